Source: an optimization exercise on an open RTL-to-GDS flow (aim: small area, a short achievable clock period and few clock cycles). Production flows keep margins and buffers that such runs may drop. Where RTL was checked, it was by simulation tests only, not by an equivalence proof against the original. Order is by start time. A run may have started before the one above it ended, and the first run may already hold edits. Not every run is shown, and edits may drop behaviour that the tests do not exercise. The RTL of runs 8 to 10, 15, 16, 20 and 21 was laid out without a check of its function. No activity file was given, so power comes from the tool's default toggle rates.

==> design.v <==
module hall_engine (
    input  wire        clk,
    input  wire        rst,
    input  wire        ev_valid,
    input  wire [1:0]  ev_kind,       
    input  wire [31:0] ev_cmd,
    output wire        ev_ready,
    output reg         rsp_valid,
    output reg  [31:0] rsp_result,
    output reg  [7:0]  rsp_status,
    output wire        bus_valid,
    output reg         bus_write,
    output reg  [7:0]  bus_addr,
    output reg  [7:0]  bus_wdata,
    output reg  [4:0]  bus_len,
    input  wire        bus_ready,
    input  wire        bus_ack,
    input  wire [23:0] bus_rdata,
    output wire        irq_request,
    input  wire        irq_grant,
    output reg         irq_release,
    output reg         sched_valid,
    output reg  [15:0] sched_ms,
    output reg         cancel_valid,
    output reg         pub_valid,
    output reg  [1:0]  pub_zone,
    output reg         log_valid,
    output reg  [2:0]  log_code,
    output reg         alive,
    output reg         dead
);
    localparam [7:0] ADDR_ID      = 8'h00;
    localparam [7:0] ID_VALUE     = 8'h5A;
    localparam [7:0] SAMPLE_ADDR  = 8'h10;
    localparam [4:0] SAMPLE_LEN   = 5'd3;
    localparam [7:0] ADDR_INTSRS  = 8'h20;
    localparam [7:0] ADDR_HTH_H   = 8'h21;
    localparam [7:0] ADDR_HTH_L   = 8'h22;
    localparam [7:0] ADDR_LTH_H   = 8'h23;
    localparam [7:0] ADDR_LTH_L   = 8'h24;
    localparam [7:0] ADDR_LATCH   = 8'h25;
    localparam [7:0] LATCH_CLEAR  = 8'h01;
    localparam [7:0] ADDR_OPF     = 8'h30;
    localparam [7:0] ADDR_SRST    = 8'h3F;
    localparam [7:0] SRST_VALUE   = 8'h01;
    localparam [7:0] OPF_ACTIVE   = 8'h01;
    localparam [7:0] OPF_FUSE     = 8'h02;
    localparam [7:0] OPF_FREQ     = 8'h0C;
    localparam [7:0] FREQ_40HZ    = 8'h0C;
    localparam [7:0] OPF_RES      = 8'h10;
    localparam [7:0] INT_DET      = 8'h80;
    localparam [7:0] INT_TYPE     = 8'h40;
    localparam [7:0] TYPE_BESIDE  = 8'h40;
    localparam [7:0] INT_SENS     = 8'h07;
    localparam [7:0] CAL_SENS     = 8'h00;
    localparam [15:0] DELAY_MIN   = 16'd10;
    localparam [15:0] DELAY_RESET = 16'd200;
    localparam signed [15:0] TH_RESET = 16'sd100;
    localparam signed [15:0] TL_RESET = -16'sd100;
    localparam [1:0]  ZONE_A = 2'd0, ZONE_B = 2'd1, ZONE_C = 2'd2;
    localparam integer HYST    = 15;
    localparam integer CAL_TOL = 12;
    localparam [3:0]  CAL_N    = 4'd10;
    localparam [7:0] ST_OK = 8'd0, ST_TRANSPORT = 8'd1, ST_IDMISMATCH = 8'd2,
                     ST_IRQATTACH = 8'd3, ST_NOTREADY = 8'd4, ST_CAL = 8'd5,
                     ST_ILLEGAL = 8'd6;
    localparam [6:0]
        S_INIT0 = 7'd0,  S_INIT1 = 7'd1,  S_INIT2 = 7'd2,  S_INIT3 = 7'd3,
        S_DEAD  = 7'd4,  S_IDLE  = 7'd5,  S_EXEC  = 7'd6,  S_BUS   = 7'd7,
        S_EVFIN = 7'd8,  S_CFIN  = 7'd9,  S_ERRFIN = 7'd10, S_WFIN = 7'd11,
        S_THR0 = 7'd12, S_THR1 = 7'd13, S_THR2 = 7'd14, S_THR3 = 7'd15,
        S_THR4 = 7'd16, S_THR5 = 7'd17,
        S_PD0 = 7'd18, S_PD1 = 7'd19, S_PD2 = 7'd20,
        S_MS0 = 7'd21, S_MS1 = 7'd22, S_IRQW = 7'd23,
        S_DP0 = 7'd24, S_DP1 = 7'd25,
        S_DI0 = 7'd26, S_DI1 = 7'd27, S_DI2 = 7'd28, S_DI3 = 7'd29, S_DI4 = 7'd30,
        S_SP0 = 7'd31, S_SP1 = 7'd32, S_SP2 = 7'd33, S_SP3 = 7'd34, S_SP4 = 7'd35,
        S_SP5 = 7'd36, S_SPEND = 7'd37, S_SPSCH = 7'd38,
        S_C0 = 7'd39, S_C1 = 7'd40, S_C2 = 7'd41, S_C3 = 7'd42, S_C4 = 7'd43,
        S_C5 = 7'd44, S_C6 = 7'd45, S_C7 = 7'd46,
        S_CR0 = 7'd47, S_CR1 = 7'd48, S_CR1B = 7'd49, S_CR2 = 7'd50, S_CR3 = 7'd51,
        S_CR4 = 7'd52, S_CR5 = 7'd53,
        S_EN1 = 7'd54, S_EN2 = 7'd55, S_EN3 = 7'd56,
        S_DS1 = 7'd57, S_DS2 = 7'd58,
        S_SD1 = 7'd59,
        S_KFIN = 7'd60, S_RDFIN = 7'd61, S_IDFIN = 7'd62, S_INIT4 = 7'd63;
    reg [7:0]         opf, intsrs;
    reg               enabled, debug;
    reg [15:0]        delay;
    reg [1:0]         last_zone;
    reg signed [15:0] th, tl, cal_ref, pol;
    reg               cal_high_done, cal_low_done;
    reg               irq_attached;
    reg               pending;
    reg [6:0]  state;
    reg [6:0]  bret;             
    reg [6:0]  stk0, stk1;       
    reg [2:0]  err;              
    reg [31:0] cmd;              
    reg        b_ack;            
    reg [23:0] b_data;
    reg [7:0]  s_intsrs, s_opf;
    reg        s_was;
    reg        c_fail, c_rfail;
    reg [3:0]  c_idx;
    reg signed [15:0] c_sum;
    wire res10      = (opf & OPF_RES) == OPF_RES;
    wire det_int    = (intsrs & INT_DET) != 8'h00;
    wire beside     = (intsrs & INT_TYPE) == TYPE_BESIDE;
    wire pol_pos    = (pol > 16'sd0);
    function [15:0] encode;
        input               r10;
        input signed [17:0] v;
        reg signed [17:0]   c;
        begin
            if (r10) begin
                if (v < -18'sd512)      c = -18'sd512;
                else if (v > 18'sd511)  c = 18'sd511;
                else                    c = v;
                encode = {c[9], c[8], 6'b000000, c[7:0]};
            end else begin
                if (v < -18'sd128)      c = -18'sd128;
                else if (v > 18'sd127)  c = 18'sd127;
                else                    c = v;
                encode = {8'h00, c[7:0]};
            end
        end
    endfunction
    function signed [15:0] decode;
        input       r10;
        input [7:0] hi;
        input [7:0] lo;
        begin
            if (r10) decode = {{6{hi[7]}}, hi[7], hi[6], lo};
            else     decode = {{8{lo[7]}}, lo};
        end
    endfunction
    function [1:0] classify;
        input signed [15:0] raw;
        input signed [15:0] t_hi;
        input signed [15:0] t_lo;
        input               ppos;
        begin
            if (ppos) begin
                if (raw >= t_hi)      classify = ZONE_C;
                else if (raw <= t_lo) classify = ZONE_A;
                else                  classify = ZONE_B;
            end else begin
                if (raw <= t_lo)      classify = ZONE_C;
                else if (raw >= t_hi) classify = ZONE_A;
                else                  classify = ZONE_B;
            end
        end
    endfunction
    wire signed [17:0] th_x = {{2{th[15]}}, th};
    wire signed [17:0] tl_x = {{2{tl[15]}}, tl};
    wire signed [17:0] hv   = beside ? th_x + HYST : th_x - HYST;
    wire signed [17:0] lv   = beside ? tl_x - HYST : tl_x + HYST;
    wire [15:0] enc_h = encode(res10, hv);
    wire [15:0] enc_l = encode(res10, lv);
    wire signed [15:0] sample = decode(res10, b_data[15:8], b_data[23:16]);
    wire [1:0] sample_zone = classify(sample, th, tl, pol_pos);
    wire       drdy = b_data[0];
    wire [7:0]  c_op  = cmd[31:24];
    wire [7:0]  c_a   = cmd[23:16];
    wire [15:0] c_imm = cmd[15:0];
    wire signed [15:0] c_simm = c_imm;
    wire signed [15:0] c_mean = c_sum / 16'sd10;
    localparam [5:0]
        K_ILLEGAL = 6'd0,  K_ENC = 6'd1, K_DEC = 6'd2, K_CLS = 6'd3, K_UPDTHR = 6'd4,
        K_GETZONE = 6'd5,  K_MODEPD = 6'd6, K_MODEMEAS = 6'd7, K_MODEFUSE = 6'd8,
        K_DETPOLL = 6'd9,  K_DETINT = 6'd10, K_ENABLE = 6'd11, K_DISABLE = 6'd12,
        K_SETDLY = 6'd13,  K_GETEN = 6'd14, K_GETDLY = 6'd15, K_SETDBG = 6'd16,
        K_GETDBG = 6'd17,  K_SETTH = 6'd18, K_GETTH = 6'd19, K_SETTL = 6'd20,
        K_GETTL = 6'd21,   K_SETPOL = 6'd22, K_GETPOL = 6'd23, K_CAL = 6'd24,
        K_CALPASS = 6'd25, K_GETREF = 6'd26, K_GETCALST = 6'd27, K_CALAPPLY = 6'd28,
        K_REGRD = 6'd29,   K_REGWR = 6'd30, K_CHKID = 6'd31, K_GETSHADOW = 6'd32;
    reg [5:0] kind;
    always @(*) begin
        kind = K_ILLEGAL;
        case (c_op)
            8'h01: if (c_a == 8'h00 || c_a == 8'h01) kind = K_ENC;
            8'h02: if (c_a == 8'h00 || c_a == 8'h01) kind = K_DEC;
            8'h10: if (c_a == 8'h00) kind = K_CLS;
            8'h11: if (cmd[23:0] == 24'h0) kind = K_UPDTHR;
            8'h12: if (cmd[23:0] == 24'h0) kind = K_GETZONE;
            8'h20: if (c_imm == 16'h0) begin
                       if (c_a == 8'h00) kind = K_MODEPD;
                       else if (c_a == 8'h01) kind = K_MODEMEAS;
                       else if (c_a == 8'h02) kind = K_MODEFUSE;
                   end
            8'h21: if (c_imm == 16'h0) begin
                       if (c_a == 8'h00) kind = K_DETPOLL;
                       else if (c_a == 8'h01) kind = K_DETINT;
                   end
            8'h22: if (cmd[23:0] == 24'h0) kind = K_ENABLE;
            8'h23: if (cmd[23:0] == 24'h0) kind = K_DISABLE;
            8'h24: if (c_a == 8'h00) kind = K_SETDLY;
            8'h25: if (cmd[23:0] == 24'h0) kind = K_GETEN;
            8'h26: if (cmd[23:0] == 24'h0) kind = K_GETDLY;
            8'h27: if (c_a[7:1] == 7'h0 && c_imm == 16'h0) kind = K_SETDBG;
            8'h28: if (cmd[23:0] == 24'h0) kind = K_GETDBG;
            8'h30: if (c_a == 8'h00) kind = K_SETTH;
            8'h31: if (cmd[23:0] == 24'h0) kind = K_GETTH;
            8'h32: if (c_a == 8'h00) kind = K_SETTL;
            8'h33: if (cmd[23:0] == 24'h0) kind = K_GETTL;
            8'h34: if (c_a == 8'h00) kind = K_SETPOL;
            8'h35: if (cmd[23:0] == 24'h0) kind = K_GETPOL;
            8'h40: if (cmd[23:0] == 24'h0) kind = K_CAL;
            8'h41: if (c_imm == 16'h0 && (c_a == 8'h01 || c_a == 8'h02)) kind = K_CALPASS;
            8'h42: if (cmd[23:0] == 24'h0) kind = K_GETREF;
            8'h43: if (cmd[23:0] == 24'h0) kind = K_GETCALST;
            8'h44: if (c_imm == 16'h0 && (c_a == 8'h01 || c_a == 8'h02)) kind = K_CALAPPLY;
            8'h50: if (c_imm == 16'h0) kind = K_REGRD;
            8'h51: if (c_imm[15:8] == 8'h0) kind = K_REGWR;
            8'h52: if (cmd[23:0] == 24'h0) kind = K_CHKID;
            8'h53: if (c_imm == 16'h0 && (c_a == 8'h00 || c_a == 8'h01)) kind = K_GETSHADOW;
            default: kind = K_ILLEGAL;
        endcase
    end
    assign ev_ready    = (state == S_IDLE);
    assign bus_valid   = (state == S_BUS);
    assign irq_request = (state == S_IRQW);
    always @(posedge clk) begin
        if (rst) begin
            opf           <= 8'h00;
            intsrs        <= 8'h00;
            enabled       <= 1'b0;
            debug         <= 1'b0;
            delay         <= DELAY_RESET;
            last_zone     <= ZONE_B;
            th            <= TH_RESET;
            tl            <= TL_RESET;
            cal_ref       <= 16'sd0;
            pol           <= -16'sd1;
            cal_high_done <= 1'b0;
            cal_low_done  <= 1'b0;
            irq_attached  <= 1'b0;
            pending       <= 1'b0;
            state         <= S_INIT0;
            bret          <= S_IDLE;
            stk0          <= S_IDLE;
            stk1          <= S_IDLE;
            err           <= 3'd0;
            cmd           <= 32'h0;
            b_ack         <= 1'b0;
            b_data        <= 24'h0;
            s_intsrs      <= 8'h00;
            s_opf         <= 8'h00;
            s_was         <= 1'b0;
            c_fail        <= 1'b0;
            c_rfail       <= 1'b0;
            c_idx         <= 4'd0;
            c_sum         <= 16'sd0;
            bus_write     <= 1'b0;
            bus_addr      <= 8'h00;
            bus_wdata     <= 8'h00;
            bus_len       <= 5'd0;
            rsp_valid     <= 1'b0;
            rsp_result    <= 32'h0;
            rsp_status    <= 8'h0;
            irq_release   <= 1'b0;
            sched_valid   <= 1'b0;
            sched_ms      <= 16'h0;
            cancel_valid  <= 1'b0;
            pub_valid     <= 1'b0;
            pub_zone      <= 2'd0;
            log_valid     <= 1'b0;
            log_code      <= 3'd0;
            alive         <= 1'b0;
            dead          <= 1'b0;
        end else begin
            rsp_valid    <= 1'b0;
            irq_release  <= 1'b0;
            sched_valid  <= 1'b0;
            cancel_valid <= 1'b0;
            pub_valid    <= 1'b0;
            log_valid    <= 1'b0;
            case (state)
            S_INIT0: begin
                bus_write <= 1'b1; bus_addr <= ADDR_SRST; bus_wdata <= SRST_VALUE; bus_len <= 5'd1;
                bret <= S_INIT1; state <= S_BUS;
            end
            S_INIT1: begin
                if (!b_ack) state <= S_DEAD;
                else begin
                    opf <= 8'h00; intsrs <= 8'h00;
                    bus_write <= 1'b0; bus_addr <= ADDR_ID; bus_len <= 5'd1;
                    bret <= S_INIT2; state <= S_BUS;
                end
            end
            S_INIT2: begin
                if (!b_ack || b_data[7:0] != ID_VALUE) state <= S_DEAD;
                else begin
                    stk0 <= S_INIT3; stk1 <= stk0; state <= S_PD0;
                end
            end
            S_INIT3: begin
                if (err != 3'd0) state <= S_DEAD;
                else state <= S_INIT4;
            end
            S_INIT4: begin
                alive <= 1'b1;
                state <= S_IDLE;
            end
            S_DEAD: begin
                dead <= 1'b1;
            end
            S_BUS: begin
                if (bus_ready) begin
                    b_ack  <= bus_ack;
                    b_data <= bus_rdata;
                    if (bus_ack && bus_write && bus_len == 5'd1) begin
                        if (bus_addr == ADDR_OPF)    opf    <= bus_wdata;
                        if (bus_addr == ADDR_INTSRS) intsrs <= bus_wdata;
                    end
                    state <= bret;
                end
            end
            S_IDLE: begin
                if (ev_valid) begin
                    cmd <= ev_cmd;
                    case (ev_kind)
                        2'd0: state <= S_EXEC;
                        2'd1: begin
                            if (pending) begin
                                pending <= 1'b0;
                                stk0 <= S_EVFIN; stk1 <= stk0; state <= S_SP0;
                            end else state <= S_EVFIN;
                        end
                        2'd2: begin
                            if (irq_attached) begin
                                sched_valid <= 1'b1; sched_ms <= 16'd0;
                                pending <= 1'b1;
                            end
                            state <= S_EVFIN;
                        end
                        default: state <= S_EVFIN;
                    endcase
                end
            end
            S_EVFIN: begin
                rsp_valid <= 1'b1;
                state <= S_IDLE;
            end
            S_CFIN: begin
                rsp_valid <= 1'b1;
                state <= S_IDLE;
            end
            S_ERRFIN: begin
                rsp_result <= 32'h0;
                rsp_status <= {5'd0, err};
                rsp_valid  <= 1'b1;
                state <= S_IDLE;
            end
            S_WFIN: begin
                rsp_result <= 32'h0;
                rsp_status <= b_ack ? ST_OK : ST_TRANSPORT;
                rsp_valid  <= 1'b1;
                state <= S_IDLE;
            end
            S_EXEC: begin
                rsp_result <= 32'h0;
                rsp_status <= ST_OK;
                state <= S_CFIN;
                case (kind)
                    K_ILLEGAL:  rsp_status <= ST_ILLEGAL;
                    K_ENC:      rsp_result <= {16'h0, encode(c_a[0], {{2{c_simm[15]}}, c_simm})};
                    K_DEC:      rsp_result <= {{16{decode(c_a[0], c_imm[15:8], c_imm[7:0]) < 0}},
                                               decode(c_a[0], c_imm[15:8], c_imm[7:0])};
                    K_CLS:      rsp_result <= {30'h0, classify(c_simm, th, tl, pol_pos)};
                    K_UPDTHR:   begin stk0 <= S_ERRFIN; stk1 <= stk0; state <= S_THR0; end
                    K_GETZONE:  rsp_result <= {30'h0, last_zone};
                    K_MODEPD:   begin stk0 <= S_ERRFIN; stk1 <= stk0; state <= S_PD0; end
                    K_MODEMEAS: begin stk0 <= S_ERRFIN; stk1 <= stk0; state <= S_MS0; end
                    K_MODEFUSE: begin
                        bus_write <= 1'b1; bus_addr <= ADDR_OPF; bus_len <= 5'd1;
                        bus_wdata <= opf | OPF_FUSE | OPF_ACTIVE;
                        bret <= S_WFIN; state <= S_BUS;
                    end
                    K_DETPOLL:  begin stk0 <= S_ERRFIN; stk1 <= stk0; state <= S_DP0; end
                    K_DETINT:   begin stk0 <= S_ERRFIN; stk1 <= stk0; state <= S_DI0; end
                    K_ENABLE: begin
                        if (!enabled) begin
                            stk0 <= S_EN1; stk1 <= stk0;
                            state <= det_int ? S_DI0 : S_DP0;
                        end
                    end
                    K_DISABLE: begin
                        if (enabled) begin
                            cancel_valid <= 1'b1;
                            pending <= 1'b0;
                            state <= S_DS1;
                        end
                    end
                    K_SETDLY: begin
                        delay <= (c_imm < DELAY_MIN) ? DELAY_MIN : c_imm;
                        if (enabled && !det_int) begin
                            cancel_valid <= 1'b1;
                            pending <= 1'b0;
                            state <= S_SD1;
                        end
                    end
                    K_GETEN:    rsp_result <= {31'h0, enabled};
                    K_GETDLY:   rsp_result <= {16'h0, delay};
                    K_SETDBG:   debug <= c_a[0];
                    K_GETDBG:   rsp_result <= {31'h0, debug};
                    K_SETTH:    th <= c_simm;
                    K_GETTH:    rsp_result <= {{16{th[15]}}, th};
                    K_SETTL:    tl <= c_simm;
                    K_GETTL:    rsp_result <= {{16{tl[15]}}, tl};
                    K_SETPOL:   pol <= c_simm;
                    K_GETPOL:   rsp_result <= {{16{pol[15]}}, pol};
                    K_CAL, K_CALPASS: begin stk0 <= S_KFIN; stk1 <= stk0; state <= S_C0; end
                    K_GETREF:   rsp_result <= {{16{cal_ref[15]}}, cal_ref};
                    K_GETCALST: rsp_result <= {30'h0, cal_low_done, cal_high_done};
                    K_CALAPPLY: begin
                        if (pol_pos == (c_a == 8'h01)) th <= cal_ref - CAL_TOL;
                        else                           tl <= cal_ref + CAL_TOL;
                    end
                    K_REGRD: begin
                        bus_write <= 1'b0; bus_addr <= c_a; bus_len <= 5'd1;
                        bret <= S_RDFIN; state <= S_BUS;
                    end
                    K_REGWR: begin
                        bus_write <= 1'b1; bus_addr <= c_a; bus_wdata <= c_imm[7:0]; bus_len <= 5'd1;
                        bret <= S_WFIN; state <= S_BUS;
                    end
                    K_CHKID: begin
                        bus_write <= 1'b0; bus_addr <= ADDR_ID; bus_len <= 5'd1;
                        bret <= S_IDFIN; state <= S_BUS;
                    end
                    K_GETSHADOW: rsp_result <= {24'h0, c_a[0] ? intsrs : opf};
                    default:    rsp_status <= ST_ILLEGAL;
                endcase
            end
            S_RDFIN: begin
                rsp_result <= b_ack ? {24'h0, b_data[7:0]} : 32'h0;
                rsp_status <= b_ack ? ST_OK : ST_TRANSPORT;
                rsp_valid  <= 1'b1;
                state <= S_IDLE;
            end
            S_IDFIN: begin
                rsp_result <= (b_ack && b_data[7:0] == ID_VALUE) ? 32'h1 : 32'h0;
                rsp_status <= b_ack ? ST_OK : ST_TRANSPORT;
                rsp_valid  <= 1'b1;
                state <= S_IDLE;
            end
            S_KFIN: begin
                if (c_fail || c_rfail) begin
                    rsp_result <= 32'h0;
                    rsp_status <= ST_CAL;
                end else begin
                    rsp_result <= {{16{cal_ref[15]}}, cal_ref};
                    rsp_status <= ST_OK;
                    if (c_op == 8'h41 && c_a == 8'h01) cal_high_done <= 1'b1;
                    if (c_op == 8'h41 && c_a == 8'h02) cal_low_done  <= 1'b1;
                end
                rsp_valid <= 1'b1;
                state <= S_IDLE;
            end
            S_EN1: begin
                if (err != 3'd0) state <= S_ERRFIN;
                else begin stk0 <= S_EN2; stk1 <= stk0; state <= S_MS0; end
            end
            S_EN2: begin
                if (err != 3'd0) state <= S_ERRFIN;
                else if (!det_int) begin
                    sched_valid <= 1'b1; sched_ms <= delay;
                    pending <= 1'b1;
                    state <= S_EN3;
                end else begin
                    stk0 <= S_EN3; stk1 <= stk0; state <= S_SP0;
                end
            end
            S_EN3: begin
                enabled <= 1'b1;
                rsp_result <= 32'h0;
                rsp_status <= ST_OK;
                rsp_valid <= 1'b1;
                state <= S_IDLE;
            end
            S_DS1: begin
                stk0 <= S_DS2; stk1 <= stk0; state <= S_PD0;
            end
            S_DS2: begin
                if (err != 3'd0) state <= S_ERRFIN;
                else begin
                    enabled <= 1'b0;
                    rsp_result <= 32'h0;
                    rsp_status <= ST_OK;
                    rsp_valid <= 1'b1;
                    state <= S_IDLE;
                end
            end
            S_SD1: begin
                sched_valid <= 1'b1; sched_ms <= delay;
                pending <= 1'b1;
                state <= S_CFIN;
            end
            S_THR0: begin
                bus_write <= 1'b1; bus_addr <= ADDR_HTH_H; bus_wdata <= enc_h[15:8]; bus_len <= 5'd1;
                bret <= S_THR1; state <= S_BUS;
            end
            S_THR1: begin
                if (!b_ack) begin err <= 3'd1; state <= stk0; stk0 <= stk1; end
                else begin
                    bus_addr <= ADDR_HTH_L; bus_wdata <= enc_h[7:0];
                    bret <= S_THR2; state <= S_BUS;
                end
            end
            S_THR2: begin
                if (!b_ack) begin err <= 3'd1; state <= stk0; stk0 <= stk1; end
                else begin
                    bus_addr <= ADDR_LTH_H; bus_wdata <= enc_l[15:8];
                    bret <= S_THR3; state <= S_BUS;
                end
            end
            S_THR3: begin
                if (!b_ack) begin err <= 3'd1; state <= stk0; stk0 <= stk1; end
                else begin
                    bus_addr <= ADDR_LTH_L; bus_wdata <= enc_l[7:0];
                    bret <= S_THR4; state <= S_BUS;
                end
            end
            S_THR4: begin
                if (!b_ack) begin err <= 3'd1; state <= stk0; stk0 <= stk1; end
                else begin
                    bus_addr <= ADDR_LATCH; bus_wdata <= LATCH_CLEAR;
                    bret <= S_THR5; state <= S_BUS;
                end
            end
            S_THR5: begin
                err <= b_ack ? 3'd0 : 3'd1;
                state <= stk0; stk0 <= stk1;
            end
            S_PD0: begin
                if (irq_attached) begin
                    irq_release <= 1'b1;
                    irq_attached <= 1'b0;
                end
                state <= S_PD1;
            end
            S_PD1: begin
                bus_write <= 1'b1; bus_addr <= ADDR_OPF; bus_len <= 5'd1;
                bus_wdata <= opf & ~OPF_ACTIVE;
                bret <= S_PD2; state <= S_BUS;
            end
            S_PD2: begin
                err <= b_ack ? 3'd0 : 3'd1;
                state <= stk0; stk0 <= stk1;
            end
            S_MS0: begin
                bus_write <= 1'b1; bus_addr <= ADDR_OPF; bus_len <= 5'd1;
                bus_wdata <= (opf & ~OPF_FUSE) | OPF_ACTIVE;
                bret <= S_MS1; state <= S_BUS;
            end
            S_MS1: begin
                if (!b_ack) begin err <= 3'd1; state <= stk0; stk0 <= stk1; end
                else if (det_int && !irq_attached) begin
                    state <= S_IRQW;
                end else begin
                    err <= 3'd0; state <= stk0; stk0 <= stk1;
                end
            end
            S_IRQW: begin
                if (irq_grant) begin
                    irq_attached <= 1'b1;
                    err <= 3'd0;
                end else begin
                    err <= 3'd3;
                end
                state <= stk0; stk0 <= stk1;
            end
            S_DP0: begin
                bus_write <= 1'b1; bus_addr <= ADDR_INTSRS; bus_len <= 5'd1;
                bus_wdata <= intsrs & ~INT_DET;
                bret <= S_DP1; state <= S_BUS;
            end
            S_DP1: begin
                err <= b_ack ? 3'd0 : 3'd1;
                state <= stk0; stk0 <= stk1;
            end
            S_DI0: begin
                if (beside == (last_zone == ZONE_B)) begin
                    bus_write <= 1'b1; bus_addr <= ADDR_INTSRS; bus_len <= 5'd1;
                    bus_wdata <= (intsrs & ~INT_TYPE) | ((last_zone == ZONE_B) ? 8'h00 : TYPE_BESIDE);
                    bret <= S_DI1; state <= S_BUS;
                end else begin
                    state <= S_DI2;
                end
            end
            S_DI1: begin
                if (!b_ack) begin err <= 3'd1; state <= stk0; stk0 <= stk1; end
                else state <= S_DI2;
            end
            S_DI2: begin
                stk0 <= S_DI3; stk1 <= stk0; state <= S_THR0;
            end
            S_DI3: begin
                if (err != 3'd0) begin state <= stk0; stk0 <= stk1; end
                else begin
                    bus_write <= 1'b1; bus_addr <= ADDR_INTSRS; bus_len <= 5'd1;
                    bus_wdata <= intsrs | INT_DET;
                    bret <= S_DI4; state <= S_BUS;
                end
            end
            S_DI4: begin
                err <= b_ack ? 3'd0 : 3'd1;
                state <= stk0; stk0 <= stk1;
            end
            S_SP0: begin
                bus_write <= 1'b0; bus_addr <= SAMPLE_ADDR; bus_len <= SAMPLE_LEN;
                bret <= S_SP1; state <= S_BUS;
            end
            S_SP1: begin
                if (!b_ack) begin
                    log_valid <= 1'b1; log_code <= 3'd1; state <= S_SPEND;
                end else if (!drdy) begin
                    log_valid <= 1'b1; log_code <= 3'd4; state <= S_SPEND;
                end else begin
                    last_zone <= sample_zone;
                    pub_valid <= 1'b1; pub_zone <= sample_zone;
                    state <= S_SP2;
                end
            end
            S_SP2: begin
                if (det_int) begin
                    if (beside == (last_zone == ZONE_B)) begin
                        bus_write <= 1'b1; bus_addr <= ADDR_INTSRS; bus_len <= 5'd1;
                        bus_wdata <= (intsrs & ~INT_TYPE) | ((last_zone == ZONE_B) ? 8'h00 : TYPE_BESIDE);
                        bret <= S_SP3; state <= S_BUS;
                    end else state <= S_SP4;
                end else state <= S_SPEND;
            end
            S_SP3: begin
                if (!b_ack) begin
                    log_valid <= 1'b1; log_code <= 3'd1; state <= S_SPEND;
                end else state <= S_SP4;
            end
            S_SP4: begin
                stk0 <= S_SP5; stk1 <= stk0; state <= S_THR0;
            end
            S_SP5: begin
                if (err != 3'd0) begin
                    log_valid <= 1'b1; log_code <= 3'd1;
                end
                state <= S_SPEND;
            end
            S_SPEND: begin
                if (enabled && !det_int) begin
                    sched_valid <= 1'b1; sched_ms <= delay;
                    pending <= 1'b1;
                    state <= S_SPSCH;
                end else begin
                    state <= stk0; stk0 <= stk1;
                end
            end
            S_SPSCH: begin
                state <= stk0; stk0 <= stk1;
            end
            S_C0: begin
                s_intsrs <= intsrs; s_opf <= opf; s_was <= irq_attached;
                c_fail <= 1'b0; c_rfail <= 1'b0;
                if (irq_attached) begin
                    irq_release <= 1'b1;
                    irq_attached <= 1'b0;
                end
                state <= S_C1;
            end
            S_C1: begin
                bus_write <= 1'b1; bus_addr <= ADDR_INTSRS; bus_len <= 5'd1;
                bus_wdata <= (intsrs & ~(INT_DET | INT_SENS)) | CAL_SENS;
                bret <= S_C2; state <= S_BUS;
            end
            S_C2: begin
                if (!b_ack) begin c_fail <= 1'b1; state <= S_CR0; end
                else begin stk0 <= S_C3; stk1 <= stk0; state <= S_PD0; end
            end
            S_C3: begin
                if (err != 3'd0) begin c_fail <= 1'b1; state <= S_CR0; end
                else begin
                    bus_write <= 1'b1; bus_addr <= ADDR_OPF; bus_len <= 5'd1;
                    bus_wdata <= (opf & ~(OPF_FREQ | OPF_FUSE)) | FREQ_40HZ | OPF_ACTIVE;
                    bret <= S_C4; state <= S_BUS;
                end
            end
            S_C4: begin
                if (!b_ack) begin c_fail <= 1'b1; state <= S_CR0; end
                else begin
                    c_idx <= 4'd0; c_sum <= 16'sd0;
                    state <= S_C5;
                end
            end
            S_C5: begin
                bus_write <= 1'b0; bus_addr <= SAMPLE_ADDR; bus_len <= SAMPLE_LEN;
                bret <= S_C6; state <= S_BUS;
            end
            S_C6: begin
                if (!b_ack || !drdy) begin c_fail <= 1'b1; state <= S_CR0; end
                else begin
                    c_sum <= c_sum + sample;
                    c_idx <= c_idx + 4'd1;
                    state <= (c_idx == CAL_N - 4'd1) ? S_C7 : S_C5;
                end
            end
            S_C7: begin
                cal_ref <= c_mean;
                state <= S_CR0;
            end
            S_CR0: begin
                bus_write <= 1'b1; bus_addr <= ADDR_INTSRS; bus_len <= 5'd1;
                bus_wdata <= s_intsrs;
                bret <= S_CR1; state <= S_BUS;
            end
            S_CR1: begin
                if (!b_ack) c_rfail <= 1'b1;
                if (s_was) begin stk0 <= S_CR1B; stk1 <= stk0; state <= S_IRQW; end
                else state <= S_CR2;
            end
            S_CR1B: begin
                if (err != 3'd0) c_rfail <= 1'b1;
                state <= S_CR2;
            end
            S_CR2: begin
                bus_write <= 1'b1; bus_addr <= ADDR_OPF; bus_len <= 5'd1;
                bus_wdata <= (opf & ~(OPF_FREQ | OPF_RES | OPF_FUSE | OPF_ACTIVE))
                           | (s_opf & (OPF_FREQ | OPF_RES)) | OPF_ACTIVE;
                bret <= S_CR3; state <= S_BUS;
            end
            S_CR3: begin
                if (!b_ack) c_rfail <= 1'b1;
                if (!enabled) begin stk0 <= S_CR4; stk1 <= stk0; state <= S_PD0; end
                else state <= S_CR5;
            end
            S_CR4: begin
                if (err != 3'd0) c_rfail <= 1'b1;
                state <= S_CR5;
            end
            S_CR5: begin
                state <= stk0; stk0 <= stk1;
            end
            default: state <= S_IDLE;
            endcase
        end
    end
endmodule
==> run.sh <==
#!/bin/bash
# synth_recipe.tcl (not shown) runs the flow's synth.tcl, then flattens the netlist and writes it again
# the make line also repeats each setting of config.mk as NAME=value (left out here)
make -C /OpenROAD-flow-scripts/flow DESIGN_CONFIG=/design/flow/config.mk WORK_HOME=/design/flow/orfs CLKGATE_MAP_FILE= SYNTH_SCRIPT=/design/flow/synth_recipe.tcl finish
==> config.mk <==
export PLATFORM = sky130hd
export DESIGN_NAME = hall_engine
export DESIGN_NICKNAME = hall_engine
export VERILOG_FILES = /design/flow/design.v
export SDC_FILE = /design/flow/constraint.sdc
export NUM_CORES = 4
export LEC_CHECK = 0
export CAP_MARGIN = 20
export CORE_MARGIN = 2
export CORE_UTILIZATION = 40
export SLEW_MARGIN = 20
==> constraint.sdc <==
create_clock -name core_clock -period 10.0 [get_ports {clk}]
set_input_delay 2.0000 -clock core_clock [delete_from_list [all_inputs] [get_ports {clk}]]
set_output_delay 2.0000 -clock core_clock [all_outputs]
set_load 0.01 [all_outputs]
==> reports/metrics.cfg, run 1 <==
[global_route]
grt_overflow=0
grtUsageTotal=0.324
grt_pass1_vias=22800
antenna_found_initial=0
grt_max_degree=88
grt_pass1_wl_um=142000

[clock_network]
htree_num_levels=2
cts_setup_buffers=0
ctsResizeCount=0
clk_pin_slew_ns=0.06
cts_buffers=36
clockBufferDepth=3
tritoncts=built
hold_buffers=0
cts_root_buffer=clkbuf_16
clock_latency_ns=0.58
cts_sinks=284

[routing]
wl_um=94900
ant_nets=0
drt_pre_antenna_iters=7
viasPerCell=6.37
wl_met1_um=40200
wire_per_inst_um=24.7
vias=24500
dr_wl_met3_um=7770
drt_iter0_markers=2807
dr.max_layer_used=met4
wl_met2_um=41800
drc_errors=0

[die]
pin_count=158
die_h_um=239
dieArea_um2=57100
core-area_um2=54900
die_x_um=239
num_rows=86
start_util=0.402

[synth]
syn_area_um2=22100
synthArstFlopShare=0
synth_most_common_cell=nand2_1
synth_top_area_share=0.258
synthTopCellsByCount=nand2_1 (440), nor2_1 (319), a21oi_1 (315)
synth_top_cell_by_area=dfxtp_1
synth_edf_count=0
synth.yosys.warnings=1
synth-main-ff-cell=dfxtp_1
netlist_top_cells_area=dfxtp_1 (26%), nand2_1 (7.5%), a21oi_1 (7.1%), ha_1 (6.5%), nor2_1 (5.4%)
syn_area_per_cell_um2=7.17
synth_cells=3080
synth_cell_types=101
yosysSeqAreaShare=0.258
ys_seq_elements=284

[timing]
tightestPinTransition_ns=1.13
fin_skew_ns=0.0345
fin_crit_sh=0.717
setup_viol=0
relSlewSlack=0.238
hold_slack_ns=0.456
setup_tns_ns=0
period_minus_slack_ns=7.17
rsz0062_at_grt=no
final-hold-violation-count=0
maxSlewViolCount=0
max_freq_ghz=0.139

[placed_design]
dp.cells=3779
io_buffers=142
place.gp.congestion=1.01
hpwl_um=71700

[setup_path]
arrival_ns=7.61
path_class=reg2reg
r2r_start=c_sum[6]
start_kind=flip-flop
endpoint_kind=flip-flop
timing.rr.end=cal_ref[8]
crit_fanout=17
crit_required_ns=10.43
r2r_slack_ns=2.83
r2r_cells=20

[layout]
diodes=0
drive_above_1_share=0.0542
areaGrowthSynthToFinish_pct=14.2
layoutNonFillerInstCount=3841
nets=3295

[power]
p_per_area_nw_per_um2=155
leakagePower_nw=9.56
ir_drop_uv=130

[run]
max_cap_violations=0

[hold_path]
hold_path_depth=2
hold_path_class=reg2reg
min_to=sched_ms[10]
min-delay-start=sched_ms[10]

[status]
status=finished clean

==> how the worst max path moves through the flow <==
stage / start / to / cells after the start
floorplan: c_sum[1] / cal_ref[8] / 25
CTS: c_sum[6] / cal_ref[8] / 20
global placement: c_sum[6] / cal_ref[8] / 20
detailed placement: c_sum[6] / cal_ref[8] / 20
global route: c_sum[6] / cal_ref[8] / 20
finish: c_sum[6] / cal_ref[8] / 20
==> layout make-up <==
type | instances | area (µm²)
clock buffer | 48 | 1030
clock inverter | 14 | 215
fill | 5623 | 29700
inverter | 104 | 390
multi-input combinational | 2485 | 15100
sequential | 284 | 5690
tap | 704 | 881
timing repair buffer | 202 | 1880
==> per-layer routing <==
metal,global-route usage,up-vias
met1,0.426,11700
met4,0.171,0
li1,-,11300
met2,0.507,1202
met3,0.0567,254
met5,0,-
==> where the power goes <==
| group | leakage [nW] | total [mW] | internal (mW) | switching, mW |
|---|---|---|---|---|
| clock | 0.605 | 1.41 | 0.851 | 0.554 |
| sequential | 2.29 | 1.28 | 1.20 | 0.0838 |
| combinational | 6.66 | 1.23 | 0.410 | 0.822 |
==> cells by family (layout without fill, tap and decap cells) <==
| logic type | count (synthesis) | after routing | synth area share |
|---|---|---|---|
| other | 1 | 9 | 0.000170 |
| AND/OR/NAND/NOR | 1279 | 1279 | 0.272 |
| buffers and inverters | 319 | 368 | 0.0601 |
| multiplexers | 71 | 71 | 0.0326 |
| XOR/XNOR | 87 | 87 | 0.0345 |
| AO/OA/AOI/OAI | 920 | 920 | 0.275 |
| adder cells (fa/ha/maj) | 119 | 119 | 0.0683 |
| flip-flops | 284 | 284 | 0.258 |
==> metrics by stage <==
stage                     setup WS [ns]  total power, mW  cell area (µm²)   util
after global routing               2.42             4.07            25200  0.459
after floorplan                    4.17             2.03            22100      -
final                              2.83             3.92            25200  0.459
after global placement             3.06             2.49            23900  0.436
after CTS                          2.87             3.90            25200  0.459
after detailed placement           2.90             2.49            23900  0.436
==> registers in the layout (all words and copies together), names as in the netlist, 7 cells and up <==
| signal | cells |
|---|---|
| b_data | 18 |
| sched_ms | 16 |
| rsp_result | 17 |
| opf | 8 |
| intsrs | 8 |
| state | 7 |
| th | 16 |
| cal_ref | 16 |
| s_intsrs | 8 |
| tl | 16 |
| stk1 | 7 |
| bus_addr | 8 |
| stk0 | 7 |
| cmd | 32 |
| c_sum | 16 |
| bus_wdata | 8 |
| pol | 16 |
| delay | 16 |
==> cell usage in the layout (no fill, tap or decap), types with 13 or more instances in the layout <==
cell	count
a211oi_1	52
buf_4	60
a221oi_1	19
xor2_1	22
nand2_1	440
or4_1	15
xnor2_1	65
nand2b_1	34
or3_1	27
dfxtp_1	284
nor4_1	46
nand4_1	43
a22oi_1	55
a21o_1	27
and2_1	19
o21ai_0	146
mux2i_1	68
nor2b_1	38
a21oi_1	314
nand3_1	91
o211ai_1	40
or2_2	13
and3_1	37
inv_1	101
a31oi_1	38
clkdlybuf4s50_1	141
o31ai_1	15
nor2_1	316
o21bai_1	22
nor3_1	100
ha_1	115
clkbuf_16	37
o21a_1	19
==> worst max-delay path, cell delays in order, from the launching register on <==
cell,delay (ns)
dfxtp_1,0.41
or4_1,0.72
or4_1,0.60
nor4_1,0.69
a41oi_1,0.16
a21boi_4,0.22
a2111oi_2,0.50
o311ai_4,0.19
and3_4,0.29
mux2i_2,0.31
and3_1,0.60
a221oi_1,0.21
a211oi_1,0.47
nand2_1,0.23
o32ai_1,0.32
nor2_1,0.10
nand2_1,0.08
ha_1,0.20
o211ai_2,0.21
o211a_1,0.28
a211o_1,0.26
Testbench counts, summed over its fixed seeds: cycles 27,841.
==> inputs of run 2 (changes only) <==
==> design.v (replaced) <==
module hall_engine (
    input  wire        clk,
    input  wire        rst,
    input  wire        ev_valid,
    input  wire [1:0]  ev_kind,       
    input  wire [31:0] ev_cmd,
    output wire        ev_ready,
    output reg         rsp_valid,
    output wire [31:0] rsp_result,
    output wire [7:0]  rsp_status,
    output wire        bus_valid,
    output reg         bus_write,
    output reg  [7:0]  bus_addr,
    output reg  [7:0]  bus_wdata,
    output wire [4:0]  bus_len,
    input  wire        bus_ready,
    input  wire        bus_ack,
    input  wire [23:0] bus_rdata,
    output wire        irq_request,
    input  wire        irq_grant,
    output reg         irq_release,
    output reg         sched_valid,
    output wire [15:0] sched_ms,
    output reg         cancel_valid,
    output reg         pub_valid,
    output wire [1:0]  pub_zone,
    output reg         log_valid,
    output wire [2:0]  log_code,
    output reg         alive,
    output reg         dead
);
    localparam [7:0] ADDR_ID      = 8'h00;
    localparam [7:0] ID_VALUE     = 8'h5A;
    localparam [7:0] SAMPLE_ADDR  = 8'h10;
    localparam [7:0] ADDR_INTSRS  = 8'h20;
    localparam [7:0] ADDR_HTH_H   = 8'h21;
    localparam [7:0] ADDR_LATCH   = 8'h25;
    localparam [7:0] ADDR_OPF     = 8'h30;
    localparam [7:0] ADDR_SRST    = 8'h3F;
    localparam [15:0] DELAY_MIN   = 16'd10;
    localparam [15:0] DELAY_RESET = 16'd200;
    localparam [1:0]  ZONE_A = 2'd0, ZONE_B = 2'd1, ZONE_C = 2'd2;
    localparam [2:0] ST_OK = 3'd0, ST_TRANSPORT = 3'd1, ST_IRQATTACH = 3'd3,
                     ST_CAL = 3'd5, ST_ILLEGAL = 3'd6;
    localparam [4:0]
        S_IDLE  = 5'd0,  S_DEC   = 5'd1,  S_I0    = 5'd2,  S_ISR   = 5'd3,
        S_IID   = 5'd4,  S_IPD   = 5'd5,  S_DEAD  = 5'd6,  S_W1    = 5'd7,
        S_MS    = 5'd8,  S_IRQ   = 5'd9,  S_DPEN  = 5'd10, S_DTYPE = 5'd11,
        S_THR   = 5'd12, S_DDET  = 5'd13, S_SPRD  = 5'd14, S_SP2   = 5'd15,
        S_SPTYPE= 5'd16, S_C1    = 5'd17, S_C2    = 5'd18, S_C3    = 5'd19,
        S_CRD   = 5'd20, S_CR0   = 5'd21, S_CRIRQ = 5'd22, S_CR2   = 5'd23,
        S_CRPD  = 5'd24, S_KWAIT = 5'd25;
    localparam [2:0]
        OP_WSTAT = 3'd0, OP_REGRD = 3'd1, OP_CHKID = 3'd2, OP_DISABLE = 3'd3,
        OP_MEAS  = 3'd4, OP_ENABLE = 3'd5, OP_DETINT = 3'd6, OP_WORKER = 3'd7;
    localparam [4:0]
        K_ILLEGAL = 5'd0,  K_ENC = 5'd1, K_DEC = 5'd2, K_CLS = 5'd3, K_UPDTHR = 5'd4,
        K_GETZONE = 5'd5,  K_MODEPD = 5'd6, K_MODEMEAS = 5'd7, K_MODEFUSE = 5'd8,
        K_DETPOLL = 5'd9,  K_DETINT = 5'd10, K_ENABLE = 5'd11, K_DISABLE = 5'd12,
        K_SETDLY = 5'd13,  K_GETEN = 5'd14, K_GETDLY = 5'd15, K_SETDBG = 5'd16,
        K_GETDBG = 5'd17,  K_SETTH = 5'd18, K_GETTH = 5'd19, K_SETTL = 5'd20,
        K_GETTL = 5'd21,   K_SETPOL = 5'd22, K_GETPOL = 5'd23, K_CAL = 5'd24,
        K_GETREF = 5'd25,  K_GETCALST = 5'd26, K_CALAPPLY = 5'd27,
        K_REGRD = 5'd28,   K_REGWR = 5'd29, K_CHKID = 5'd30, K_GETSHADOW = 5'd31;
    reg [7:0]         opf, intsrs;
    reg               enabled, debug;
    reg [15:0]        delay;
    reg [1:0]         last_zone;
    reg signed [15:0] th, tl, cal_ref, pol;
    reg               cal_high_done, cal_low_done;
    reg               irq_attached;
    reg               pending;
    reg [4:0]  state;
    reg [2:0]  op;
    reg        rdy;              
    reg        breq;             
    reg        len3;             
    reg [2:0]  thr_k;            
    reg        thr_sp;           
    reg        irq_req;
    reg        sched_zero;
    reg        log4;
    reg [15:0] res;
    reg        res_sgn;
    reg [2:0]  st;
    reg        pd_valid;
    reg [1:0]  pd_kind;
    reg [4:0]  pd_k;
    reg [7:0]  pd_a;
    reg [15:0] pd_imm;
    reg [7:0]  s_intsrs;
    reg [2:0]  s_opf;            
    reg        s_was;
    reg [1:0]  c_pass;
    reg        c_fail;           
    reg        c_ok;             
    reg [3:0]  c_cnt;
    reg [15:0] c_sum;            
    reg [3:0]  d_rem;
    reg [2:0]  d_cnt;
    reg        d_first;
    reg        d_neg;
    assign ev_ready    = rdy;
    assign bus_valid   = breq;
    assign bus_len     = {3'b000, len3, 1'b1};
    assign irq_request = irq_req;
    assign sched_ms    = sched_zero ? 16'h0000 : delay;
    assign pub_zone    = last_zone;
    assign log_code    = {log4, 1'b0, ~log4};
    assign rsp_result  = {{16{res_sgn}}, res};
    assign rsp_status  = {5'b00000, st};
    wire res10   = opf[4];
    wire det_int = intsrs[7];
    wire beside  = intsrs[6];
    wire pol_pos = ~pol[15] & (pol[14:0] != 15'd0);
    function [15:0] encode;
        input               r10;
        input signed [17:0] v;
        reg signed [17:0]   c;
        begin
            if (r10) begin
                if (v < -18'sd512)      c = -18'sd512;
                else if (v > 18'sd511)  c = 18'sd511;
                else                    c = v;
                encode = {c[9], c[8], 6'b000000, c[7:0]};
            end else begin
                if (v < -18'sd128)      c = -18'sd128;
                else if (v > 18'sd127)  c = 18'sd127;
                else                    c = v;
                encode = {8'h00, c[7:0]};
            end
        end
    endfunction
    function [1:0] classify;
        input signed [15:0] raw;
        input signed [15:0] t_hi;
        input signed [15:0] t_lo;
        input               ppos;
        begin
            if (ppos) begin
                if (raw >= t_hi)      classify = ZONE_C;
                else if (raw <= t_lo) classify = ZONE_A;
                else                  classify = ZONE_B;
            end else begin
                if (raw <= t_lo)      classify = ZONE_C;
                else if (raw >= t_hi) classify = ZONE_A;
                else                  classify = ZONE_B;
            end
        end
    endfunction
    function [7:0] dstep;
        input [7:0] t;
        integer i;
        begin
            dstep = 8'h00;
            for (i = 0; i < 160; i = i + 1)
                if (t == i) dstep = ((i / 10) << 4) | (i % 10);
        end
    endfunction
    wire [9:0] s10 = res10 ? {bus_rdata[15], bus_rdata[14], bus_rdata[23:16]}
                           : {bus_rdata[23], bus_rdata[23], bus_rdata[23:16]};
    wire drdy = bus_rdata[0];
    wire th_big = ~th[15] & (th[14:9] != 6'b000000);    
    wire th_sml =  th[15] & (th[14:9] != 6'b111111);    
    wire tl_big = ~tl[15] & (tl[14:9] != 6'b000000);
    wire tl_sml =  tl[15] & (tl[14:9] != 6'b111111);
    wire signed [9:0] s10s = s10;
    wire signed [9:0] th10 = th[9:0];
    wire signed [9:0] tl10 = tl[9:0];
    wire s_ge_th = th_sml | (~th_big & (s10s >= th10));
    wire s_le_tl = tl_big | (~tl_sml & (s10s <= tl10));
    wire [1:0] s_zone = pol_pos ? (s_ge_th ? ZONE_C : (s_le_tl ? ZONE_A : ZONE_B))
                                : (s_le_tl ? ZONE_C : (s_ge_th ? ZONE_A : ZONE_B));
    wire [2:0]  thr_n    = (state == S_THR) ? thr_k + 3'd1 : 3'd0;
    wire        bes_eff  = (state == S_DTYPE || state == S_SPTYPE) ? bus_wdata[6] : beside;
    wire        thr_add  = bes_eff ^ thr_n[1];
    wire signed [17:0] thr_base = thr_n[1] ? {{2{tl[15]}}, tl} : {{2{th[15]}}, th};
    wire signed [17:0] thr_v    = thr_base + (thr_add ? 18'sd15 : -18'sd15);
    wire [15:0] thr_enc  = encode(res10, thr_v);
    wire [7:0]  thr_data = thr_n[2] ? 8'h01 : (thr_n[0] ? thr_enc[7:0] : thr_enc[15:8]);
    wire [7:0]  thr_addr = ADDR_HTH_H + {5'd0, thr_n};
    wire       lz_b      = (last_zone == ZONE_B);
    wire       type_chg  = (beside == lz_b);
    wire [7:0] type_data = {intsrs[7], ~lz_b, intsrs[5:0]};
    wire        acc_on  = (state == S_CRD);
    wire        d_corr  = d_neg & (d_rem != 4'd0);
    wire [15:0] sum_b   = acc_on ? {{6{s10[9]}}, s10} : {15'd0, d_corr};
    wire [15:0] sum_add = c_sum + sum_b;
    wire [3:0]  d_rin   = d_first ? (c_sum[15] ? 4'd9 : 4'd0) : d_rem;
    wire [7:0]  d_step  = dstep({d_rin, c_sum[15:12]});
    wire        d_done  = (d_cnt == 3'd0);
    wire [7:0]  e_op  = ev_cmd[31:24];
    wire [7:0]  e_a   = ev_cmd[23:16];
    wire [15:0] e_imm = ev_cmd[15:0];
    wire        a0    = (e_a == 8'h00);
    wire        a01   = (e_a[7:1] == 7'h00);
    wire        i0    = (e_imm == 16'h0000);
    reg  [4:0]  e_k;
    always @(*) begin
        e_k = K_ILLEGAL;
        case (e_op)
            8'h01: if (a01) e_k = K_ENC;
            8'h02: if (a01) e_k = K_DEC;
            8'h10: if (a0) e_k = K_CLS;
            8'h11: if (a0 && i0) e_k = K_UPDTHR;
            8'h12: if (a0 && i0) e_k = K_GETZONE;
            8'h20: if (i0) begin
                       if (e_a == 8'h00) e_k = K_MODEPD;
                       else if (e_a == 8'h01) e_k = K_MODEMEAS;
                       else if (e_a == 8'h02) e_k = K_MODEFUSE;
                   end
            8'h21: if (i0) begin
                       if (e_a == 8'h00) e_k = K_DETPOLL;
                       else if (e_a == 8'h01) e_k = K_DETINT;
                   end
            8'h22: if (a0 && i0) e_k = K_ENABLE;
            8'h23: if (a0 && i0) e_k = K_DISABLE;
            8'h24: if (a0) e_k = K_SETDLY;
            8'h25: if (a0 && i0) e_k = K_GETEN;
            8'h26: if (a0 && i0) e_k = K_GETDLY;
            8'h27: if (a01 && i0) e_k = K_SETDBG;
            8'h28: if (a0 && i0) e_k = K_GETDBG;
            8'h30: if (a0) e_k = K_SETTH;
            8'h31: if (a0 && i0) e_k = K_GETTH;
            8'h32: if (a0) e_k = K_SETTL;
            8'h33: if (a0 && i0) e_k = K_GETTL;
            8'h34: if (a0) e_k = K_SETPOL;
            8'h35: if (a0 && i0) e_k = K_GETPOL;
            8'h40: if (a0 && i0) e_k = K_CAL;
            8'h41: if (i0 && (e_a == 8'h01 || e_a == 8'h02)) e_k = K_CAL;
            8'h42: if (a0 && i0) e_k = K_GETREF;
            8'h43: if (a0 && i0) e_k = K_GETCALST;
            8'h44: if (i0 && (e_a == 8'h01 || e_a == 8'h02)) e_k = K_CALAPPLY;
            8'h50: if (i0) e_k = K_REGRD;
            8'h51: if (e_imm[15:8] == 8'h00) e_k = K_REGWR;
            8'h52: if (a0 && i0) e_k = K_CHKID;
            8'h53: if (a01 && i0) e_k = K_GETSHADOW;
            default: e_k = K_ILLEGAL;
        endcase
    end
    wire signed [15:0] p_simm = pd_imm;
    wire [15:0] p_enc = encode(pd_a[0], {{2{p_simm[15]}}, p_simm});
    wire [15:0] p_dec = pd_a[0] ? {{6{pd_imm[15]}}, pd_imm[15], pd_imm[14], pd_imm[7:0]}
                                : {{8{pd_imm[7]}}, pd_imm[7:0]};
    wire [1:0]  p_cls = classify(p_simm, th, tl, pol_pos);
    wire [15:0] p_dly = (pd_imm < DELAY_MIN) ? DELAY_MIN : pd_imm;
    wire        p_apply_th = (pol_pos == (pd_a[1:0] == 2'd1));
    wire [15:0] p_apply = cal_ref + (p_apply_th ? -16'sd12 : 16'sd12);
    task finish;
        input [15:0] r;
        input        sg;
        input [2:0]  s;
        begin
            res <= r; res_sgn <= sg; st <= s;
            rsp_valid <= 1'b1;
            rdy <= 1'b1;
            state <= S_IDLE;
        end
    endtask
    task issue;
        input       wr;
        input [7:0] a;
        input [7:0] d;
        input       l3;
        input [4:0] ns;
        begin
            breq <= 1'b1; bus_write <= wr; bus_addr <= a; bus_wdata <= d; len3 <= l3;
            state <= ns;
        end
    endtask
    task sp_end;
        begin
            if (enabled && !det_int) begin
                sched_valid <= 1'b1; sched_zero <= 1'b0; pending <= 1'b1;
            end
            if (op == OP_ENABLE) enabled <= 1'b1;
            finish(16'h0, 1'b0, ST_OK);
        end
    endtask
    task start_di;
        begin
            if (type_chg) issue(1'b1, ADDR_INTSRS, type_data, 1'b0, S_DTYPE);
            else begin
                thr_k <= 3'd0; thr_sp <= 1'b0;
                issue(1'b1, thr_addr, thr_data, 1'b0, S_THR);
            end
        end
    endtask
    task start_ms;
        begin
            issue(1'b1, ADDR_OPF, (opf & 8'hFD) | 8'h01, 1'b0, S_MS);
        end
    endtask
    task start_cr;
        begin
            issue(1'b1, ADDR_INTSRS, s_intsrs, 1'b0, S_CR0);
        end
    endtask
    task kfin;
        input f;
        begin
            if (c_ok && !d_done) state <= S_KWAIT;
            else begin
                if (c_ok) cal_ref <= sum_add;
                if (f) finish(16'h0, 1'b0, ST_CAL);
                else begin
                    finish(sum_add, sum_add[15], ST_OK);
                    if (c_pass == 2'd1) cal_high_done <= 1'b1;
                    if (c_pass == 2'd2) cal_low_done  <= 1'b1;
                end
            end
        end
    endtask
    task exec_ev;
        input [1:0] k;
        begin
            case (k)
                2'd1: begin
                    if (pending) begin
                        pending <= 1'b0;
                        op <= OP_WORKER;
                        rdy <= 1'b0;
                        issue(1'b0, SAMPLE_ADDR, 8'h00, 1'b1, S_SPRD);
                    end else rsp_valid <= 1'b1;
                end
                2'd2: begin
                    if (irq_attached) begin
                        sched_valid <= 1'b1; sched_zero <= 1'b1; pending <= 1'b1;
                    end
                    rsp_valid <= 1'b1;
                end
                default: rsp_valid <= 1'b1;
            endcase
        end
    endtask
    task exec_cmd;
        begin
            rdy <= 1'b0;
            case (pd_k)
                K_ILLEGAL:  finish(16'h0, 1'b0, ST_ILLEGAL);
                K_ENC:      finish(p_enc, 1'b0, ST_OK);
                K_DEC:      finish(p_dec, p_dec[15], ST_OK);
                K_CLS:      finish({14'h0, p_cls}, 1'b0, ST_OK);
                K_UPDTHR: begin
                    op <= OP_WSTAT; thr_k <= 3'd0; thr_sp <= 1'b0;
                    issue(1'b1, thr_addr, thr_data, 1'b0, S_THR);
                end
                K_GETZONE:  finish({14'h0, last_zone}, 1'b0, ST_OK);
                K_MODEPD: begin
                    if (irq_attached) begin irq_release <= 1'b1; irq_attached <= 1'b0; end
                    op <= OP_WSTAT;
                    issue(1'b1, ADDR_OPF, opf & 8'hFE, 1'b0, S_W1);
                end
                K_MODEMEAS: begin op <= OP_MEAS; start_ms; end
                K_MODEFUSE: begin
                    op <= OP_WSTAT;
                    issue(1'b1, ADDR_OPF, opf | 8'h03, 1'b0, S_W1);
                end
                K_DETPOLL: begin
                    op <= OP_WSTAT;
                    issue(1'b1, ADDR_INTSRS, intsrs & 8'h7F, 1'b0, S_W1);
                end
                K_DETINT: begin op <= OP_DETINT; start_di; end
                K_ENABLE: begin
                    if (enabled) finish(16'h0, 1'b0, ST_OK);
                    else begin
                        op <= OP_ENABLE;
                        if (det_int) start_di;
                        else issue(1'b1, ADDR_INTSRS, intsrs & 8'h7F, 1'b0, S_DPEN);
                    end
                end
                K_DISABLE: begin
                    if (!enabled) finish(16'h0, 1'b0, ST_OK);
                    else begin
                        cancel_valid <= 1'b1; pending <= 1'b0;
                        if (irq_attached) begin irq_release <= 1'b1; irq_attached <= 1'b0; end
                        op <= OP_DISABLE;
                        issue(1'b1, ADDR_OPF, opf & 8'hFE, 1'b0, S_W1);
                    end
                end
                K_SETDLY: begin
                    delay <= p_dly;
                    if (enabled && !det_int) begin
                        cancel_valid <= 1'b1;
                        sched_valid <= 1'b1; sched_zero <= 1'b0; pending <= 1'b1;
                    end
                    finish(16'h0, 1'b0, ST_OK);
                end
                K_GETEN:    finish({15'h0, enabled}, 1'b0, ST_OK);
                K_GETDLY:   finish(delay, 1'b0, ST_OK);
                K_SETDBG: begin debug <= pd_a[0]; finish(16'h0, 1'b0, ST_OK); end
                K_GETDBG:   finish({15'h0, debug}, 1'b0, ST_OK);
                K_SETTH: begin th <= pd_imm; finish(16'h0, 1'b0, ST_OK); end
                K_GETTH:    finish(th, th[15], ST_OK);
                K_SETTL: begin tl <= pd_imm; finish(16'h0, 1'b0, ST_OK); end
                K_GETTL:    finish(tl, tl[15], ST_OK);
                K_SETPOL: begin pol <= pd_imm; finish(16'h0, 1'b0, ST_OK); end
                K_GETPOL:   finish(pol, pol[15], ST_OK);
                K_CAL: begin
                    s_intsrs <= intsrs; s_opf <= opf[4:2]; s_was <= irq_attached;
                    c_pass <= pd_a[1:0]; c_fail <= 1'b0; c_ok <= 1'b0;
                    if (irq_attached) begin irq_release <= 1'b1; irq_attached <= 1'b0; end
                    issue(1'b1, ADDR_INTSRS, intsrs & 8'h78, 1'b0, S_C1);
                end
                K_GETREF:   finish(cal_ref, cal_ref[15], ST_OK);
                K_GETCALST: finish({14'h0, cal_low_done, cal_high_done}, 1'b0, ST_OK);
                K_CALAPPLY: begin
                    if (p_apply_th) th <= p_apply; else tl <= p_apply;
                    finish(16'h0, 1'b0, ST_OK);
                end
                K_REGRD: begin
                    op <= OP_REGRD;
                    issue(1'b0, pd_a, 8'h00, 1'b0, S_W1);
                end
                K_REGWR: begin
                    op <= OP_WSTAT;
                    issue(1'b1, pd_a, pd_imm[7:0], 1'b0, S_W1);
                end
                K_CHKID: begin
                    op <= OP_CHKID;
                    issue(1'b0, ADDR_ID, 8'h00, 1'b0, S_W1);
                end
                default:    finish({8'h00, pd_a[0] ? intsrs : opf}, 1'b0, ST_OK);  
            endcase
        end
    endtask
    wire bus_done = breq & bus_ready;
    wire ok       = bus_ack;
    always @(posedge clk) begin
        pd_kind <= ev_kind;
        pd_k    <= e_k;
        pd_a    <= e_a;
        pd_imm  <= e_imm;
        if (rst) begin
            opf           <= 8'h00;
            intsrs        <= 8'h00;
            enabled       <= 1'b0;
            debug         <= 1'b0;
            delay         <= DELAY_RESET;
            last_zone     <= ZONE_B;
            th            <= 16'sd100;
            tl            <= -16'sd100;
            cal_ref       <= 16'sd0;
            pol           <= -16'sd1;
            cal_high_done <= 1'b0;
            cal_low_done  <= 1'b0;
            irq_attached  <= 1'b0;
            pending       <= 1'b0;
            state         <= S_I0;
            rdy           <= 1'b0;
            breq          <= 1'b0;
            irq_req       <= 1'b0;
            pd_valid      <= 1'b0;
            d_cnt         <= 3'd0;
            rsp_valid     <= 1'b0;
            irq_release   <= 1'b0;
            sched_valid   <= 1'b0;
            cancel_valid  <= 1'b0;
            pub_valid     <= 1'b0;
            log_valid     <= 1'b0;
            alive         <= 1'b0;
            dead          <= 1'b0;
        end else begin
            rsp_valid    <= 1'b0;
            irq_release  <= 1'b0;
            sched_valid  <= 1'b0;
            cancel_valid <= 1'b0;
            pub_valid    <= 1'b0;
            log_valid    <= 1'b0;
            irq_req      <= 1'b0;
            pd_valid <= ev_valid & ~rdy;
            if (bus_done) begin
                breq <= 1'b0;
                if (bus_ack && bus_write) begin
                    if (bus_addr == ADDR_OPF)    opf    <= bus_wdata;
                    if (bus_addr == ADDR_INTSRS) intsrs <= bus_wdata;
                end
            end
            if (!d_done) begin
                d_cnt   <= d_cnt - 3'd1;
                d_first <= 1'b0;
                if (d_first) d_neg <= c_sum[15];
                c_sum   <= {c_sum[11:0], d_step[7:4]};
                d_rem   <= d_step[3:0];
            end
            case (state)
            S_I0: issue(1'b1, ADDR_SRST, 8'h01, 1'b0, S_ISR);
            S_ISR: if (bus_ready) begin
                if (!ok) begin dead <= 1'b1; state <= S_DEAD; end
                else issue(1'b0, ADDR_ID, 8'h00, 1'b0, S_IID);
            end
            S_IID: if (bus_ready) begin
                if (!ok || bus_rdata[7:0] != ID_VALUE) begin dead <= 1'b1; state <= S_DEAD; end
                else issue(1'b1, ADDR_OPF, opf & 8'hFE, 1'b0, S_IPD);
            end
            S_IPD: if (bus_ready) begin
                if (!ok) begin dead <= 1'b1; state <= S_DEAD; end
                else begin alive <= 1'b1; rdy <= 1'b1; state <= S_IDLE; end
            end
            S_DEAD: ;
            S_IDLE: begin
                if (pd_valid) begin
                    if (pd_kind == 2'd0) exec_cmd;
                    else exec_ev(pd_kind);
                end else if (ev_valid) begin
                    if (ev_kind == 2'd0) begin rdy <= 1'b0; state <= S_DEC; end
                    else exec_ev(ev_kind);
                end
            end
            S_DEC: exec_cmd;
            S_W1: if (bus_ready) begin
                case (op)
                    OP_REGRD:   finish(ok ? {8'h00, bus_rdata[7:0]} : 16'h0, 1'b0, ok ? ST_OK : ST_TRANSPORT);
                    OP_CHKID:   finish({15'h0, ok && bus_rdata[7:0] == ID_VALUE}, 1'b0, ok ? ST_OK : ST_TRANSPORT);
                    OP_DISABLE: begin
                        if (ok) enabled <= 1'b0;
                        finish(16'h0, 1'b0, ok ? ST_OK : ST_TRANSPORT);
                    end
                    default:    finish(16'h0, 1'b0, ok ? ST_OK : ST_TRANSPORT);
                endcase
            end
            S_MS: if (bus_ready) begin
                if (!ok) finish(16'h0, 1'b0, ST_TRANSPORT);
                else if (det_int && !irq_attached) begin
                    irq_req <= 1'b1; state <= S_IRQ;
                end else if (op == OP_ENABLE) begin
                    if (!det_int) begin
                        sched_valid <= 1'b1; sched_zero <= 1'b0; pending <= 1'b1;
                        enabled <= 1'b1;
                        finish(16'h0, 1'b0, ST_OK);
                    end else issue(1'b0, SAMPLE_ADDR, 8'h00, 1'b1, S_SPRD);
                end else finish(16'h0, 1'b0, ST_OK);
            end
            S_IRQ: begin
                if (irq_grant) irq_attached <= 1'b1;
                if (op == OP_ENABLE && irq_grant) issue(1'b0, SAMPLE_ADDR, 8'h00, 1'b1, S_SPRD);
                else finish(16'h0, 1'b0, irq_grant ? ST_OK : ST_IRQATTACH);
            end
            S_DPEN: if (bus_ready) begin
                if (!ok) finish(16'h0, 1'b0, ST_TRANSPORT);
                else start_ms;
            end
            S_DTYPE: if (bus_ready) begin
                if (!ok) finish(16'h0, 1'b0, ST_TRANSPORT);
                else begin
                    thr_k <= 3'd0; thr_sp <= 1'b0;
                    issue(1'b1, thr_addr, thr_data, 1'b0, S_THR);
                end
            end
            S_DDET: if (bus_ready) begin
                if (!ok) finish(16'h0, 1'b0, ST_TRANSPORT);
                else if (op == OP_ENABLE) start_ms;
                else finish(16'h0, 1'b0, ST_OK);
            end
            S_THR: if (bus_ready) begin
                if (!ok) begin
                    if (thr_sp) begin
                        log_valid <= 1'b1; log4 <= 1'b0;
                        sp_end;
                    end else finish(16'h0, 1'b0, ST_TRANSPORT);
                end else if (thr_k != 3'd4) begin
                    thr_k <= thr_n;
                    issue(1'b1, thr_addr, thr_data, 1'b0, S_THR);
                end else if (thr_sp) sp_end;
                else if (op == OP_WSTAT) finish(16'h0, 1'b0, ST_OK);
                else issue(1'b1, ADDR_INTSRS, intsrs | 8'h80, 1'b0, S_DDET);
            end
            S_SPRD: if (bus_ready) begin
                if (!ok) begin
                    log_valid <= 1'b1; log4 <= 1'b0;
                    sp_end;
                end else if (!drdy) begin
                    log_valid <= 1'b1; log4 <= 1'b1;
                    sp_end;
                end else begin
                    last_zone <= s_zone;
                    pub_valid <= 1'b1;
                    if (det_int) state <= S_SP2;
                    else sp_end;
                end
            end
            S_SP2: begin
                if (type_chg) issue(1'b1, ADDR_INTSRS, type_data, 1'b0, S_SPTYPE);
                else begin
                    thr_k <= 3'd0; thr_sp <= 1'b1;
                    issue(1'b1, thr_addr, thr_data, 1'b0, S_THR);
                end
            end
            S_SPTYPE: if (bus_ready) begin
                if (!ok) begin
                    log_valid <= 1'b1; log4 <= 1'b0;
                    sp_end;
                end else begin
                    thr_k <= 3'd0; thr_sp <= 1'b1;
                    issue(1'b1, thr_addr, thr_data, 1'b0, S_THR);
                end
            end
            S_C1: if (bus_ready) begin
                if (!ok) begin c_fail <= 1'b1; start_cr; end
                else issue(1'b1, ADDR_OPF, opf & 8'hFE, 1'b0, S_C2);
            end
            S_C2: if (bus_ready) begin
                if (!ok) begin c_fail <= 1'b1; start_cr; end
                else issue(1'b1, ADDR_OPF, (opf & 8'hF0) | 8'h0D, 1'b0, S_C3);
            end
            S_C3: if (bus_ready) begin
                if (!ok) begin c_fail <= 1'b1; start_cr; end
                else begin
                    c_cnt <= 4'd0; c_sum <= 16'h0;
                    issue(1'b0, SAMPLE_ADDR, 8'h00, 1'b1, S_CRD);
                end
            end
            S_CRD: if (bus_ready) begin
                if (!ok || !drdy) begin c_fail <= 1'b1; start_cr; end
                else begin
                    c_sum <= sum_add;
                    c_cnt <= c_cnt + 4'd1;
                    if (c_cnt == 4'd9) begin
                        c_ok <= 1'b1;
                        d_cnt <= 3'd4; d_first <= 1'b1;
                        start_cr;
                    end else issue(1'b0, SAMPLE_ADDR, 8'h00, 1'b1, S_CRD);
                end
            end
            S_CR0: if (bus_ready) begin
                if (!ok) c_fail <= 1'b1;
                if (s_was) begin irq_req <= 1'b1; state <= S_CRIRQ; end
                else issue(1'b1, ADDR_OPF, (opf & 8'hE0) | {s_opf, 2'b01}, 1'b0, S_CR2);
            end
            S_CRIRQ: begin
                if (irq_grant) irq_attached <= 1'b1;
                else c_fail <= 1'b1;
                issue(1'b1, ADDR_OPF, (opf & 8'hE0) | {s_opf, 2'b01}, 1'b0, S_CR2);
            end
            S_CR2: if (bus_ready) begin
                if (!ok) c_fail <= 1'b1;
                if (!enabled) begin
                    if (irq_attached) begin irq_release <= 1'b1; irq_attached <= 1'b0; end
                    issue(1'b1, ADDR_OPF, (ok ? bus_wdata : opf) & 8'hFE, 1'b0, S_CRPD);
                end else kfin(c_fail | !ok);
            end
            S_CRPD: if (bus_ready) begin
                if (!ok) c_fail <= 1'b1;
                kfin(c_fail | !ok);
            end
            S_KWAIT: kfin(c_fail);
            default: state <= S_IDLE;
            endcase
        end
    end
endmodule
==> run 2 against run 1 <==
Register-to-register slack better by 0.15 ns. Still clean. Die area down 10%. Synthesized cell count down 15%. Global-route usage up 1.8 points. Fmax up 2.1%. Sequential share of layout area up 2.8 points. Sequential power up 15%. Clock-buffer cell count down 3. Critical path type unchanged.
==> reports/metrics.cfg, run 2 <==
[status]
status=finished clean

[power]
internal_power_mw=2.79
combPwrFrac=0.504
power_mw=5.22
leakagePower_nw=8.60
switching_share=0.464
ir_drop_uv=161
seq_power_share=0.283
p_per_area_nw_per_um2=229
clockPowerShare=0.213
switching_power_mw=2.42

[global_route]
grt_overflow=0
grt_pass1_wl_um=131000
grt_pass1_vias=20300
grt_max_degree=63
antenna_found_initial=2
grtUsageTotal=0.342

[synth]
synth_cell_types=95
yosysSeqAreaShare=0.292
syn_area_um2=19800
netlist_top_cells_area=dfxtp_1 (16%), edfxtp_1 (13%), ha_1 (6.6%), a21oi_1 (6.2%), nand2_1 (5.8%)
syn_area_per_cell_um2=7.59
synthTopCellsByCount=nand2_1 (306), nor2_1 (270), a21oi_1 (246)
synth_cells=2609
synth_top_cell_by_area=dfxtp_1
synth_edf_count=89
synth-main-ff-cell=dfxtp_1
ys_seq_elements=244
synth_most_common_cell=nand2_1
synthArstFlopShare=0
synth.yosys.warnings=1
synth_top_area_share=0.157

[clock_network]
ctsResizeCount=0
cts_root_buffer=clkbuf_16
clockBufferDepth=3
clk_pin_slew_ns=0.06
cts_setup_buffers=0
hold_buffers=0
cts_sinks=244
clock_latency_ns=0.60
tritoncts=built
cts_buffers=30
htree_num_levels=1

[layout]
areaGrowthSynthToFinish_pct=15.1
layout_common_cells=nand2_1 (306), nor2_1 (268), a21oi_1 (245), o21ai_0 (203), dfxtp_1 (155)
post-route-util=0.466
fillers=4952
nets=2851
drive_above_1_share=0.0607
layout_commonest_cell=nand2_1

[placed_design]
hpwl_um=68000
place.gp.congestion=1.02
pre_cts_ws_ns=3.15
io_buffers=141

[routing]
ant_nets=0
wl_um=90300
drt_pre_antenna_iters=8
drt_iter0_markers=3014
vias=21700
viasPerCell=6.45
wire_per_inst_um=26.8
drc_errors=0

[die]
core-area_um2=49000
die_h_um=227
num_rows=81
start_util=0.405
die_x_um=227
pin_count=158
dieArea_um2=51300

[setup_path]
r2r_slack_ns=2.97
crit_required_ns=10.34
start_kind=flip-flop
crit_chain=buf_4 > inv_1 > buf_4 > nand2_1 > nor2_1 > nand2_1 > o21ai_1 > mux2i_1 > xnor2_1 > inv_1 > ha_1 > a21o_1 > a211o_1 > or3_1 > o2111a_1 > a311oi_2 > nand2b_1 > o31ai_1 > o21ai_0 > a21oi_1 > o21ai_0 > a21o_1
endpoint_kind=flip-flop
arrival_ns=7.37
path_class=reg2reg
slowest_delay_ns=0.64
crit_fanout=27
crit_path_top_delay_cell=o31ai_1
path_buf_inv=4
crit_family=compound AO/OA/AOI/OAI gates

[timing]
setup_viol=0
max_freq_ghz=0.142
period_minus_slack_ns=7.03
rsz0062_at_grt=no
final-hold-violation-count=0
tightestPinTransition_ns=1.10
maxSlewViolCount=0
fin_crit_sh=0.703
setup_slack_ns=2.97
hold_slack_ns=0.478
relSlewSlack=0.266
fin_skew_ns=0.0188
setup_tns_ns=0

[run]
max_cap_violations=0

[hold_path]
hold_path_class=reg2reg

## run 2: changes by cell type after synthesis, sizes merged, moves of 17 or more
cell	previous run	this run
edfxtp	0	89
a21oi	315	247
nand3	93	56
o21ai	154	210
xnor2	65	38
clkbuf	167	128
nor4	49	17
o22ai	10	27
a211oi	53	35
dfxtp	284	155
nor2b	38	58
nor2	319	270
nand2	441	306
## run 2: cell families (layout without fill, tap and decap cells)
family                     after synthesis  after routing  share of synthesized area
xor gates and xnor gates                47             47                     0.0208
adders and majority gates              110            110                     0.0702
AOI/OAI and AO/OA                      891            891                      0.293
DFF                                    244            244                      0.292
buffers and inverters                  270            357                     0.0571
other                                    2             11                   0.000379
muxes                                   79             79                     0.0404
and+or+nand+nor                        966            966                      0.227
## run 2: power groups by stage
stage / logic [mW] / clock network, mW / registers [mW]
6_report: 2.63 / 1.11 / 1.47
5_1_grt: 2.80 / 1.15 / 1.49
4_1_cts: 2.54 / 1.12 / 1.46
3_5_place_dp: 2.53 / 0 / 1.48
3_3_place_gp: 2.52 / 0 / 1.48
2_1_floorplan: 1.61 / 0 / 1.39
## run 2: path summary, 6_finish.rpt
check                              start            to  depth (start not counted)
worst min-delay path               alive         alive                          2
worst max register to register  state[3]  bus_wdata[0]                         22
worst max-delay path            state[3]  bus_wdata[0]                         22
worst min register to register     alive         alive                          2
## run 2: cell type report
type                       count  area, µm²  area share
multi-input combinational   2103      13000       0.569
sequential                   244       5780       0.253
timing repair buffer         204       1880      0.0824
clock buffer                  45        905      0.0397
tap                          664        831      0.0364
inverter                      97        364      0.0160
clock inverter                11       80.1     0.00351
antenna                        1       2.50    0.000110
## run 2: worst reg2reg max path: cells and delay by family, from the launching register on
kind            cells  cell delay, ns
buf+inv             4            1.09
fa+ha+maj           1            0.46
mux                 1            0.18
simple gates        5            1.30
xor+xnor            1            0.60
flops               1            0.30
compound gates     10            2.87
## run 2: metrics by stage
step                      cell area, µm²  instances
after floorplan                    19800       2617
after global placement             21800       3312
after detailed placement           21800       3312
after CTS                          22800       3368
after global routing               22800       3368
final                              22800       3369
## run 2: layer usage
| layer | vias to the layer above | GRT usage | share of wire |
|---|---|---|---|
| met4 | 4 | 0.106 | 0.033 |
| met5 | - | 0 | 0.00019 |
| li1 | 9814 | - | - |
| met1 | 10400 | 0.463 | 0.42 |
| met3 | 203 | 0.0908 | 0.12 |
| met2 | 1321 | 0.530 | 0.43 |
Testbench counts for the RTL of run 2, summed over its fixed seeds: cycles 11,603.
==> inputs of run 3 (changes only) <==
--- a/config.mk
+++ b/config.mk
@@ -7,2 +7,3 @@
 export LEC_CHECK = 0
+export ABC_AREA = 1
 export CAP_MARGIN = 20
@@ -10,2 +11,3 @@
 export CORE_UTILIZATION = 40
+export SETUP_SLACK_MARGIN = 5
 export SLEW_MARGIN = 20
==> run 3 against run 2 <==
Critical path type unchanged. Synthesized cell count is 17% higher. Critical endpoint unchanged. Non-clock buffer count up 78. Synthesized area rose by 2.4%.
==> reports/metrics.cfg, run 3 <==
[setup_path]
endpoint_kind=flip-flop
path_common_cell=buf_4
crit_path_top_delay_cell=o21ai_0
cp-startpoint=state[2]
arrival_ns=6.38
start_kind=flip-flop
slowest_delay_ns=0.53
crit_required_ns=10.48
crit_fanout=18
path_class=reg2reg
r2r_start=state[2]

[synth]
synthTopCellsByCount=nand2_1 (493), inv_1 (459), nor2_1 (410)
synth_most_common_cell=nand2_1
synth_cell_types=67
synth_cells=3059
synth_top_cell_by_area=dfxtp_1
synth_edf_count=89
synthArstFlopShare=0
synth_top_area_share=0.153
yosysSeqAreaShare=0.285
ys_seq_elements=244
synth.yosys.warnings=1
netlist_top_cells_area=dfxtp_1 (15%), edfxtp_1 (13%), nand2_1 (9.1%), inv_1 (8.5%), o21ai_0 (7.6%)
syn_area_per_cell_um2=6.63
syn_area_um2=20300
synth-main-ff-cell=dfxtp_1

[clock_network]
clockBufferDepth=3
htree_num_levels=1
cts_sinks=244
cts_root_buffer=clkbuf_16
hold_buffers=0
cts_buffers=30
clock_latency_ns=0.63
tritoncts=built
clk_pin_slew_ns=0.06

[placed_design]
hpwl_um=74200
io_buffers=141
place.gp.congestion=1.03

[global_route]
grt_max_degree=92
top_usage_layer=met2
grtUsageMet3=0.0623
grt.met1_usage=0.483
grt_pass1_wl_um=145000
antenna_found_initial=0
grtUsageMet2=0.565
grt_overflow=0
grt_pass1_vias=22600
grtUsageTotal=0.361

[die]
die_h_um=229
pin_count=158
dieArea_um2=52500
core-area_um2=50100
start_util=0.405
num_rows=82
die_x_um=229

[layout]
fillers=5190
layout_commonest_cell=nand2_1
areaGrowthSynthToFinish_pct=22.4
drive_above_1_share=0.0990
diodes=0
nets=3439
layout_common_cells=nand2_1 (477), inv_1 (443), nor2_1 (394), o21ai_0 (285), a21oi_1 (207)

[run]
max_cap_violations=0

[power]
p_per_area_nw_per_um2=186
ir_drop_uv=128
power_mw=4.61
leakagePower_nw=10.6

[timing]
setup_tns_ns=0
relSlewSlack=0.200
fin_skew_ns=0.0401
fin_crit_sh=0.591
tightestPinTransition_ns=1.17
setup_viol=0
rsz0062_at_grt=yes
final-hold-violation-count=0
max_freq_ghz=0.169
period_minus_slack_ns=5.91
maxSlewViolCount=0

[status]
status=finished clean

[hold_path]
hold_path_class=reg2reg
min-delay-start=dead

[routing]
wl_um=99500
drc_errors=0
wire_per_inst_um=25.1
ant_nets=0
drt_pre_antenna_iters=6
drt_iter0_markers=3060
vias=24500
viasPerCell=6.17

==> run 3: path summary, 6_finish.rpt <==
path | slack, ns | depth (start not counted) | end
setup reg to reg | 4.09 | 34 | bus_wdata[0]
setup / recovery | 4.09 | 34 | bus_wdata[0]
hold reg to reg | 0.45 | 2 | dead
hold / removal | 0.45 | 2 | dead
==> run 3: layout make-up <==
class / instances / area (µm²) / share of cell area
multi-input combinational: 2232 / 12700 / 0.512
sequential: 244 / 5790 / 0.233
timing repair buffer: 282 / 2600 / 0.105
inverter: 478 / 1830 / 0.0736
tap: 672 / 841 / 0.0339
clock buffer: 37 / 817 / 0.0329
clock inverter: 19 / 233 / 0.00937
==> run 3: routing by layer <==
| layer | wire length, µm | up-vias |
|---|---|---|
| li1 | - | 11000 |
| met2 | 43400 | 1562 |
| met5 | 0 | - |
| met4 | 5660 | 0 |
| met3 | 10200 | 306 |
| met1 | 40300 | 11600 |
==> run 3: timing repair <==
| item | CTS | global route |
|---|---|---|
| pin swaps | 41 | 60 |
| cloned | 1 | 1 |
| gates resized for setup | 57 | 101 |
| setup endpoints to repair | 17 | 82 |
| setup buffers | 78 | 33 |
==> run 3: worst max-delay path: cells and delay by family (launching register included) <==
kind	cells	cell delay (ns)
flops	1	0.39
compound gates	9	1.84
buf+inv	10	1.25
simple gates	13	1.78
xor+xnor	1	0.13
fa+ha+maj	1	0.37
==> run 3: metrics by stage <==
step           worst slack, ns  std cells  instance area (µm²)  utilization  hold WS (ns)
2_1_floorplan             4.57       3067                20400            -         0.406
3_3_place_gp              3.43       3795                22300        0.446         0.415
3_5_place_dp              3.29       3795                22400        0.446         0.432
4_1_cts                   4.28       3930                24200        0.483         0.440
5_1_grt                   3.77       3964                24800        0.496         0.458
6_report                  4.09       3964                24800        0.496         0.454
==> run 3: logic make-up after synthesis <==
kind of cell,count (synthesis),share of synthesized area
AOI/OAI and AO/OA,861,0.259
buffers and inverters,592,0.115
and+or+nand+nor,1204,0.253
adders and majority gates,107,0.0671
muxes,2,0.000987
DFF,244,0.285
other,2,0.000370
xor gates and xnor gates,47,0.0203
==> run 3: power by group <==
group,internal (mW),switching (mW)
Combinational,0.695,1.31
Sequential,1.23,0.198
Clock,0.685,0.498
==> inputs of run 4 (changes only) <==
--- a/config.mk
+++ b/config.mk
@@ -7,3 +7,2 @@
 export LEC_CHECK = 0
-export ABC_AREA = 1
 export CAP_MARGIN = 20
==> run 4 against run 3 <==
Still clean on timing, DRC and antenna. Hold slack hardly changed. Die area is 2.3% lower. Via count is 9.4% lower. Clock power hardly changed. Core utilization is 1.0 points lower.
==> reports/metrics.cfg, run 4 <==
[global_route]
grt_max_degree=69
antenna_found_initial=4
grt_pass1_wl_um=133000
grt_pass1_vias=20600
grtUsageTotal=0.343
grt_overflow=0

[placed_design]
hpwl_um=66600
io_buffers=141
dp.cells=3305
place.gp.congestion=1.01

[synth]
synth_edf_count=89
netlist_top_cells_area=dfxtp_1 (16%), edfxtp_1 (13%), ha_1 (6.6%), a21oi_1 (6.2%), nand2_1 (5.8%)
synth_compound_area_frac=0.293
yosysSeqAreaShare=0.292
synth_xor_area_frac=0.0208
synth_top_cell_by_area=dfxtp_1
ys_seq_elements=244
synthArstFlopShare=0
synthTopCellsByCount=nand2_1 (306), nor2_1 (270), a21oi_1 (246)
syn_area_um2=19800
synth_cell_types=95
synth_mux_area_frac=0.0404
synth_most_common_cell=nand2_1
synth-simple-area-share=0.227
synth_top_area_share=0.157
synth_comb_area_leader=compound AO/OA/AOI/OAI gates
synth.yosys.warnings=1
synth_adder_area_share=0.0702
syn_area_per_cell_um2=7.59
synth_cells=2609
synth-main-ff-cell=dfxtp_1

[power]
switching_power_mw=2.57
seq_power_share=0.262
clockPowerShare=0.211
leakagePower_nw=8.95
switching_share=0.455
p_per_area_nw_per_um2=237
combPwrFrac=0.527
internal_power_mw=3.07
ir_drop_uv=137

[routing]
drc_errors=0
ant_nets=0
wire_per_inst_um=26.7
wl_um=90700
vias=22200
drt_pre_antenna_iters=8
drt_iter0_markers=3054
viasPerCell=6.52

[timing]
setup_viol=0
rsz0062_at_grt=yes
relSlewSlack=0.247
maxSlewViolCount=0
max_freq_ghz=0.202
setup_tns_ns=0
period_minus_slack_ns=4.96
fin_crit_sh=0.496
fin_skew_ns=0.0250
hold_slack_ns=0.454
final-hold-violation-count=0
tightestPinTransition_ns=1.13

[setup_path]
crit_chain=clkinvlp_4 > nor2_4 > nand2_4 > o21ai_4 > mux2i_4 > xnor2_4 > clkinv_4 > ha_1 > a21oi_1 > o21ai_2 > nor3_1 > a311oi_2 > o311ai_4 > nor4_4 > a31oi_2 > nor2b_1 > nor2_1 > a2111oi_1 > or3_1
crit_path_top_delay_cell=nor4_4
path_class=reg2reg
crit_fanout=8
endpoint_kind=flip-flop
crit_required_ns=10.47
arrival_ns=5.43
start_kind=flip-flop
slowest_delay_ns=0.46

[die]
die_h_um=227
pin_count=158
start_util=0.405
num_rows=81
core-area_um2=49000
die_x_um=227
dieArea_um2=51300

[layout]
diodes=0
layout_commonest_cell=nand2_1
areaGrowthSynthToFinish_pct=19.9
post-route-util=0.485
drive_above_1_share=0.0962
nets=2882
layoutNonFillerInstCount=3399
layout_common_cells=nand2_1 (302), nor2_1 (263), a21oi_1 (237), o21ai_0 (196), dfxtp_1 (151)
fillers=4811

[clock_network]
clk_pin_slew_ns=0.07
tritoncts=built
htree_num_levels=1
cts_buffers=30
hold_buffers=0
clock_latency_ns=0.61
cts_root_buffer=clkbuf_16
cts_sinks=244
clockBufferDepth=3

[run]
max_cap_violations=0

[hold_path]
hold_path_class=reg2reg

[status]
status=finished clean

run 4: cell families after synthesis:
kind of cell,after synthesis
flops,244
fa+ha+maj,110
mux,79
other cells,2
buf+inv,270
xor+xnor,47
simple gates,966
compound gates,891
run 4: stage by stage:
| stage | power [mW] | cell area, µm² | worst slack (ns) |
|---|---|---|---|
| after floorplan | 3.00 | 19900 | 4.98 |
| after detailed placement | 4.00 | 21800 | 2.98 |
| after global routing | 5.84 | 23800 | 4.86 |
| final | 5.64 | 23800 | 5.04 |
| after global placement | 3.99 | 21800 | 3.02 |
| after CTS | 5.42 | 23400 | 4.93 |
run 4: final cells by class:
| class | count | area (µm²) | area share |
|---|---|---|---|
| Inverter | 97 | 388 | 0.0163 |
| Clock buffer | 45 | 995 | 0.0419 |
| Sequential cell | 244 | 5780 | 0.243 |
| Clock inverter | 11 | 77.6 | 0.00326 |
| Multi-Input combinational cell | 2104 | 13400 | 0.566 |
| Tap cell | 664 | 831 | 0.0350 |
| Timing Repair Buffer | 234 | 2240 | 0.0944 |
run 4: repair_timing:
| action | in CTS | in global routing |
|---|---|---|
| endpoints found under the setup margin | 27 | 28 |
| setup buffers | 15 | 19 |
| gates resized for setup | 69 | 52 |
| pin swaps | 12 | 12 |
| gates cloned | 4 | 0 |
run 4: final timing paths:
check / start / end / slack, ns / cells after the start
worst min-delay path: alive / alive / 0.45 / 2
worst max register to register: state[3] / bus_wdata[6] / 5.04 / 19
worst max-delay path: state[3] / bus_wdata[6] / 5.04 / 19
worst min register to register: alive / alive / 0.45 / 2
run 4: routing by layer:
metal / vias up / wire, µm / track usage / part of all wire
met5: - / 32 / 0 / 0.00035
met4: 4 / 3340 / 0.117 / 0.037
met2: 1391 / 39400 / 0.532 / 0.43
met1: 10600 / 37800 / 0.473 / 0.42
met3: 226 / 10100 / 0.0697 / 0.11
li1: 9890 / - / - / -
run 4: critical path, delay by kind of cell, from the launching register on:
kind | cells | cell delay, ns
XOR/XNOR | 1 | 0.19
adder cells (fa/ha/maj) | 1 | 0.44
buffers and inverters | 2 | 0.40
multiplexers | 1 | 0.31
AO/OA/AOI/OAI | 7 | 1.73
AND/OR/NAND/NOR | 7 | 1.32
flip-flops | 1 | 0.43
run 4: power groups by stage:
stage	Sequential, mW	Clock, mW	Combinational [mW]
after global routing	1.49	1.23	3.13
after detailed placement	1.47	0	2.53
after global placement	1.47	0	2.52
after floorplan	1.39	0	1.61
after CTS	1.46	1.19	2.76
final	1.48	1.19	2.97
==> inputs of run 5 (changes only) <==
--- a/design.v
+++ b/design.v
@@ -79,2 +79,3 @@
     reg        thr_sp;           
+    reg        tw;               
     reg        irq_req;
@@ -82,3 +83,3 @@
     reg        log4;
-    reg [15:0] res;
+    reg [15:0] res;              
     reg        res_sgn;
@@ -97,3 +98,2 @@
     reg [3:0]  c_cnt;
-    reg [15:0] c_sum;            
     reg [3:0]  d_rem;
@@ -150,9 +150,9 @@
     endfunction
-    function [7:0] dstep;
-        input [7:0] t;
-        integer i;
-        begin
-            dstep = 8'h00;
-            for (i = 0; i < 160; i = i + 1)
-                if (t == i) dstep = ((i / 10) << 4) | (i % 10);
+    function [4:0] dbit;
+        input [3:0] r;
+        input       b;
+        reg   [4:0] t;
+        begin
+            t = {r, b};
+            dbit = (t >= 5'd10) ? {1'b1, t[3:0] - 4'd10} : {1'b0, t[3:0]};
         end
@@ -173,9 +173,14 @@
                                 : (s_le_tl ? ZONE_C : (s_ge_th ? ZONE_A : ZONE_B));
-    wire [2:0]  thr_n    = (state == S_THR) ? thr_k + 3'd1 : 3'd0;
-    wire        bes_eff  = (state == S_DTYPE || state == S_SPTYPE) ? bus_wdata[6] : beside;
+    wire [2:0]  thr_n    = thr_k;
+    wire        bes_eff  = tw ? bus_wdata[6] : beside;
     wire        thr_add  = bes_eff ^ thr_n[1];
-    wire signed [17:0] thr_base = thr_n[1] ? {{2{tl[15]}}, tl} : {{2{th[15]}}, th};
-    wire signed [17:0] thr_v    = thr_base + (thr_add ? 18'sd15 : -18'sd15);
-    wire [15:0] thr_enc  = encode(res10, thr_v);
-    wire [7:0]  thr_data = thr_n[2] ? 8'h01 : (thr_n[0] ? thr_enc[7:0] : thr_enc[15:8]);
+    wire signed [15:0] thr_base = thr_n[1] ? tl : th;
+    wire [9:0]  thr_sum  = thr_base[9:0] + (thr_add ? 10'd15 : -10'd15);
+    wire t_hi10 = thr_add ? (thr_base >  16'sd496) : (thr_base >  16'sd526);
+    wire t_lo10 = thr_add ? (thr_base < -16'sd527) : (thr_base < -16'sd497);
+    wire t_hi8  = thr_add ? (thr_base >  16'sd112) : (thr_base >  16'sd142);
+    wire t_lo8  = thr_add ? (thr_base < -16'sd143) : (thr_base < -16'sd113);
+    wire [9:0]  thr_c    = res10 ? (t_hi10 ? 10'h1FF : t_lo10 ? 10'h200 : thr_sum)
+                                 : (t_hi8  ? 10'h07F : t_lo8  ? 10'h380 : thr_sum);
+    wire [7:0]  thr_data = thr_n[2] ? 8'h01 : (thr_n[0] ? thr_c[7:0] : {res10 & thr_c[9], res10 & thr_c[8], 6'b000000});
     wire [7:0]  thr_addr = ADDR_HTH_H + {5'd0, thr_n};
@@ -187,5 +192,9 @@
     wire [15:0] sum_b   = acc_on ? {{6{s10[9]}}, s10} : {15'd0, d_corr};
-    wire [15:0] sum_add = c_sum + sum_b;
-    wire [3:0]  d_rin   = d_first ? (c_sum[15] ? 4'd9 : 4'd0) : d_rem;
-    wire [7:0]  d_step  = dstep({d_rin, c_sum[15:12]});
+    wire [15:0] sum_add = res + sum_b;
+    wire [3:0]  d_rin   = d_first ? (res[15] ? 4'd9 : 4'd0) : d_rem;
+    wire [4:0]  d_s3    = dbit(d_rin, res[15]);
+    wire [4:0]  d_s2    = dbit(d_s3[3:0], res[14]);
+    wire [4:0]  d_s1    = dbit(d_s2[3:0], res[13]);
+    wire [4:0]  d_s0    = dbit(d_s1[3:0], res[12]);
+    wire [7:0]  d_step  = {d_s3[4], d_s2[4], d_s1[4], d_s0[4], d_s0[3:0]};
     wire        d_done  = (d_cnt == 3'd0);
@@ -248,2 +257,25 @@
     wire [15:0] p_apply = cal_ref + (p_apply_th ? -16'sd12 : 16'sd12);
+    reg [15:0] c_res;
+    reg        c_sgn;
+    reg [2:0]  c_st;
+    always @(*) begin
+        c_res = 16'h0; c_sgn = 1'b0; c_st = ST_OK;
+        case (pd_k)
+            K_ILLEGAL:  c_st = ST_ILLEGAL;
+            K_ENC:      c_res = p_enc;
+            K_DEC:      begin c_res = p_dec; c_sgn = p_dec[15]; end
+            K_CLS:      c_res = {14'h0, p_cls};
+            K_GETZONE:  c_res = {14'h0, last_zone};
+            K_GETEN:    c_res = {15'h0, enabled};
+            K_GETDLY:   c_res = delay;
+            K_GETDBG:   c_res = {15'h0, debug};
+            K_GETTH:    begin c_res = th; c_sgn = th[15]; end
+            K_GETTL:    begin c_res = tl; c_sgn = tl[15]; end
+            K_GETPOL:   begin c_res = pol; c_sgn = pol[15]; end
+            K_GETREF:   begin c_res = cal_ref; c_sgn = cal_ref[15]; end
+            K_GETCALST: c_res = {14'h0, cal_low_done, cal_high_done};
+            K_GETSHADOW: c_res = {8'h00, pd_a[0] ? intsrs : opf};
+            default: ;
+        endcase
+    end
     task finish;
@@ -268,2 +300,3 @@
             state <= ns;
+            tw <= (ns == S_DTYPE) || (ns == S_SPTYPE);
         end
@@ -283,3 +316,3 @@
             else begin
-                thr_k <= 3'd0; thr_sp <= 1'b0;
+                thr_k <= 3'd1; thr_sp <= 1'b0;
                 issue(1'b1, thr_addr, thr_data, 1'b0, S_THR);
@@ -339,11 +372,6 @@
             case (pd_k)
-                K_ILLEGAL:  finish(16'h0, 1'b0, ST_ILLEGAL);
-                K_ENC:      finish(p_enc, 1'b0, ST_OK);
-                K_DEC:      finish(p_dec, p_dec[15], ST_OK);
-                K_CLS:      finish({14'h0, p_cls}, 1'b0, ST_OK);
                 K_UPDTHR: begin
-                    op <= OP_WSTAT; thr_k <= 3'd0; thr_sp <= 1'b0;
+                    op <= OP_WSTAT; thr_k <= 3'd1; thr_sp <= 1'b0;
                     issue(1'b1, thr_addr, thr_data, 1'b0, S_THR);
                 end
-                K_GETZONE:  finish({14'h0, last_zone}, 1'b0, ST_OK);
                 K_MODEPD: begin
@@ -386,14 +414,8 @@
                     end
-                    finish(16'h0, 1'b0, ST_OK);
+                    finish(c_res, c_sgn, c_st);
                 end
-                K_GETEN:    finish({15'h0, enabled}, 1'b0, ST_OK);
-                K_GETDLY:   finish(delay, 1'b0, ST_OK);
-                K_SETDBG: begin debug <= pd_a[0]; finish(16'h0, 1'b0, ST_OK); end
-                K_GETDBG:   finish({15'h0, debug}, 1'b0, ST_OK);
-                K_SETTH: begin th <= pd_imm; finish(16'h0, 1'b0, ST_OK); end
-                K_GETTH:    finish(th, th[15], ST_OK);
-                K_SETTL: begin tl <= pd_imm; finish(16'h0, 1'b0, ST_OK); end
-                K_GETTL:    finish(tl, tl[15], ST_OK);
-                K_SETPOL: begin pol <= pd_imm; finish(16'h0, 1'b0, ST_OK); end
-                K_GETPOL:   finish(pol, pol[15], ST_OK);
+                K_SETDBG: begin debug <= pd_a[0]; finish(c_res, c_sgn, c_st); end
+                K_SETTH: begin th <= pd_imm; finish(c_res, c_sgn, c_st); end
+                K_SETTL: begin tl <= pd_imm; finish(c_res, c_sgn, c_st); end
+                K_SETPOL: begin pol <= pd_imm; finish(c_res, c_sgn, c_st); end
                 K_CAL: begin
@@ -404,7 +426,5 @@
                 end
-                K_GETREF:   finish(cal_ref, cal_ref[15], ST_OK);
-                K_GETCALST: finish({14'h0, cal_low_done, cal_high_done}, 1'b0, ST_OK);
                 K_CALAPPLY: begin
                     if (p_apply_th) th <= p_apply; else tl <= p_apply;
-                    finish(16'h0, 1'b0, ST_OK);
+                    finish(c_res, c_sgn, c_st);
                 end
@@ -422,3 +442,3 @@
                 end
-                default:    finish({8'h00, pd_a[0] ? intsrs : opf}, 1'b0, ST_OK);  
+                default:    finish(c_res, c_sgn, c_st);
             endcase
@@ -453,2 +473,3 @@
             pd_valid      <= 1'b0;
+            thr_k         <= 3'd0;
             d_cnt         <= 3'd0;
@@ -481,4 +502,4 @@
                 d_first <= 1'b0;
-                if (d_first) d_neg <= c_sum[15];
-                c_sum   <= {c_sum[11:0], d_step[7:4]};
+                if (d_first) d_neg <= res[15];
+                res   <= {res[11:0], d_step[7:4]};
                 d_rem   <= d_step[3:0];
@@ -545,3 +566,3 @@
                 else begin
-                    thr_k <= 3'd0; thr_sp <= 1'b0;
+                    thr_k <= 3'd1; thr_sp <= 1'b0;
                     issue(1'b1, thr_addr, thr_data, 1'b0, S_THR);
@@ -555,2 +576,3 @@
             S_THR: if (bus_ready) begin
+                if (!ok || thr_k == 3'd5) thr_k <= 3'd0;
                 if (!ok) begin
@@ -560,4 +582,4 @@
                     end else finish(16'h0, 1'b0, ST_TRANSPORT);
-                end else if (thr_k != 3'd4) begin
-                    thr_k <= thr_n;
+                end else if (thr_k != 3'd5) begin
+                    thr_k <= thr_k + 3'd1;
                     issue(1'b1, thr_addr, thr_data, 1'b0, S_THR);
@@ -584,3 +606,3 @@
                 else begin
-                    thr_k <= 3'd0; thr_sp <= 1'b1;
+                    thr_k <= 3'd1; thr_sp <= 1'b1;
                     issue(1'b1, thr_addr, thr_data, 1'b0, S_THR);
@@ -593,3 +615,3 @@
                 end else begin
-                    thr_k <= 3'd0; thr_sp <= 1'b1;
+                    thr_k <= 3'd1; thr_sp <= 1'b1;
                     issue(1'b1, thr_addr, thr_data, 1'b0, S_THR);
@@ -608,3 +630,3 @@
                 else begin
-                    c_cnt <= 4'd0; c_sum <= 16'h0;
+                    c_cnt <= 4'd0; res <= 16'h0;
                     issue(1'b0, SAMPLE_ADDR, 8'h00, 1'b1, S_CRD);
@@ -615,3 +637,3 @@
                 else begin
-                    c_sum <= sum_add;
+                    res <= sum_add;
                     c_cnt <= c_cnt + 4'd1;
==> run 5 against run 4 <==
Total power decreased by 17%. Clock skew increased by 0.029 ns. Hold slack got worse by 0.0041 ns. Largest cell class unchanged.
==> reports/metrics.cfg, run 5 <==
[layout]
drive_above_1_share=0.0709
layout_common_cells=nand2_1 (263), nor2_1 (243), a21oi_1 (195), o21ai_0 (176), dfxtp_1 (156)
diodes=0
areaGrowthSynthToFinish_pct=14.7
layoutNonFillerInstCount=3232
multi_input_area_um2=13200
layout_commonest_cell=nand2_1
final_cell_area_um2=22400
fillers=4874
nets=2748
post-route-util=0.461
register_area_um2=5300

[synth]
syn_area_um2=19600
synth_top_area_share=0.162
synth-main-ff-cell=dfxtp_1
syn_area_per_cell_um2=7.70
ys_seq_elements=229
netlist_top_cells_area=dfxtp_1 (16%), edfxtp_1 (11%), ha_1 (6.1%), nand2_1 (5.0%), a21oi_1 (5.0%)
synth_cells=2540
synth_edf_count=71
synth_cell_types=111
yosysSeqAreaShare=0.271
synth.yosys.warnings=1
synthArstFlopShare=0
synth_top_cell_by_area=dfxtp_1
synth_most_common_cell=nand2_1
synthTopCellsByCount=nand2_1 (263), nor2_1 (243), a21oi_1 (196)

[clock_network]
cts_root_buffer=clkbuf_16
clockBufferDepth=3
clock_latency_ns=0.64
cts_buffers=30
htree_num_levels=1
hold_buffers=0
cts_setup_buffers=0
clk_pin_slew_ns=0.06
tritoncts=built
cts_sinks=229

[global_route]
grt_overflow=0
grtUsageTotal=0.334
antenna_found_initial=4
grt_max_degree=71
grt_pass1_wl_um=129000
grt_pass1_vias=20100

[timing]
fin_skew_ns=0.0537
tightestPinTransition_ns=1.26
max_freq_ghz=0.203
period_minus_slack_ns=4.93
setup_slack_ns=5.07
hold_slack_ns=0.450
fin_crit_sh=0.493
maxSlewViolCount=0
relSlewSlack=0.156
rsz0062_at_grt=yes
setup_viol=0
final-hold-violation-count=0
setup_tns_ns=0

[setup_path]
path_class=in2reg
endpoint_kind=flip-flop
cp-startpoint=bus_rdata[23]
crit_fanout=7
timing.rr.end=res[14]
cp-endpoint=res_sgn
r2r_cells=17
crit_required_ns=10.32
arrival_ns=5.25
r2r_start=state[2]
start_kind=primary input
r2r_slack_ns=5.33

[routing]
wl_um=87300
ant_nets=0
drc_errors=0
vias=21600
drt_pre_antenna_iters=6
drt_iter0_markers=2727
wire_per_inst_um=27.0
viasPerCell=6.67

[die]
core-area_um2=48600
die_x_um=225
num_rows=81
dieArea_um2=50700
die_h_um=225
pin_count=158
start_util=0.402

[run]
max_cap_violations=0

[placed_design]
dp.cells=3175
pre_cts_ws_ns=4.25
hpwl_um=65200
placed_cell_area_um2=21300
io_buffers=141
place.gp.congestion=0.986

[status]
status=finished clean

[power]
leakagePower_nw=8.06
ir_drop_uv=128
power_mw=4.70
p_per_area_nw_per_um2=209

[hold_path]
hold_path_class=reg2reg

## run 5: worst min path at each step
stage	endpoint	cells after the start	start	slack, ns
detailed placement	alive	2	alive	0.44
global route	alive	2	alive	0.50
CTS	alive	2	alive	0.45
global placement	alive	2	alive	0.44
finish	alive	2	alive	0.45
floorplan	c_pass[0]	0	pd_a[0]	0.41
## run 5: final cells by class
cell class / count / share of cell area
clock buffer: 41 / 0.0390
clock inverter: 15 / 0.00809
inverter: 88 / 0.0147
multi-input combinational: 2048 / 0.588
sequential: 229 / 0.236
tap: 622 / 0.0347
timing repair buffer: 189 / 0.0790
## run 5: logic make-up (layout without fill, tap and decap cells)
| kind of cell | Yosys count | in the layout | share of synthesized area |
|---|---|---|---|
| simple gates | 963 | 963 | 0.246 |
| compound gates | 854 | 854 | 0.295 |
| fa+ha+maj | 100 | 100 | 0.0645 |
| mux | 74 | 74 | 0.0398 |
| xor+xnor | 47 | 47 | 0.0224 |
| buf+inv | 271 | 333 | 0.0608 |
| flops | 229 | 229 | 0.271 |
| other cells | 2 | 10 | 0.000384 |
## run 5: what timing repair did
| item | 4_1_cts | 5_1_grt |
|---|---|---|
| pin swaps | 0 | 1 |
| gates cloned | 0 | 0 |
| endpoints found under the setup margin | 3 | 8 |
| resized for setup | 3 | 6 |
## run 5: power breakdown
group	internal [mW]	switching [mW]	leakage [nW]
clock	0.689	0.481	0.519
sequential	1.15	0.206	1.97
combinational	0.864	1.31	5.57
total	2.70	1.99	8.06
## run 5: per-layer routing
layer	track usage	wire (µm)
met5	0	13
met4	0.125	3610
met3	0.0515	8740
met2	0.519	38200
met1	0.465	36800
## run 5: critical path, stage by stage
cell             delay, ns
clkdlybuf4s50_1       0.76
nand2_1               0.34
a21oi_4               0.34
ha_1                  0.30
nand3_1               0.11
a211oi_1              0.38
nor3b_1               0.12
o31ai_1               0.48
xnor2_2               0.25
a21oi_1               0.15
Testbench counts for the RTL of run 5, summed over its fixed seeds: cycles 11,603.
==> inputs of run 6 (changes only) <==
==> flow/run.sh (new file) <==
#!/bin/bash
# Layout: the standard flow (standard synthesis unchanged), with a larger setup
# margin for the resizer's timing repair. Each step's output goes to a log of its own.
set -euo pipefail
bash standard.sh synth > synth.log 2>&1
bash standard.sh finish SETUP_SLACK_MARGIN=9 > layout.log 2>&1
==> standard.sh (new file) <==
#!/bin/bash
# synth_recipe.tcl (not shown) runs the flow's synth.tcl, then flattens the netlist and writes it again
# the make line also repeats each setting of config.mk as NAME=value (left out here)
make -C /OpenROAD-flow-scripts/flow DESIGN_CONFIG=/design/flow/config.mk WORK_HOME=/design/flow/orfs CLKGATE_MAP_FILE= SYNTH_SCRIPT=/design/flow/synth_recipe.tcl "${@:-finish}"
--- a/config.mk
+++ b/config.mk
@@ -10,3 +10,2 @@
 export CORE_UTILIZATION = 40
-export SETUP_SLACK_MARGIN = 5
 export SLEW_MARGIN = 20
removed: run.sh
==> run 6 against run 5 <==
Hold slack gained 0.00091 ns. Combinational power is 67% higher. Final cell count grew 13%. Critical endpoint is now res[11]. Synthesized cell count unchanged. Non-clock buffer count grew 427. Wire length grew 24%. Cell area increased by 38%. Clock-buffer cell count is 7 lower. Die area is the same. Global-route usage is 6.9 points higher. Synthesized area is the same.
==> reports/metrics.cfg, run 6 <==
[status]
status=finished clean

[setup_path]
crit_path_top_delay_cell=a221o_1
slowest_delay_ns=0.33
crit_fanout=3
r2r_slack_ns=6.34
start_kind=primary input
path_common_cell=buf_4
path_class=in2reg
arrival_ns=4.24
crit_chain=buf_8 > inv_12 > o21ai_4 > ha_4 > buf_4 > a211oi_2 > nor2_2 > o41ai_4 > buf_4 > a21oi_2 > a311oi_2 > xnor2_1 > a221o_1
crit_required_ns=10.37
endpoint_kind=flip-flop

[power]
switching_power_mw=2.55
seq_power_share=0.210
p_per_area_nw_per_um2=195
internal_power_mw=3.49
combPwrFrac=0.601
ir_drop_uv=152
clockPowerShare=0.189
leakagePower_nw=11.8
switching_share=0.423

[synth]
synth_cells=2540
synthTopCellsByCount=nand2_1 (263), nor2_1 (243), a21oi_1 (196)
netlist_top_cells_area=dfxtp_1 (16%), edfxtp_1 (11%), ha_1 (6.1%), nand2_1 (5.0%), a21oi_1 (5.0%)
synth_top_cell_by_area=dfxtp_1
synthArstFlopShare=0
syn_area_um2=19600
synth-main-ff-cell=dfxtp_1
yosysSeqAreaShare=0.271
ys_seq_elements=229
syn_area_per_cell_um2=7.70
synth_top_area_share=0.162
synth.yosys.warnings=1
synth_cell_types=111
synth_most_common_cell=nand2_1
synth_edf_count=71

[routing]
wire_per_inst_um=29.6
drt_pre_antenna_iters=8
wl_um=108000
viasPerCell=6.81
ant_nets=0
drc_errors=0
vias=24900
drt_iter0_markers=3361

[timing]
relSlewSlack=0.239
fin_skew_ns=0.0243
rsz0062_at_grt=yes
tightestPinTransition_ns=1.13
setup_tns_ns=0
hold_slack_ns=0.451
period_minus_slack_ns=3.87
max_freq_ghz=0.258
maxSlewViolCount=0
fin_crit_sh=0.387
final-hold-violation-count=0
setup_viol=0

[clock_network]
cts_root_buffer=clkbuf_16
htree_num_levels=1
clockBufferDepth=3
clock_latency_ns=0.62
cts_sinks=229
clk_pin_slew_ns=0.07
cts_buffers=29
tritoncts=built

[layout]
multi_input_area_um2=16700
fillers=4058
drive_above_1_share=0.415
layout_common_cells=buf_4 (290), nand2_1 (221), nor2_1 (189), buf_6 (163), a21oi_1 (144)
areaGrowthSynthToFinish_pct=58.4
nets=3175
register_area_um2=5380
layoutNonFillerInstCount=3660
layout_commonest_cell=buf_4

[hold_path]
hold_path_class=reg2reg

[global_route]
grt_overflow=0
grt_pass1_wl_um=153000
grtUsageTotal=0.403
antenna_found_initial=3
grt_pass1_vias=23000
grt_max_degree=46

[die]
num_rows=81
die_x_um=225
core-area_um2=48600
start_util=0.402
die_h_um=225
pin_count=158
dieArea_um2=50700

[placed_design]
hpwl_um=66600
place.gp.congestion=0.990
io_buffers=141
dp.cells=3168

[run]
max_cap_violations=0

## run 6: cell types whose count changed in the layout (fill, tap and decap cells not counted), sizes merged
cell           before  now
or4                10   11
dlymetal6s2s        0    2
clkdlybuf4s15       0    1
dlygate4sd2         0    4
clkinvlp            2    8
diode               0    2
inv                88   87
buf                49  583
clkinv             10    9
clkbuf             41   40
clkdlybuf4s50     140    5
bufbuf              0   15
bufinv              3    4
## run 6: area by class of cell
cell class,instances,share of cell area
inverters,88,0.0129
clock buffers,34,0.0250
multi-input cells,2049,0.538
flip-flops and latches,229,0.174
clock inverters,20,0.00739
diodes,2,0.000162
well taps,622,0.0251
repair buffers,616,0.217
## run 6: power groups by stage
stage	logic, mW	clock network, mW	registers [mW]
CTS	3.17	1.14	1.26
detailed placement	2.26	0	1.36
global route	3.78	1.18	1.28
finish	3.63	1.14	1.27
global placement	2.23	0	1.36
floorplan	1.59	0	1.32
## run 6: metal layers
layer	GRT usage	routed length [µm]	vias to the layer above
met3	0.104	14100	486
met5	0	13	-
met2	0.621	46400	1833
li1	-	-	10600
met1	0.518	40200	12000
met4	0.212	7710	2
## run 6: final timing paths
check	start	to	cells after the start
min	alive	alive	2
min reg2reg	alive	alive	2
max reg2reg	d_rem[1]	res[11]	13
max	bus_rdata[16]	res[11]	13
## run 6: logic make-up after synthesis
| group | count (synthesis) | synth area share |
|---|---|---|
| compound gates | 854 | 0.295 |
| xor+xnor | 47 | 0.0224 |
| fa+ha+maj | 100 | 0.0645 |
| buf+inv | 271 | 0.0608 |
| flops | 229 | 0.271 |
| mux | 74 | 0.0398 |
| other cells | 2 | 0.000384 |
| simple gates | 963 | 0.246 |
## run 6: repair_timing
item                                    in CTS  in global routing
setup buffers                              274                120
hold buffers                                 0                  0
gates cloned                                37                  5
endpoints found under the setup margin     369                368
resized for setup                         1190                254
hold endpoints to repair                     0                  0
pin swaps                                  216                158
## run 6: critical path: cells and delay by family
family / cells / cell delay, ns
adder cells (fa/ha/maj): 1 / 0.21
AO/OA/AOI/OAI: 6 / 1.31
AND/OR/NAND/NOR: 1 / 0.09
buffers and inverters: 4 / 0.46
XOR/XNOR: 1 / 0.17
## run 6: stage by stage
step	area [µm²]	power [mW]	util	worst slack, ns
6_report	31000	6.04	0.637	6.13
5_1_grt	31000	6.23	0.637	6.07
4_1_cts	28800	5.58	0.593	6.22
3_5_place_dp	22300	3.62	0.458	4.30
3_3_place_gp	22300	3.59	0.458	4.36
2_1_floorplan	21300	2.91	-	5.90
==> inputs of run 7 (changes only) <==
--- a/flow/run.sh
+++ b/flow/run.sh
@@ -5,2 +5,2 @@
 bash standard.sh synth > synth.log 2>&1
-bash standard.sh finish SETUP_SLACK_MARGIN=9 > layout.log 2>&1
+bash standard.sh finish SETUP_SLACK_MARGIN=7 > layout.log 2>&1
==> run 7 against run 6 <==
Total power shrank 6.9%. Synthesized cell count did not move. Sequential cell count unchanged. Sequential power hardly changed. Synthesized area unchanged.
==> reports/metrics.cfg, run 7 <==
[die]
pin_count=158
start_util=0.402
die_x_um=225
num_rows=81
core-area_um2=48600
dieArea_um2=50700
die_h_um=225

[layout]
layout_common_cells=nand2_1 (237), buf_4 (230), nor2_1 (213), a21oi_1 (157), dfxtp_1 (141)
layoutNonFillerInstCount=3501
nets=3018
layout_commonest_cell=nand2_1
areaGrowthSynthToFinish_pct=40.3
fillers=4449
diodes=0
drive_above_1_share=0.322

[synth]
synthTopCellsByCount=nand2_1 (263), nor2_1 (243), a21oi_1 (196)
synth_cell_types=111
synthArstFlopShare=0
syn_area_per_cell_um2=7.70
ys_seq_elements=229
synth_most_common_cell=nand2_1
yosysSeqAreaShare=0.271
netlist_top_cells_area=dfxtp_1 (16%), edfxtp_1 (11%), ha_1 (6.1%), nand2_1 (5.0%), a21oi_1 (5.0%)
synth_cells=2540
synth_edf_count=71
synth-main-ff-cell=dfxtp_1
synth_top_cell_by_area=dfxtp_1
syn_area_um2=19600
synth_top_area_share=0.162
synth.yosys.warnings=1

[power]
combPwrFrac=0.573
p_per_area_nw_per_um2=205
switching_power_mw=2.37
leakagePower_nw=10.5
power_mw=5.62
seq_power_share=0.224
internal_power_mw=3.25
clockPowerShare=0.203
switching_share=0.422
ir_drop_uv=135

[timing]
fin_skew_ns=0.0185
hold_slack_ns=0.455
fin_crit_sh=0.402
setup_viol=0
rsz0062_at_grt=yes
max_freq_ghz=0.249
tightestPinTransition_ns=1.08
relSlewSlack=0.275
final-hold-violation-count=0
setup_slack_ns=5.98
setup_tns_ns=0
period_minus_slack_ns=4.02
maxSlewViolCount=0

[global_route]
grtUsageMet3=0.0692
grt_max_degree=64
grt_pass1_vias=21600
antenna_found_initial=2
grt.met1_usage=0.481
grtUsageMet2=0.565
grt_pass1_wl_um=139000
grt_overflow=0
grtUsageTotal=0.361
top_usage_layer=met2

[setup_path]
crit_required_ns=10.35
endpoint_kind=flip-flop
crit_path_top_delay_cell=o41ai_2
start_kind=primary input
path_common_cell=buf_4
path_class=in2reg
arrival_ns=4.37
crit_fanout=3
slowest_delay_ns=0.34
crit_chain=buf_12 > and3_4 > ha_4 > a211oi_2 > nor2_2 > o41ai_2 > buf_4 > a211oi_4 > nor3b_2 > o31ai_2 > xnor2_2 > buf_4 > a21oi_2

[routing]
drt_pre_antenna_iters=6
drc_errors=0
ant_nets=0
wire_per_inst_um=27.5
wl_um=96300
drt_iter0_markers=3040
vias=23300
viasPerCell=6.66

[placed_design]
io_buffers=141
pre_cts_ws_ns=4.38
hpwl_um=65900
dp.cells=3175
place.gp.congestion=0.981

[clock_network]
cts_root_buffer=clkbuf_16
clockBufferDepth=3
cts_buffers=29
tritoncts=built
hold_buffers=0
clk_pin_slew_ns=0.06
cts_sinks=229
clock_latency_ns=0.61
htree_num_levels=1

[status]
status=finished clean

[hold_path]
hold_path_class=reg2reg

[run]
max_cap_violations=0

==> run 7: layer usage <==
layer / wire (µm) / part of all wire
met1: 38800 / 0.40
met2: 43000 / 0.45
met3: 9610 / 0.10
met4: 4830 / 0.050
met5: 25 / 0.00026
==> run 7: cell families (layout without fill, tap and decap cells) <==
kind of cell / count (synthesis) / count (layout) / synth area share
simple gates: 963 / 964 / 0.246
compound gates: 854 / 854 / 0.295
buf+inv: 271 / 601 / 0.0608
flops: 229 / 229 / 0.271
fa+ha+maj: 100 / 100 / 0.0645
mux: 74 / 74 / 0.0398
xor+xnor: 47 / 47 / 0.0224
other cells: 2 / 10 / 0.000384
==> run 7: path summary, 6_finish.rpt <==
path | start | to | slack (ns) | depth (start not counted)
max | bus_rdata[17] | res_sgn | 5.98 | 13
max reg2reg | state[0] | res_sgn | 6.16 | 18
min | alive | alive | 0.46 | 2
min reg2reg | alive | alive | 0.46 | 2
==> run 7: worst max-delay path: cells and delay by family <==
| family | cells | cell delay, ns |
|---|---|---|
| AO/OA/AOI/OAI | 5 | 0.86 |
| AND/OR/NAND/NOR | 3 | 0.54 |
| adder cells (fa/ha/maj) | 1 | 0.24 |
| XOR/XNOR | 1 | 0.19 |
| buffers and inverters | 3 | 0.52 |
==> run 7: power by group through the flow <==
stage	registers, mW	clock network, mW	logic [mW]
after floorplan	1.31	0	1.49
after global placement	1.37	0	2.17
after detailed placement	1.37	0	2.19
after global routing	1.27	1.18	3.39
final	1.26	1.14	3.22
after CTS	1.26	1.15	2.71
==> run 7: what timing repair did <==
item / in CTS / in global routing
endpoints found under the setup margin: 283 / 259
gates cloned: 7 / 0
pin swaps: 168 / 152
setup buffers: 192 / 73
resized for setup: 769 / 310
==> run 7: cell type report <==
type	count	area, µm²	area share
Clock buffer	44	920	0.0335
Clock inverter	10	111	0.00406
Inverter	88	387	0.0141
Multi-Input combinational cell	2049	15700	0.572
Sequential cell	229	5330	0.194
Tap cell	622	778	0.0284
Timing Repair Buffer	459	4220	0.154
==> run 7: stage by stage <==
step                      utilization  area (µm²)
after CTS                       0.529       25700
after detailed placement        0.449       21800
after global routing            0.564       27400
final                           0.564       27400
after floorplan                     -       20300
after global placement          0.449       21800
==> inputs of run 8 (changes only) <==
--- a/design.v
+++ b/design.v
@@ -88,6 +88,8 @@
     reg [1:0]  pd_kind;
-    reg [4:0]  pd_k;
+    reg [7:0]  pd_op;
+    reg        pd_iz;            
+    reg        pd_ihz;           
     reg [7:0]  pd_a;
     reg [15:0] pd_imm;
-    reg [7:0]  s_intsrs;
+    reg [3:0]  s_intsrs;         
     reg [2:0]  s_opf;            
@@ -99,4 +101,4 @@
     reg [3:0]  d_rem;
-    reg [2:0]  d_cnt;
-    reg        d_first;
+    reg [9:0]  samp;             
+    reg        samp_v;
     reg        d_neg;
@@ -162,13 +164,4 @@
     wire drdy = bus_rdata[0];
-    wire th_big = ~th[15] & (th[14:9] != 6'b000000);    
-    wire th_sml =  th[15] & (th[14:9] != 6'b111111);    
-    wire tl_big = ~tl[15] & (tl[14:9] != 6'b000000);
-    wire tl_sml =  tl[15] & (tl[14:9] != 6'b111111);
-    wire signed [9:0] s10s = s10;
-    wire signed [9:0] th10 = th[9:0];
-    wire signed [9:0] tl10 = tl[9:0];
-    wire s_ge_th = th_sml | (~th_big & (s10s >= th10));
-    wire s_le_tl = tl_big | (~tl_sml & (s10s <= tl10));
-    wire [1:0] s_zone = pol_pos ? (s_ge_th ? ZONE_C : (s_le_tl ? ZONE_A : ZONE_B))
-                                : (s_le_tl ? ZONE_C : (s_ge_th ? ZONE_A : ZONE_B));
+    wire signed [15:0] cls_raw = (state == S_SPRD) ? {{6{s10[9]}}, s10} : pd_imm;
+    wire [1:0] s_zone = classify(cls_raw, th, tl, pol_pos);
     wire [2:0]  thr_n    = thr_k;
@@ -189,5 +182,7 @@
     wire [7:0] type_data = {intsrs[7], ~lz_b, intsrs[5:0]};
-    wire        acc_on  = (state == S_CRD);
+    wire        acc_on  = samp_v;
     wire        d_corr  = d_neg & (d_rem != 4'd0);
-    wire [15:0] sum_b   = acc_on ? {{6{s10[9]}}, s10} : {15'd0, d_corr};
+    wire [15:0] sum_b   = acc_on ? {{6{samp[9]}}, samp} : {15'd0, d_corr};
+    wire        d_first = (c_cnt == 4'd10);
+    wire        d_run   = c_ok & ~samp_v & (c_cnt != 4'd14);
     wire [15:0] sum_add = res + sum_b;
@@ -199,9 +194,9 @@
     wire [7:0]  d_step  = {d_s3[4], d_s2[4], d_s1[4], d_s0[4], d_s0[3:0]};
-    wire        d_done  = (d_cnt == 3'd0);
-    wire [7:0]  e_op  = ev_cmd[31:24];
-    wire [7:0]  e_a   = ev_cmd[23:16];
-    wire [15:0] e_imm = ev_cmd[15:0];
+    wire        d_done  = ~c_ok | (~samp_v & (c_cnt == 4'd14));
+    wire [7:0]  e_op  = pd_op;
+    wire [7:0]  e_a   = pd_a;
+    wire [15:0] e_imm = pd_imm;
     wire        a0    = (e_a == 8'h00);
     wire        a01   = (e_a[7:1] == 7'h00);
-    wire        i0    = (e_imm == 16'h0000);
+    wire        i0    = pd_iz;
     reg  [4:0]  e_k;
@@ -243,3 +238,3 @@
             8'h50: if (i0) e_k = K_REGRD;
-            8'h51: if (e_imm[15:8] == 8'h00) e_k = K_REGWR;
+            8'h51: if (pd_ihz) e_k = K_REGWR;
             8'h52: if (a0 && i0) e_k = K_CHKID;
@@ -253,3 +248,2 @@
                                 : {{8{pd_imm[7]}}, pd_imm[7:0]};
-    wire [1:0]  p_cls = classify(p_simm, th, tl, pol_pos);
     wire [15:0] p_dly = (pd_imm < DELAY_MIN) ? DELAY_MIN : pd_imm;
@@ -262,3 +256,3 @@
         c_res = 16'h0; c_sgn = 1'b0; c_st = ST_OK;
-        case (pd_k)
+        case (e_k)
             K_ILLEGAL:  c_st = ST_ILLEGAL;
@@ -266,3 +260,3 @@
             K_DEC:      begin c_res = p_dec; c_sgn = p_dec[15]; end
-            K_CLS:      c_res = {14'h0, p_cls};
+            K_CLS:      c_res = {14'h0, s_zone};
             K_GETZONE:  c_res = {14'h0, last_zone};
@@ -328,3 +322,3 @@
         begin
-            issue(1'b1, ADDR_INTSRS, s_intsrs, 1'b0, S_CR0);
+            issue(1'b1, ADDR_INTSRS, {s_intsrs[3], intsrs[6:3], s_intsrs[2:0]}, 1'b0, S_CR0);
         end
@@ -371,3 +365,3 @@
             rdy <= 1'b0;
-            case (pd_k)
+            case (e_k)
                 K_UPDTHR: begin
@@ -421,3 +415,3 @@
                 K_CAL: begin
-                    s_intsrs <= intsrs; s_opf <= opf[4:2]; s_was <= irq_attached;
+                    s_intsrs <= {intsrs[7], intsrs[2:0]}; s_opf <= opf[4:2]; s_was <= irq_attached;
                     c_pass <= pd_a[1:0]; c_fail <= 1'b0; c_ok <= 1'b0;
@@ -450,5 +444,7 @@
         pd_kind <= ev_kind;
-        pd_k    <= e_k;
-        pd_a    <= e_a;
-        pd_imm  <= e_imm;
+        pd_op   <= ev_cmd[31:24];
+        pd_a    <= ev_cmd[23:16];
+        pd_imm  <= ev_cmd[15:0];
+        pd_iz   <= (ev_cmd[15:0] == 16'h0000);
+        pd_ihz  <= (ev_cmd[15:8] == 8'h00);
         if (rst) begin
@@ -474,3 +470,4 @@
             thr_k         <= 3'd0;
-            d_cnt         <= 3'd0;
+            c_ok          <= 1'b0;
+            samp_v        <= 1'b0;
             rsp_valid     <= 1'b0;
@@ -499,5 +496,6 @@
             end
-            if (!d_done) begin
-                d_cnt   <= d_cnt - 3'd1;
-                d_first <= 1'b0;
+            samp_v <= 1'b0;
+            if (samp_v) res <= sum_add;
+            if (d_run) begin
+                c_cnt   <= c_cnt + 4'd1;
                 if (d_first) d_neg <= res[15];
@@ -637,3 +635,3 @@
                 else begin
-                    res <= sum_add;
+                    samp <= s10; samp_v <= 1'b1;
                     c_cnt <= c_cnt + 4'd1;
@@ -641,3 +639,2 @@
                         c_ok <= 1'b1;
-                        d_cnt <= 3'd4; d_first <= 1'b1;
                         start_cr;
==> run 8 against run 7 <==
Sequential share of layout area shrank 0.46 points. Highest routed layer unchanged. Largest power group unchanged. Clock power hardly changed. Still clean on timing, DRC and antenna. Wire length rose by 5.1%. Via count grew 1.9%. Cell area up 7.0%. Combinational power fell by about 40%. First-iteration DRC count shrank 0.63%.
==> reports/metrics.cfg, run 8 <==
[placed_design]
dp.cells=3132
placed_cell_area_um2=21600
hpwl_um=67100
io_buffers=141
place.gp.congestion=1.01
pre_cts_ws_ns=4.16

[setup_path]
timing.rr.end=res[1]
crit_chain=buf_12 > nand2_8 > nand3_4 > o21a_1 > ha_4 > or4b_4 > a221o_1 > o311ai_4 > nor2_1 > a2111o_1 > a31o_1
path_buf_inv=1
r2r_start=state[1]
slowest_delay_ns=0.48
crit_fanout=7
cp-startpoint=bus_rdata[23]
path_class=in2reg
start_kind=primary input
crit_family=compound AO/OA/AOI/OAI gates
crit_path_top_delay_cell=a2111o_1
arrival_ns=4.62
crit_required_ns=10.35
r2r_slack_ns=5.78
endpoint_kind=flip-flop
r2r_cells=18

[synth]
synth_most_common_cell=nand2_1
synth_top_cell_by_area=dfxtp_1
synth_cells=2511
yosysSeqAreaShare=0.286
netlist_top_cells_area=dfxtp_1 (17%), edfxtp_1 (12%), nand2_1 (6.4%), a21oi_1 (5.4%), ha_1 (5.1%)
syn_area_per_cell_um2=7.64
ys_seq_elements=237
synth-main-ff-cell=dfxtp_1
synth_top_area_share=0.169
synthTopCellsByCount=nand2_1 (325), nor2_1 (255), a21oi_1 (206)
synth.yosys.warnings=1
synthArstFlopShare=0
syn_area_um2=19200
synth_cell_types=102
synth_edf_count=75

[routing]
drc_errors=0
vias=23700
viasPerCell=6.56
drt_pre_antenna_iters=7
ant_nets=0
wire_per_inst_um=28.0
wl_um=101000
drt_iter0_markers=3021

[layout]
multi_input_area_um2=16000
layout_commonest_cell=buf_4
nets=3125
layout_common_cells=buf_4 (300), nand2_1 (280), nor2_1 (209), buf_6 (156), a21oi_1 (152)
areaGrowthSynthToFinish_pct=52.9
drive_above_1_share=0.386
post-route-util=0.617
layoutNonFillerInstCount=3619
register_area_um2=5570
final_cell_area_um2=29400
fillers=4079

[clock_network]
htree_num_levels=1
cts_sinks=237
cts_root_buffer=clkbuf_16
cts_buffers=30
clock_latency_ns=0.60
tritoncts=built
clk_pin_slew_ns=0.06
clockBufferDepth=3

[power]
p_per_area_nw_per_um2=145
internal_power_mw=2.60
ir_drop_uv=118
switching_share=0.391
combPwrFrac=0.454
switching_power_mw=1.67
seq_power_share=0.283
leakagePower_nw=11.5
power_mw=4.27
clockPowerShare=0.263

[die]
dieArea_um2=49800
start_util=0.404
num_rows=80
core-area_um2=47500
die_h_um=223
die_x_um=223
pin_count=158

[hold_path]
hold_path_depth=2
min_to=dead
min-delay-start=dead
hold_path_class=reg2reg

[global_route]
grt_max_degree=63
grt_pass1_wl_um=143000
antenna_found_initial=1
grt_pass1_vias=22200
grtUsageTotal=0.379
grt_overflow=0

[timing]
period_minus_slack_ns=4.27
hold_slack_ns=0.479
setup_slack_ns=5.73
fin_skew_ns=0.0165
maxSlewViolCount=0
setup_tns_ns=0
max_freq_ghz=0.234
setup_viol=0
fin_crit_sh=0.427
rsz0062_at_grt=yes
relSlewSlack=0.308
final-hold-violation-count=0
tightestPinTransition_ns=1.04

[status]
status=finished clean

[run]
max_cap_violations=0

run 8: cell types whose count changed after synthesis, moves of 10 or more:
cell,previous run,this run
o221ai_1,15,4
nand2b_1,39,23
a22oi_1,40,25
a21oi_1,196,206
nand3_1,74,64
nand2_1,263,325
nor3_1,75,63
nor4_1,32,20
nor2_1,243,255
ha_1,96,79
a222oi_1,2,18
nor2b_1,48,36
run 8: final cells by class:
type	instances	area share
inverter	88	0.0128
tap	615	0.0262
clock inverter	17	0.00537
sequential	237	0.190
antenna	1	0.0000852
multi-input combinational	2023	0.544
timing repair buffer	599	0.193
clock buffer	39	0.0285
run 8: what timing repair did:
action | 4_1_cts | 5_1_grt
pin swaps | 182 | 153
setup buffers | 287 | 129
hold buffers | 0 | 0
setup endpoints to repair | 325 | 286
resized for setup | 960 | 230
gates cloned | 9 | 5
run 8: per-layer routing:
layer  GRT usage  vias to the layer above  wire length [µm]
met3      0.0644                      395              9800
met2       0.599                     1543             44500
met4       0.197                        2              6860
met5           0                        -                13
li1            -                    10300                 -
met1       0.498                    11500             40000
run 8: power by group through the flow:
stage,sequential (mW),clock (mW),combinational (mW)
floorplan,1.23,0,0.858
global placement,1.27,0,1.31
detailed placement,1.28,0,1.31
CTS,1.20,1.13,1.73
global route,1.21,1.17,2.02
finish,1.21,1.12,1.94
run 8: cells by family (layout without fill, tap and decap cells):
group                      after synthesis  in the layout  synth area share
xor gates and xnor gates                48             48            0.0219
AOI/OAI and AO/OA                      821            822             0.285
other                                    2             11          0.000391
DFF                                    237            237             0.286
muxes                                   75             75            0.0402
adders and majority gates               83             83            0.0551
and+or+nand+nor                        981            985             0.251
buffers and inverters                  264            743            0.0595
run 8: tightest hold or removal path, cell delays in order (launching register included):
cell and delay [ns]:
dfxtp_2 0.33, nor2_1 0.04, nor2_1 0.07
run 8: how the worst max path moves through the flow:
| stage | slack [ns] | endpoint | depth (start not counted) |
|---|---|---|---|
| after floorplan | 5.60 | res[0] | 10 |
| after global placement | 4.15 | bus_wdata[2] | 8 |
| after detailed placement | 4.16 | bus_wdata[2] | 8 |
| after global routing | 5.61 | res[0] | 25 |
| final | 5.73 | res[0] | 11 |
| after CTS | 5.70 | res[0] | 11 |
==> inputs of run 9 (changes only) <==
--- a/design.v
+++ b/design.v
@@ -88,5 +88,3 @@
     reg [1:0]  pd_kind;
-    reg [7:0]  pd_op;
-    reg        pd_iz;            
-    reg        pd_ihz;           
+    reg [4:0]  pd_k;
     reg [7:0]  pd_a;
@@ -164,4 +162,14 @@
     wire drdy = bus_rdata[0];
-    wire signed [15:0] cls_raw = (state == S_SPRD) ? {{6{s10[9]}}, s10} : pd_imm;
-    wire [1:0] s_zone = classify(cls_raw, th, tl, pol_pos);
+    wire th_big = ~th[15] & (th[14:9] != 6'b000000);    
+    wire th_sml =  th[15] & (th[14:9] != 6'b111111);    
+    wire tl_big = ~tl[15] & (tl[14:9] != 6'b000000);
+    wire tl_sml =  tl[15] & (tl[14:9] != 6'b111111);
+    wire signed [9:0] s10s = s10;
+    wire signed [9:0] th10 = th[9:0];
+    wire signed [9:0] tl10 = tl[9:0];
+    wire s_ge_th = th_sml | (~th_big & (s10s >= th10));
+    wire s_le_tl = tl_big | (~tl_sml & (s10s <= tl10));
+    wire [1:0] s_zone = pol_pos ? (s_ge_th ? ZONE_C : (s_le_tl ? ZONE_A : ZONE_B))
+                                : (s_le_tl ? ZONE_C : (s_ge_th ? ZONE_A : ZONE_B));
+    wire [1:0] p_cls  = classify(pd_imm, th, tl, pol_pos);
     wire [2:0]  thr_n    = thr_k;
@@ -186,17 +194,16 @@
     wire        d_first = (c_cnt == 4'd10);
-    wire        d_run   = c_ok & ~samp_v & (c_cnt != 4'd14);
+    wire        d_run   = c_ok & ~samp_v & (c_cnt != 4'd15);
     wire [15:0] sum_add = res + sum_b;
     wire [3:0]  d_rin   = d_first ? (res[15] ? 4'd9 : 4'd0) : d_rem;
-    wire [4:0]  d_s3    = dbit(d_rin, res[15]);
-    wire [4:0]  d_s2    = dbit(d_s3[3:0], res[14]);
+    wire [4:0]  d_s2    = dbit(d_rin, res[14]);
     wire [4:0]  d_s1    = dbit(d_s2[3:0], res[13]);
     wire [4:0]  d_s0    = dbit(d_s1[3:0], res[12]);
-    wire [7:0]  d_step  = {d_s3[4], d_s2[4], d_s1[4], d_s0[4], d_s0[3:0]};
-    wire        d_done  = ~c_ok | (~samp_v & (c_cnt == 4'd14));
-    wire [7:0]  e_op  = pd_op;
-    wire [7:0]  e_a   = pd_a;
-    wire [15:0] e_imm = pd_imm;
+    wire [6:0]  d_step  = {d_s2[4], d_s1[4], d_s0[4], d_s0[3:0]};
+    wire        d_done  = ~c_ok | (~samp_v & (c_cnt == 4'd15));
+    wire [7:0]  e_op  = ev_cmd[31:24];
+    wire [7:0]  e_a   = ev_cmd[23:16];
+    wire [15:0] e_imm = ev_cmd[15:0];
     wire        a0    = (e_a == 8'h00);
     wire        a01   = (e_a[7:1] == 7'h00);
-    wire        i0    = pd_iz;
+    wire        i0    = (e_imm == 16'h0000);
     reg  [4:0]  e_k;
@@ -238,3 +245,3 @@
             8'h50: if (i0) e_k = K_REGRD;
-            8'h51: if (pd_ihz) e_k = K_REGWR;
+            8'h51: if (e_imm[15:8] == 8'h00) e_k = K_REGWR;
             8'h52: if (a0 && i0) e_k = K_CHKID;
@@ -251,2 +258,44 @@
     wire [15:0] p_apply = cal_ref + (p_apply_th ? -16'sd12 : 16'sd12);
+    localparam [4:0]
+        RQ_SRST = 5'd0,  RQ_ID    = 5'd1,  RQ_PD    = 5'd2,  RQ_MS    = 5'd3,
+        RQ_FUSE = 5'd4,  RQ_DP    = 5'd5,  RQ_TYPE  = 5'd6,  RQ_THR   = 5'd7,
+        RQ_DET  = 5'd8,  RQ_SAMP  = 5'd9,  RQ_CALI  = 5'd10, RQ_C40   = 5'd11,
+        RQ_CRI  = 5'd12, RQ_CRO   = 5'd13, RQ_CRPD  = 5'd14, RQ_REGRD = 5'd15,
+        RQ_REGWR = 5'd16;
+    localparam [2:0]
+        FR_ZERO = 3'd0, FR_CMD = 3'd1, FR_RD = 3'd2, FR_ID = 3'd3, FR_Q = 3'd4;
+    reg        iss_c;
+    reg [4:0]  rq_c;
+    reg        fin_c;
+    reg [2:0]  fr_c;
+    reg [2:0]  fst_c;
+    function [17:0] gen;
+        input [4:0] rq;
+        reg        g_wr, g_l3;
+        reg [7:0]  g_addr, g_data;
+        begin
+        g_wr = 1'b1; g_l3 = 1'b0; g_addr = ADDR_OPF; g_data = 8'h00;
+        case (rq)
+            RQ_SRST:  begin g_addr = ADDR_SRST; g_data = 8'h01; end
+            RQ_ID:    begin g_wr = 1'b0; g_addr = ADDR_ID; end
+            RQ_PD:    g_data = opf & 8'hFE;
+            RQ_MS:    g_data = (opf & 8'hFD) | 8'h01;
+            RQ_FUSE:  g_data = opf | 8'h03;
+            RQ_DP:    begin g_addr = ADDR_INTSRS; g_data = intsrs & 8'h7F; end
+            RQ_TYPE:  begin g_addr = ADDR_INTSRS; g_data = type_data; end
+            RQ_THR:   begin g_addr = thr_addr; g_data = thr_data; end
+            RQ_DET:   begin g_addr = ADDR_INTSRS; g_data = intsrs | 8'h80; end
+            RQ_SAMP:  begin g_wr = 1'b0; g_l3 = 1'b1; g_addr = SAMPLE_ADDR; end
+            RQ_CALI:  begin g_addr = ADDR_INTSRS; g_data = intsrs & 8'h78; end
+            RQ_C40:   g_data = (opf & 8'hF0) | 8'h0D;
+            RQ_CRI:   begin g_addr = ADDR_INTSRS; g_data = {s_intsrs[3], intsrs[6:3], s_intsrs[2:0]}; end
+            RQ_CRO:   g_data = (opf & 8'hE0) | {3'b000, s_opf, 2'b01};
+            RQ_CRPD:  g_data = (bus_ack ? bus_wdata : opf) & 8'hFE;
+            RQ_REGRD: begin g_wr = 1'b0; g_addr = pd_a; end
+            RQ_REGWR: begin g_addr = pd_a; g_data = pd_imm[7:0]; end
+            default: ;
+        endcase
+        gen = {g_wr, g_l3, g_addr, g_data};
+        end
+    endfunction
     reg [15:0] c_res;
@@ -256,3 +305,3 @@
         c_res = 16'h0; c_sgn = 1'b0; c_st = ST_OK;
-        case (e_k)
+        case (pd_k)
             K_ILLEGAL:  c_st = ST_ILLEGAL;
@@ -260,3 +309,3 @@
             K_DEC:      begin c_res = p_dec; c_sgn = p_dec[15]; end
-            K_CLS:      c_res = {14'h0, s_zone};
+            K_CLS:      c_res = {14'h0, p_cls};
             K_GETZONE:  c_res = {14'h0, last_zone};
@@ -275,10 +324,6 @@
     task finish;
-        input [15:0] r;
-        input        sg;
+        input [2:0]  r;
         input [2:0]  s;
         begin
-            res <= r; res_sgn <= sg; st <= s;
-            rsp_valid <= 1'b1;
-            rdy <= 1'b1;
-            state <= S_IDLE;
+            fin_c = 1'b1; fr_c = r; fst_c = s;
         end
@@ -286,11 +331,7 @@
     task issue;
-        input       wr;
-        input [7:0] a;
-        input [7:0] d;
-        input       l3;
+        input [4:0] code;
         input [4:0] ns;
         begin
-            breq <= 1'b1; bus_write <= wr; bus_addr <= a; bus_wdata <= d; len3 <= l3;
+            iss_c = 1'b1; rq_c = code;
             state <= ns;
-            tw <= (ns == S_DTYPE) || (ns == S_SPTYPE);
         end
@@ -303,3 +344,3 @@
             if (op == OP_ENABLE) enabled <= 1'b1;
-            finish(16'h0, 1'b0, ST_OK);
+            finish(FR_ZERO, ST_OK);
         end
@@ -308,6 +349,6 @@
         begin
-            if (type_chg) issue(1'b1, ADDR_INTSRS, type_data, 1'b0, S_DTYPE);
+            if (type_chg) issue(RQ_TYPE, S_DTYPE);
             else begin
                 thr_k <= 3'd1; thr_sp <= 1'b0;
-                issue(1'b1, thr_addr, thr_data, 1'b0, S_THR);
+                issue(RQ_THR, S_THR);
             end
@@ -317,3 +358,3 @@
         begin
-            issue(1'b1, ADDR_OPF, (opf & 8'hFD) | 8'h01, 1'b0, S_MS);
+            issue(RQ_MS, S_MS);
         end
@@ -322,3 +363,3 @@
         begin
-            issue(1'b1, ADDR_INTSRS, {s_intsrs[3], intsrs[6:3], s_intsrs[2:0]}, 1'b0, S_CR0);
+            issue(RQ_CRI, S_CR0);
         end
@@ -331,5 +372,5 @@
                 if (c_ok) cal_ref <= sum_add;
-                if (f) finish(16'h0, 1'b0, ST_CAL);
+                if (f) finish(FR_ZERO, ST_CAL);
                 else begin
-                    finish(sum_add, sum_add[15], ST_OK);
+                    finish(FR_Q, ST_OK);
                     if (c_pass == 2'd1) cal_high_done <= 1'b1;
@@ -349,3 +390,3 @@
                         rdy <= 1'b0;
-                        issue(1'b0, SAMPLE_ADDR, 8'h00, 1'b1, S_SPRD);
+                        issue(RQ_SAMP, S_SPRD);
                     end else rsp_valid <= 1'b1;
@@ -365,6 +406,6 @@
             rdy <= 1'b0;
-            case (e_k)
+            case (pd_k)
                 K_UPDTHR: begin
                     op <= OP_WSTAT; thr_k <= 3'd1; thr_sp <= 1'b0;
-                    issue(1'b1, thr_addr, thr_data, 1'b0, S_THR);
+                    issue(RQ_THR, S_THR);
                 end
@@ -373,3 +414,3 @@
                     op <= OP_WSTAT;
-                    issue(1'b1, ADDR_OPF, opf & 8'hFE, 1'b0, S_W1);
+                    issue(RQ_PD, S_W1);
                 end
@@ -378,3 +419,3 @@
                     op <= OP_WSTAT;
-                    issue(1'b1, ADDR_OPF, opf | 8'h03, 1'b0, S_W1);
+                    issue(RQ_FUSE, S_W1);
                 end
@@ -382,3 +423,3 @@
                     op <= OP_WSTAT;
-                    issue(1'b1, ADDR_INTSRS, intsrs & 8'h7F, 1'b0, S_W1);
+                    issue(RQ_DP, S_W1);
                 end
@@ -386,3 +427,3 @@
                 K_ENABLE: begin
-                    if (enabled) finish(16'h0, 1'b0, ST_OK);
+                    if (enabled) finish(FR_ZERO, ST_OK);
                     else begin
@@ -390,3 +431,3 @@
                         if (det_int) start_di;
-                        else issue(1'b1, ADDR_INTSRS, intsrs & 8'h7F, 1'b0, S_DPEN);
+                        else issue(RQ_DP, S_DPEN);
                     end
@@ -394,3 +435,3 @@
                 K_DISABLE: begin
-                    if (!enabled) finish(16'h0, 1'b0, ST_OK);
+                    if (!enabled) finish(FR_ZERO, ST_OK);
                     else begin
@@ -399,3 +440,3 @@
                         op <= OP_DISABLE;
-                        issue(1'b1, ADDR_OPF, opf & 8'hFE, 1'b0, S_W1);
+                        issue(RQ_PD, S_W1);
                     end
@@ -408,8 +449,8 @@
                     end
-                    finish(c_res, c_sgn, c_st);
+                    finish(FR_CMD, c_st);
                 end
-                K_SETDBG: begin debug <= pd_a[0]; finish(c_res, c_sgn, c_st); end
-                K_SETTH: begin th <= pd_imm; finish(c_res, c_sgn, c_st); end
-                K_SETTL: begin tl <= pd_imm; finish(c_res, c_sgn, c_st); end
-                K_SETPOL: begin pol <= pd_imm; finish(c_res, c_sgn, c_st); end
+                K_SETDBG: begin debug <= pd_a[0]; finish(FR_CMD, c_st); end
+                K_SETTH: begin th <= pd_imm; finish(FR_CMD, c_st); end
+                K_SETTL: begin tl <= pd_imm; finish(FR_CMD, c_st); end
+                K_SETPOL: begin pol <= pd_imm; finish(FR_CMD, c_st); end
                 K_CAL: begin
@@ -418,3 +459,3 @@
                     if (irq_attached) begin irq_release <= 1'b1; irq_attached <= 1'b0; end
-                    issue(1'b1, ADDR_INTSRS, intsrs & 8'h78, 1'b0, S_C1);
+                    issue(RQ_CALI, S_C1);
                 end
@@ -422,3 +463,3 @@
                     if (p_apply_th) th <= p_apply; else tl <= p_apply;
-                    finish(c_res, c_sgn, c_st);
+                    finish(FR_CMD, c_st);
                 end
@@ -426,3 +467,3 @@
                     op <= OP_REGRD;
-                    issue(1'b0, pd_a, 8'h00, 1'b0, S_W1);
+                    issue(RQ_REGRD, S_W1);
                 end
@@ -430,3 +471,3 @@
                     op <= OP_WSTAT;
-                    issue(1'b1, pd_a, pd_imm[7:0], 1'b0, S_W1);
+                    issue(RQ_REGWR, S_W1);
                 end
@@ -434,5 +475,5 @@
                     op <= OP_CHKID;
-                    issue(1'b0, ADDR_ID, 8'h00, 1'b0, S_W1);
+                    issue(RQ_ID, S_W1);
                 end
-                default:    finish(c_res, c_sgn, c_st);
+                default:    finish(FR_CMD, c_st);
             endcase
@@ -444,7 +485,5 @@
         pd_kind <= ev_kind;
-        pd_op   <= ev_cmd[31:24];
-        pd_a    <= ev_cmd[23:16];
-        pd_imm  <= ev_cmd[15:0];
-        pd_iz   <= (ev_cmd[15:0] == 16'h0000);
-        pd_ihz  <= (ev_cmd[15:8] == 8'h00);
+        pd_k    <= e_k;
+        pd_a    <= e_a;
+        pd_imm  <= e_imm;
         if (rst) begin
@@ -481,2 +520,3 @@
         end else begin
+            iss_c = 1'b0; rq_c = RQ_SRST; fin_c = 1'b0; fr_c = FR_ZERO; fst_c = ST_OK;
             rsp_valid    <= 1'b0;
@@ -501,3 +541,3 @@
                 if (d_first) d_neg <= res[15];
-                res   <= {res[11:0], d_step[7:4]};
+                res[14:0] <= {res[11:0], d_step[6:4]};
                 d_rem   <= d_step[3:0];
@@ -505,6 +545,6 @@
             case (state)
-            S_I0: issue(1'b1, ADDR_SRST, 8'h01, 1'b0, S_ISR);
+            S_I0: issue(RQ_SRST, S_ISR);
             S_ISR: if (bus_ready) begin
                 if (!ok) begin dead <= 1'b1; state <= S_DEAD; end
-                else issue(1'b0, ADDR_ID, 8'h00, 1'b0, S_IID);
+                else issue(RQ_ID, S_IID);
             end
@@ -512,3 +552,3 @@
                 if (!ok || bus_rdata[7:0] != ID_VALUE) begin dead <= 1'b1; state <= S_DEAD; end
-                else issue(1'b1, ADDR_OPF, opf & 8'hFE, 1'b0, S_IPD);
+                else issue(RQ_PD, S_IPD);
             end
@@ -531,9 +571,9 @@
                 case (op)
-                    OP_REGRD:   finish(ok ? {8'h00, bus_rdata[7:0]} : 16'h0, 1'b0, ok ? ST_OK : ST_TRANSPORT);
-                    OP_CHKID:   finish({15'h0, ok && bus_rdata[7:0] == ID_VALUE}, 1'b0, ok ? ST_OK : ST_TRANSPORT);
+                    OP_REGRD:   finish(FR_RD, ok ? ST_OK : ST_TRANSPORT);
+                    OP_CHKID:   finish(FR_ID, ok ? ST_OK : ST_TRANSPORT);
                     OP_DISABLE: begin
                         if (ok) enabled <= 1'b0;
-                        finish(16'h0, 1'b0, ok ? ST_OK : ST_TRANSPORT);
+                        finish(FR_ZERO, ok ? ST_OK : ST_TRANSPORT);
                     end
-                    default:    finish(16'h0, 1'b0, ok ? ST_OK : ST_TRANSPORT);
+                    default:    finish(FR_ZERO, ok ? ST_OK : ST_TRANSPORT);
                 endcase
@@ -541,3 +581,3 @@
             S_MS: if (bus_ready) begin
-                if (!ok) finish(16'h0, 1'b0, ST_TRANSPORT);
+                if (!ok) finish(FR_ZERO, ST_TRANSPORT);
                 else if (det_int && !irq_attached) begin
@@ -548,5 +588,5 @@
                         enabled <= 1'b1;
-                        finish(16'h0, 1'b0, ST_OK);
-                    end else issue(1'b0, SAMPLE_ADDR, 8'h00, 1'b1, S_SPRD);
-                end else finish(16'h0, 1'b0, ST_OK);
+                        finish(FR_ZERO, ST_OK);
+                    end else issue(RQ_SAMP, S_SPRD);
+                end else finish(FR_ZERO, ST_OK);
             end
@@ -554,7 +594,7 @@
                 if (irq_grant) irq_attached <= 1'b1;
-                if (op == OP_ENABLE && irq_grant) issue(1'b0, SAMPLE_ADDR, 8'h00, 1'b1, S_SPRD);
-                else finish(16'h0, 1'b0, irq_grant ? ST_OK : ST_IRQATTACH);
+                if (op == OP_ENABLE && irq_grant) issue(RQ_SAMP, S_SPRD);
+                else finish(FR_ZERO, irq_grant ? ST_OK : ST_IRQATTACH);
             end
             S_DPEN: if (bus_ready) begin
-                if (!ok) finish(16'h0, 1'b0, ST_TRANSPORT);
+                if (!ok) finish(FR_ZERO, ST_TRANSPORT);
                 else start_ms;
@@ -562,6 +602,6 @@
             S_DTYPE: if (bus_ready) begin
-                if (!ok) finish(16'h0, 1'b0, ST_TRANSPORT);
+                if (!ok) finish(FR_ZERO, ST_TRANSPORT);
                 else begin
                     thr_k <= 3'd1; thr_sp <= 1'b0;
-                    issue(1'b1, thr_addr, thr_data, 1'b0, S_THR);
+                    issue(RQ_THR, S_THR);
                 end
@@ -569,5 +609,5 @@
             S_DDET: if (bus_ready) begin
-                if (!ok) finish(16'h0, 1'b0, ST_TRANSPORT);
+                if (!ok) finish(FR_ZERO, ST_TRANSPORT);
                 else if (op == OP_ENABLE) start_ms;
-                else finish(16'h0, 1'b0, ST_OK);
+                else finish(FR_ZERO, ST_OK);
             end
@@ -579,9 +619,9 @@
                         sp_end;
-                    end else finish(16'h0, 1'b0, ST_TRANSPORT);
+                    end else finish(FR_ZERO, ST_TRANSPORT);
                 end else if (thr_k != 3'd5) begin
                     thr_k <= thr_k + 3'd1;
-                    issue(1'b1, thr_addr, thr_data, 1'b0, S_THR);
+                    issue(RQ_THR, S_THR);
                 end else if (thr_sp) sp_end;
-                else if (op == OP_WSTAT) finish(16'h0, 1'b0, ST_OK);
-                else issue(1'b1, ADDR_INTSRS, intsrs | 8'h80, 1'b0, S_DDET);
+                else if (op == OP_WSTAT) finish(FR_ZERO, ST_OK);
+                else issue(RQ_DET, S_DDET);
             end
@@ -602,6 +642,6 @@
             S_SP2: begin
-                if (type_chg) issue(1'b1, ADDR_INTSRS, type_data, 1'b0, S_SPTYPE);
+                if (type_chg) issue(RQ_TYPE, S_SPTYPE);
                 else begin
                     thr_k <= 3'd1; thr_sp <= 1'b1;
-                    issue(1'b1, thr_addr, thr_data, 1'b0, S_THR);
+                    issue(RQ_THR, S_THR);
                 end
@@ -614,3 +654,3 @@
                     thr_k <= 3'd1; thr_sp <= 1'b1;
-                    issue(1'b1, thr_addr, thr_data, 1'b0, S_THR);
+                    issue(RQ_THR, S_THR);
                 end
@@ -619,3 +659,3 @@
                 if (!ok) begin c_fail <= 1'b1; start_cr; end
-                else issue(1'b1, ADDR_OPF, opf & 8'hFE, 1'b0, S_C2);
+                else issue(RQ_PD, S_C2);
             end
@@ -623,3 +663,3 @@
                 if (!ok) begin c_fail <= 1'b1; start_cr; end
-                else issue(1'b1, ADDR_OPF, (opf & 8'hF0) | 8'h0D, 1'b0, S_C3);
+                else issue(RQ_C40, S_C3);
             end
@@ -629,3 +669,3 @@
                     c_cnt <= 4'd0; res <= 16'h0;
-                    issue(1'b0, SAMPLE_ADDR, 8'h00, 1'b1, S_CRD);
+                    issue(RQ_SAMP, S_CRD);
                 end
@@ -640,3 +680,3 @@
                         start_cr;
-                    end else issue(1'b0, SAMPLE_ADDR, 8'h00, 1'b1, S_CRD);
+                    end else issue(RQ_SAMP, S_CRD);
                 end
@@ -646,3 +686,3 @@
                 if (s_was) begin irq_req <= 1'b1; state <= S_CRIRQ; end
-                else issue(1'b1, ADDR_OPF, (opf & 8'hE0) | {s_opf, 2'b01}, 1'b0, S_CR2);
+                else issue(RQ_CRO, S_CR2);
             end
@@ -651,3 +691,3 @@
                 else c_fail <= 1'b1;
-                issue(1'b1, ADDR_OPF, (opf & 8'hE0) | {s_opf, 2'b01}, 1'b0, S_CR2);
+                issue(RQ_CRO, S_CR2);
             end
@@ -657,3 +697,3 @@
                     if (irq_attached) begin irq_release <= 1'b1; irq_attached <= 1'b0; end
-                    issue(1'b1, ADDR_OPF, (ok ? bus_wdata : opf) & 8'hFE, 1'b0, S_CRPD);
+                    issue(RQ_CRPD, S_CRPD);
                 end else kfin(c_fail | !ok);
@@ -667,2 +707,20 @@
             endcase
+            if (iss_c) begin
+                breq <= 1'b1;
+                {bus_write, len3, bus_addr, bus_wdata} <= gen(rq_c);
+                tw <= (rq_c == RQ_TYPE);
+            end
+            if (fin_c) begin
+                case (fr_c)
+                    FR_CMD:  begin res <= c_res; res_sgn <= c_sgn; end
+                    FR_RD:   begin res <= ok ? {8'h00, bus_rdata[7:0]} : 16'h0; res_sgn <= 1'b0; end
+                    FR_ID:   begin res <= {15'h0, ok && bus_rdata[7:0] == ID_VALUE}; res_sgn <= 1'b0; end
+                    FR_Q:    begin res <= sum_add; res_sgn <= sum_add[15]; end
+                    default: begin res <= 16'h0; res_sgn <= 1'b0; end
+                endcase
+                st <= fst_c;
+                rsp_valid <= 1'b1;
+                rdy <= 1'b1;
+                state <= S_IDLE;
+            end
         end
==> run 9 against run 8 <==
Largest power group unchanged. Critical endpoint is now bus_wdata[3]. Largest cell class unchanged. Via count down 15%. Clock power barely moved. Highest routed layer is now met4. Final cell count down 11%. Register-to-register slack improved by 0.51 ns. Critical path type unchanged. Worst setup slack better by 0.19 ns. Non-clock buffer count is 208 lower. First-iteration DRC count shrank 25%. Clock skew is 0.0051 ns higher. Total power decreased by 17%. Sequential power is 8% lower. Critical path depth increased by 2.
==> reports/metrics.cfg, run 9 <==
[die]
pin_count=158
die_h_um=217
dieArea_um2=47100
start_util=0.403
num_rows=78
die_x_um=217
core-area_um2=45100

[timing]
setup_slack_ns=5.92
relSlewSlack=0.337
setup_tns_ns=0
rsz0062_at_grt=yes
tightestPinTransition_ns=0.994
setup_viol=0
period_minus_slack_ns=4.08
fin_skew_ns=0.0216
maxSlewViolCount=0
final-hold-violation-count=0
fin_crit_sh=0.408
max_freq_ghz=0.245

[routing]
wl_um=78300
drt_pre_antenna_iters=7
drc_errors=0
viasPerCell=6.27
ant_nets=0
vias=20300
drt_iter0_markers=2251
wire_per_inst_um=24.2

[global_route]
grt_pass1_wl_um=116000
grt_max_degree=75
antenna_found_initial=1
grt_overflow=0
grtUsageTotal=0.316
grt_pass1_vias=18800

[layout]
drive_above_1_share=0.284
layoutNonFillerInstCount=3234
layout_commonest_cell=nand2_1
nets=2774
final_cell_area_um2=24600
layout_common_cells=nand2_1 (265), nor2_1 (200), buf_4 (177), dfxtp_1 (143), a21oi_1 (139)
areaGrowthSynthToFinish_pct=35.6

[synth]
synth_edf_count=75
synth_cells=2348
yosysSeqAreaShare=0.297
syn_area_um2=18200
synth_cell_types=104
synthArstFlopShare=0
syn_area_per_cell_um2=7.73
synth.yosys.warnings=1
synth-main-ff-cell=dfxtp_1
synth_top_area_share=0.173
synth_most_common_cell=nand2_1
synthTopCellsByCount=nand2_1 (298), nor2_1 (221), a21oi_1 (166)
synth_top_cell_by_area=dfxtp_1
netlist_top_cells_area=dfxtp_1 (17%), edfxtp_1 (12%), ha_1 (6.5%), nand2_1 (6.2%), a21oi_1 (4.6%)
ys_seq_elements=232

[clock_network]
clk_pin_slew_ns=0.06
clockBufferDepth=3
cts_buffers=27
tritoncts=built
cts_sinks=232
hold_buffers=0
cts_root_buffer=clkbuf_16
htree_num_levels=1
clock_latency_ns=0.57

[power]
leakagePower_nw=9.92
internal_power_mw=2.25
ir_drop_uv=151
combPwrFrac=0.374
p_per_area_nw_per_um2=143
seq_power_share=0.315
switching_share=0.361
switching_power_mw=1.27
clockPowerShare=0.310

[placed_design]
placed_cell_area_um2=20100
place.gp.congestion=1.00
io_buffers=141
pre_cts_ws_ns=4.53
dp.cells=2957
hpwl_um=53800

[setup_path]
crit_required_ns=10.32
path_class=in2reg
arrival_ns=4.40
crit_fanout=10
endpoint_kind=flip-flop
start_kind=primary input
r2r_slack_ns=6.29

[run]
max_cap_violations=0

[hold_path]
hold_path_class=reg2reg

[status]
status=finished clean

-- run 9: cell types whose count changed in the layout (fill, tap and decap cells not counted), moves of 21 or more --
cell | previous run | this run
clkdlybuf4s50_1 | 32 | 0
ha_1 | 57 | 78
buf_6 | 156 | 96
buf_4 | 300 | 177
nand3_1 | 46 | 83
nor2_4 | 28 | 7
-- run 9: worst paths after layout --
check / from / to / depth (start not counted)
worst max register to register: tw / bus_wdata[6] / 13
worst min register to register: cal_low_done / cal_low_done / 2
worst min-delay path: cal_low_done / cal_low_done / 2
worst max-delay path: bus_ready / bus_wdata[3] / 13
-- run 9: cell type report --
class | instances | area, µm²
tap | 600 | 751
clock buffer | 33 | 739
timing repair inverter | 1 | 7.51
sequential | 232 | 5420
clock inverter | 16 | 225
timing repair buffer | 391 | 3530
multi-input combinational | 1871 | 13600
inverter | 88 | 347
fill | 4182 | 20500
antenna | 2 | 5.00
-- run 9: logic make-up (layout without fill, tap and decap cells) --
kind of cell | Yosys count | count (layout) | synth area share
AOI/OAI and AO/OA | 711 | 712 | 0.264
xor gates and xnor gates | 45 | 45 | 0.0221
adders and majority gates | 98 | 98 | 0.0688
buffers and inverters | 255 | 529 | 0.0622
DFF | 232 | 232 | 0.297
muxes | 53 | 53 | 0.0297
other | 2 | 12 | 0.000414
and+or+nand+nor | 952 | 953 | 0.255
-- run 9: power by group through the flow --
stage / Clock, mW / Sequential, mW / Combinational [mW]
floorplan: 0 / 1.13 / 0.643
global placement: 0 / 1.15 / 0.948
detailed placement: 0 / 1.15 / 0.952
CTS: 1.10 / 1.11 / 1.17
global route: 1.14 / 1.12 / 1.39
finish: 1.10 / 1.11 / 1.32
-- run 9: through the flow --
step	util	hold slack, ns	power, mW
6_report	0.546	0.481	3.53
5_1_grt	0.546	0.494	3.65
4_1_cts	0.520	0.482	3.38
3_5_place_dp	0.447	0.468	2.10
3_3_place_gp	0.447	0.454	2.10
2_1_floorplan	-	0.406	1.78
-- run 9: worst max-delay path, stage by stage --
cell and delay [ns]:
buf_6 0.11, buf_12 0.14, inv_8 0.11, nor3_4 0.07
buf_4 0.16, a221oi_2 0.23, o21ai_2 0.13, a2111oi_4 0.49
nor4_4 0.09, buf_4 0.17, and4b_4 0.23, a221o_1 0.30
a21o_1 0.16
-- run 9: metal layers --
layer | global-route usage | routed length (µm)
met4 | 0.0995 | 2350
met1 | 0.453 | 34100
met2 | 0.498 | 35500
met3 | 0.0306 | 6340
met5 | 0 | 0
-- run 9: timing repair --
| item | in CTS | in global routing |
|---|---|---|
| pin swaps | 133 | 101 |
| resized for setup | 808 | 174 |
| cloned | 7 | 1 |
| setup endpoints to repair | 304 | 241 |
| setup buffers | 158 | 60 |
==> inputs of run 10 (changes only) <==
==> flow/run.sh (replaced) <==
#!/bin/bash
# Layout: the standard flow (standard synthesis unchanged) with plain buffers on the
# ports and a larger setup margin for the resizer's timing repair. Each step's output goes
# to a log of its own.
set -euo pipefail
bash standard.sh synth > synth.log 2>&1
bash standard.sh finish SETUP_SLACK_MARGIN=7 "BUFFER_PORTS_ARGS=-buffer_cell sky130_fd_sc_hd__buf_4" > layout.log 2>&1
==> run 10 against run 9 <==
Clock skew is 0.0029 ns lower. Sequential share of layout area hardly changed. Largest power group unchanged. Still clean. Largest cell class unchanged. Clock power hardly changed. Synthesized area stayed put. Highest routed layer is now met5. Sequential cell count stayed put. Critical path depth is 3 lower.
==> reports/metrics.cfg, run 10 <==
[setup_path]
crit_chain=buf_8 > or4bb_4 > nor2_4 > a221oi_4 > o2111a_2 > nor4_4 > buf_4 > nand4b_1 > a211oi_2 > nand4b_1
endpoint_kind=flip-flop
crit_path_top_delay_cell=or4bb_4
arrival_ns=4.39
slowest_delay_ns=0.55
start_kind=primary input
cp-startpoint=bus_rdata[7]
path_buf_inv=2
path_class=in2reg
crit_required_ns=10.44
path_common_cell=nand4b_1
crit_fanout=6
r2r_start=state[1]
crit_family=simple AND/OR/NAND/NOR gates

[placed_design]
place.gp.congestion=1.00
hpwl_um=53900
io_buffers=141
dp.cells=2956
pre_cts_ws_ns=4.95

[clock_network]
hold_buffers=0
cts_sinks=232
htree_num_levels=1
cts_root_buffer=clkbuf_16
tritoncts=built
clock_latency_ns=0.59
clockBufferDepth=3
clk_pin_slew_ns=0.07
cts_buffers=28

[synth]
synth_edf_count=75
synth_most_common_cell=nand2_1
synth_top_cell_by_area=dfxtp_1
synthTopCellsByCount=nand2_1 (298), nor2_1 (221), a21oi_1 (166)
ys_seq_elements=232
syn_area_um2=18200
synth_top_area_share=0.173
synth_cell_types=104
netlist_top_cells_area=dfxtp_1 (17%), edfxtp_1 (12%), ha_1 (6.5%), nand2_1 (6.2%), a21oi_1 (4.6%)
synth.yosys.warnings=1
synth_cells=2348
syn_area_per_cell_um2=7.73
synth-main-ff-cell=dfxtp_1
synthArstFlopShare=0
yosysSeqAreaShare=0.297

[die]
die_h_um=217
start_util=0.403
core-area_um2=45100
dieArea_um2=47100
die_x_um=217
pin_count=158
num_rows=78

[global_route]
grt_pass1_wl_um=116000
grtUsageTotal=0.314
grt_max_degree=75
grt_pass1_vias=19000
antenna_found_initial=3
grt_overflow=0

[timing]
fin_skew_ns=0.0187
setup_viol=0
setup_slack_ns=6.05
tightestPinTransition_ns=0.900
final-hold-violation-count=0
maxSlewViolCount=0
setup_tns_ns=0
hold_slack_ns=0.472
period_minus_slack_ns=3.95
fin_crit_sh=0.395
rsz0062_at_grt=yes
max_freq_ghz=0.253
relSlewSlack=0.394

[layout]
areaGrowthSynthToFinish_pct=35.7
layout_commonest_cell=nand2_1
post-route-util=0.546
drive_above_1_share=0.292
layoutNonFillerInstCount=3239
nets=2778
layout_common_cells=nand2_1 (270), buf_4 (261), nor2_1 (203), dfxtp_1 (138), a21oi_1 (134)

[power]
leakagePower_nw=9.93
p_per_area_nw_per_um2=145
ir_drop_uv=143

[status]
status=finished clean

[routing]
viasPerCell=6.27
wl_um=78000
drc_errors=0
drt_iter0_markers=2340
wire_per_inst_um=24.1
ant_nets=0
drt_pre_antenna_iters=6
vias=20300

[hold_path]
hold_path_class=reg2reg
min-delay-start=alive

[run]
max_cap_violations=0

## run 10: changes by cell type in the layout (fill, tap and decap cells not counted), moves of 8 or more
cell / previous run / this run
o21ai_2: 11 / 20
buf_2: 62 / 0
buf_4: 177 / 261
clkdlybuf4s15_2: 8 / 0
buf_6: 96 / 107
dlygate4sd2_1: 13 / 0
## run 10: worst min-delay path, cell delays in order (launching register included)
cell	delay (ns)
dfxtp_2	0.33
nor2_1	0.04
nor2_1	0.06
## run 10: area by class of cell
type                    instances  area [µm²]
multi-input cells            1870       13400
fillers                      4175       20500
clock buffers                  33         741
diodes                          1        2.50
flip-flops and latches        232        5430
clock inverters                19         201
repair buffers                395        3720
inverters                      88         358
well taps                     600         751
repair inverters                1        7.51
## run 10: worst paths after layout
path                                      to  slack [ns]  depth (start not counted)
worst min register to register         alive        0.47                          2
worst max register to register  bus_wdata[5]        6.29                         12
worst max-delay path            bus_wdata[7]        6.05                         10
worst min-delay path                   alive        0.47                          2
## run 10: stage by stage
stage | area [µm²] | total power, mW
2_1_floorplan | 18700 | 1.78
3_5_place_dp | 19800 | 2.08
3_3_place_gp | 19800 | 2.07
5_1_grt | 24600 | 3.69
4_1_cts | 23300 | 3.41
6_report | 24600 | 3.56
## run 10: cell families (layout without fill, tap and decap cells)
group                    after synthesis  after routing  synth area share
other                                  2             11          0.000414
AND/OR/NAND/NOR                      952            953             0.255
XOR/XNOR                              45             45            0.0221
flip-flops                           232            232             0.297
AO/OA/AOI/OAI                        711            711             0.264
multiplexers                          53             53            0.0297
buffers and inverters                255            536            0.0622
adder cells (fa/ha/maj)               98             98            0.0688
## run 10: timing repair
item                       CTS  global route
cloned                       6             2
hold endpoints to repair     0             0
setup buffers              144            78
resized for setup          312           154
pin swaps                  145           106
setup endpoints to repair  286           267
## run 10: power breakdown
part | internal [mW] | total, mW | leakage, nW | switching [mW]
sequential | 1.05 | 1.12 | 1.99 | 0.0662
combinational | 0.596 | 1.37 | 7.48 | 0.772
clock | 0.613 | 1.08 | 0.464 | 0.462
total | 2.26 | 3.56 | 9.93 | 1.30
## run 10: routing by layer
layer,wire length (µm),vias up,track usage
li1,-,9255,-
met4,2360,2,0.0945
met1,33700,9846,0.451
met2,34900,1063,0.492
met3,6980,151,0.0370
met5,15,-,0
==> inputs of run 11 (changes only) <==
--- a/design.v
+++ b/design.v
@@ -51,3 +51,3 @@
         S_CRD   = 5'd20, S_CR0   = 5'd21, S_CRIRQ = 5'd22, S_CR2   = 5'd23,
-        S_CRPD  = 5'd24, S_KWAIT = 5'd25;
+        S_CRPD  = 5'd24, S_KWAIT = 5'd25, S_CRF   = 5'd26;
     localparam [2:0]
@@ -300,2 +300,42 @@
     endfunction
+    reg [4:0] rq_cmd, rq_spec;
+    always @(*) begin
+        case (pd_k)
+            K_UPDTHR:   rq_cmd = RQ_THR;
+            K_MODEMEAS: rq_cmd = RQ_MS;
+            K_MODEFUSE: rq_cmd = RQ_FUSE;
+            K_DETPOLL:  rq_cmd = RQ_DP;
+            K_DETINT:   rq_cmd = type_chg ? RQ_TYPE : RQ_THR;
+            K_ENABLE:   rq_cmd = !det_int ? RQ_DP : type_chg ? RQ_TYPE : RQ_THR;
+            K_CAL:      rq_cmd = RQ_CALI;
+            K_REGRD:    rq_cmd = RQ_REGRD;
+            K_REGWR:    rq_cmd = RQ_REGWR;
+            K_CHKID:    rq_cmd = RQ_ID;
+            default:    rq_cmd = RQ_PD;         
+        endcase
+        case (state)
+            S_I0:     rq_spec = RQ_SRST;
+            S_ISR:    rq_spec = RQ_ID;
+            S_IID:    rq_spec = RQ_PD;
+            S_IDLE:   rq_spec = (pd_valid && pd_kind == 2'd0) ? rq_cmd : RQ_SAMP;
+            S_DEC:    rq_spec = rq_cmd;
+            S_MS:     rq_spec = RQ_SAMP;
+            S_IRQ:    rq_spec = RQ_SAMP;
+            S_DPEN:   rq_spec = RQ_MS;
+            S_DTYPE:  rq_spec = RQ_THR;
+            S_DDET:   rq_spec = RQ_MS;
+            S_THR:    rq_spec = (thr_k != 3'd5) ? RQ_THR : RQ_DET;
+            S_SP2:    rq_spec = type_chg ? RQ_TYPE : RQ_THR;
+            S_SPTYPE: rq_spec = RQ_THR;
+            S_C1:     rq_spec = RQ_PD;
+            S_C2:     rq_spec = RQ_C40;
+            S_C3:     rq_spec = RQ_SAMP;
+            S_CRD:    rq_spec = (c_cnt == 4'd9) ? RQ_CRI : RQ_SAMP;
+            S_CRF:    rq_spec = RQ_CRI;
+            S_CR0:    rq_spec = RQ_CRO;
+            S_CRIRQ:  rq_spec = RQ_CRO;
+            S_CR2:    rq_spec = RQ_CRPD;
+            default:  rq_spec = RQ_SAMP;
+        endcase
+    end
     reg [15:0] c_res;
@@ -658,3 +698,3 @@
             S_C1: if (bus_ready) begin
-                if (!ok) begin c_fail <= 1'b1; start_cr; end
+                if (!ok) begin c_fail <= 1'b1; state <= S_CRF; end
                 else issue(RQ_PD, S_C2);
@@ -662,3 +702,3 @@
             S_C2: if (bus_ready) begin
-                if (!ok) begin c_fail <= 1'b1; start_cr; end
+                if (!ok) begin c_fail <= 1'b1; state <= S_CRF; end
                 else issue(RQ_C40, S_C3);
@@ -666,3 +706,3 @@
             S_C3: if (bus_ready) begin
-                if (!ok) begin c_fail <= 1'b1; start_cr; end
+                if (!ok) begin c_fail <= 1'b1; state <= S_CRF; end
                 else begin
@@ -673,3 +713,3 @@
             S_CRD: if (bus_ready) begin
-                if (!ok || !drdy) begin c_fail <= 1'b1; start_cr; end
+                if (!ok || !drdy) begin c_fail <= 1'b1; state <= S_CRF; end
                 else begin
@@ -683,2 +723,3 @@
             end
+            S_CRF: start_cr;
             S_CR0: if (bus_ready) begin
@@ -707,7 +748,7 @@
             endcase
-            if (iss_c) begin
-                breq <= 1'b1;
-                {bus_write, len3, bus_addr, bus_wdata} <= gen(rq_c);
-                tw <= (rq_c == RQ_TYPE);
+            if (!breq || bus_ready) begin
+                {bus_write, len3, bus_addr, bus_wdata} <= gen(rq_spec);
+                tw <= (rq_spec == RQ_TYPE);
             end
+            if (iss_c) breq <= 1'b1;
             if (fin_c) begin
==> run 11 against run 10 <==
Final cell count is 0.59% higher. Critical path depth grew 2. Non-clock buffer count increased by 56. Hold slack better by 0.020 ns. Global-route usage rose by 1.6 points. Clock power barely moved. Sequential cell count stayed put. Worst setup slack improved by 0.22 ns. Via count rose by 2.0%. Highest routed layer is now met4.
==> reports/metrics.cfg, run 11 <==
[status]
status=finished clean

[timing]
max_freq_ghz=0.268
relSlewSlack=0.275
setup_slack_ns=6.27
maxSlewViolCount=0
setup_viol=0
tightestPinTransition_ns=1.08
fin_crit_sh=0.373
fin_skew_ns=0.0266
final-hold-violation-count=0
hold_slack_ns=0.492
period_minus_slack_ns=3.73
setup_tns_ns=0
rsz0062_at_grt=yes

[clock_network]
hold_buffers=0
cts_sinks=232
tritoncts=built
cts_root_buffer=clkbuf_16
cts_buffers=29
clockBufferDepth=3
htree_num_levels=1
clk_pin_slew_ns=0.06
clock_latency_ns=0.58

[power]
p_per_area_nw_per_um2=144
leakagePower_nw=10.1
ir_drop_uv=144
power_mw=3.71

[die]
die_h_um=217
num_rows=78
start_util=0.403
dieArea_um2=47100
pin_count=158
die_x_um=217
core-area_um2=45100

[routing]
drc_errors=0
wl_um=82400
vias=20700
ant_nets=0
viasPerCell=6.36
wire_per_inst_um=25.3
drt_pre_antenna_iters=7
drt_iter0_markers=2373

[synth]
synth_edf_count=75
syn_area_um2=18200
synth-main-ff-cell=dfxtp_1
synth_top_area_share=0.173
netlist_top_cells_area=dfxtp_1 (17%), edfxtp_1 (12%), ha_1 (6.5%), nand2_1 (4.7%), nor2_1 (4.6%)
syn_area_per_cell_um2=7.84
synthArstFlopShare=0
synth_most_common_cell=nand2_1
synth_top_cell_by_area=dfxtp_1
synth_cell_types=98
ys_seq_elements=232
synthTopCellsByCount=nand2_1 (227), nor2_1 (224), a21oi_1 (166)
synth.yosys.warnings=1
yosysSeqAreaShare=0.297
synth_cells=2316

[layout]
layoutNonFillerInstCount=3258
final_cell_area_um2=25800
layout_common_cells=buf_4 (293), nand2_1 (212), nor2_1 (201), a21oi_1 (141), dfxtp_1 (128)
areaGrowthSynthToFinish_pct=41.9
layout_commonest_cell=buf_4
fillers=4052
diodes=0
post-route-util=0.571
nets=2798
drive_above_1_share=0.325

[setup_path]
crit_fanout=2
slowest_delay_ns=0.44
path_common_cell=o41ai_4
crit_family=compound AO/OA/AOI/OAI gates
start_kind=flip-flop
r2r_slack_ns=6.27
endpoint_kind=flip-flop
crit_required_ns=10.32
crit_chain=o41ai_4 > o21ai_1 > ha_2 > fa_2 > a211oi_2 > nor2_2 > o41a_1 > a41o_1 > o41ai_4 > mux2i_1 > a22oi_1 > or3_1
arrival_ns=4.05
path_class=reg2reg
crit_path_top_delay_cell=edfxtp_1
path_buf_inv=0

[global_route]
grt_max_degree=70
grt_pass1_vias=19300
grtUsageTotal=0.330
grt_overflow=0
antenna_found_initial=2
grt_pass1_wl_um=120000

[hold_path]
hold_path_class=reg2reg

[placed_design]
pre_cts_ws_ns=5.30
place.gp.congestion=0.976
io_buffers=141
hpwl_um=55400
dp.cells=2933
placed_cell_area_um2=20100

[run]
max_cap_violations=0

[run 11: cells by family (layout without fill, tap and decap cells)]
family                     count (synthesis)  in the layout  synth area share
AOI/OAI and AO/OA                        716            716             0.267
and+or+nand+nor                          899            899             0.247
buffers and inverters                    258            592            0.0609
muxes                                     69             69            0.0391
DFF                                      232            232             0.297
other                                      2             10          0.000414
xor gates and xnor gates                  41             41            0.0198
adders and majority gates                 99             99            0.0693
[run 11: area by class of cell]
class	count	area [µm²]	area share
clock buffer	38	811	0.0315
timing repair buffer	451	4370	0.170
multi-input combinational	1834	13900	0.538
tap	600	751	0.0291
clock inverter	15	144	0.00559
inverter	88	353	0.0137
sequential	232	5470	0.212
[run 11: power breakdown]
group	total, mW	switching (mW)	internal, mW	leakage (nW)
Combinational	1.50	0.804	0.699	7.58
Sequential	1.14	0.0839	1.06	2.01
Clock	1.06	0.438	0.623	0.475
Total	3.71	1.33	2.38	10.1
[run 11: metal layers]
layer / global-route usage / share of wire
met5: 0 / 0
met4: 0.133 / 0.042
met3: 0.0465 / 0.097
met2: 0.524 / 0.45
met1: 0.451 / 0.41
[run 11: path summary, 6_finish.rpt]
| kind | end | cells past startpoint | start |
|---|---|---|---|
| worst min register to register | delay[10] | 2 | delay[10] |
| worst max-delay path | res[14] | 12 | d_rem[3] |
| worst max register to register | res[14] | 12 | d_rem[3] |
| worst min-delay path | delay[10] | 2 | delay[10] |
[run 11: what timing repair did]
item | CTS | global route
setup buffers | 166 | 96
resized for setup | 342 | 192
setup endpoints to repair | 267 | 220
cloned | 6 | 4
pin swaps | 119 | 133
[run 11: worst reg2reg max path, delay by kind of cell (launching register included)]
family                     cells  cell delay, ns
AOI/OAI and AO/OA              7            1.73
muxes                          1            0.29
and+or+nand+nor                2            0.44
DFF                            1            0.44
adders and majority gates      2            0.56
Testbench counts for the RTL of run 11, summed over its fixed seeds: cycles 11,798.
==> inputs of run 12 (changes only) <==
--- a/flow/run.sh
+++ b/flow/run.sh
@@ -6,2 +6,2 @@
 bash standard.sh synth > synth.log 2>&1
-bash standard.sh finish SETUP_SLACK_MARGIN=7 "BUFFER_PORTS_ARGS=-buffer_cell sky130_fd_sc_hd__buf_4" > layout.log 2>&1
+bash standard.sh finish SETUP_SLACK_MARGIN=6 "BUFFER_PORTS_ARGS=-buffer_cell sky130_fd_sc_hd__buf_4" > layout.log 2>&1
==> run 12 against run 11 <==
Sequential cell count stayed put. Combinational power down 39%. Core utilization decreased by 11 points. Synthesized cell count stayed put. Critical path type unchanged. Cell area shrank 19%. Clock power about the same. Still clean.
==> reports/metrics.cfg, run 12 <==
[status]
status=finished clean

[layout]
layout_common_cells=nand2_1 (227), nor2_1 (222), buf_4 (194), a21oi_1 (166), dfxtp_1 (155)
nets=2544
diodes=0
final_cell_area_um2=20800
register_area_um2=5400
multi_input_area_um2=11900
layout_commonest_cell=nand2_1
areaGrowthSynthToFinish_pct=14.4
fillers=4612
drive_above_1_share=0.131
layoutNonFillerInstCount=3005

[routing]
ant_nets=0
vias=19100
wire_per_inst_um=24.9
viasPerCell=6.37
wl_um=74800
drt_pre_antenna_iters=8
drc_errors=0
drt_iter0_markers=2346

[setup_path]
path_class=reg2reg
crit_family=compound AO/OA/AOI/OAI gates
endpoint_kind=flip-flop
crit_required_ns=10.33
crit_fanout=5
start_kind=flip-flop
path_buf_inv=2
path_common_cell=ha_1
arrival_ns=4.25
crit_path_top_delay_cell=edfxtp_1
slowest_delay_ns=0.48
crit_chain=ha_1 > nand3b_1 > mux2i_1 > ha_1 > o21ai_0 > a21oi_1 > o21a_1 > inv_1 > ha_1 > o21ai_0 > a21oi_1 > o21bai_1 > ha_1 > inv_1 > nor4_4 > o31ai_1 > a211o_1

[clock_network]
clockBufferDepth=3
cts_root_buffer=clkbuf_16
clk_pin_slew_ns=0.06
clock_latency_ns=0.58
tritoncts=built
cts_sinks=232
htree_num_levels=1
cts_buffers=29

[die]
die_x_um=217
pin_count=158
num_rows=78
start_util=0.403
core-area_um2=45100
dieArea_um2=47100
die_h_um=217

[synth]
synth_mux_area_frac=0.0391
synthTopCellsByCount=nand2_1 (227), nor2_1 (224), a21oi_1 (166)
synth.yosys.warnings=1
synth_cell_types=98
synthArstFlopShare=0
netlist_top_cells_area=dfxtp_1 (17%), edfxtp_1 (12%), ha_1 (6.5%), nand2_1 (4.7%), nor2_1 (4.6%)
synth-simple-area-share=0.247
synth_edf_count=75
yosysSeqAreaShare=0.297
synth_top_area_share=0.173
synth_compound_area_frac=0.267
synth_comb_area_leader=compound AO/OA/AOI/OAI gates
synth-main-ff-cell=dfxtp_1
synth_top_cell_by_area=dfxtp_1
ys_seq_elements=232
syn_area_um2=18200
synth_adder_area_share=0.0693
synth_cells=2316
syn_area_per_cell_um2=7.84
synth_xor_area_frac=0.0198
synth_most_common_cell=nand2_1

[placed_design]
io_buffers=141
hpwl_um=55500
place.gp.congestion=1.00
dp.cells=2942
placed_cell_area_um2=19700

[timing]
fin_crit_sh=0.392
setup_viol=0
fin_skew_ns=0.0215
relSlewSlack=0.210
tightestPinTransition_ns=1.18
max_freq_ghz=0.255
final-hold-violation-count=0
hold_slack_ns=0.478
setup_tns_ns=0
rsz0062_at_grt=yes
maxSlewViolCount=0
period_minus_slack_ns=3.92

[power]
seq_power_share=0.370
power_mw=3.11
clockPowerShare=0.338
combPwrFrac=0.292
internal_power_mw=1.99
switching_share=0.359
p_per_area_nw_per_um2=150
ir_drop_uv=136
switching_power_mw=1.12
leakagePower_nw=7.98

[global_route]
antenna_found_initial=4
grt_max_degree=63
grtUsageTotal=0.308
grt_overflow=0
grt_pass1_wl_um=112000
grt_pass1_vias=18100

[hold_path]
hold_path_class=reg2reg

[run]
max_cap_violations=0

run 12: cell counts after synthesis:
Identical to the previous run, type by type.
run 12: worst paths after layout:
kind / slack, ns / from / cells past startpoint / end
min reg2reg: 0.48 / delay[10] / 2 / delay[10]
min: 0.48 / delay[10] / 2 / delay[10]
max: 6.08 / c_cnt[1] / 17 / res[0]
max reg2reg: 6.08 / c_cnt[1] / 17 / res[0]
run 12: cell families (layout without fill, tap and decap cells):
logic type      count (synthesis)  in the layout
buf+inv                       258            339
other cells                     2             10
simple gates                  899            899
compound gates                716            716
flops                         232            232
xor+xnor                       41             41
mux                            69             69
fa+ha+maj                      99             99
run 12: cell type report:
type	count	share of cell area
multi-input cells	1834	0.571
flip-flops and latches	232	0.260
repair buffers	197	0.0719
clock buffers	34	0.0368
well taps	600	0.0361
inverters	88	0.0159
clock inverters	20	0.00813
run 12: metrics by stage:
step	utilization	setup WS, ns
2_1_floorplan	-	5.97
3_5_place_dp	0.436	5.16
3_3_place_gp	0.436	5.15
5_1_grt	0.461	5.80
6_report	0.461	6.08
4_1_cts	0.458	5.97
run 12: metal layers:
layer	share of wire	global-route usage
met3	0.096	0.0587
met1	0.42	0.425
met5	0.00024	0
met4	0.046	0.125
met2	0.43	0.473
run 12: tightest hold or removal path: cells and delay by family, from the launching register on:
| family | cells | cell delay [ns] |
|---|---|---|
| flip-flops | 1 | 0.32 |
| AND/OR/NAND/NOR | 1 | 0.06 |
| AO/OA/AOI/OAI | 1 | 0.05 |
run 12: power groups by stage:
stage          Sequential (mW)  Combinational, mW  Clock, mW
2_1_floorplan             1.14              0.573          0
3_3_place_gp              1.17              0.859          0
3_5_place_dp              1.17              0.868          0
4_1_cts                   1.15              0.877       1.07
5_1_grt                   1.16              0.979       1.10
6_report                  1.15              0.909       1.05
run 12: repair_timing:
action / CTS / global route
endpoints found under the setup margin: 24 / 30
pin swaps: 0 / 3
hold buffers: 0 / 0
gates resized for setup: 9 / 15
setup buffers: 2 / 6
==> inputs of run 13 (changes only) <==
--- a/design.v
+++ b/design.v
@@ -252,6 +252,13 @@
     wire signed [15:0] p_simm = pd_imm;
-    wire [15:0] p_enc = encode(pd_a[0], {{2{p_simm[15]}}, p_simm});
+    wire e_hi10 = ~pd_imm[15] &  (|pd_imm[14:9]);
+    wire e_lo10 =  pd_imm[15] & ~(&pd_imm[14:9]);
+    wire e_hi8  = ~pd_imm[15] &  (|pd_imm[14:7]);
+    wire e_lo8  =  pd_imm[15] & ~(&pd_imm[14:7]);
+    wire [9:0] e_c = pd_a[0] ? (e_hi10 ? 10'h1FF : e_lo10 ? 10'h200 : pd_imm[9:0])
+                             : (e_hi8  ? 10'h07F : e_lo8  ? 10'h380 : pd_imm[9:0]);
+    wire [15:0] p_enc = {pd_a[0] & e_c[9], pd_a[0] & e_c[8], 6'b000000, e_c[7:0]};
     wire [15:0] p_dec = pd_a[0] ? {{6{pd_imm[15]}}, pd_imm[15], pd_imm[14], pd_imm[7:0]}
                                 : {{8{pd_imm[7]}}, pd_imm[7:0]};
-    wire [15:0] p_dly = (pd_imm < DELAY_MIN) ? DELAY_MIN : pd_imm;
+    wire        dly_lo = ~(|pd_imm[15:4]) & ~(pd_imm[3] & (pd_imm[2] | pd_imm[1]));   
+    wire [15:0] p_dly = dly_lo ? DELAY_MIN : pd_imm;
     wire        p_apply_th = (pol_pos == (pd_a[1:0] == 2'd1));
--- a/flow/run.sh
+++ b/flow/run.sh
@@ -6,2 +6,2 @@
 bash standard.sh synth > synth.log 2>&1
-bash standard.sh finish SETUP_SLACK_MARGIN=6 "BUFFER_PORTS_ARGS=-buffer_cell sky130_fd_sc_hd__buf_4" > layout.log 2>&1
+bash standard.sh finish SETUP_SLACK_MARGIN=6.5 "BUFFER_PORTS_ARGS=-buffer_cell sky130_fd_sc_hd__buf_1" > layout.log 2>&1
--- a/config.mk
+++ b/config.mk
@@ -9,3 +9,4 @@
 export CORE_MARGIN = 2
-export CORE_UTILIZATION = 40
+export CORE_UTILIZATION = 60
+export PLACE_DENSITY = 0.72
 export SLEW_MARGIN = 20
==> run 13 against run 12 <==
Sequential share of layout area is 0.18 points lower. Wire length decreased by 6.7%. Synthesized cell count down 2.0%. Worst setup slack improved by 0.17 ns. Via count up 3.7%. Critical path type unchanged. Highest routed layer is now met4.
==> reports/metrics.cfg, run 13 <==
[synth]
syn_area_per_cell_um2=7.91
synth_cells=2270
synth_adder_area_share=0.0695
synth_most_common_cell=nor2_1
synth.yosys.warnings=1
synth-simple-area-share=0.257
synth_compound_area_frac=0.252
yosysSeqAreaShare=0.300
synth_mux_area_frac=0.0372
synthTopCellsByCount=nor2_1 (234), nand2_1 (233), dfxtp_1 (157)
synth_comb_area_leader=simple AND/OR/NAND/NOR gates
synth-main-ff-cell=dfxtp_1
synth_xor_area_frac=0.0234
synth_top_area_share=0.175
synth_edf_count=75
synthArstFlopShare=0
netlist_top_cells_area=dfxtp_1 (17%), edfxtp_1 (13%), ha_1 (6.6%), nor2_1 (4.9%), nand2_1 (4.9%)
syn_area_um2=18000
synth_cell_types=101
synth_top_cell_by_area=dfxtp_1
ys_seq_elements=232

[timing]
setup_viol=0
tightestPinTransition_ns=1.11
max_freq_ghz=0.267
fin_crit_sh=0.375
relSlewSlack=0.254
maxSlewViolCount=0
fin_skew_ns=0.0240
setup_tns_ns=0
final-hold-violation-count=0
rsz0062_at_grt=yes
period_minus_slack_ns=3.75

[routing]
wire_per_inst_um=24.9
dr.max_layer_used=met4
wl_um=69800
dr_wl_met3_um=9620
drc_errors=0
drt_iter0_markers=3428
vias=19900
drt_pre_antenna_iters=8
wl_met1_um=26400
ant_nets=0
viasPerCell=7.07
wl_met2_um=30000

[power]
internal_power_mw=2.05
switching_share=0.373
clockPowerShare=0.311
seq_power_share=0.347
power_mw=3.27
ir_drop_uv=143
leakagePower_nw=7.88
p_per_area_nw_per_um2=156
switching_power_mw=1.22
combPwrFrac=0.343

[run]
max_cap_violations=0

[placed_design]
hpwl_um=49000
io_buffers=141
place.gp.congestion=1.02
placed_cell_area_um2=18700

[die]
die_h_um=177
die_x_um=177
dieArea_um2=31300
core-area_um2=29600
pin_count=158
num_rows=63
start_util=0.608

[layout]
layout_commonest_cell=nand2_1
fillers=2432
diodes=0
final_cell_area_um2=20900
nets=2559
layout_common_cells=nand2_1 (228), nor2_1 (224), dfxtp_1 (152), a21oi_1 (147), o21ai_0 (125)
areaGrowthSynthToFinish_pct=16.6
post-route-util=0.709
drive_above_1_share=0.138

[setup_path]
path_class=reg2reg
r2r_slack_ns=6.25
endpoint_kind=flip-flop
start_kind=flip-flop
crit_fanout=5
timing.rr.end=res[0]
r2r_start=c_cnt[0]
arrival_ns=4.05
r2r_cells=18
crit_required_ns=10.30

[hold_path]
min_to=pd_valid
min-delay-start=rdy
hold_path_class=reg2reg
hold_path_depth=1

[clock_network]
cts_root_buffer=clkbuf_16
clockBufferDepth=3
clk_pin_slew_ns=0.06
cts_sinks=232
hold_buffers=0
clock_latency_ns=0.57
tritoncts=built
htree_num_levels=1
cts_buffers=27

[global_route]
grt_pass1_vias=18000
grtUsageTotal=0.425
antenna_found_initial=4
grt_pass1_wl_um=104000
grt_overflow=0
grt_max_degree=60

[status]
status=finished clean

-- run 13: changes by cell type in the layout (fill, tap and decap cells not counted), sizes merged, moves of 7 or more --
cell / before / now
nand2b: 42 / 26
o221ai: 16 / 8
o22ai: 19 / 12
clkbuf: 34 / 42
nand2: 227 / 234
nor2: 224 / 238
nor4: 22 / 31
a21oi: 166 / 153
nor3: 95 / 77
nand3: 75 / 87
buf: 197 / 236
-- run 13: power groups by stage --
| stage | registers (mW) | clock network [mW] | logic [mW] |
|---|---|---|---|
| final | 1.13 | 1.02 | 1.12 |
| after global routing | 1.14 | 1.06 | 1.19 |
| after CTS | 1.13 | 1.02 | 1.02 |
| after detailed placement | 1.15 | 0 | 0.951 |
| after global placement | 1.15 | 0 | 0.938 |
| after floorplan | 1.14 | 0 | 0.708 |
-- run 13: stage by stage --
step | setup WS, ns | cells | hold slack [ns]
2_1_floorplan | 6.22 | 2278 | 0.406
3_3_place_gp | 5.39 | 2683 | 0.449
3_5_place_dp | 5.39 | 2683 | 0.461
4_1_cts | 6.29 | 2782 | 0.470
5_1_grt | 6.15 | 2808 | 0.504
6_report | 6.25 | 2808 | 0.469
-- run 13: routing by layer --
| layer | vias up | track usage |
|---|---|---|
| met3 | 289 | 0.101 |
| met1 | 9249 | 0.568 |
| li1 | 8743 | - |
| met5 | - | 0 |
| met2 | 1571 | 0.649 |
| met4 | 0 | 0.192 |
-- run 13: worst max-delay path by stage --
stage / cells past startpoint / startpoint / end / slack (ns)
finish: 18 / c_cnt[0] / res[0] / 6.25
global route: 18 / c_cnt[0] / res[0] / 6.15
CTS: 14 / pol[11] / tl[12] / 6.29
detailed placement: 6 / bus_ack / samp[8] / 5.39
global placement: 6 / bus_ack / samp[8] / 5.39
floorplan: 7 / bus_ready / res[1] / 6.22
-- run 13: area by class of cell --
type | count | area (µm²) | share of cell area
flip-flops and latches | 232 | 5400 | 0.258
repair buffers | 243 | 1550 | 0.0741
clock inverters | 14 | 151 | 0.00723
inverters | 87 | 338 | 0.0161
well taps | 390 | 488 | 0.0233
multi-input cells | 1806 | 12200 | 0.585
clock buffers | 36 | 762 | 0.0364
-- run 13: kinds of logic (layout without fill, tap and decap cells) --
kind of cell             count (synthesis)  after routing
other                                    2             10
flip-flops                             232            232
AO/OA/AOI/OAI                          671            671
multiplexers                            66             66
adder cells (fa/ha/maj)                 98             98
AND/OR/NAND/NOR                        913            913
buffers and inverters                  240            380
XOR/XNOR                                48             48
-- run 13: critical path, cell delays in order (launching register included) --
cell and delay, ns:
edfxtp_1 0.40, inv_1 0.08, ha_2 0.21, nand3b_1 0.19
buf_4 0.20, buf_6 0.10, buf_6 0.10, buf_6 0.10
buf_6 0.10, buf_6 0.11, a311o_1 0.41, nand2_2 0.12
buf_4 0.12, buf_4 0.11, nor2_1 0.05, mux2i_1 0.37
or3b_1 0.42, o2111a_1 0.15, nand3b_1 0.15
-- run 13: repair_timing --
item	4_1_cts	5_1_grt
resized for setup	88	107
pin swaps	29	29
setup buffers	47	26
cloned	2	0
setup endpoints to repair	119	77
Testbench counts for the RTL of run 13, summed over its fixed seeds: cycles 11,798.
==> inputs of run 14 (changes only) <==
--- a/design.v
+++ b/design.v
@@ -252,13 +252,6 @@
     wire signed [15:0] p_simm = pd_imm;
-    wire e_hi10 = ~pd_imm[15] &  (|pd_imm[14:9]);
-    wire e_lo10 =  pd_imm[15] & ~(&pd_imm[14:9]);
-    wire e_hi8  = ~pd_imm[15] &  (|pd_imm[14:7]);
-    wire e_lo8  =  pd_imm[15] & ~(&pd_imm[14:7]);
-    wire [9:0] e_c = pd_a[0] ? (e_hi10 ? 10'h1FF : e_lo10 ? 10'h200 : pd_imm[9:0])
-                             : (e_hi8  ? 10'h07F : e_lo8  ? 10'h380 : pd_imm[9:0]);
-    wire [15:0] p_enc = {pd_a[0] & e_c[9], pd_a[0] & e_c[8], 6'b000000, e_c[7:0]};
+    wire [15:0] p_enc = encode(pd_a[0], {{2{p_simm[15]}}, p_simm});
     wire [15:0] p_dec = pd_a[0] ? {{6{pd_imm[15]}}, pd_imm[15], pd_imm[14], pd_imm[7:0]}
                                 : {{8{pd_imm[7]}}, pd_imm[7:0]};
-    wire        dly_lo = ~(|pd_imm[15:4]) & ~(pd_imm[3] & (pd_imm[2] | pd_imm[1]));   
-    wire [15:0] p_dly = dly_lo ? DELAY_MIN : pd_imm;
+    wire [15:0] p_dly = (pd_imm < DELAY_MIN) ? DELAY_MIN : pd_imm;
     wire        p_apply_th = (pol_pos == (pd_a[1:0] == 2'd1));
--- a/flow/run.sh
+++ b/flow/run.sh
@@ -6,2 +6,2 @@
 bash standard.sh synth > synth.log 2>&1
-bash standard.sh finish SETUP_SLACK_MARGIN=6.5 "BUFFER_PORTS_ARGS=-buffer_cell sky130_fd_sc_hd__buf_1" > layout.log 2>&1
+bash standard.sh finish SETUP_SLACK_MARGIN=6.5 "BUFFER_PORTS_ARGS=-buffer_cell sky130_fd_sc_hd__buf_4" > layout.log 2>&1
--- a/config.mk
+++ b/config.mk
@@ -9,4 +9,3 @@
 export CORE_MARGIN = 2
-export CORE_UTILIZATION = 60
-export PLACE_DENSITY = 0.72
+export CORE_UTILIZATION = 40
 export SLEW_MARGIN = 20
==> run 14 against run 13 <==
Core utilization fell by 22 points. Via count down 1.9%. Critical path depth decreased by 6. Sequential share of layout area decreased by 1.1 points. Global-route usage is 12 points lower. Die area up 50%. Combinational power shrank 11%. Critical endpoint is now res[14]. First-iteration DRC count down 37%. Synthesized cell count increased by 2.0%. Clock-buffer cell count increased by 6. Sequential cell count unchanged.
==> reports/metrics.cfg, run 14 <==
[status]
status=finished clean

[routing]
viasPerCell=6.37
dr_wl_met3_um=7520
wl_met1_um=31900
drt_pre_antenna_iters=6
drt_iter0_markers=2143
dr.max_layer_used=met4
ant_nets=0
vias=19500
wire_per_inst_um=24.9
drc_errors=0
wl_met2_um=33500
wl_um=76000

[synth]
synth_cells=2316
synth_top_area_share=0.173
synthArstFlopShare=0
ys_seq_elements=232
syn_area_per_cell_um2=7.84
synth_edf_count=75
netlist_top_cells_area=dfxtp_1 (17%), edfxtp_1 (12%), ha_1 (6.5%), nand2_1 (4.7%), nor2_1 (4.6%)
synth_top_cell_by_area=dfxtp_1
yosysSeqAreaShare=0.297
syn_area_um2=18200
synth-main-ff-cell=dfxtp_1
synth.yosys.warnings=1
synthTopCellsByCount=nand2_1 (227), nor2_1 (224), a21oi_1 (166)
synth_most_common_cell=nand2_1
synth_cell_types=98

[setup_path]
endpoint_kind=flip-flop
start_kind=flip-flop
arrival_ns=4.01
path_class=reg2reg
crit_fanout=2
r2r_start=d_rem[0]
crit_required_ns=10.32
cp-startpoint=d_rem[0]

[timing]
setup_slack_ns=6.32
final-hold-violation-count=0
period_minus_slack_ns=3.68
rsz0062_at_grt=yes
hold_slack_ns=0.477
setup_viol=0
max_freq_ghz=0.272
fin_skew_ns=0.0159
fin_crit_sh=0.368
tightestPinTransition_ns=1.13
maxSlewViolCount=0
setup_tns_ns=0
relSlewSlack=0.242

[layout]
nets=2594
fillers=4432
register_area_um2=5400
layout_commonest_cell=buf_4
layout_common_cells=buf_4 (225), nand2_1 (222), nor2_1 (212), a21oi_1 (158), dfxtp_1 (150)
areaGrowthSynthToFinish_pct=20.5
multi_input_area_um2=12400
drive_above_1_share=0.188
diodes=0

[global_route]
grt_max_degree=79
grt_pass1_vias=18200
grt_overflow=0
grtUsageTotal=0.308
antenna_found_initial=2
grt_pass1_wl_um=112000

[clock_network]
cts_sinks=232
cts_buffers=30
cts_root_buffer=clkbuf_16
tritoncts=built
clk_pin_slew_ns=0.06
clockBufferDepth=3
htree_num_levels=1
clock_latency_ns=0.58

[placed_design]
io_buffers=141
place.gp.congestion=0.992
hpwl_um=55400
pre_cts_ws_ns=5.29

[hold_path]
hold_path_class=reg2reg
min-delay-start=delay[10]

[power]
p_per_area_nw_per_um2=148
ir_drop_uv=127
power_mw=3.25
leakagePower_nw=8.47

[die]
start_util=0.403
dieArea_um2=47100
core-area_um2=45100
die_x_um=217
die_h_um=217
pin_count=158
num_rows=78

[run]
max_cap_violations=0

## run 14: kinds of logic after synthesis
family / share of synthesized area
buf+inv: 0.0609
flops: 0.297
mux: 0.0391
compound gates: 0.267
fa+ha+maj: 0.0693
other cells: 0.000414
simple gates: 0.247
xor+xnor: 0.0198
## run 14: repair_timing
action / CTS / global route
setup buffers: 31 / 33
pin swaps: 19 / 45
gates resized for setup: 58 / 78
cloned: 0 / 0
endpoints found under the setup margin: 105 / 73
hold buffers: 0 / 0
## run 14: routing by layer
| metal | up-vias | track usage |
|---|---|---|
| li1 | 8869 | - |
| met3 | 207 | 0.0534 |
| met1 | 9260 | 0.425 |
| met2 | 1142 | 0.480 |
| met4 | 0 | 0.114 |
| met5 | - | 0 |
## run 14: worst paths after layout
check / slack [ns] / cells past startpoint / to
setup / recovery: 6.32 / 12 / res[14]
hold / removal: 0.48 / 2 / delay[10]
setup reg to reg: 6.32 / 12 / res[14]
hold reg to reg: 0.48 / 2 / delay[10]
## run 14: area by class of cell
cell class,instances,share of cell area
inverter,88,0.0154
tap,600,0.0343
sequential,232,0.247
timing repair buffer,246,0.0896
clock buffer,42,0.0411
multi-input combinational,1834,0.568
clock inverter,14,0.00503
## run 14: critical path, cell delays in order, from the launching register on
cell	delay [ns]
edfxtp_1	0.45
o41ai_4	0.43
o21ai_1	0.10
ha_2	0.19
fa_2	0.35
a211oi_2	0.28
nor2_2	0.08
o41a_1	0.34
a41o_1	0.24
o41ai_4	0.27
mux2i_1	0.29
a22oi_1	0.09
or3_1	0.33
## run 14: where the power goes
| part | switching, mW | internal, mW |
|---|---|---|
| combinational | 0.617 | 0.384 |
| sequential | 0.0949 | 1.06 |
| clock | 0.444 | 0.652 |
| total | 1.16 | 2.09 |
## run 14: per-stage QoR
stage	area, µm²	util	std cells
2_1_floorplan	18500	-	2324
3_3_place_gp	19800	0.438	2936
3_5_place_dp	19800	0.438	2936
4_1_cts	21300	0.472	3023
5_1_grt	21900	0.485	3056
6_report	21900	0.485	3056
Testbench counts for the RTL of run 14, summed over its fixed seeds: cycles 11,798.
==> inputs of run 15 (changes only) <==
--- a/design.v
+++ b/design.v
@@ -51,3 +51,3 @@
         S_CRD   = 5'd20, S_CR0   = 5'd21, S_CRIRQ = 5'd22, S_CR2   = 5'd23,
-        S_CRPD  = 5'd24, S_KWAIT = 5'd25, S_CRF   = 5'd26;
+        S_CRPD  = 5'd24, S_KWAIT = 5'd25;
     localparam [2:0]
@@ -252,6 +252,13 @@
     wire signed [15:0] p_simm = pd_imm;
-    wire [15:0] p_enc = encode(pd_a[0], {{2{p_simm[15]}}, p_simm});
+    wire e_hi10 = ~pd_imm[15] &  (|pd_imm[14:9]);
+    wire e_lo10 =  pd_imm[15] & ~(&pd_imm[14:9]);
+    wire e_hi8  = ~pd_imm[15] &  (|pd_imm[14:7]);
+    wire e_lo8  =  pd_imm[15] & ~(&pd_imm[14:7]);
+    wire [9:0] e_c = pd_a[0] ? (e_hi10 ? 10'h1FF : e_lo10 ? 10'h200 : pd_imm[9:0])
+                             : (e_hi8  ? 10'h07F : e_lo8  ? 10'h380 : pd_imm[9:0]);
+    wire [15:0] p_enc = {pd_a[0] & e_c[9], pd_a[0] & e_c[8], 6'b000000, e_c[7:0]};
     wire [15:0] p_dec = pd_a[0] ? {{6{pd_imm[15]}}, pd_imm[15], pd_imm[14], pd_imm[7:0]}
                                 : {{8{pd_imm[7]}}, pd_imm[7:0]};
-    wire [15:0] p_dly = (pd_imm < DELAY_MIN) ? DELAY_MIN : pd_imm;
+    wire        dly_lo = ~(|pd_imm[15:4]) & ~(pd_imm[3] & (pd_imm[2] | pd_imm[1]));   
+    wire [15:0] p_dly = dly_lo ? DELAY_MIN : pd_imm;
     wire        p_apply_th = (pol_pos == (pd_a[1:0] == 2'd1));
@@ -333,3 +340,2 @@
             S_CRD:    rq_spec = (c_cnt == 4'd9) ? RQ_CRI : RQ_SAMP;
-            S_CRF:    rq_spec = RQ_CRI;
             S_CR0:    rq_spec = RQ_CRO;
@@ -522,2 +528,4 @@
     wire bus_done = breq & bus_ready;
+    wire cal_step = (state == S_C1) | (state == S_C2) | (state == S_C3) | (state == S_CRD);
+    wire cal_fail = cal_step & (~bus_ack | ((state == S_CRD) & ~bus_rdata[0]));
     wire ok       = bus_ack;
@@ -698,3 +706,3 @@
             S_C1: if (bus_ready) begin
-                if (!ok) begin c_fail <= 1'b1; state <= S_CRF; end
+                if (!ok) begin c_fail <= 1'b1; start_cr; end
                 else issue(RQ_PD, S_C2);
@@ -702,3 +710,3 @@
             S_C2: if (bus_ready) begin
-                if (!ok) begin c_fail <= 1'b1; state <= S_CRF; end
+                if (!ok) begin c_fail <= 1'b1; start_cr; end
                 else issue(RQ_C40, S_C3);
@@ -706,3 +714,3 @@
             S_C3: if (bus_ready) begin
-                if (!ok) begin c_fail <= 1'b1; state <= S_CRF; end
+                if (!ok) begin c_fail <= 1'b1; start_cr; end
                 else begin
@@ -713,3 +721,3 @@
             S_CRD: if (bus_ready) begin
-                if (!ok || !drdy) begin c_fail <= 1'b1; state <= S_CRF; end
+                if (!ok || !drdy) begin c_fail <= 1'b1; start_cr; end
                 else begin
@@ -723,3 +731,2 @@
             end
-            S_CRF: start_cr;
             S_CR0: if (bus_ready) begin
@@ -749,3 +756,4 @@
             if (!breq || bus_ready) begin
-                {bus_write, len3, bus_addr, bus_wdata} <= gen(rq_spec);
+                if (cal_fail) {bus_write, len3, bus_addr, bus_wdata} <= gen(RQ_CRI);
+                else          {bus_write, len3, bus_addr, bus_wdata} <= gen(rq_spec);
                 tw <= (rq_spec == RQ_TYPE);
--- a/config.mk
+++ b/config.mk
@@ -9,3 +9,4 @@
 export CORE_MARGIN = 2
-export CORE_UTILIZATION = 40
+export CORE_UTILIZATION = 55
+export PLACE_DENSITY = 0.68
 export SLEW_MARGIN = 20
==> run 15 against run 14 <==
Worst setup slack worse by 0.075 ns. Largest power group is now combinational logic. Sequential share of layout area decreased by 0.098 points. Die area down 26%. Core utilization up 19 points. Critical path type unchanged. Global-route usage rose by 8.7 points. Sequential power about the same. Via count grew 4.9%. Critical endpoint is now d_rem[1]. Clock-buffer cell count down 9. Clock skew increased by 0.0068 ns. Non-clock buffer count down 4. First-iteration DRC count grew 46%. Sequential cell count did not move.
==> reports/metrics.cfg, run 15 <==
[status]
status=finished clean

[die]
pin_count=158
die_x_um=187
die_h_um=187
core-area_um2=32700
num_rows=66
start_util=0.561
dieArea_um2=34900

[timing]
setup_viol=0
tightestPinTransition_ns=1.08
relSlewSlack=0.274
setup_tns_ns=0
max_freq_ghz=0.266
period_minus_slack_ns=3.76
fin_crit_sh=0.376
final-hold-violation-count=0
fin_skew_ns=0.0227
rsz0062_at_grt=yes
setup_slack_ns=6.24
maxSlewViolCount=0

[layout]
layoutNonFillerInstCount=2924
fillers=2749
nets=2622
multi_input_area_um2=12700
register_area_um2=5410
layout_commonest_cell=nor2_1
areaGrowthSynthToFinish_pct=19.8
layout_common_cells=nor2_1 (228), nand2_1 (226), buf_4 (214), a21oi_1 (153), dfxtp_1 (150)
drive_above_1_share=0.191

[setup_path]
crit_required_ns=10.41
crit_fanout=6
arrival_ns=4.17
start_kind=flip-flop
endpoint_kind=flip-flop
path_class=reg2reg

[synth]
synth_top_cell_by_area=dfxtp_1
synth_edf_count=75
synth.yosys.warnings=1
synth_most_common_cell=nor2_1
synth_cell_types=93
syn_area_per_cell_um2=7.78
synthArstFlopShare=0
ys_seq_elements=232
netlist_top_cells_area=dfxtp_1 (17%), edfxtp_1 (12%), ha_1 (6.5%), nor2_1 (4.8%), nand2_1 (4.7%)
synth_cells=2360
yosysSeqAreaShare=0.294
synth-main-ff-cell=dfxtp_1
syn_area_um2=18400
synth_top_area_share=0.171
synthTopCellsByCount=nor2_1 (235), nand2_1 (229), a21oi_1 (164)

[routing]
wire_per_inst_um=25.1
wl_um=73300
drt_pre_antenna_iters=12
drt_iter0_markers=3119
drc_errors=0
vias=20400
viasPerCell=6.99
ant_nets=0

[global_route]
grt_max_degree=63
grt_pass1_vias=18400
grt_pass1_wl_um=109000
grtUsageTotal=0.395
grt_overflow=0
antenna_found_initial=0

[placed_design]
hpwl_um=52100
place.gp.congestion=1.00
pre_cts_ws_ns=5.23
io_buffers=141
dp.cells=2797

[power]
ir_drop_uv=156
p_per_area_nw_per_um2=160
leakagePower_nw=8.53

[clock_network]
cts_sinks=232
cts_buffers=27
clockBufferDepth=3
cts_root_buffer=clkbuf_16
htree_num_levels=1
clock_latency_ns=0.59
clk_pin_slew_ns=0.07
tritoncts=built

[hold_path]
hold_path_class=reg2reg

[run]
max_cap_violations=0

run 15: cell types whose count changed after synthesis, sizes merged, moves of 6 or more:
cell / change
nor3: -33
nor4: +16
nand2b: -12
nand3: +12
nor2: +11
nor2b: +10
mux2i: -8
clkbuf: +6
o221ai: -6
o311a: +6
or2: +6
run 15: final cells by class:
cell class,count,area share
tap,442,0.0251
antenna,1,0.000114
clock buffer,33,0.0356
sequential,232,0.246
multi-input combinational,1870,0.578
timing repair buffer,242,0.0916
inverter,87,0.0152
clock inverter,17,0.00853
run 15: routing by layer:
layer | track usage | part of all wire | vias up
met1 | 0.538 | 0.39 | 9609
met2 | 0.599 | 0.43 | 1533
met5 | 0 | 0 | -
li1 | - | - | 9031
met3 | 0.102 | 0.14 | 262
met4 | 0.153 | 0.049 | 0
run 15: stage by stage:
stage                      util  hold WS (ns)  power (mW)  area, µm²
final                     0.673         0.460        3.52      22000
after detailed placement  0.597         0.461        2.18      19500
after global routing      0.673         0.487        3.63      22000
after global placement    0.597         0.452        2.17      19500
after floorplan               -         0.406        1.85      18600
after CTS                 0.652         0.459        3.36      21300
run 15: repair_timing:
action,in CTS,in global routing
pin swaps,33,56
setup buffers,33,41
cloned,2,0
gates resized for setup,121,84
hold buffers,0,0
endpoints found under the hold margin,0,0
endpoints found under the setup margin,129,103
run 15: path summary, 6_finish.rpt:
kind                  from  endpoint  slack, ns  cells past startpoint
setup / recovery  c_cnt[0]  d_rem[1]       6.24                     20
hold / removal         rdy  pd_valid       0.46                      1
setup reg to reg  c_cnt[0]  d_rem[1]       6.24                     20
hold reg to reg        rdy  pd_valid       0.46                      1
run 15: kinds of logic (layout without fill, tap and decap cells):
group,count (synthesis),in the layout,share of synthesized area
flops,232,232,0.294
fa+ha+maj,98,98,0.0680
mux,61,61,0.0337
buf+inv,266,379,0.0617
other cells,2,11,0.000409
xor+xnor,43,43,0.0205
compound gates,735,735,0.269
simple gates,923,923,0.253
run 15: worst max-delay path, stage by stage (launching register included):
cell	delay (ns)
edfxtp_1	0.40
inv_1	0.09
ha_2	0.18
nand3b_1	0.15
a21oi_2	0.20
ha_2	0.24
a21oi_4	0.09
or2_4	0.27
xnor2_4	0.15
nand2_2	0.08
ha_4	0.17
nand3_2	0.08
o211ai_1	0.24
o21ai_1	0.11
xnor2_1	0.28
inv_1	0.14
ha_4	0.19
buf_4	0.15
a21oi_2	0.10
o21ai_1	0.07
a31oi_1	0.20
run 15: where the power goes:
group | switching [mW] | internal [mW] | leakage (nW)
logic | 0.773 | 0.504 | 6.06
clock network | 0.453 | 0.639 | 0.472
registers | 0.0880 | 1.06 | 2.00
==> inputs of run 16 (changes only) <==
--- a/config.mk
+++ b/config.mk
@@ -9,4 +9,3 @@
 export CORE_MARGIN = 2
-export CORE_UTILIZATION = 55
-export PLACE_DENSITY = 0.68
+export CORE_UTILIZATION = 40
 export SLEW_MARGIN = 20
==> run 16 against run 15 <==
Sequential cell count is the same. Sequential share of layout area decreased by 0.12 points. First-iteration DRC count fell by 30%. Non-clock buffer count is 6 lower. Clock-buffer cell count grew 9. Cell area rose by 0.57%. Critical endpoint is now res[0]. Largest cell class unchanged.
==> reports/metrics.cfg, run 16 <==
[status]
status=finished clean

[synth]
synth_most_common_cell=nor2_1
synth_compound_area_frac=0.269
synth_top_area_share=0.171
synth-simple-area-share=0.253
synth_comb_area_leader=compound AO/OA/AOI/OAI gates
synthArstFlopShare=0
syn_area_um2=18400
syn_area_per_cell_um2=7.78
synth_adder_area_share=0.0680
netlist_top_cells_area=dfxtp_1 (17%), edfxtp_1 (12%), ha_1 (6.5%), nor2_1 (4.8%), nand2_1 (4.7%)
synth_edf_count=75
synth_xor_area_frac=0.0205
synth_mux_area_frac=0.0337
synth_top_cell_by_area=dfxtp_1
synth-main-ff-cell=dfxtp_1
synth_cells=2360
yosysSeqAreaShare=0.294
synth.yosys.warnings=1
synthTopCellsByCount=nor2_1 (235), nand2_1 (229), a21oi_1 (164)
synth_cell_types=93
ys_seq_elements=232

[placed_design]
place.gp.congestion=0.981
io_buffers=141
dp.cells=2961
hpwl_um=56100

[setup_path]
arrival_ns=4.04
cp-startpoint=c_cnt[0]
crit_required_ns=10.34
endpoint_kind=flip-flop
start_kind=flip-flop
timing.rr.end=res[0]
path_class=reg2reg
crit_chain=inv_1 > ha_2 > nand3b_1 > a21oi_2 > ha_2 > a21oi_4 > or2_4 > xnor2_4 > nand2_2 > ha_4 > o2111ai_1 > o211ai_1 > o21ai_1 > xnor2_1 > inv_1 > ha_4 > o21ai_2 > nor3_2 > nor4_2 > a211o_1
cp-endpoint=res[0]
r2r_slack_ns=6.30
crit_fanout=5
r2r_start=c_cnt[0]
r2r_cells=20
slowest_delay_ns=0.40
crit_path_top_delay_cell=edfxtp_1

[layout]
drive_above_1_share=0.189
layoutNonFillerInstCount=3079
fillers=4426
areaGrowthSynthToFinish_pct=20.5
layout_commonest_cell=nor2_1
diodes=0
nets=2618
layout_common_cells=nor2_1 (228), nand2_1 (225), buf_4 (214), a21oi_1 (152), dfxtp_1 (146)

[clock_network]
clk_pin_slew_ns=0.06
hold_buffers=0
clockBufferDepth=3
cts_root_buffer=clkbuf_16
clock_latency_ns=0.59
tritoncts=built
cts_sinks=232
cts_buffers=29
htree_num_levels=1

[timing]
relSlewSlack=0.270
setup_viol=0
setup_tns_ns=0
fin_crit_sh=0.370
maxSlewViolCount=0
final-hold-violation-count=0
period_minus_slack_ns=3.70
rsz0062_at_grt=yes
tightestPinTransition_ns=1.09
fin_skew_ns=0.0197
max_freq_ghz=0.270

[routing]
wl_um=76400
viasPerCell=6.40
wire_per_inst_um=24.8
ant_nets=0
drt_pre_antenna_iters=6
drc_errors=0
vias=19700
drt_iter0_markers=2190

[die]
core-area_um2=45400
pin_count=158
die_x_um=218
dieArea_um2=47600
num_rows=78
die_h_um=218
start_util=0.405

[run]
max_cap_violations=0

[global_route]
grt_overflow=0
grt_pass1_wl_um=113000
grtUsageMet2=0.475
top_usage_layer=met2
antenna_found_initial=2
grtUsageTotal=0.308
grtUsageMet3=0.0664
grt_pass1_vias=18200
grt_max_degree=69
grt.met1_usage=0.426

[power]
leakagePower_nw=8.48
p_per_area_nw_per_um2=158
power_mw=3.49
ir_drop_uv=125

[hold_path]
hold_path_depth=1
hold_path_class=reg2reg

run 16: cell count changes in the layout (fill, tap and decap cells not counted), sizes merged:
| cell | delta |
|---|---|
| clkinv | -3 |
| buf | -6 |
| diode | -1 |
| inv | -1 |
| clkbuf | +9 |
| clkinvlp | -1 |
run 16: layer usage:
layer	routed length (µm)	vias to the layer above
li1	-	9008
met1	32500	9409
met2	33400	1138
met3	7880	164
met4	2650	0
met5	0	-
run 16: through the flow:
| stage | cell area (µm²) | setup WS [ns] | util | hold slack [ns] |
|---|---|---|---|---|
| after floorplan | 18600 | 5.99 | - | 0.406 |
| after CTS | 21600 | 6.36 | 0.476 | 0.464 |
| after global routing | 22100 | 6.13 | 0.488 | 0.499 |
| after global placement | 19800 | 5.30 | 0.436 | 0.458 |
| after detailed placement | 19800 | 5.26 | 0.436 | 0.460 |
| final | 22100 | 6.30 | 0.488 | 0.470 |
run 16: how the worst min path moves through the flow:
stage,start,end
finish,rdy,pd_valid
global route,rdy,pd_valid
CTS,rdy,pd_valid
detailed placement,rdy,pd_valid
global placement,cal_high_done,cal_high_done
floorplan,pd_a[0],c_pass[0]
run 16: cell families (layout without fill, tap and decap cells):
family,Yosys count,in the layout
DFF,232,232
buffers and inverters,266,377
other,2,10
adders and majority gates,98,98
muxes,61,61
AOI/OAI and AO/OA,735,735
xor gates and xnor gates,43,43
and+or+nand+nor,923,923
run 16: area by class of cell:
class	instances	area (µm²)	area share
clock buffer	42	816	0.0369
multi-input combinational	1870	12700	0.575
clock inverter	12	141	0.00639
tap	600	751	0.0339
timing repair buffer	236	1940	0.0877
inverter	87	332	0.0150
sequential	232	5420	0.245
run 16: what timing repair did:
item	4_1_cts	5_1_grt
endpoints found under the hold margin	0	0
setup buffers	36	26
gates cloned	1	1
pin swaps	30	53
resized for setup	122	70
setup endpoints to repair	114	79
run 16: report_power, final:
| part | total, mW | switching (mW) | internal (mW) |
|---|---|---|---|
| Clock | 1.08 | 0.439 | 0.640 |
| Combinational | 1.27 | 0.760 | 0.507 |
| Sequential | 1.15 | 0.0876 | 1.06 |
| Total | 3.49 | 1.29 | 2.21 |
run 16: worst max-delay path: cells and delay by family, from the launching register on:
kind                     cells  cell delay [ns]
adder cells (fa/ha/maj)      4             0.76
AO/OA/AOI/OAI                7             1.02
flip-flops                   1             0.40
XOR/XNOR                     2             0.29
buffers and inverters        2             0.21
AND/OR/NAND/NOR              5             0.78
==> inputs of run 17 (changes only) <==
--- a/design.v
+++ b/design.v
@@ -51,3 +51,3 @@
         S_CRD   = 5'd20, S_CR0   = 5'd21, S_CRIRQ = 5'd22, S_CR2   = 5'd23,
-        S_CRPD  = 5'd24, S_KWAIT = 5'd25;
+        S_CRPD  = 5'd24, S_KWAIT = 5'd25, S_CRF   = 5'd26;
     localparam [2:0]
@@ -340,2 +340,3 @@
             S_CRD:    rq_spec = (c_cnt == 4'd9) ? RQ_CRI : RQ_SAMP;
+            S_CRF:    rq_spec = RQ_CRI;
             S_CR0:    rq_spec = RQ_CRO;
@@ -528,4 +529,2 @@
     wire bus_done = breq & bus_ready;
-    wire cal_step = (state == S_C1) | (state == S_C2) | (state == S_C3) | (state == S_CRD);
-    wire cal_fail = cal_step & (~bus_ack | ((state == S_CRD) & ~bus_rdata[0]));
     wire ok       = bus_ack;
@@ -706,3 +705,3 @@
             S_C1: if (bus_ready) begin
-                if (!ok) begin c_fail <= 1'b1; start_cr; end
+                if (!ok) begin c_fail <= 1'b1; state <= S_CRF; end
                 else issue(RQ_PD, S_C2);
@@ -710,3 +709,3 @@
             S_C2: if (bus_ready) begin
-                if (!ok) begin c_fail <= 1'b1; start_cr; end
+                if (!ok) begin c_fail <= 1'b1; state <= S_CRF; end
                 else issue(RQ_C40, S_C3);
@@ -714,3 +713,3 @@
             S_C3: if (bus_ready) begin
-                if (!ok) begin c_fail <= 1'b1; start_cr; end
+                if (!ok) begin c_fail <= 1'b1; state <= S_CRF; end
                 else begin
@@ -721,3 +720,3 @@
             S_CRD: if (bus_ready) begin
-                if (!ok || !drdy) begin c_fail <= 1'b1; start_cr; end
+                if (!ok || !drdy) begin c_fail <= 1'b1; state <= S_CRF; end
                 else begin
@@ -731,2 +730,3 @@
             end
+            S_CRF: start_cr;
             S_CR0: if (bus_ready) begin
@@ -756,4 +756,3 @@
             if (!breq || bus_ready) begin
-                if (cal_fail) {bus_write, len3, bus_addr, bus_wdata} <= gen(RQ_CRI);
-                else          {bus_write, len3, bus_addr, bus_wdata} <= gen(rq_spec);
+                {bus_write, len3, bus_addr, bus_wdata} <= gen(rq_spec);
                 tw <= (rq_spec == RQ_TYPE);
==> run 17 against run 16 <==
Synthesized area decreased by 2.2%. Sequential cell count unchanged. Clock-buffer cell count decreased by 9. Wire length shrank 2.7%. Register-to-register slack better by 0.13 ns. Global-route usage is 0.26 points lower. Non-clock buffer count down 5. Critical endpoint is now sched_ms[14]. Still clean. Largest power group is now registers. Worst setup slack better by 0.13 ns. Sequential share of layout area up 0.56 points.
==> reports/metrics.cfg, run 17 <==
[global_route]
grt_max_degree=64
grt.met1_usage=0.446
grtUsageMet3=0.0338
grt_pass1_wl_um=111000
grtUsageTotal=0.306
grt_pass1_vias=17700
grt_overflow=0
grtUsageMet2=0.479
antenna_found_initial=3
top_usage_layer=met2

[placed_design]
place.gp.congestion=0.984
io_buffers=141
dp.cells=2880
placed_cell_area_um2=19400
pre_cts_ws_ns=5.43
hpwl_um=54300

[synth]
synth_compound_area_frac=0.252
synth-main-ff-cell=dfxtp_1
synth_xor_area_frac=0.0234
synth_top_cell_by_area=dfxtp_1
ys_seq_elements=232
synth.yosys.warnings=1
syn_area_per_cell_um2=7.91
synth_comb_area_leader=simple AND/OR/NAND/NOR gates
synth_most_common_cell=nor2_1
synthTopCellsByCount=nor2_1 (234), nand2_1 (233), dfxtp_1 (157)
synthArstFlopShare=0
yosysSeqAreaShare=0.300
synth_top_area_share=0.175
synth_cells=2270
syn_area_um2=18000
synth_edf_count=75
synth_adder_area_share=0.0695
synth-simple-area-share=0.257
synth_cell_types=101
synth_mux_area_frac=0.0372
netlist_top_cells_area=dfxtp_1 (17%), edfxtp_1 (13%), ha_1 (6.6%), nor2_1 (4.9%), nand2_1 (4.9%)

[timing]
setup_slack_ns=6.42
period_minus_slack_ns=3.58
fin_skew_ns=0.0103
setup_tns_ns=0
final-hold-violation-count=0
hold_slack_ns=0.476
relSlewSlack=0.214
tightestPinTransition_ns=1.18
max_freq_ghz=0.280
rsz0062_at_grt=yes
maxSlewViolCount=0
fin_crit_sh=0.358
setup_viol=0

[setup_path]
r2r_cells=18
start_kind=flip-flop
endpoint_kind=output port
crit_fanout=7
arrival_ns=1.58
crit_required_ns=8.00
path_class=reg2out

[die]
pin_count=158
die_h_um=216
num_rows=77
core-area_um2=44300
die_x_um=216
dieArea_um2=46600
start_util=0.405

[clock_network]
clock_latency_ns=0.58
cts_root_buffer=clkbuf_16
clockBufferDepth=3
cts_buffers=29
cts_sinks=232
hold_buffers=0
tritoncts=built
htree_num_levels=1
clk_pin_slew_ns=0.06

[routing]
drt_iter0_markers=2169
drt_pre_antenna_iters=6
ant_nets=0
viasPerCell=6.36
vias=19100
drc_errors=0
wire_per_inst_um=24.8
wl_um=74400

[power]
power_mw=3.36
leakagePower_nw=8.25
seq_power_share=0.340
ir_drop_uv=133
switching_power_mw=1.24
switching_share=0.370
internal_power_mw=2.12
p_per_area_nw_per_um2=156
clockPowerShare=0.320
combPwrFrac=0.340

[layout]
layout_common_cells=nand2_1 (228), nor2_1 (224), buf_4 (212), dfxtp_1 (152), a21oi_1 (147)
nets=2549
final_cell_area_um2=21600
diodes=0
post-route-util=0.487
areaGrowthSynthToFinish_pct=20.1
drive_above_1_share=0.183
layoutNonFillerInstCount=3001
layout_commonest_cell=nand2_1

[hold_path]
hold_path_class=reg2reg
hold_path_depth=2

[status]
status=finished clean

[run]
max_cap_violations=0

==> run 17: cell types whose count changed after synthesis, moves of 8 or more <==
cell      previous run  this run
a21oi_1            164       153
clkbuf_1           120        86
nand4_1             26        35
nor2b_1             53        43
nor3_1              62        74
nor4_1              35        26
o211ai_1            32        24
o21ai_0            146       134
o22ai_1             20        12
==> run 17: cell type report <==
cell class	count	area, µm²
flip-flops and latches	232	5400
repair buffers	231	1890
clock inverters	20	206
inverters	87	338
fillers	4384	22700
well taps	592	741
multi-input cells	1806	12200
clock buffers	33	751
==> run 17: worst paths after layout <==
kind	from	end	slack [ns]
setup / recovery	sched_zero	sched_ms[14]	6.42
hold / removal	alive	alive	0.48
setup reg to reg	c_cnt[0]	res[0]	6.42
hold reg to reg	alive	alive	0.48
==> run 17: logic make-up after synthesis <==
kind of cell               count (synthesis)
and+or+nand+nor                          913
AOI/OAI and AO/OA                        671
buffers and inverters                    240
DFF                                      232
adders and majority gates                 98
muxes                                     66
xor gates and xnor gates                  48
other                                      2
==> run 17: power by group through the flow <==
stage	clock network, mW	logic (mW)	registers [mW]
2_1_floorplan	0	0.708	1.14
6_report	1.08	1.14	1.14
5_1_grt	1.13	1.22	1.15
4_1_cts	1.09	1.07	1.14
3_3_place_gp	0	1.01	1.16
3_5_place_dp	0	1.01	1.16
==> run 17: routing by layer <==
| layer | vias up | share of wire |
|---|---|---|
| met5 | - | 0 |
| met4 | 0 | 0.029 |
| met3 | 133 | 0.086 |
| met2 | 972 | 0.44 |
| met1 | 9287 | 0.44 |
| li1 | 8703 | - |
==> run 17: critical path, stage by stage (launching register included) <==
cell and delay (ns):
edfxtp_1 0.42, buf_8 0.18, clkbuf_16 0.16, nor2b_1 0.10, buf_4 0.13
==> run 17: timing repair <==
action,CTS,global route
endpoints found under the setup margin,123,79
pin swaps,27,24
gates resized for setup,71,69
setup buffers,45,21
gates cloned,1,1
Testbench counts for the RTL of run 17, summed over its fixed seeds: cycles 11,798.
==> inputs of run 18 (changes only) <==
--- a/design.v
+++ b/design.v
@@ -101,2 +101,5 @@
     reg        samp_v;
+    reg        d_arm;            
+    reg [2:0]  d_cnt;            
+    reg        d_first;
     reg        d_neg;
@@ -193,4 +196,3 @@
     wire [15:0] sum_b   = acc_on ? {{6{samp[9]}}, samp} : {15'd0, d_corr};
-    wire        d_first = (c_cnt == 4'd10);
-    wire        d_run   = c_ok & ~samp_v & (c_cnt != 4'd15);
+    wire        d_run   = (d_cnt != 3'd0);
     wire [15:0] sum_add = res + sum_b;
@@ -201,3 +203,3 @@
     wire [6:0]  d_step  = {d_s2[4], d_s1[4], d_s0[4], d_s0[3:0]};
-    wire        d_done  = ~c_ok | (~samp_v & (c_cnt == 4'd15));
+    wire        d_done  = ~d_arm & ~d_run;
     wire [7:0]  e_op  = ev_cmd[31:24];
@@ -532,2 +534,3 @@
         pd_kind <= ev_kind;
+        samp    <= s10;
         pd_k    <= e_k;
@@ -558,2 +561,4 @@
             samp_v        <= 1'b0;
+            d_arm         <= 1'b0;
+            d_cnt         <= 3'd0;
             rsp_valid     <= 1'b0;
@@ -585,4 +590,8 @@
             if (samp_v) res <= sum_add;
+            if (samp_v && d_arm) begin
+                d_arm <= 1'b0; d_cnt <= 3'd5; d_first <= 1'b1;
+            end
             if (d_run) begin
-                c_cnt   <= c_cnt + 4'd1;
+                d_cnt   <= d_cnt - 3'd1;
+                d_first <= 1'b0;
                 if (d_first) d_neg <= res[15];
@@ -722,6 +731,6 @@
                 else begin
-                    samp <= s10; samp_v <= 1'b1;
+                    samp_v <= 1'b1;
                     c_cnt <= c_cnt + 4'd1;
                     if (c_cnt == 4'd9) begin
-                        c_ok <= 1'b1;
+                        c_ok <= 1'b1; d_arm <= 1'b1;
                         start_cr;
==> run 18 against run 17 <==
Still clean on timing, DRC and antenna. First-iteration DRC count shrank 7.2%. Non-clock buffer count stayed put. Sequential cell count increased by 5. Clock power fell by 5%. Die area down 0.53%. Critical path type unchanged. Largest power group unchanged.
==> reports/metrics.cfg, run 18 <==
[synth]
syn_area_um2=17900
netlist_top_cells_area=dfxtp_1 (19%), edfxtp_1 (11%), ha_1 (6.6%), nor2_1 (5.0%), nand2_1 (4.5%)
synthTopCellsByCount=nor2_1 (236), nand2_1 (214), dfxtp_1 (171)
syn_area_per_cell_um2=7.95
synthArstFlopShare=0
synth-main-ff-cell=dfxtp_1
synth_cell_types=102
synth_edf_count=66
yosysSeqAreaShare=0.303
synth_top_area_share=0.192
synth_most_common_cell=nor2_1
ys_seq_elements=237
synth_top_cell_by_area=dfxtp_1
synth.yosys.warnings=1
synth_cells=2248

[clock_network]
clk_pin_slew_ns=0.06
hold_buffers=0
htree_num_levels=1
cts_buffers=29
clockBufferDepth=3
cts_root_buffer=clkbuf_16
clock_latency_ns=0.59
cts_sinks=237
tritoncts=built

[routing]
vias=18700
wl_um=72300
viasPerCell=6.28
ant_nets=0
drt_pre_antenna_iters=5
wire_per_inst_um=24.2
drt_iter0_markers=2013
drc_errors=0

[die]
num_rows=77
dieArea_um2=46400
die_h_um=215
core-area_um2=44100
pin_count=158
die_x_um=215
start_util=0.405

[layout]
layout_common_cells=nor2_1 (229), nand2_1 (208), buf_4 (206), dfxtp_1 (166), a21oi_1 (145)
areaGrowthSynthToFinish_pct=20.6
layout_commonest_cell=nor2_1
post-route-util=0.488
diodes=0
drive_above_1_share=0.189
fillers=4395
nets=2526

[power]
combPwrFrac=0.294
p_per_area_nw_per_um2=142
clockPowerShare=0.338
internal_power_mw=1.99
ir_drop_uv=130
switching_share=0.349
seq_power_share=0.367
power_mw=3.06
leakagePower_nw=8.29
switching_power_mw=1.07

[setup_path]
crit_fanout=4
endpoint_kind=output port
timing.rr.end=res[0]
r2r_slack_ns=6.54
crit_required_ns=8.00
r2r_start=d_first
cp-endpoint=sched_ms[2]
start_kind=flip-flop
path_class=reg2out
cp-startpoint=sched_zero
r2r_cells=16
arrival_ns=1.58

[timing]
setup_slack_ns=6.42
rsz0062_at_grt=yes
tightestPinTransition_ns=0.914
period_minus_slack_ns=3.58
fin_crit_sh=0.358
fin_skew_ns=0.0177
setup_viol=0
final-hold-violation-count=0
setup_tns_ns=0
max_freq_ghz=0.279
relSlewSlack=0.390
maxSlewViolCount=0

[global_route]
grtUsageTotal=0.296
grt_max_degree=70
grt_pass1_wl_um=107000
antenna_found_initial=1
grt_pass1_vias=17400
grt_overflow=0

[placed_design]
pre_cts_ws_ns=5.41
place.gp.congestion=0.995
hpwl_um=52900
io_buffers=141

[hold_path]
min-delay-start=rdy
hold_path_depth=1
hold_path_class=reg2reg

[status]
status=finished clean

[run]
max_cap_violations=0

[run 18: cell count changes in the layout (fill, tap and decap cells not counted), moves of 8 or more]
cell | previous run | this run
o21ai_0 | 125 | 141
dfxtp_1 | 152 | 166
nand2_1 | 228 | 208
a31oi_1 | 39 | 27
nand3_1 | 82 | 63
or3_1 | 19 | 10
mux2i_1 | 59 | 76
nand2b_1 | 24 | 32
nand4_1 | 35 | 26
nor3_1 | 67 | 58
and2_1 | 21 | 31
edfxtp_1 | 75 | 66
[run 18: worst min-delay path by stage]
stage | endpoint | slack [ns]
global route | pd_valid | 0.47
floorplan | s_was | 0.41
global placement | alive | 0.44
finish | pd_valid | 0.45
CTS | alive | 0.45
detailed placement | alive | 0.45
[run 18: repair_timing]
item	in CTS	in global routing
resized for setup	52	113
setup buffers	29	24
gates cloned	1	2
pin swaps	21	33
endpoints found under the setup margin	97	71
[run 18: logic make-up after synthesis]
logic type / synth area share
multiplexers: 0.0480
AND/OR/NAND/NOR: 0.232
flip-flops: 0.303
adder cells (fa/ha/maj): 0.0703
XOR/XNOR: 0.0221
buffers and inverters: 0.0632
other: 0.000420
AO/OA/AOI/OAI: 0.261
[run 18: layout make-up]
cell class	count	area, µm²	area share
timing repair buffer	231	1920	0.0892
clock inverter	15	77.6	0.00360
inverter	90	358	0.0166
tap	592	741	0.0344
multi-input combinational	1776	12200	0.566
sequential	237	5410	0.251
clock buffer	39	846	0.0393
[run 18: per-layer routing]
layer | up-vias | share of wire | global-route usage
met5 | - | 0 | 0
met4 | 0 | 0.031 | 0.0853
met3 | 136 | 0.095 | 0.0406
met2 | 957 | 0.43 | 0.458
met1 | 9043 | 0.44 | 0.428
li1 | 8582 | - | -
[run 18: power by group through the flow]
| stage | Sequential (mW) | Combinational (mW) | Clock (mW) |
|---|---|---|---|
| CTS | 1.12 | 0.817 | 1.04 |
| floorplan | 1.12 | 0.533 | 0 |
| finish | 1.12 | 0.899 | 1.03 |
| detailed placement | 1.14 | 0.786 | 0 |
| global placement | 1.14 | 0.781 | 0 |
| global route | 1.13 | 0.959 | 1.08 |
[run 18: stage by stage]
| step | area (µm²) | std cells | hold slack, ns |
|---|---|---|---|
| 3_5_place_dp | 19400 | 2870 | 0.446 |
| 5_1_grt | 21500 | 2980 | 0.467 |
| 6_report | 21500 | 2980 | 0.448 |
| 2_1_floorplan | 18100 | 2256 | 0.407 |
| 4_1_cts | 20800 | 2954 | 0.454 |
| 3_3_place_gp | 19400 | 2870 | 0.439 |
[run 18: worst max-delay path: stages, from the launching register on]
cell and delay (ns):
edfxtp_1 0.41, buf_12 0.17, buf_12 0.14, nor2b_4 0.16, buf_6 0.12
Testbench counts for the RTL of run 18, summed over its fixed seeds: cycles 11,798.
==> inputs of run 19 (changes only) <==
--- a/flow/run.sh
+++ b/flow/run.sh
@@ -6,2 +6,2 @@
 bash standard.sh synth > synth.log 2>&1
-bash standard.sh finish SETUP_SLACK_MARGIN=6.5 "BUFFER_PORTS_ARGS=-buffer_cell sky130_fd_sc_hd__buf_4" > layout.log 2>&1
+bash standard.sh finish SETUP_SLACK_MARGIN=6.75 "BUFFER_PORTS_ARGS=-buffer_cell sky130_fd_sc_hd__buf_4" > layout.log 2>&1
==> run 19 against run 18 <==
Via count grew 1.9%. Wire length up 3.0%. Die area unchanged. Clock power increased by 8%. First-iteration DRC count up 6.1%. Register-to-register slack better by 0.03 ns. Sequential cell count unchanged. Cell area up 8.2%. Clock-buffer cell count is 3 lower. Critical path depth unchanged. Core utilization grew 4.0 points. Sequential power about the same. Critical path type unchanged.
==> reports/metrics.cfg, run 19 <==
[status]
status=finished clean

[synth]
synth_compound_area_frac=0.261
yosysSeqAreaShare=0.303
synth-simple-area-share=0.232
synth_adder_area_share=0.0703
netlist_top_cells_area=dfxtp_1 (19%), edfxtp_1 (11%), ha_1 (6.6%), nor2_1 (5.0%), nand2_1 (4.5%)
synth_mux_area_frac=0.0480
syn_area_per_cell_um2=7.95
synth_comb_area_leader=compound AO/OA/AOI/OAI gates
synth_edf_count=66
ys_seq_elements=237
synthArstFlopShare=0
synth_top_area_share=0.192
synth_cell_types=102
syn_area_um2=17900
synth_most_common_cell=nor2_1
synthTopCellsByCount=nor2_1 (236), nand2_1 (214), dfxtp_1 (171)
synth.yosys.warnings=1
synth_top_cell_by_area=dfxtp_1
synth_xor_area_frac=0.0221
synth_cells=2248
synth-main-ff-cell=dfxtp_1

[hold_path]
min_to=alive
min-delay-start=alive
hold_path_depth=2
hold_path_class=reg2reg

[routing]
vias=19100
viasPerCell=6.22
ant_nets=0
drc_errors=0
wl_um=74400
drt_iter0_markers=2135
drt_pre_antenna_iters=6
wire_per_inst_um=24.3

[layout]
fillers=4211
register_area_um2=5430
layout_commonest_cell=buf_4
areaGrowthSynthToFinish_pct=30.5
nets=2610
drive_above_1_share=0.261
multi_input_area_um2=12900
layout_common_cells=buf_4 (238), nor2_1 (223), nand2_1 (203), dfxtp_1 (160), a21oi_1 (135)
diodes=0
layoutNonFillerInstCount=3064
post-route-util=0.528

[setup_path]
crit_path_top_delay_cell=edfxtp_1
slowest_delay_ns=0.37
crit_fanout=12
path_class=reg2out
arrival_ns=1.51
r2r_cells=13
timing.rr.end=tl[12]
crit_chain=buf_6 > buf_12 > nor2b_1 > buf_4
path_buf_inv=3
endpoint_kind=output port
crit_family=buffers and inverters
r2r_slack_ns=6.57
r2r_start=pol[13]
start_kind=flip-flop
crit_required_ns=8.00

[timing]
setup_viol=0
setup_tns_ns=0
maxSlewViolCount=0
max_freq_ghz=0.285
fin_crit_sh=0.351
final-hold-violation-count=0
fin_skew_ns=0.0225
rsz0062_at_grt=yes
tightestPinTransition_ns=1.09
period_minus_slack_ns=3.51
hold_slack_ns=0.446
relSlewSlack=0.267

[clock_network]
cts_root_buffer=clkbuf_16
clockBufferDepth=3
cts_buffers=29
hold_buffers=0
clock_latency_ns=0.59
cts_sinks=237
clk_pin_slew_ns=0.06
htree_num_levels=1
tritoncts=built

[die]
die_h_um=215
pin_count=158
core-area_um2=44100
start_util=0.405
num_rows=77
dieArea_um2=46400
die_x_um=215

[power]
switching_power_mw=1.11
ir_drop_uv=152
clockPowerShare=0.342
internal_power_mw=2.13
p_per_area_nw_per_um2=139
switching_share=0.343
combPwrFrac=0.314
seq_power_share=0.343
power_mw=3.25
leakagePower_nw=9.07

[run]
max_cap_violations=0

[placed_design]
io_buffers=141
place.gp.congestion=0.948
hpwl_um=52800
dp.cells=2867

[global_route]
grt_pass1_wl_um=110000
grtUsageTotal=0.305
grt_pass1_vias=17800
antenna_found_initial=3
grt_overflow=0
grt_max_degree=75

==> run 19: stage by stage <==
step / setup WS [ns] / area, µm²
after floorplan: 6.32 / 18400
after global placement: 5.50 / 19500
after detailed placement: 5.57 / 19500
after CTS: 6.48 / 22200
after global routing: 6.44 / 23300
final: 6.49 / 23300
==> run 19: timing repair <==
item | CTS | global route
setup endpoints to repair | 142 | 99
cloned | 5 | 1
resized for setup | 191 | 162
setup buffers | 93 | 44
pin swaps | 49 | 71
==> run 19: power groups by stage <==
stage                     registers (mW)  clock network [mW]  logic [mW]
final                               1.11                1.11        1.02
after global routing                1.12                1.16        1.08
after CTS                           1.11                1.13       0.917
after detailed placement            1.14                   0       0.794
after global placement              1.14                   0       0.791
after floorplan                     1.12                   0       0.546
==> run 19: worst min-delay path, cell delays in order, from the launching register on <==
cell and delay, ns:
dfxtp_1 0.31, inv_1 0.05, a21oi_1 0.05
==> run 19: metal layers <==
layer / up-vias / global-route usage / share of wire
li1: 8751 / - / -
met1: 9164 / 0.437 / 0.43
met2: 1026 / 0.472 / 0.44
met3: 132 / 0.0484 / 0.099
met4: 0 / 0.0883 / 0.029
met5: - / 0 / 0
==> run 19: worst max path at each step <==
stage | depth (start not counted) | endpoint | from
6_report | 4 | sched_ms[15] | sched_zero
5_1_grt | 13 | last_zone[1] | bus_rdata[15]
4_1_cts | 13 | last_zone[1] | bus_rdata[23]
3_5_place_dp | 10 | res[11] | bus_ack
3_3_place_gp | 10 | breq | bus_ack
2_1_floorplan | 10 | last_zone[1] | bus_rdata[14]
==> run 19: final cells by class <==
type                    instances  area share
clock inverters                18     0.00869
clock buffers                  36      0.0340
inverters                      90      0.0158
multi-input cells            1777       0.555
flip-flops and latches        237       0.233
repair buffers                314       0.121
well taps                     592      0.0318
==> run 19: cells by family after synthesis <==
kind of cell,after synthesis
compound gates,698
xor+xnor,45
fa+ha+maj,99
buf+inv,244
flops,237
mux,85
other cells,2
simple gates,838
==> inputs of run 20 (changes only) <==
--- a/design.v
+++ b/design.v
@@ -390,3 +390,3 @@
             if (enabled && !det_int) begin
-                sched_valid <= 1'b1; sched_zero <= 1'b0; pending <= 1'b1;
+                sched_valid <= 1'b1; pending <= 1'b1;
             end
@@ -496,3 +496,3 @@
                         cancel_valid <= 1'b1;
-                        sched_valid <= 1'b1; sched_zero <= 1'b0; pending <= 1'b1;
+                        sched_valid <= 1'b1; pending <= 1'b1;
                     end
@@ -574,2 +574,3 @@
             rsp_valid    <= 1'b0;
+            sched_zero   <= 1'b0;
             irq_release  <= 1'b0;
@@ -642,3 +643,3 @@
                     if (!det_int) begin
-                        sched_valid <= 1'b1; sched_zero <= 1'b0; pending <= 1'b1;
+                        sched_valid <= 1'b1; pending <= 1'b1;
                         enabled <= 1'b1;
--- a/flow/run.sh
+++ b/flow/run.sh
@@ -6,2 +6,2 @@
 bash standard.sh synth > synth.log 2>&1
-bash standard.sh finish SETUP_SLACK_MARGIN=6.75 "BUFFER_PORTS_ARGS=-buffer_cell sky130_fd_sc_hd__buf_4" > layout.log 2>&1
+bash standard.sh finish SETUP_SLACK_MARGIN=6.5 "BUFFER_PORTS_ARGS=-buffer_cell sky130_fd_sc_hd__buf_4" > layout.log 2>&1
==> run 20 against run 19 <==
Clock skew decreased by 0.0043 ns. Synthesized area grew 0.13%. Clock power is 5% higher. Non-clock buffer count down 92. Critical path type is now in2reg. Final cell count fell by 2.2%. Clock-buffer cell count rose by 4. Sequential share of layout area up 2.0 points. Highest routed layer is now met5.
==> reports/metrics.cfg, run 20 <==
[setup_path]
crit_required_ns=10.53
crit_fanout=6
crit_family=simple AND/OR/NAND/NOR gates
path_class=in2reg
crit_chain=buf_6 > or4_4 > or4_4 > nor2_2 > nand3_2 > o32ai_2 > a21oi_1 > o2111ai_1 > a21oi_1 > nand2_1
path_buf_inv=1
crit_path_top_delay_cell=or4_4
slowest_delay_ns=0.54
r2r_slack_ns=6.58
endpoint_kind=flip-flop
arrival_ns=4.05
start_kind=primary input

[routing]
viasPerCell=6.31
vias=18900
ant_nets=0
drt_iter0_markers=2535
wl_um=73400
wire_per_inst_um=24.5
drt_pre_antenna_iters=9
drc_errors=0

[timing]
setup_viol=0
tightestPinTransition_ns=0.967
max_freq_ghz=0.284
final-hold-violation-count=0
relSlewSlack=0.350
setup_tns_ns=0
maxSlewViolCount=0
fin_skew_ns=0.0182
rsz0062_at_grt=yes
fin_crit_sh=0.352
period_minus_slack_ns=3.52

[synth]
synth-main-ff-cell=dfxtp_1
synth_most_common_cell=nand2_1
synth.yosys.warnings=1
synth_cells=2279
synth_cell_types=111
syn_area_um2=17900
synth_top_cell_by_area=dfxtp_1
synthTopCellsByCount=nand2_1 (242), nor2_1 (238), dfxtp_1 (171)
syn_area_per_cell_um2=7.85
netlist_top_cells_area=dfxtp_1 (19%), edfxtp_1 (11%), ha_1 (6.6%), nand2_1 (5.1%), nor2_1 (5.0%)
synth_top_area_share=0.191
yosysSeqAreaShare=0.302
ys_seq_elements=237
synth_edf_count=66
synthArstFlopShare=0

[layout]
fillers=4352
layout_commonest_cell=nand2_1
drive_above_1_share=0.180
post-route-util=0.484
nets=2543
final_cell_area_um2=21400
areaGrowthSynthToFinish_pct=19.6
layout_common_cells=nand2_1 (239), nor2_1 (228), buf_4 (209), dfxtp_1 (167), a21oi_1 (153)

[clock_network]
clock_latency_ns=0.59
clk_pin_slew_ns=0.06
tritoncts=built
cts_buffers=29
clockBufferDepth=3
cts_root_buffer=clkbuf_16
htree_num_levels=1
hold_buffers=0
cts_sinks=237

[die]
core-area_um2=44200
die_x_um=215
start_util=0.405
die_h_um=215
dieArea_um2=46400
num_rows=77
pin_count=158

[placed_design]
place.gp.congestion=0.957
hpwl_um=53800
io_buffers=141
placed_cell_area_um2=19300

[global_route]
grt_max_degree=64
grt_overflow=0
grtUsageTotal=0.302
grt_pass1_vias=17500
grt_pass1_wl_um=109000
antenna_found_initial=2

[status]
status=finished clean

[power]
p_per_area_nw_per_um2=160
ir_drop_uv=131
leakagePower_nw=8.20

[run]
max_cap_violations=0

[hold_path]
hold_path_class=reg2reg

## run 20: cell families (layout without fill, tap and decap cells)
family / after synthesis / in the layout / synth area share
compound gates: 686 / 687 / 0.256
xor+xnor: 46 / 46 / 0.0225
fa+ha+maj: 97 / 97 / 0.0691
buf+inv: 247 / 364 / 0.0618
flops: 237 / 237 / 0.302
mux: 77 / 77 / 0.0433
other cells: 2 / 11 / 0.000420
simple gates: 887 / 887 / 0.244
## run 20: final timing paths
path / startpoint / to / cells after the start
hold reg to reg: rdy / pd_valid / 1
setup / recovery: ev_cmd[19] / pd_k[1] / 10
hold / removal: rdy / pd_valid / 1
setup reg to reg: pol[2] / tl[11] / 16
## run 20: power by group
group          switching [mW]  leakage, nW  internal [mW]
combinational           0.693         5.66          0.418
sequential             0.0861         2.04           1.07
clock                   0.466        0.505          0.693
total                    1.25         8.20           2.18
## run 20: final cells by class
| cell class | count | area [µm²] | share of cell area |
|---|---|---|---|
| diodes | 1 | 2.50 | 0.000117 |
| clock buffers | 40 | 840 | 0.0392 |
| clock inverters | 14 | 190 | 0.00889 |
| inverters | 88 | 342 | 0.0160 |
| multi-input cells | 1804 | 12100 | 0.567 |
| flip-flops and latches | 237 | 5420 | 0.253 |
| well taps | 592 | 741 | 0.0346 |
| repair buffers | 222 | 1730 | 0.0810 |
## run 20: worst reg2reg max path: stages (launching register included)
cell and delay (ns):
dfxtp_2 0.36, nor4_4 0.38, a41oi_4 0.22, xnor2_4 0.20
buf_4 0.18, buf_6 0.16, ha_2 0.20, a21oi_2 0.19
o211ai_1 0.17, buf_4 0.19, a31oi_4 0.14, nor2b_1 0.07
o311a_1 0.42, a21oi_2 0.17, nand2_1 0.07, o21ai_1 0.10
nand2_1 0.06
## run 20: repair_timing
item / in CTS / in global routing
resized for setup: 68 / 85
setup buffers: 26 / 27
gates cloned: 1 / 0
setup endpoints to repair: 113 / 68
endpoints found under the hold margin: 0 / 0
pin swaps: 17 / 22
## run 20: routing by layer
| metal | GRT usage | up-vias | part of all wire |
|---|---|---|---|
| met1 | 0.432 | 9105 | 0.43 |
| li1 | - | 8652 | - |
| met3 | 0.0371 | 163 | 0.091 |
| met4 | 0.107 | 2 | 0.035 |
| met2 | 0.469 | 989 | 0.44 |
| met5 | 0 | - | 0.00015 |
## run 20: per-stage QoR
| step | setup WS [ns] | instances | hold WS, ns | power [mW] |
|---|---|---|---|---|
| after global placement | 5.07 | 2889 | 0.450 | 2.14 |
| final | 6.48 | 2998 | 0.462 | 3.43 |
| after floorplan | 6.03 | 2287 | 0.406 | 1.83 |
| after CTS | 6.47 | 2970 | 0.465 | 3.36 |
| after detailed placement | 5.03 | 2889 | 0.460 | 2.15 |
| after global routing | 6.39 | 2997 | 0.480 | 3.56 |
==> inputs of run 21 (changes only) <==
--- a/flow/run.sh
+++ b/flow/run.sh
@@ -6,2 +6,2 @@
 bash standard.sh synth > synth.log 2>&1
-bash standard.sh finish SETUP_SLACK_MARGIN=6.5 "BUFFER_PORTS_ARGS=-buffer_cell sky130_fd_sc_hd__buf_4" > layout.log 2>&1
+bash standard.sh finish SETUP_SLACK_MARGIN=6.5 "BUFFER_PORTS_ARGS=-buffer_cell sky130_fd_sc_hd__buf_1" > layout.log 2>&1
==> run 21 against run 20 <==
Still clean on timing, DRC and antenna. Non-clock buffer count up 18. Via count increased by 1.2%. Die area stayed put. Clock-buffer cell count up 2. Synthesized cell count is the same. Total power down 2.2%. Wire length up 0.48%. Core utilization shrank 0.54 points. Sequential share of layout area rose by 0.25 points. Critical path depth shrank 1. Largest cell class unchanged. Highest routed layer is now met4.
==> reports/metrics.cfg, run 21 <==
[setup_path]
slowest_delay_ns=0.75
start_kind=primary input
crit_chain=buf_8 > buf_4 > bufbuf_16 > a21oi_1 > o22ai_1 > a2111oi_0 > o2111ai_1 > nor3_2 > a211oi_2
timing.rr.end=res[12]
crit_family=compound AO/OA/AOI/OAI gates
crit_required_ns=10.45
crit_fanout=12
r2r_slack_ns=6.52
path_class=in2reg
endpoint_kind=flip-flop
crit_path_top_delay_cell=a2111oi_0
r2r_cells=12
arrival_ns=4.08
path_buf_inv=3
r2r_start=thr_k[1]

[clock_network]
clock_latency_ns=0.57
clk_pin_slew_ns=0.06
clockBufferDepth=3
cts_root_buffer=clkbuf_16
tritoncts=built
cts_sinks=237
cts_buffers=29
htree_num_levels=1

[status]
status=finished clean

[hold_path]
min-delay-start=rdy
hold_path_class=reg2reg
min_to=pd_valid
hold_path_depth=1

[routing]
wl_um=73800
viasPerCell=6.35
ant_nets=0
wire_per_inst_um=24.5
drc_errors=0
drt_iter0_markers=2250
drt_pre_antenna_iters=6
vias=19100

[die]
start_util=0.405
pin_count=158
core-area_um2=44200
num_rows=77
die_x_um=215
die_h_um=215
dieArea_um2=46400

[synth]
syn_area_um2=17900
synth_top_area_share=0.191
synthArstFlopShare=0
synth.yosys.warnings=1
synthTopCellsByCount=nand2_1 (242), nor2_1 (238), dfxtp_1 (171)
synth_edf_count=66
synth_most_common_cell=nand2_1
synth_top_cell_by_area=dfxtp_1
ys_seq_elements=237
netlist_top_cells_area=dfxtp_1 (19%), edfxtp_1 (11%), ha_1 (6.6%), nand2_1 (5.1%), nor2_1 (5.0%)
synth_cell_types=111
yosysSeqAreaShare=0.302
syn_area_per_cell_um2=7.85
synth_cells=2279
synth-main-ff-cell=dfxtp_1

[placed_design]
placed_cell_area_um2=18800
hpwl_um=53400
dp.cells=2893
io_buffers=141
pre_cts_ws_ns=5.09
place.gp.congestion=0.971

[power]
seq_power_share=0.342
p_per_area_nw_per_um2=158
combPwrFrac=0.334
switching_power_mw=1.24
clockPowerShare=0.324
ir_drop_uv=137
internal_power_mw=2.11
power_mw=3.35
switching_share=0.370
leakagePower_nw=7.84

[timing]
fin_crit_sh=0.363
relSlewSlack=0.379
setup_slack_ns=6.37
setup_tns_ns=0
final-hold-violation-count=0
rsz0062_at_grt=yes
tightestPinTransition_ns=0.924
maxSlewViolCount=0
period_minus_slack_ns=3.63
max_freq_ghz=0.275
fin_skew_ns=0.0116
setup_viol=0

[global_route]
grt_overflow=0
grt_max_degree=60
grtUsageTotal=0.305
antenna_found_initial=2
grt_pass1_wl_um=110000
grt_pass1_vias=17600

[layout]
layout_commonest_cell=nand2_1
layoutNonFillerInstCount=3014
diodes=0
layout_common_cells=nand2_1 (237), nor2_1 (228), dfxtp_1 (169), a21oi_1 (149), buf_1 (134)
areaGrowthSynthToFinish_pct=18.3
drive_above_1_share=0.133
nets=2561
final_cell_area_um2=21200

[run]
max_cap_violations=0

run 21: changes by cell type in the layout (fill, tap and decap cells not counted), moves of 5 or more:
cell / change
buf_6: +5
o21ai_0: -5
buf_4: -133
buf_1: +134
o21ai_1: +7
run 21: worst max-delay path by stage:
stage	endpoint	from	depth (start not counted)	slack, ns
3_3_place_gp	pd_k[1]	ev_cmd[11]	10	5.15
3_5_place_dp	pd_k[1]	ev_cmd[11]	10	5.09
5_1_grt	res[0]	d_first	18	6.35
6_report	state[0]	bus_ack	9	6.37
4_1_cts	state[1]	bus_ready	10	6.42
2_1_floorplan	pd_k[2]	ev_cmd[19]	10	6.03
run 21: area by class of cell:
type,count,area (µm²)
fillers,4348,23100
multi-input cells,1804,12200
flip-flops and latches,237,5410
repair buffers,240,1490
clock buffers,42,846
well taps,592,741
inverters,88,349
clock inverters,11,126
run 21: per-stage QoR:
stage                     utilization  hold slack, ns
final                           0.479           0.464
after global routing            0.479           0.486
after CTS                       0.463           0.466
after detailed placement        0.424           0.458
after global placement          0.424           0.442
after floorplan                     -           0.406
run 21: worst register-to-register path: cells and delay by family, from the launching register on:
| family | cells | cell delay [ns] |
|---|---|---|
| simple gates | 2 | 0.63 |
| fa+ha+maj | 1 | 0.28 |
| compound gates | 6 | 1.41 |
| flops | 1 | 0.32 |
| buf+inv | 3 | 0.66 |
run 21: metal layers:
layer / vias to the layer above / GRT usage / share of wire
met2: 1028 / 0.475 / 0.44
li1: 8699 / - / -
met3: 163 / 0.0544 / 0.097
met1: 9256 / 0.421 / 0.42
met5: - / 0 / 0
met4: 0 / 0.115 / 0.039
run 21: power by group through the flow:
stage | combinational [mW] | clock [mW] | sequential [mW]
after global routing | 1.19 | 1.14 | 1.15
after global placement | 0.941 | 0 | 1.16
final | 1.12 | 1.09 | 1.15
after floorplan | 0.677 | 0 | 1.15
after CTS | 1.02 | 1.10 | 1.14
after detailed placement | 0.941 | 0 | 1.16
run 21: logic make-up after synthesis:
logic type,share of synthesized area
fa+ha+maj,0.0691
xor+xnor,0.0225
compound gates,0.256
simple gates,0.244
buf+inv,0.0618
mux,0.0433
flops,0.302
other cells,0.000420
run 21: what timing repair did:
item,4_1_cts,5_1_grt
gates resized for setup,92,107
pin swaps,27,49
endpoints found under the setup margin,120,84
cloned,3,0
hold buffers,0,0
setup buffers,37,28
==> inputs of run 22 (changes only) <==
--- a/design.v
+++ b/design.v
@@ -390,3 +390,3 @@
             if (enabled && !det_int) begin
-                sched_valid <= 1'b1; pending <= 1'b1;
+                sched_valid <= 1'b1; sched_zero <= 1'b0; pending <= 1'b1;
             end
@@ -496,3 +496,3 @@
                         cancel_valid <= 1'b1;
-                        sched_valid <= 1'b1; pending <= 1'b1;
+                        sched_valid <= 1'b1; sched_zero <= 1'b0; pending <= 1'b1;
                     end
@@ -574,3 +574,2 @@
             rsp_valid    <= 1'b0;
-            sched_zero   <= 1'b0;
             irq_release  <= 1'b0;
@@ -643,3 +642,3 @@
                     if (!det_int) begin
-                        sched_valid <= 1'b1; pending <= 1'b1;
+                        sched_valid <= 1'b1; sched_zero <= 1'b0; pending <= 1'b1;
                         enabled <= 1'b1;
--- a/flow/run.sh
+++ b/flow/run.sh
@@ -6,2 +6,2 @@
 bash standard.sh synth > synth.log 2>&1
-bash standard.sh finish SETUP_SLACK_MARGIN=6.5 "BUFFER_PORTS_ARGS=-buffer_cell sky130_fd_sc_hd__buf_1" > layout.log 2>&1
+bash standard.sh finish SETUP_SLACK_MARGIN=6.25 "BUFFER_PORTS_ARGS=-buffer_cell sky130_fd_sc_hd__buf_1" > layout.log 2>&1
==> run 22 against run 21 <==
Wire length decreased by 3.7%. Total power down 7.9%. Non-clock buffer count shrank 41. Global-route usage shrank 0.98 points. Still clean on timing, DRC and antenna. Sequential power about the same. Cell area is 3.9% lower. Clock-buffer cell count down 4.
==> reports/metrics.cfg, run 22 <==
[synth]
netlist_top_cells_area=dfxtp_1 (19%), edfxtp_1 (11%), ha_1 (6.6%), nor2_1 (5.0%), nand2_1 (4.5%)
synth.yosys.warnings=1
synth_cell_types=102
syn_area_per_cell_um2=7.95
synth-main-ff-cell=dfxtp_1
syn_area_um2=17900
synth_top_area_share=0.192
synthTopCellsByCount=nor2_1 (236), nand2_1 (214), dfxtp_1 (171)
synth_top_cell_by_area=dfxtp_1
synth_cells=2248
yosysSeqAreaShare=0.303
synthArstFlopShare=0
synth_most_common_cell=nor2_1
synth_edf_count=66
ys_seq_elements=237

[die]
start_util=0.405
die_x_um=215
dieArea_um2=46400
die_h_um=215
pin_count=158
core-area_um2=44100
num_rows=77

[clock_network]
cts_sinks=237
cts_buffers=29
clk_pin_slew_ns=0.06
clock_latency_ns=0.60
clockBufferDepth=3
htree_num_levels=1
cts_root_buffer=clkbuf_16
tritoncts=built

[layout]
layoutNonFillerInstCount=2948
fillers=4444
multi_input_area_um2=11800
diodes=0
final_cell_area_um2=20300
areaGrowthSynthToFinish_pct=13.9
drive_above_1_share=0.0917
layout_common_cells=nor2_1 (232), nand2_1 (211), dfxtp_1 (169), a21oi_1 (151), o21ai_0 (150)
nets=2494
register_area_um2=5410
layout_commonest_cell=nor2_1

[timing]
max_freq_ghz=0.269
fin_crit_sh=0.372
fin_skew_ns=0.0172
final-hold-violation-count=0
relSlewSlack=0.308
period_minus_slack_ns=3.72
maxSlewViolCount=0
setup_viol=0
tightestPinTransition_ns=1.03
rsz0062_at_grt=yes
setup_tns_ns=0

[global_route]
grt_overflow=0
grtUsageTotal=0.295
grt_pass1_wl_um=107000
grt_max_degree=67
grt_pass1_vias=17200
antenna_found_initial=2

[routing]
vias=18600
wire_per_inst_um=24.1
drt_pre_antenna_iters=6
wl_um=71000
drt_iter0_markers=2138
drc_errors=0
ant_nets=0
viasPerCell=6.30

[placed_design]
dp.cells=2869
io_buffers=141
place.gp.congestion=0.959
hpwl_um=52000
placed_cell_area_um2=18700

[hold_path]
hold_path_class=reg2reg

[setup_path]
endpoint_kind=flip-flop
crit_chain=buf_1 > buf_6 > inv_1 > nor2_1 > a21oi_1 > nor4_2 > o311ai_0 > a21oi_1 > nor2_1 > a211oi_1
crit_path_top_delay_cell=nor4_2
path_class=in2reg
crit_family=compound AO/OA/AOI/OAI gates
crit_required_ns=10.50
arrival_ns=4.22
slowest_delay_ns=0.45
crit_fanout=15
path_buf_inv=3
start_kind=primary input

[power]
ir_drop_uv=128
p_per_area_nw_per_um2=152
leakagePower_nw=7.52

[status]
status=finished clean

[run]
max_cap_violations=0

[run 22: changes by cell type in the layout (fill, tap and decap cells not counted), sizes merged, moves of 7 or more]
cell    delta
nor2b      -7
and2      +12
buf       -39
nand2     -30
nor4      -11
o21bai     +7
a211oi    -12
o21a       +9
[run 22: cell type report]
class	instances	area share
clock buffer	38	0.0431
clock inverter	16	0.00953
inverter	90	0.0170
multi-input combinational	1776	0.578
sequential	237	0.266
tap	592	0.0364
timing repair buffer	199	0.0500
[run 22: metrics by stage]
step	util	power (mW)	hold WS [ns]	setup slack, ns
after floorplan	-	1.64	0.407	6.19
after global placement	0.423	1.87	0.432	4.98
after detailed placement	0.423	1.88	0.439	4.91
after CTS	0.455	3.06	0.455	6.14
after global routing	0.461	3.20	0.473	6.19
final	0.461	3.09	0.450	6.28
[run 22: timing repair]
action,4_1_cts,5_1_grt
setup buffers,11,12
setup endpoints to repair,72,58
pin swaps,2,21
gates cloned,1,0
resized for setup,38,41
hold buffers,0,0
[run 22: kinds of logic (layout without fill, tap and decap cells)]
group | Yosys count | count (layout) | share of synthesized area
buffers and inverters | 244 | 343 | 0.0632
and+or+nand+nor | 838 | 838 | 0.232
other | 2 | 10 | 0.000420
AOI/OAI and AO/OA | 698 | 699 | 0.261
xor gates and xnor gates | 45 | 45 | 0.0221
muxes | 85 | 85 | 0.0480
DFF | 237 | 237 | 0.303
adders and majority gates | 99 | 99 | 0.0703
[run 22: worst paths after layout]
path              endpoint  slack [ns]  startpoint  cells past startpoint
setup / recovery   pending        6.28   bus_ready                     10
hold / removal       alive        0.45       alive                      2
setup reg to reg    tl[14]        6.33      pol[4]                     15
hold reg to reg      alive        0.45       alive                      2
[run 22: where the power goes]
part           switching (mW)  total (mW)  internal (mW)
logic                   0.525       0.788          0.264
registers              0.0723        1.13           1.05
clock network           0.468        1.17          0.703
total                    1.07        3.09           2.02
[run 22: worst reg2reg max path, cell delays in order (launching register included)]
cell and delay [ns]:
dfxtp_1 0.35, nor4_4 0.36, a41oi_2 0.25, xnor2_1 0.23, buf_6 0.14, inv_1 0.08, fa_1 0.42, a21o_1 0.21
a21oi_2 0.17, o21a_1 0.17, o31ai_1 0.13, o41ai_2 0.36, xor2_1 0.29, o21ai_1 0.15, nor2_1 0.12, o21ai_0 0.09
[run 22: metal layers]
layer / GRT usage / vias to the layer above / wire, µm
met1: 0.419 / 8903 / 31300
met2: 0.442 / 1012 / 30000
li1: - / 8500 / -
met5: 0 / - / 10
met3: 0.0580 / 169 / 6670
met4: 0.106 / 2 / 3030
Testbench counts for the RTL of run 22, summed over its fixed seeds: cycles 11,798.
==> inputs of run 23 (changes only) <==
--- a/flow/run.sh
+++ b/flow/run.sh
@@ -6,2 +6,2 @@
 bash standard.sh synth > synth.log 2>&1
-bash standard.sh finish SETUP_SLACK_MARGIN=6.25 "BUFFER_PORTS_ARGS=-buffer_cell sky130_fd_sc_hd__buf_1" > layout.log 2>&1
+bash standard.sh finish SETUP_SLACK_MARGIN=6.5 "BUFFER_PORTS_ARGS=-buffer_cell sky130_fd_sc_hd__buf_1" > layout.log 2>&1
==> run 23 against run 22 <==
Register-to-register slack better by 0.14 ns. Synthesized cell count is the same. Sequential share of layout area shrank 0.96 points. Global-route usage fell by 0.50 points. Clock power down 14%. Worst setup slack gained 0.17 ns. Wire length up 0.36%. Critical path type unchanged. Synthesized area unchanged. Combinational power grew 9.9%. Die area unchanged. Highest routed layer unchanged. Total power is 2.8% lower.
==> reports/metrics.cfg, run 23 <==
[status]
status=finished clean

[synth]
synth_cell_types=102
synthTopCellsByCount=nor2_1 (236), nand2_1 (214), dfxtp_1 (171)
syn_area_per_cell_um2=7.95
synthArstFlopShare=0
synth_top_area_share=0.192
synth_top_cell_by_area=dfxtp_1
synth.yosys.warnings=1
ys_seq_elements=237
synth_cells=2248
netlist_top_cells_area=dfxtp_1 (19%), edfxtp_1 (11%), ha_1 (6.6%), nor2_1 (5.0%), nand2_1 (4.5%)
syn_area_um2=17900
synth_most_common_cell=nor2_1
yosysSeqAreaShare=0.303
synth-main-ff-cell=dfxtp_1
synth_edf_count=66

[layout]
register_area_um2=5420
multi_input_area_um2=12200
nets=2537
final_cell_area_um2=21100
layout_commonest_cell=nor2_1
layoutNonFillerInstCount=2990
fillers=4386
drive_above_1_share=0.141
layout_common_cells=nor2_1 (228), nand2_1 (207), dfxtp_1 (165), a21oi_1 (145), o21ai_0 (137)
areaGrowthSynthToFinish_pct=18.3
diodes=0

[hold_path]
hold_path_depth=2
hold_path_class=reg2reg
min_to=alive
min-delay-start=alive

[placed_design]
io_buffers=141
placed_cell_area_um2=18800
place.gp.congestion=1.00
hpwl_um=51800
dp.cells=2866

[timing]
relSlewSlack=0.264
maxSlewViolCount=0
fin_skew_ns=0.0155
final-hold-violation-count=0
max_freq_ghz=0.281
tightestPinTransition_ns=1.10
setup_tns_ns=0
period_minus_slack_ns=3.56
fin_crit_sh=0.356
rsz0062_at_grt=yes
setup_viol=0

[global_route]
grt_pass1_wl_um=105000
antenna_found_initial=1
grtUsageMet3=0.0553
grt_pass1_vias=17300
top_usage_layer=met2
grtUsageTotal=0.290
grt_max_degree=65
grt.met1_usage=0.407
grt_overflow=0
grtUsageMet2=0.449

[routing]
wl_um=71300
viasPerCell=6.31
drt_iter0_markers=2242
vias=18900
drt_pre_antenna_iters=5
drc_errors=0
ant_nets=0
wire_per_inst_um=23.8

[die]
core-area_um2=44100
start_util=0.405
pin_count=158
die_x_um=215
dieArea_um2=46400
die_h_um=215
num_rows=77

[clock_network]
hold_buffers=0
htree_num_levels=1
cts_sinks=237
clk_pin_slew_ns=0.06
clock_latency_ns=0.59
tritoncts=built
cts_buffers=29
clockBufferDepth=3
cts_root_buffer=clkbuf_16

[power]
leakagePower_nw=7.88
power_mw=3.00
p_per_area_nw_per_um2=142
ir_drop_uv=109

[setup_path]
r2r_start=pol[4]
start_kind=primary input
timing.rr.end=tl[12]
crit_required_ns=10.46
r2r_cells=14
endpoint_kind=flip-flop
path_class=in2reg
r2r_slack_ns=6.47
arrival_ns=4.02
crit_fanout=4

[run]
max_cap_violations=0

[run 23: cell types whose count changed in the layout (fill, tap and decap cells not counted), sizes merged]
cell | before | now
buf | 197 | 235
bufinv | 3 | 0
clkbuf | 40 | 50
inv | 91 | 88
clkinv | 11 | 10
or3 | 14 | 15
[run 23: metal layers]
layer | wire length (µm) | part of all wire
met5 | 13 | 0.00018
met2 | 31000 | 0.43
met4 | 2440 | 0.034
met3 | 7090 | 0.099
met1 | 30800 | 0.43
[run 23: through the flow]
step	setup WS [ns]	hold slack, ns	util
after floorplan	6.32	0.407	-
after global placement	5.34	0.438	0.427
after detailed placement	5.37	0.439	0.427
after CTS	6.45	0.447	0.460
after global routing	6.36	0.493	0.479
final	6.44	0.447	0.479
[run 23: worst max-delay path: stages]
cell and delay [ns]:
buf_12 0.11, nand2b_4 0.07, nand2_4 0.06, ha_4 0.25, nand2_2 0.06, a31oi_1 0.07, o211ai_1 0.19, a21boi_1 0.10
o221a_2 0.31, o21a_1 0.21, a2111oi_4 0.36, a211o_1 0.18, a21oi_1 0.04
[run 23: worst max path at each step]
stage | start | to | slack, ns | cells after the start
finish | bus_rdata[23] | last_zone[1] | 6.44 | 13
global route | bus_rdata[23] | last_zone[1] | 6.36 | 13
CTS | sched_zero | sched_ms[4] | 6.45 | 4
detailed placement | bus_ack | state[0] | 5.37 | 10
global placement | bus_ack | state[0] | 5.34 | 10
floorplan | bus_rdata[14] | last_zone[1] | 6.32 | 10
[run 23: cell type report]
| cell class | instances | share of cell area |
|---|---|---|
| Timing Repair Buffer | 241 | 0.0717 |
| Sequential cell | 237 | 0.256 |
| Inverter | 90 | 0.0166 |
| Clock buffer | 44 | 0.0389 |
| Multi-Input combinational cell | 1777 | 0.578 |
| Clock inverter | 9 | 0.00337 |
| Tap cell | 592 | 0.0350 |
[run 23: kinds of logic after synthesis]
| family | count (synthesis) | share of synthesized area |
|---|---|---|
| AO/OA/AOI/OAI | 698 | 0.261 |
| XOR/XNOR | 45 | 0.0221 |
| adder cells (fa/ha/maj) | 99 | 0.0703 |
| buffers and inverters | 244 | 0.0632 |
| flip-flops | 237 | 0.303 |
| multiplexers | 85 | 0.0480 |
| other | 2 | 0.000420 |
| AND/OR/NAND/NOR | 838 | 0.232 |
[run 23: what timing repair did]
action / CTS / global route
resized for setup: 82 / 117
setup buffers: 28 / 37
cloned: 1 / 4
endpoints found under the setup margin: 98 / 61
pin swaps: 14 / 61
[run 23: where the power goes]
part | leakage [nW] | total [mW] | internal, mW | switching (mW)
combinational | 5.43 | 0.866 | 0.319 | 0.547
clock | 0.436 | 1.01 | 0.570 | 0.437
sequential | 2.02 | 1.13 | 1.05 | 0.0732
total | 7.88 | 3.00 | 1.94 | 1.06
==> inputs of run 24 (changes only) <==
--- a/config.mk
+++ b/config.mk
@@ -10,2 +10,3 @@
 export CORE_UTILIZATION = 40
+export PLACE_DENSITY = 0.7
 export SLEW_MARGIN = 20
==> run 24 against run 23 <==
Wire length is 0.38% lower. Critical path type unchanged. Clock-buffer cell count fell by 6. Sequential share of layout area fell by 0.063 points. Non-clock buffer count shrank 5. Sequential power about the same. Still clean. Synthesized cell count unchanged. Core utilization grew 0.074 points. Critical path depth decreased by 4. Global-route usage up 0.24 points. Sequential cell count unchanged. Via count barely moved. Worst setup slack gained 0.028 ns.
==> reports/metrics.cfg, run 24 <==
[status]
status=finished clean

[setup_path]
start_kind=primary input
endpoint_kind=flip-flop
path_class=in2reg
arrival_ns=4.01
r2r_start=pol[8]
crit_fanout=6
cp-startpoint=ev_cmd[20]
crit_required_ns=10.48

[layout]
drive_above_1_share=0.148
diodes=0
areaGrowthSynthToFinish_pct=18.5
fillers=4337
layout_commonest_cell=nor2_1
nets=2531
final_cell_area_um2=21200
layout_common_cells=nor2_1 (228), nand2_1 (206), dfxtp_1 (167), a21oi_1 (145), o21ai_0 (137)

[synth]
synth.yosys.warnings=1
yosysSeqAreaShare=0.303
ys_seq_elements=237
synth_cells=2248
synth_most_common_cell=nor2_1
synthTopCellsByCount=nor2_1 (236), nand2_1 (214), dfxtp_1 (171)
synth_cell_types=102
synth_top_area_share=0.192
synth-main-ff-cell=dfxtp_1
syn_area_per_cell_um2=7.95
netlist_top_cells_area=dfxtp_1 (19%), edfxtp_1 (11%), ha_1 (6.6%), nor2_1 (5.0%), nand2_1 (4.5%)
syn_area_um2=17900
synthArstFlopShare=0
synth_edf_count=66
synth_top_cell_by_area=dfxtp_1

[die]
core-area_um2=44100
dieArea_um2=46400
start_util=0.405
num_rows=77
pin_count=158
die_h_um=215
die_x_um=215

[global_route]
grt_pass1_vias=17700
antenna_found_initial=2
grtUsageTotal=0.292
grt_overflow=0
grt_pass1_wl_um=106000
grt_max_degree=72

[clock_network]
cts_sinks=237
tritoncts=built
cts_root_buffer=clkbuf_16
htree_num_levels=1
clock_latency_ns=0.56
cts_buffers=27
clk_pin_slew_ns=0.06
hold_buffers=0
clockBufferDepth=3

[timing]
final-hold-violation-count=0
rsz0062_at_grt=yes
max_freq_ghz=0.283
fin_skew_ns=0.0112
fin_crit_sh=0.353
setup_tns_ns=0
tightestPinTransition_ns=1.02
setup_viol=0
hold_slack_ns=0.444
relSlewSlack=0.318
maxSlewViolCount=0
period_minus_slack_ns=3.53

[placed_design]
placed_cell_area_um2=18800
io_buffers=141
hpwl_um=51900
place.gp.congestion=0.991

[hold_path]
hold_path_class=reg2reg
min-delay-start=alive

[routing]
drt_iter0_markers=2086
ant_nets=0
vias=18800
drc_errors=0
viasPerCell=6.32
drt_pre_antenna_iters=6
wl_um=71000
wire_per_inst_um=23.8

[power]
power_mw=3.01
ir_drop_uv=125
p_per_area_nw_per_um2=142
leakagePower_nw=7.91

[run]
max_cap_violations=0

run 24: cell counts after synthesis:
Identical to the previous run, type by type.
run 24: final timing paths:
check,endpoint,slack [ns],cells after the start
hold / removal,alive,0.44,2
hold reg to reg,alive,0.44,2
setup / recovery,pd_k[2],6.47,9
setup reg to reg,tl[12],6.55,14
run 24: repair_timing:
action,in CTS,in global routing
gates resized for setup,90,128
setup buffers,28,31
endpoints found under the hold margin,0,0
cloned,3,2
setup endpoints to repair,119,76
pin swaps,20,43
run 24: power breakdown:
group	internal (mW)	switching, mW
Sequential	1.05	0.0774
Clock	0.616	0.418
Combinational	0.300	0.545
run 24: area by class of cell:
type / instances / area [µm²] / area share
clock buffers: 38 / 811 / 0.0383
clock inverters: 11 / 110 / 0.00520
inverters: 90 / 365 / 0.0173
multi-input cells: 1778 / 12300 / 0.580
flip-flops and latches: 237 / 5410 / 0.256
well taps: 592 / 741 / 0.0350
repair buffers: 236 / 1460 / 0.0690
run 24: kinds of logic (layout without fill, tap and decap cells):
family | Yosys count | in the layout | share of synthesized area
DFF | 237 | 237 | 0.303
AOI/OAI and AO/OA | 698 | 699 | 0.261
xor gates and xnor gates | 45 | 45 | 0.0221
other | 2 | 10 | 0.000420
and+or+nand+nor | 838 | 840 | 0.232
buffers and inverters | 244 | 375 | 0.0632
muxes | 85 | 85 | 0.0480
adders and majority gates | 99 | 99 | 0.0703
run 24: per-stage QoR:
stage | std cells | setup WS (ns) | utilization
after floorplan | 2256 | 6.32 | -
after global placement | 2869 | 5.18 | 0.427
after detailed placement | 2869 | 5.18 | 0.427
after CTS | 2949 | 6.46 | 0.463
after global routing | 2982 | 6.37 | 0.480
final | 2982 | 6.47 | 0.480
run 24: worst max-delay path: stages:
cell	delay, ns
buf_8	0.10
nor4_4	0.32
nand3b_1	0.27
buf_4	0.22
or3_4	0.42
buf_4	0.17
nor4_2	0.22
o311ai_1	0.15
nand3_1	0.15
run 24: routing by layer:
metal / GRT usage / vias up / wire, µm
met3: 0.0490 / 163 / 7540
met1: 0.414 / 8970 / 30000
met2: 0.447 / 1105 / 30700
met4: 0.105 / 2 / 2740
met5: 0 / - / 13
li1: - / 8600 / -
==> inputs of run 25 (changes only) <==
--- a/flow/run.sh
+++ b/flow/run.sh
@@ -6,2 +6,2 @@
 bash standard.sh synth > synth.log 2>&1
-bash standard.sh finish SETUP_SLACK_MARGIN=6.5 "BUFFER_PORTS_ARGS=-buffer_cell sky130_fd_sc_hd__buf_1" > layout.log 2>&1
+bash standard.sh finish SETUP_SLACK_MARGIN=6.4 "BUFFER_PORTS_ARGS=-buffer_cell sky130_fd_sc_hd__buf_1" > layout.log 2>&1
--- a/config.mk
+++ b/config.mk
@@ -10,3 +10,2 @@
 export CORE_UTILIZATION = 40
-export PLACE_DENSITY = 0.7
 export SLEW_MARGIN = 20
==> run 25 against run 24 <==
Core utilization decreased by 1.3 points. Final cell count decreased by 0.74%. Worst setup slack got worse by 0.053 ns. Via count decreased by 1.5%. Fmax decreased by 1.5%. Critical path depth decreased by 6. Synthesized area unchanged. Combinational power decreased by 2.6%. Non-clock buffer count decreased by 25.
==> reports/metrics.cfg, run 25 <==
[routing]
drt_iter0_markers=1942
drt_pre_antenna_iters=6
vias=18600
drc_errors=0
viasPerCell=6.27
wire_per_inst_um=23.7
wl_um=70200
ant_nets=0

[clock_network]
cts_root_buffer=clkbuf_16
cts_buffers=29
cts_sinks=237
clockBufferDepth=3
tritoncts=built
clk_pin_slew_ns=0.06
htree_num_levels=1
clock_latency_ns=0.58

[timing]
fin_crit_sh=0.358
rsz0062_at_grt=yes
final-hold-violation-count=0
setup_tns_ns=0
max_freq_ghz=0.279
fin_skew_ns=0.0186
relSlewSlack=0.239
period_minus_slack_ns=3.58
tightestPinTransition_ns=1.14
setup_viol=0
maxSlewViolCount=0

[synth]
synth_most_common_cell=nor2_1
synth_top_cell_by_area=dfxtp_1
yosysSeqAreaShare=0.303
ys_seq_elements=237
netlist_top_cells_area=dfxtp_1 (19%), edfxtp_1 (11%), ha_1 (6.6%), nor2_1 (5.0%), nand2_1 (4.5%)
synth_edf_count=66
synth_top_area_share=0.192
syn_area_um2=17900
synth_cell_types=102
synth.yosys.warnings=1
synth-main-ff-cell=dfxtp_1
syn_area_per_cell_um2=7.95
synthArstFlopShare=0
synthTopCellsByCount=nor2_1 (236), nand2_1 (214), dfxtp_1 (171)
synth_cells=2248

[setup_path]
start_kind=flip-flop
r2r_slack_ns=6.54
arrival_ns=1.58
endpoint_kind=output port
crit_required_ns=8.00
crit_fanout=5
path_class=reg2out

[run]
max_cap_violations=0

[power]
p_per_area_nw_per_um2=146
power_mw=3.01
leakagePower_nw=7.62
ir_drop_uv=137

[die]
core-area_um2=44100
start_util=0.405
dieArea_um2=46400
die_x_um=215
pin_count=158
num_rows=77
die_h_um=215

[layout]
areaGrowthSynthToFinish_pct=15.2
diodes=0
layout_common_cells=nor2_1 (232), nand2_1 (208), dfxtp_1 (169), a21oi_1 (146), o21ai_0 (142)
nets=2506
drive_above_1_share=0.112
layout_commonest_cell=nor2_1

[placed_design]
io_buffers=141
place.gp.congestion=0.997
hpwl_um=51400

[global_route]
grt_max_degree=77
grt_pass1_vias=17300
grt_pass1_wl_um=105000
grtUsageTotal=0.289
grt_overflow=0
antenna_found_initial=2

[hold_path]
hold_path_class=reg2reg

[status]
status=finished clean

-- run 25: area by class of cell --
type | instances | area, µm²
fillers | 4457 | 23500
clock buffers | 40 | 797
inverters | 90 | 348
multi-input cells | 1776 | 12000
repair buffers | 211 | 1180
clock inverters | 14 | 144
well taps | 592 | 741
flip-flops and latches | 237 | 5410
-- run 25: kinds of logic after synthesis --
group / Yosys count / share of synthesized area
muxes: 85 / 0.0480
adders and majority gates: 99 / 0.0703
AOI/OAI and AO/OA: 698 / 0.261
other: 2 / 0.000420
xor gates and xnor gates: 45 / 0.0221
buffers and inverters: 244 / 0.0632
DFF: 237 / 0.303
and+or+nand+nor: 838 / 0.232
-- run 25: per-stage QoR --
| step | setup WS (ns) | area (µm²) | instances | util | hold WS [ns] |
|---|---|---|---|---|---|
| global placement | 5.30 | 18800 | 2866 | 0.425 | 0.444 |
| CTS | 6.38 | 20000 | 2934 | 0.454 | 0.452 |
| detailed placement | 5.29 | 18800 | 2866 | 0.426 | 0.442 |
| finish | 6.42 | 20600 | 2960 | 0.466 | 0.446 |
| global route | 6.37 | 20600 | 2960 | 0.466 | 0.472 |
| floorplan | 6.32 | 18000 | 2256 | - | 0.407 |
-- run 25: worst max-delay path, stage by stage, from the launching register on --
cell	delay, ns
edfxtp_1	0.42
buf_4	0.21
nor2b_2	0.20
buf_1	0.17
-- run 25: worst paths after layout --
check	cells past startpoint	end	from
worst min-delay path	2	alive	alive
worst max register to register	15	tl[13]	pol[1]
worst max-delay path	3	sched_ms[0]	sched_zero
worst min register to register	2	alive	alive
-- run 25: power breakdown --
group | switching, mW | leakage [nW] | internal (mW) | total [mW]
logic | 0.535 | 5.15 | 0.288 | 0.823
clock network | 0.434 | 0.457 | 0.630 | 1.06
registers | 0.0670 | 2.02 | 1.05 | 1.12
total | 1.04 | 7.62 | 1.97 | 3.01
-- run 25: repair_timing --
action | 4_1_cts | 5_1_grt
pin swaps | 10 | 30
resized for setup | 47 | 90
hold buffers | 0 | 0
cloned | 0 | 3
setup buffers | 14 | 23
endpoints found under the setup margin | 103 | 59
-- run 25: layer usage --
layer / global-route usage / share of wire
met5: 0 / 0
met4: 0.0818 / 0.028
met3: 0.0463 / 0.10
met2: 0.441 / 0.43
met1: 0.419 / 0.44

## separate check: timing with driven ports
The flow's constraints put no driver on any port. The routed layouts listed below were extracted and timed again, unchanged, in two steps. Step 1, drivers: a clkbuf_16 drives clk and a buf_2 each remaining input, both assumed. Step 2 also shifts input and output timing later by t, the mid clock arrival at the registers, as if the neighbouring blocks saw the same clock. Three values: ideal, step 1, step 2; two values: the first two.
run | t, ns | slack for setup (ns) | hold WS [ns] | latest minus earliest clock arrival (ns) | worst register clock-pin slew, ns
run 1 | 0.619 | 2.827 / 2.827 / 2.827 | 0.456 / 0.456 / 0.456 | 0.035 / 0.035 | 0.06 / 0.06
run 2 | 0.649 | 2.974 / 2.974 / 2.974 | 0.478 / 0.478 / 0.478 | 0.019 / 0.019 | 0.07 / 0.07
run 3 | 0.677 | 4.094 / 4.094 / 4.094 | 0.454 / 0.454 / 0.454 | 0.040 / 0.040 | 0.07 / 0.07
run 4 | 0.653 | 5.045 / 5.045 / 4.503 | 0.454 / 0.454 / 0.454 | 0.025 / 0.025 | 0.07 / 0.07
run 5 | 0.667 | 5.068 / 5.100 / 4.433 | 0.450 / 0.450 / 0.450 | 0.054 / 0.054 | 0.07 / 0.07
run 6 | 0.665 | 6.126 / 6.145 / 5.481 | 0.451 / 0.451 / 0.451 | 0.025 / 0.025 | 0.07 / 0.07
run 7 | 0.661 | 5.977 / 5.982 / 5.320 | 0.455 / 0.455 / 0.455 | 0.022 / 0.023 | 0.07 / 0.07
run 8 | 0.653 | 5.732 / 5.742 / 5.090 | 0.479 / 0.479 / 0.479 | 0.016 / 0.017 | 0.07 / 0.07
run 9 | 0.625 | 5.920 / 5.948 / 5.323 | 0.481 / 0.481 / 0.481 | 0.022 / 0.021 | 0.07 / 0.07
run 10 | 0.639 | 6.053 / 6.003 / 5.364 | 0.472 / 0.472 / 0.472 | 0.019 / 0.019 | 0.07 / 0.07
run 11 | 0.620 | 6.274 / 6.274 / 5.776 | 0.492 / 0.492 / 0.492 | 0.028 / 0.028 | 0.07 / 0.07
run 12 | 0.627 | 6.080 / 6.080 / 5.574 | 0.478 / 0.478 / 0.478 | 0.022 / 0.022 | 0.07 / 0.07
run 13 | 0.613 | 6.252 / 6.252 / 5.696 | 0.469 / 0.469 / 0.469 | 0.024 / 0.024 | 0.07 / 0.07
run 14 | 0.628 | 6.317 / 6.317 / 5.725 | 0.477 / 0.477 / 0.477 | 0.016 / 0.016 | 0.06 / 0.06
run 15 | 0.627 | 6.242 / 6.242 / 5.684 | 0.460 / 0.460 / 0.460 | 0.023 / 0.024 | 0.07 / 0.07
run 16 | 0.638 | 6.299 / 6.299 / 5.715 | 0.470 / 0.470 / 0.470 | 0.020 / 0.020 | 0.06 / 0.06
run 17 | 0.631 | 6.424 / 6.366 / 5.761 | 0.476 / 0.476 / 0.476 | 0.010 / 0.011 | 0.07 / 0.07
run 18 | 0.632 | 6.416 / 6.362 / 5.917 | 0.448 / 0.448 / 0.448 | 0.017 / 0.018 | 0.07 / 0.07
run 19 | 0.633 | 6.488 / 6.437 / 5.889 | 0.446 / 0.446 / 0.446 | 0.022 / 0.022 | 0.06 / 0.06
run 20 | 0.637 | 6.480 / 6.501 / 5.864 | 0.462 / 0.462 / 0.462 | 0.019 / 0.019 | 0.07 / 0.07
run 21 | 0.627 | 6.370 / 6.368 / 5.741 | 0.464 / 0.464 / 0.464 | 0.012 / 0.012 | 0.07 / 0.07
run 22 | 0.647 | 6.277 / 6.276 / 5.668 | 0.450 / 0.450 / 0.450 | 0.018 / 0.018 | 0.07 / 0.07
run 23 | 0.637 | 6.442 / 6.395 / 5.814 | 0.447 / 0.447 / 0.447 | 0.016 / 0.015 | 0.06 / 0.06
run 24 | 0.605 | 6.470 / 6.433 / 5.876 | 0.444 / 0.444 / 0.444 | 0.013 / 0.012 | 0.06 / 0.06
run 25 | 0.625 | 6.417 / 6.366 / 5.827 | 0.446 / 0.446 / 0.446 | 0.018 / 0.019 | 0.07 / 0.07
After both steps every run listed still meets setup and hold. For run 10, which loses most, drivers alone change the setup slack by -0.050 ns; drivers and shift together by -0.689 ns.
